Background: an optimization exercise with open tools, aiming at a short achievable clock period and few clock cycles. Do not read the settings as production practice.
Where RTL was checked, it was by simulation tests only, not by an equivalence proof against the original.
The runs stand in the order in which they began. Some may have run side by side, so a run need not build on the results above it, and the first need not be the original design.
Some runs may be left out. An edit can pass the tests and still lose a function that they never use.
Only the layout flow was run in runs 2 and 5; the RTL was not checked for function there.
Power and IR drop assume default switching activity.

File: flow/design.v
module reflsamp (
    input  wire        clk,
    input  wire        rst,
    input  wire        cmd_valid,
    output wire        cmd_ready,
    input  wire [2:0]  cmd_op,
    input  wire [4:0]  cmd_size,
    input  wire [4:0]  cmd_ff,
    input  wire [3:0]  cmd_strength,
    input  wire [31:0] cmd_shiftx,
    input  wire [31:0] cmd_shifty,
    input  wire [31:0] cmd_nbase,
    input  wire [31:0] cmd_ebase,
    input  wire [31:0] cmd_dbase,
    output reg         done,
    output reg  [1:0]  fault,
    output reg         mem_req_valid,
    input  wire        mem_req_ready,
    output reg         mem_req_we,
    output reg  [31:0] mem_req_addr,
    output reg  [31:0] mem_req_wdata,
    output reg  [3:0]  mem_req_wstrb,
    input  wire        mem_rsp_valid,
    input  wire [31:0] mem_rsp_rdata
);
    localparam OP_OPT32  = 3'd0;
    localparam OP_OPT16  = 3'd1;
    localparam OP_FILT32 = 3'd2;
    localparam OP_FILT16 = 3'd3;
    localparam OP_PACK   = 3'd4;
    localparam F_NONE    = 2'd0;
    localparam F_ILLEGAL = 2'd1;
    localparam F_PARAM   = 2'd2;
    localparam F_ALIGN   = 2'd3;
    localparam S_IDLE  = 3'd0;
    localparam S_NREQ  = 3'd1;    
    localparam S_NWAIT = 3'd2;    
    localparam S_EREQ  = 3'd3;    
    localparam S_EWAIT = 3'd4;    
    localparam S_WREQ  = 3'd5;    
    localparam S_DONE  = 3'd6;
    reg [2:0]  state;
    reg [2:0]  op;
    reg [4:0]  size;
    reg [4:0]  ff;
    reg [3:0]  strength;
    reg [31:0] shiftx;
    reg [31:0] shifty;
    reg [31:0] nbase;
    reg [31:0] ebase;
    reg [31:0] dbase;
    reg [31:0] pix;         
    reg [3:0]  lane;        
    reg        ychunk;      
    reg [31:0] ntex;        
    reg [31:0] etex;        
    reg [7:0]  xb [0:7];    
    reg [7:0]  yb [0:7];    
    assign cmd_ready = (state == S_IDLE);
    wire c_refl   = (cmd_op <= OP_FILT16);
    wire c_filt   = (cmd_op == OP_FILT32) || (cmd_op == OP_FILT16);
    wire c_t16    = (cmd_op == OP_OPT16) || (cmd_op == OP_FILT16);
    wire [5:0] c_n = {1'b0, cmd_size} + {1'b0, cmd_ff};
    wire c_illegal = (cmd_op > OP_PACK)
                  || ((cmd_op == OP_OPT32 || cmd_op == OP_OPT16) && cmd_ff != 5'd0)
                  || ((cmd_op == OP_PACK) && (cmd_ff != 5'd0 || cmd_strength != 4'd0));
    wire c_param = c_refl ? (cmd_size == 5'd0 || cmd_size > 5'd16 || cmd_strength > 4'd8
                             || (c_filt && c_n > 6'd16))
                          : (cmd_size < 5'd3 || cmd_size > 5'd16);
    wire c_align = (cmd_nbase[1:0] != 2'b00)
                || (c_refl && !c_t16 && (cmd_ebase[1:0] != 2'b00 || cmd_dbase[1:0] != 2'b00))
                || (c_refl &&  c_t16 && (cmd_ebase[0] != 1'b0 || cmd_dbase[0] != 1'b0))
                || (!c_refl && cmd_dbase[2:0] != 3'b000);
    wire [1:0] c_fault = c_illegal ? F_ILLEGAL :
                         c_param   ? F_PARAM   :
                         c_align   ? F_ALIGN   : F_NONE;
    wire        is_filt = (op == OP_FILT32) || (op == OP_FILT16);
    wire        is_t16  = (op == OP_OPT16) || (op == OP_FILT16);
    wire        is_pack = (op == OP_PACK);
    wire [4:0]  f       = is_filt ? ff : 5'd0;
    wire [4:0]  n       = size + f;                        
    wire [31:0] nmask   = (32'd1 << size) - 32'd1;         
    wire [32:0] npix    = 33'd1 << (2 * size);             
    wire        last_pix = ({1'b0, pix} == npix - 33'd1);
    wire [31:0] col     = pix & nmask;                     
    wire [31:0] row     = pix >> size;                     
    wire [3:0]  k       = 4'd8 - strength;
    wire signed [7:0] rdelta = $signed(ntex[7:0]  ^ 8'h80);
    wire signed [7:0] gdelta = $signed(ntex[15:8] ^ 8'h80);
    wire signed [7:0] dx     = rdelta >>> k;
    wire signed [7:0] dy     = gdelta >>> k;
    wire [31:0] dx32    = {{24{dx[7]}}, dx};
    wire [31:0] dy32    = {{24{dy[7]}}, dy};
    wire [31:0] xsum    = (col << f) + shiftx + (is_filt ? -dx32 : dx32);
    wire [31:0] ysum    = (row << f) + shifty - dy32;
    wire [31:0] wmask   = (32'd1 << n) - 32'd1;
    wire [31:0] xw      = xsum & wmask;
    wire [31:0] yw      = ysum & wmask;
    wire [31:0] eidx    = (yw << n) | xw;
    wire [31:0] eaddr   = is_t16 ? (ebase + (eidx << 1)) : (ebase + (eidx << 2));
    wire [31:0] daddr   = is_t16 ? (dbase + (pix  << 1)) : (dbase + (pix  << 2));
    wire [15:0] ehalf   = eaddr[1] ? etex[31:16] : etex[15:0];
    wire [31:0] paddr   = dbase + {pix[27:0], 4'b0000} + {28'd0, ychunk, lane[2:0]};
    wire [7:0]  pbyte   = ychunk ? yb[lane[2:0]] : xb[lane[2:0]];
    always @(*) begin
        mem_req_valid = 1'b0;
        mem_req_we    = 1'b0;
        mem_req_addr  = 32'd0;
        mem_req_wdata = 32'd0;
        mem_req_wstrb = 4'd0;
        case (state)
            S_NREQ: begin
                mem_req_valid = 1'b1;
                mem_req_addr  = is_pack ? (nbase + {pix[26:0], 5'b00000} + {27'd0, lane[2:0], 2'b00})
                                        : (nbase + (pix << 2));
            end
            S_EREQ: begin
                mem_req_valid = 1'b1;
                mem_req_addr  = {eaddr[31:2], 2'b00};
            end
            S_WREQ: begin
                mem_req_valid = 1'b1;
                mem_req_we    = 1'b1;
                if (is_pack) begin
                    mem_req_addr  = {paddr[31:2], 2'b00};
                    mem_req_wdata = {4{pbyte}};
                    mem_req_wstrb = 4'b0001 << paddr[1:0];
                end else if (is_t16) begin
                    mem_req_addr  = {daddr[31:2], 2'b00};
                    mem_req_wdata = {2{ehalf}};
                    mem_req_wstrb = daddr[1] ? 4'b1100 : 4'b0011;
                end else begin
                    mem_req_addr  = daddr;
                    mem_req_wdata = etex;
                    mem_req_wstrb = 4'b1111;
                end
            end
            default: ;
        endcase
    end
    wire [32:0] ngroups   = npix >> 3;
    wire        last_group = ({1'b0, pix} == ngroups - 33'd1);
    always @(posedge clk) begin
        if (rst) begin
            state <= S_IDLE;
            done  <= 1'b0;
            fault <= F_NONE;
        end else begin
            done <= 1'b0;
            case (state)
                S_IDLE: begin
                    if (cmd_valid) begin
                        op       <= cmd_op;
                        size     <= cmd_size;
                        ff       <= cmd_ff;
                        strength <= cmd_strength;
                        shiftx   <= cmd_shiftx;
                        shifty   <= cmd_shifty;
                        nbase    <= cmd_nbase;
                        ebase    <= cmd_ebase;
                        dbase    <= cmd_dbase;
                        pix      <= 32'd0;
                        lane     <= 4'd0;
                        ychunk   <= 1'b0;
                        fault    <= c_fault;
                        state    <= (c_fault == F_NONE) ? S_NREQ : S_DONE;
                    end
                end
                S_NREQ: begin
                    if (mem_req_ready)
                        state <= S_NWAIT;
                end
                S_NWAIT: begin
                    if (mem_rsp_valid) begin
                        if (is_pack) begin
                            xb[lane[2:0]] <= mem_rsp_rdata[7:0]  ^ 8'h80;
                            yb[lane[2:0]] <= mem_rsp_rdata[15:8] ^ 8'h80;
                            if (lane == 4'd7) begin
                                lane  <= 4'd0;
                                state <= S_WREQ;
                            end else begin
                                lane  <= lane + 4'd1;
                                state <= S_NREQ;
                            end
                        end else begin
                            ntex  <= mem_rsp_rdata;
                            state <= S_EREQ;
                        end
                    end
                end
                S_EREQ: begin
                    if (mem_req_ready)
                        state <= S_EWAIT;
                end
                S_EWAIT: begin
                    if (mem_rsp_valid) begin
                        etex  <= mem_rsp_rdata;
                        state <= S_WREQ;
                    end
                end
                S_WREQ: begin
                    if (mem_req_ready) begin
                        if (is_pack) begin
                            if (lane == 4'd7 && ychunk) begin
                                lane   <= 4'd0;
                                ychunk <= 1'b0;
                                pix    <= pix + 32'd1;
                                state  <= last_group ? S_DONE : S_NREQ;
                            end else if (lane == 4'd7) begin
                                lane   <= 4'd0;
                                ychunk <= 1'b1;
                            end else begin
                                lane   <= lane + 4'd1;
                            end
                        end else begin
                            pix   <= pix + 32'd1;
                            state <= last_pix ? S_DONE : S_NREQ;
                        end
                    end
                end
                S_DONE: begin
                    done  <= 1'b1;
                    state <= S_IDLE;
                end
                default: state <= S_IDLE;
            endcase
        end
    end
endmodule
File: flow/run.sh
#!/bin/bash
# synth_recipe.tcl (not shown) runs the flow's synth.tcl, then flattens the netlist and writes it again
# the make line also repeats each setting of config.mk as NAME=value (left out here)
make -C /OpenROAD-flow-scripts/flow DESIGN_CONFIG=/design/flow/config.mk WORK_HOME=/design/flow/orfs CLKGATE_MAP_FILE= SYNTH_SCRIPT=/design/flow/synth_recipe.tcl finish
File: flow/config.mk
export PLATFORM = sky130hd
export DESIGN_NAME = reflsamp
export DESIGN_NICKNAME = reflsamp
export VERILOG_FILES = /design/flow/design.v
export SDC_FILE = /design/flow/constraint.sdc
export NUM_CORES = 4
export LEC_CHECK = 0
export CAP_MARGIN = 20
export CORE_MARGIN = 2
export CORE_UTILIZATION = 40
export SLEW_MARGIN = 20
File: flow/constraint.sdc
create_clock -name core_clock -period 15.0 [get_ports {clk}]
set_input_delay 3.0000 -clock core_clock [delete_from_list [all_inputs] [get_ports {clk}]]
set_output_delay 3.0000 -clock core_clock [all_outputs]
set_load 0.01 [all_outputs]
==> reports/qor.csv, run 1 <==
stage;metric;value;unit
pwr;Pwr Density;200;mW/mm^2
worst_setup_path;WP buf/inv;4;
grt;pin count of the biggest net entering global routing;70;
cells_and_area;Util after Layout;46.2;%
floorplanning;die height;327;um
cells_and_area;layout cell share with drive strength beyond 1;8.34;%
worst_setup_path;worst-path maximum fanout;19;
run_status;status;finished clean;
cells_and_area;most common cell after layout, fill and taps aside;nand2_1;
logic_synthesis;Top FF cell, synth;edfxtp_1;
detailed_routing;WL/cell;24.8;um
worst_setup_path;Worst R2R Setup Slack;10.01;ns
worst_setup_path;CP max-delay cell;edfxtp_1;
clock_tree;clock root buffer;clkbuf_16;
floorplanning;Die W;327;um
grt;Overflow after GRT;0;
clock_tree;CTS tree;built;
logic_synthesis;register area share after synthesis;28.4;%
cells_and_area;commonest cells after routing, fill and taps aside;nand2_1 (477), a21oi_1 (396), nor2_1 (395);
worst_setup_path;worst reg2reg path startpoint;size[0];
floorplanning;Initial Util;40.3;%
job;max cap viols;0;
floorplanning;IO Count;288;
logic_synthesis;Post-synth EDFFs;387;
clock_tree;hold bufs inserted after CTS;0;
timing;min Tclk post-route;14.36;ns
logic_synthesis;Synth area leaders;edfxtp_1 (28%), ha_1 (9.0%), a21oi_1 (4.8%), mux4_2 (4.4%), nand2_1 (4.3%);
floorplanning;DIE AREA;0.107;sq mm
worst_setup_path;startpoint types;flip-flop;
detailed_routing;DR pass1 iterations;7;
grt;initial antenna violation count;10;
timing;crit share post-route;95.7;%
timing;Hold Vio Cnt, Final;0;
worst_setup_path;Reg2Reg Depth;15;
timing;max_slew headroom;28.5;%
worst_setup_path;crit-path leading delay family;compound AO/OA/AOI/OAI gates;
detailed_routing;Iter 0 DRT Violations;3947;
clock_tree;total CTS buffers;45;
pwr;Peak VDD IR;0.117;mV
clock_tree;CTS Sinks;396;
timing;maximum clock rate;0.0697;GHz
worst_hold_path;WHS Endpoint;fault[0];
placement;detailed placer's ending HPWL;122000;um
logic_synthesis;#FFs+latches synth;396;
logic_synthesis;Unique masters post-synth;117;
timing;Max Slew Vio Count;0;
worst_setup_path;Crit path required time;12.00;ns
logic_synthesis;syn avg cell area;8.81;sq um
detailed_routing;routed vias;39100;
floorplanning;# rows;118;
placement;RePlAce Congestion;0.991;
logic_synthesis;Yosys warning count;1;
grt;first-pass GRT wire length;234000;um
worst_hold_path;hold_sp;fault[0];
pwr;leak pwr;18.6;nW
worst_setup_path;max incr delay on CP;0.64;ns
detailed_routing;total wire length;158000;um
clock_tree;Clock transition at path regs;0.06;ns
timing;skew final;0.0388;ns
floorplanning;core area;0.103;sq mm
worst_hold_path;Worst Hold Class;reg2reg;
grt;vias in the first global route;36900;
logic_synthesis;Synth Net Count;5306;
logic_synthesis;Cells after Synth;4723;
cells_and_area;final net count;5513;
worst_setup_path;Critical Path AT;11.36;ns
detailed_routing;ANT nets after route;0;
placement;IO Port Bufs;285;
grt;overall global routing resource usage;28.5;%
worst_hold_path;cell depth of the worst hold path;2;
worst_setup_path;Crit. End Element;output port;
worst_setup_path;Setup CP Type;reg2out;
timing;Slew @ Worst Pin;1.06;ns
logic_synthesis;Yosys top cell area share;27.9;%
logic_synthesis;Synth Cell Area;0.0416;sq mm
detailed_routing;residual DRC count;0;
timing;unrepaired setup endpoints after global routing;false;
clock_tree;clock buffer depth;3;
clock_tree;Clock H-tree levels;2;
clock_tree;clock latency on the worst-skew pair;0.66;ns
timing;sum of negative setup slack;0;ns
timing;Final setup viols;0;
worst_setup_path;R2R Path End;state[1];
detailed_routing;DR vias/cell;6.17;
cells_and_area;Area Overhead vs Synth;14.7;%
logic_synthesis;Synth area leader;edfxtp_1;
logic_synthesis;Async SR Flop Fraction;0;%
[how the worst max path moves through the flow]
stage | startpoint | end | slack, ns | cells past startpoint
after floorplan | op[2] | mem_req_addr[31] | 3.23 | 38
after global placement | size[2] | mem_req_addr[29] | 1.21 | 40
after detailed placement | size[2] | mem_req_addr[29] | 1.15 | 41
after CTS | size[2] | mem_req_addr[27] | 0.44 | 40
after global routing | size[0] | mem_req_addr[25] | 0.02 | 39
final | size[0] | mem_req_addr[25] | 0.64 | 35
[synth_stat cells, drive strengths merged (40+ instances only)]
| cell type | count |
|---|---|
| clkbuf | 174 |
| o21ai | 318 |
| nor2 | 400 |
| a21o | 148 |
| fa | 70 |
| edfxtp | 387 |
| nand4 | 50 |
| nand2 | 479 |
| a211oi | 76 |
| o211ai | 66 |
| and3 | 41 |
| mux4 | 91 |
| mux2i | 85 |
| xor2 | 112 |
| nor3 | 95 |
| mux2 | 40 |
| o22ai | 52 |
| inv | 206 |
| a21oi | 399 |
| xnor2 | 170 |
| nand3 | 126 |
| buf | 90 |
| o21a | 46 |
| nand2b | 65 |
| a31oi | 92 |
| ha | 299 |
[through the flow]
stage          hold WS (ns)  power (mW)  instance area, sq um  setup WS [ns]  instances
6_report              0.538        9.57                 47700          0.645       6346
5_1_grt               0.566        10.2                 47700         0.0195       6345
4_1_cts               0.556        9.50                 47700          0.441       6341
3_5_place_dp          0.543        8.29                 46200           1.15       6259
3_3_place_gp          0.531        8.28                 46200           1.21       6259
2_1_floorplan         0.523        6.06                 41600           3.23       4723
[power by group]
part	total, mW	leakage [nW]	switching [mW]	internal [mW]
combinational	6.93	14.3	4.28	2.65
sequential	1.49	3.61	0.145	1.34
clock	1.15	0.718	0.500	0.646
total	9.57	18.6	4.92	4.64
[layout make-up]
class                      instances  area, sq um
sequential                       396        11800
tap                             1380         1730
timing repair buffer             424         3910
clock buffer                      51         1150
antenna                            1         2.50
clock inverter                    31          360
inverter                         211          792
fill                           10100        55600
multi-input combinational       3852        28000
[routing by layer]
metal	vias to the layer above	GRT usage [%]	share of wire, %
met2	1728	46.4	46
li1	18200	-	-
met1	18800	37.9	42
met5	-	0	0.075
met3	340	4.66	7.9
met4	18	11.3	4.4
[registers in the layout, indices dropped and copies added (netlist names), 16 cells and up, named ones only]
register / cells
shifty: 31
yb: 64
pix: 32
ntex: 16
dbase: 32
nbase: 32
ebase: 31
xb: 64
etex: 32
shiftx: 31
[logic make-up (layout without fill, tap and decap cells)]
kind of cell,Yosys count,count (layout),synth area share [%]
compound gates,1542,1542,24.3
xor+xnor,282,282,6.05
fa+ha+maj,370,370,12.4
buf+inv,475,717,4.66
flops,396,396,28.4
mux,216,216,8.13
other cells,0,1,0
simple gates,1442,1442,16.1
[tightest hold or removal path, stage by stage, from the launching register on]
cell and delay, ns:
dfxtp_1 0.33, a21oi_1 0.12, nor3_1 0.05
[timing repair]
action	4_1_cts	5_1_grt
setup buffers	0	4
resized for setup	0	5
endpoints found under the setup margin	0	6
Testbench counts, summed over its fixed seeds: cycles 327,176.
==> run 2: changes to the inputs <==
==> flow/design.v (replaced) <==
module reflsamp (
    input  wire        clk,
    input  wire        rst,
    input  wire        cmd_valid,
    output wire        cmd_ready,
    input  wire [2:0]  cmd_op,
    input  wire [4:0]  cmd_size,
    input  wire [4:0]  cmd_ff,
    input  wire [3:0]  cmd_strength,
    input  wire [31:0] cmd_shiftx,
    input  wire [31:0] cmd_shifty,
    input  wire [31:0] cmd_nbase,
    input  wire [31:0] cmd_ebase,
    input  wire [31:0] cmd_dbase,
    output reg         done,
    output reg  [1:0]  fault,
    output wire        mem_req_valid,
    input  wire        mem_req_ready,
    output wire        mem_req_we,
    output wire [31:0] mem_req_addr,
    output wire [31:0] mem_req_wdata,
    output wire [3:0]  mem_req_wstrb,
    input  wire        mem_rsp_valid,
    input  wire [31:0] mem_rsp_rdata
);
    localparam OP_OPT32  = 3'd0;
    localparam OP_OPT16  = 3'd1;
    localparam OP_FILT32 = 3'd2;
    localparam OP_FILT16 = 3'd3;
    localparam OP_PACK   = 3'd4;
    localparam F_NONE    = 2'd0;
    localparam F_ILLEGAL = 2'd1;
    localparam F_PARAM   = 2'd2;
    localparam F_ALIGN   = 2'd3;
    localparam S_IDLE  = 3'd0;
    localparam S_CHK   = 3'd1;
    localparam S_SET1  = 3'd2;
    localparam S_SET2  = 3'd3;
    localparam S_RUN   = 3'd4;
    localparam EQ_DEPTH = 16;
    localparam WQ_DEPTH = 16;
    function [31:0] ksadd;
        input [31:0] a;
        input [31:0] b;
        input        cin;
        reg   [31:0] g, p, gg, pp;
        integer i, s;
        begin
            g  = a & b;
            p  = a ^ b;
            gg = g;
            pp = p;
            gg[0] = g[0] | (p[0] & cin);
            for (s = 1; s < 32; s = s * 2)
                for (i = 31; i >= s; i = i - 1) begin
                    gg[i] = gg[i] | (pp[i] & gg[i-s]);
                    pp[i] = pp[i] & pp[i-s];
                end
            ksadd = p ^ {gg[30:0], cin};
        end
    endfunction
    reg [2:0]  state;
    reg        rdy_q;
    reg [2:0]  op;
    reg [4:0]  size;
    reg [4:0]  ff;
    reg [3:0]  strength;
    reg [31:0] shiftx, shifty, nbase, ebase, dbase;
    assign cmd_ready = rdy_q;
    always @(posedge clk) begin
        if (rdy_q) begin
            op       <= cmd_op;
            size     <= cmd_size;
            ff       <= cmd_ff;
            strength <= cmd_strength;
            shiftx   <= cmd_shiftx;
            shifty   <= cmd_shifty;
            nbase    <= cmd_nbase;
            ebase    <= cmd_ebase;
            dbase    <= cmd_dbase;
        end
    end
    wire c_refl = (op <= OP_FILT16);
    wire c_filt = (op == OP_FILT32) || (op == OP_FILT16);
    wire c_t16  = (op == OP_OPT16) || (op == OP_FILT16);
    wire [5:0] c_n = {1'b0, size} + {1'b0, ff};
    wire c_illegal = (op > OP_PACK)
                  || ((op == OP_OPT32 || op == OP_OPT16) && ff != 5'd0)
                  || ((op == OP_PACK) && (ff != 5'd0 || strength != 4'd0));
    wire c_param = c_refl ? (size == 5'd0 || size > 5'd16 || strength > 4'd8
                             || (c_filt && c_n > 6'd16))
                          : (size < 5'd3 || size > 5'd16);
    wire c_align = (nbase[1:0] != 2'b00)
                || (c_refl && !c_t16 && (ebase[1:0] != 2'b00 || dbase[1:0] != 2'b00))
                || (c_refl &&  c_t16 && (ebase[0] != 1'b0 || dbase[0] != 1'b0))
                || (!c_refl && dbase[2:0] != 3'b000);
    wire [1:0] c_fault = c_illegal ? F_ILLEGAL :
                         c_param   ? F_PARAM   :
                         c_align   ? F_ALIGN   : F_NONE;
    reg        is_pack, is_t16, is_filt;
    reg [4:0]  f;           
    reg [4:0]  sh_y;        
    reg [3:0]  k;           
    reg [15:0] nmask;       
    reg [15:0] wmask;       
    reg [15:0] fstep;       
    reg [31:0] npm1;        
    reg [31:0] dpen;        
    reg [31:0] dbase8;      
    wire [4:0] s_f = c_filt ? ff : 5'd0;
    wire [4:0] s_n = size + s_f;
    reg        rv;
    reg [31:0] rd;
    always @(posedge clk) begin
        rv <= mem_rsp_valid & ~rst;
        rd <= mem_rsp_rdata;
    end
    reg        or_valid, or_we, or_tag_e, or_tag_h;
    reg [31:0] or_addr, or_wdata;
    reg [3:0]  or_wstrb;
    assign mem_req_valid = or_valid;
    assign mem_req_we    = or_we;
    assign mem_req_addr  = or_addr;
    assign mem_req_wdata = or_wdata;
    assign mem_req_wstrb = or_wstrb;
    wire load = ~or_valid | mem_req_ready;
    reg        run;           
    reg [31:0] naddr;
    reg [31:0] nrem;          
    reg        nmore;         
    wire [31:0] naddr_inc = ksadd(naddr, 32'd4, 1'b0);
    wire [31:0] nrem_dec  = ksadd(nrem, 32'hFFFF_FFFF, 1'b0);
    wire        nrem_zero = (nrem == 32'd0);
    reg [5:0]  eq_used;       
    reg [5:0]  wq_used;       
    reg [30:0] eq_mem [0:EQ_DEPTH-1];    
    reg [3:0]  eq_wp, eq_rp;
    reg [4:0]  eq_cnt;
    wire [30:0] eq_head = eq_mem[eq_rp];
    reg [29:0] wq_addr [0:WQ_DEPTH-1];
    reg [31:0] wq_data [0:WQ_DEPTH-1];
    reg [3:0]  wq_strb [0:WQ_DEPTH-1];
    reg [3:0]  wq_wp, wq_rp;
    reg [4:0]  wq_cnt;
    wire can_w = (wq_cnt != 5'd0);
    wire can_e = (eq_cnt != 5'd0) && (wq_used < WQ_DEPTH);
    wire can_n = run && nmore && (is_pack ? (wq_used < WQ_DEPTH) : (eq_used < EQ_DEPTH));
    wire sel_w = can_w;
    wire sel_e = ~can_w & can_e;
    wire sel_n = ~can_w & ~can_e & can_n;
    wire pop_w = load & sel_w;
    wire pop_e = load & sel_e;
    wire iss_n = load & sel_n;
    always @(posedge clk) begin
        if (rst) begin
            or_valid <= 1'b0;
        end else if (load) begin
            or_valid <= sel_w | sel_e | sel_n;
            or_we    <= sel_w;
            or_tag_e <= sel_e;
            or_tag_h <= eq_head[0];
            if (sel_w) begin
                or_addr  <= {wq_addr[wq_rp], 2'b00};
                or_wdata <= wq_data[wq_rp];
                or_wstrb <= wq_strb[wq_rp];
            end else if (sel_e) begin
                or_addr  <= {eq_head[30:1], 2'b00};
            end else begin
                or_addr  <= naddr;
            end
        end
    end
    reg        acc_q, acc_e, acc_h;
    reg [1:0]  tag_mem [0:31];
    reg [4:0]  tag_wp, tag_rp;
    always @(posedge clk) begin
        acc_q <= or_valid & mem_req_ready & ~or_we & ~rst;
        acc_e <= or_tag_e;
        acc_h <= or_tag_h;
        if (acc_q) tag_mem[tag_wp] <= {acc_e, acc_h};
    end
    wire [1:0] rtag  = tag_mem[tag_rp];
    wire       rsp_n = rv & ~rtag[1];
    wire       rsp_e = rv &  rtag[1];
    reg [15:0] j_r;           
    reg [15:0] xb, yb;        
    wire       j_last = (j_r == nmask);
    wire [15:0] xb_inc = ksadd({16'd0, xb}, {16'd0, fstep}, 1'b0);
    wire [15:0] yb_inc = ksadd({16'd0, yb}, {16'd0, fstep}, 1'b0);
    reg        p1_v;
    reg [7:0]  p1_r, p1_g;
    reg [15:0] p1_xb, p1_yb;
    reg        p2_v;
    reg [15:0] p2_dx, p2_dy;    
    reg [15:0] p2_xb, p2_yb;
    reg        p3_v;
    reg [15:0] p3_x, p3_y;
    reg        p4_v;
    reg [31:0] p4_off;
    reg        p5_v;
    reg [31:0] p5_ea;
    wire signed [7:0] rdelta = $signed(p1_r ^ 8'h80);
    wire signed [7:0] gdelta = $signed(p1_g ^ 8'h80);
    wire signed [7:0] dx8    = rdelta >>> k;
    wire signed [7:0] dy8    = gdelta >>> k;
    wire [15:0] dx16 = {{8{dx8[7]}}, dx8};
    wire [15:0] dy16 = {{8{dy8[7]}}, dy8};
    wire [15:0] x_sum = ksadd({16'd0, p2_xb}, {16'd0, p2_dx}, 1'b0);
    wire [15:0] y_sum = ksadd({16'd0, p2_yb}, {16'd0, p2_dy}, 1'b0);
    wire [31:0] xoff = is_t16 ? {15'd0, p3_x, 1'b0} : {14'd0, p3_x, 2'b00};
    wire [31:0] yoff = {16'd0, p3_y} << sh_y;
    wire [31:0] ea_sum = ksadd(ebase, p4_off, 1'b0);
    always @(posedge clk) begin
        p1_v <= rsp_n & ~is_pack & ~rst;
        p1_r <= rd[7:0];
        p1_g <= rd[15:8];
        p1_xb <= xb;
        p1_yb <= yb;
        p2_v  <= p1_v & ~rst;
        p2_dx <= is_filt ? ~dx16 : dx16;       
        p2_dy <= ~dy16;
        p2_xb <= is_filt ? ksadd({16'd0, p1_xb}, 32'd1, 1'b0) : p1_xb;
        p2_yb <= ksadd({16'd0, p1_yb}, 32'd1, 1'b0);
        p3_v <= p2_v & ~rst;
        p3_x <= x_sum & wmask;
        p3_y <= y_sum & wmask;
        p4_v   <= p3_v & ~rst;
        p4_off <= yoff | xoff;
        p5_v  <= p4_v & ~rst;
        p5_ea <= ea_sum;
    end
    reg [31:0] dptr;          
    reg        dlast;         
    reg        lo_pend;       
    reg [15:0] lo_half;
    reg [1:0]  lane;          
    reg        qodd;          
    reg [31:0] pb, pb8;       
    reg [23:0] racc, gacc;
    reg        gpend;
    reg [31:0] gword;
    reg [29:0] gaddr;
    wire [15:0] ehalf = rtag[0] ? rd[31:16] : rd[15:0];
    wire [31:0] dptr_inc = ksadd(dptr, is_t16 ? 32'd2 : 32'd4, 1'b0);
    wire [31:0] pb_inc   = ksadd(pb,  32'd16, 1'b0);
    wire [31:0] pb8_inc  = ksadd(pb8, 32'd16, 1'b0);
    reg        w_push;
    reg [29:0] w_addr;
    reg [31:0] w_data;
    reg [3:0]  w_strb;
    reg [1:0]  w_rel;         
    always @(*) begin
        w_push = 1'b0;
        w_addr = dptr[31:2];
        w_data = rd;
        w_strb = 4'b1111;
        w_rel  = 2'd0;
        if (is_pack) begin
            if (gpend) begin
                w_push = 1'b1;
                w_addr = gaddr;
                w_data = gword;
            end else if (rsp_n && lane == 2'd3) begin
                w_push = 1'b1;
                w_addr = {pb[31:3], qodd};
                w_data = {rd[7:0] ^ 8'h80, racc};
                w_rel  = 2'd2;
            end
        end else if (rsp_e) begin
            if (!is_t16) begin
                w_push = 1'b1;
            end else if (!dptr[1]) begin
                w_push = dlast;
                w_data = {ehalf, ehalf};
                w_strb = 4'b0011;
                w_rel  = dlast ? 2'd0 : 2'd1;
            end else begin
                w_push = 1'b1;
                w_data = {ehalf, lo_pend ? lo_half : ehalf};
                w_strb = lo_pend ? 4'b1111 : 4'b1100;
            end
        end
    end
    always @(posedge clk) begin
        if (w_push) begin
            wq_addr[wq_wp] <= w_addr;
            wq_data[wq_wp] <= w_data;
            wq_strb[wq_wp] <= w_strb;
        end
        if (p5_v) eq_mem[eq_wp] <= {p5_ea[31:2], p5_ea[1]};
    end
    wire [5:0] eq_used_up = eq_used + 6'd1;
    wire [5:0] eq_used_dn = eq_used - 6'd1;
    wire [5:0] eq_used_nx = (iss_n & ~is_pack) ? eq_used_up : pop_e ? eq_used_dn : eq_used;
    wire [5:0] wq_used_b  = wq_used - {4'd0, w_rel};
    wire [5:0] wq_used_up = wq_used_b + 6'd1;
    wire [5:0] wq_used_dn = wq_used_b - 6'd1;
    wire [5:0] wq_used_nx = (pop_e | (iss_n & is_pack)) ? wq_used_up : pop_w ? wq_used_dn : wq_used_b;
    wire [4:0] eq_cnt_b   = eq_cnt + {4'd0, p5_v};
    wire [4:0] eq_cnt_dn  = eq_cnt_b - 5'd1;
    wire [4:0] wq_cnt_b   = wq_cnt + {4'd0, w_push};
    wire [4:0] wq_cnt_dn  = wq_cnt_b - 5'd1;
    wire finished = ~nmore && (eq_used == 6'd0) && (wq_used == 6'd0) && (~or_valid | mem_req_ready);
    always @(posedge clk) begin
        if (rst) begin
            state   <= S_IDLE;
            rdy_q   <= 1'b1;
            done    <= 1'b0;
            fault   <= F_NONE;
            run     <= 1'b0;
            nmore   <= 1'b0;
            eq_used <= 6'd0;
            wq_used <= 6'd0;
            eq_wp   <= 4'd0;
            eq_rp   <= 4'd0;
            eq_cnt  <= 5'd0;
            wq_wp   <= 4'd0;
            wq_rp   <= 4'd0;
            wq_cnt  <= 5'd0;
            tag_wp  <= 5'd0;
            tag_rp  <= 5'd0;
            gpend   <= 1'b0;
            lo_pend <= 1'b0;
        end else begin
            done <= 1'b0;
            if (iss_n) begin
                naddr <= naddr_inc;
                nrem  <= nrem_dec;
                nmore <= ~nrem_zero;
            end
            eq_used <= eq_used_nx;
            wq_used <= wq_used_nx;
            if (p5_v) eq_wp <= eq_wp + 4'd1;
            if (pop_e) eq_rp <= eq_rp + 4'd1;
            eq_cnt <= pop_e ? eq_cnt_dn : eq_cnt_b;
            if (w_push) wq_wp <= wq_wp + 4'd1;
            if (pop_w) wq_rp <= wq_rp + 4'd1;
            wq_cnt <= pop_w ? wq_cnt_dn : wq_cnt_b;
            if (acc_q) tag_wp <= tag_wp + 5'd1;
            if (rv)    tag_rp <= tag_rp + 5'd1;
            if (rsp_n && !is_pack) begin
                if (j_last) begin
                    j_r <= 16'd0;
                    xb  <= shiftx[15:0];
                    yb  <= yb_inc;
                end else begin
                    j_r <= j_r + 16'd1;
                    xb  <= xb_inc;
                end
            end
            if (rsp_e) begin
                dptr  <= dptr_inc;
                dlast <= (dptr == dpen);
                if (is_t16 && !dptr[1]) begin
                    lo_pend <= 1'b1;
                    lo_half <= ehalf;
                end else begin
                    lo_pend <= 1'b0;
                end
            end
            if (is_pack) begin
                if (gpend) gpend <= 1'b0;
                if (rsp_n) begin
                    lane <= lane + 2'd1;
                    case (lane)
                        2'd0: begin racc[7:0]   <= rd[7:0] ^ 8'h80; gacc[7:0]   <= rd[15:8] ^ 8'h80; end
                        2'd1: begin racc[15:8]  <= rd[7:0] ^ 8'h80; gacc[15:8]  <= rd[15:8] ^ 8'h80; end
                        2'd2: begin racc[23:16] <= rd[7:0] ^ 8'h80; gacc[23:16] <= rd[15:8] ^ 8'h80; end
                        default: begin
                            gpend <= 1'b1;
                            gword <= {rd[15:8] ^ 8'h80, gacc};
                            gaddr <= {pb8[31:3], qodd};
                            qodd  <= ~qodd;
                            if (qodd) begin
                                pb  <= pb_inc;
                                pb8 <= pb8_inc;
                            end
                        end
                    endcase
                end
            end
            case (state)
                S_IDLE: begin
                    if (cmd_valid) begin
                        rdy_q <= 1'b0;
                        state <= S_CHK;
                    end
                end
                S_CHK: begin
                    fault <= c_fault;
                    if (c_fault != F_NONE) begin
                        done  <= 1'b1;
                        rdy_q <= 1'b1;
                        state <= S_IDLE;
                    end else begin
                        state <= S_SET1;
                    end
                    is_pack <= (op == OP_PACK);
                    is_t16  <= c_t16;
                    is_filt <= c_filt;
                    f       <= s_f;
                    sh_y    <= s_n + (c_t16 ? 5'd1 : 5'd2);
                    k       <= 4'd8 - strength;
                    nmask   <= ~(16'hFFFF << size);
                    wmask   <= ~(16'hFFFF << s_n);
                    fstep   <= 16'd1 << s_f;
                    npm1    <= ~(32'hFFFF_FFFF << {size, 1'b0});
                end
                S_SET1: begin
                    dpen    <= ksadd(dbase, is_t16 ? {npm1[30:1], 2'b00} : {npm1[29:1], 3'b000},
                                     1'b0);
                    dbase8  <= ksadd(dbase, 32'd8, 1'b0);
                    state   <= S_SET2;
                end
                S_SET2: begin
                    naddr   <= nbase;
                    nrem    <= npm1;
                    nmore   <= 1'b1;
                    j_r     <= 16'd0;
                    xb      <= shiftx[15:0];
                    yb      <= shifty[15:0];
                    dptr    <= dbase;
                    dlast   <= 1'b0;
                    lo_pend <= 1'b0;
                    lane    <= 2'd0;
                    qodd    <= 1'b0;
                    pb      <= dbase;
                    pb8     <= dbase8;
                    gpend   <= 1'b0;
                    run     <= 1'b1;
                    state   <= S_RUN;
                end
                S_RUN: begin
                    if (finished) begin
                        run   <= 1'b0;
                        done  <= 1'b1;
                        rdy_q <= 1'b1;
                        state <= S_IDLE;
                    end
                end
                default: state <= S_IDLE;
            endcase
        end
    end
endmodule
==> run 2 against run 1 <==
Net effect: combinational power is 59% lower; via count up 47%; register-to-register slack worse by 0.09 ns; power grew 90%; cell area grew to 2.5 times the previous value; sequential share of layout area increased by 36 points; setup slack gained 9.1 ns; critical path depth shrank 22; routed wire length is 66% higher; first-iteration DRC count rose by 55%; largest cell class is now flip-flops and latches; largest power group is now sequential cells.
==> reports/qor.csv, run 2 <==
stage;metric;value;unit;change
grt;pin count of the biggest net entering global routing;96;;+37%
logic_synthesis;Synth area leader;edfxtp_1;;
worst_setup_path;WP buf/inv;1;;-3
cells_and_area;Util after Layout;46.2;%;+0.063 points
cells_and_area;area of the multi-input gates;0.0303;sq mm;+8.3%
detailed_routing;WL/cell;25.0;um;+0.48%
grt;Overflow after GRT;0;;unchanged
cells_and_area;Most flops, register;wq_data;;
clock_tree;total CTS buffers;287;;+540%
detailed_routing;met2 wire len;121000;um;+67%
clock_tree;Clock H-tree levels;5;;+3
cells_and_area;Largest register FFs;512;;
pwr;leak pwr;39.6;nW;+110%
logic_synthesis;Synth area leaders;edfxtp_1 (64%), mux4_2 (10%), dfxtp_1 (5.8%), ha_1 (2.1%), xnor2_1 (1.9%);;
detailed_routing;residual DRC count;0;;unchanged
cells_and_area;most common cell after layout, fill and taps aside;edfxtp_1;;
clock_tree;post-cts resize count;0;;unchanged
worst_hold_path;Worst Hold Class;reg2reg;;
timing;crit share post-route;35.3;%;-60 points
logic_synthesis;Yosys top cell area share;64.2;%;+36 points
timing;Max Slew Vio Count;0;;unchanged
worst_setup_path;most frequent CP cell;a21oi_1;;
cells_and_area;fill count;22300;;+120%
clock_tree;clock buffer depth;4;;+1
placement;detailed placer's ending HPWL;162000;um;+33%
job;max cap viols;0;;unchanged
worst_setup_path;crit-path leading delay family;simple AND/OR/NAND/NOR gates;;
timing;max_slew headroom;23.4;%;-5.1 points
logic_synthesis;count leader, synth;edfxtp_1;;
timing;Slew @ Worst Pin;1.15;ns;+0.0861 ns
worst_setup_path;worst-path cell chain;clkdlybuf4s50_1, nor2b_1, or4_1, nand2b_1, ha_1, a21o_1, a21oi_1, o21bai_1, a21oi_1, nand2_1, o21ai_0, xnor2_1, nor2_1;;
timing;final hold slack;0.391;ns;-0.147 ns
floorplanning;die height;517;um;+58%
cells_and_area;commonest cells after routing, fill and taps aside;edfxtp_1 (2251), mux4_2 (475), nand2_1 (394);;
pwr;Total Power;18.2;mW;+90%
worst_setup_path;CP max-delay cell;or4_1;;
floorplanning;Initial Util;40.2;%;-0.086 points
timing;Hold Vio Cnt, Final;0;;unchanged
cells_and_area;layout cell share with drive strength beyond 1;16.5;%;+8.2 points
worst_setup_path;worst-path maximum fanout;10;;-9
logic_synthesis;top cells by count, synth;edfxtp_1 (2251), mux4_2 (475), nand2_1 (397);;
timing;min Tclk post-route;5.29;ns;-9.07 ns
worst_setup_path;startpoint types;input port;;
logic_synthesis;Synth Cell Area;0.105;sq mm;+150%
placement;Setup WS pre-CTS;8.80;ns;+7.65 ns
timing;Final setup viols;0;;unchanged
timing;sum of negative setup slack;0;ns;unchanged
clock_tree;CTS Sinks;2556;;+550%
run_status;status;finished clean;;
clock_tree;# Post-CTS Setup Buffers;0;;unchanged
logic_synthesis;Synth Net Count;6765;;+27%
clock_tree;clock root buffer;clkbuf_16;;
clock_tree;Clock transition at path regs;0.06;ns;about the same
detailed_routing;ANT nets after route;0;;unchanged
cells_and_area;Reg area;0.0737;sq mm;+520%
logic_synthesis;Cells after Synth;6360;;+35%
floorplanning;IO Count;288;;unchanged
floorplanning;# rows;188;;+59%
detailed_routing;routed vias;57600;;+47%
detailed_routing;DR vias/cell;5.50;;-11%
clock_tree;CTS tree;built;;
placement;Post-DP Area;0.112;sq mm;+140%
cells_and_area;final cell count without fillers;10500;;+65%
floorplanning;DIE AREA;0.268;sq mm;+150%
worst_setup_path;Crit path required time;15.76;ns;+3.76 ns
worst_setup_path;max incr delay on CP;0.63;ns;about the same
logic_synthesis;Top FF cell, synth;edfxtp_1;;
clock_tree;clock latency on the worst-skew pair;0.95;ns;+0.29 ns
detailed_routing;Met3 Wirelength;17600;um;+41%
logic_synthesis;#FFs+latches synth;2556;;+550%
placement;IO Port Bufs;255;;-11%
cells_and_area;Area Overhead vs Synth;15.1;%;
placement;total placed cells including tap cells;9981;;+59%
grt;vias in the first global route;57600;;+56%
timing;maximum clock rate;0.189;GHz;+170%
logic_synthesis;syn avg cell area;16.6;sq um;+88%
cells_and_area;final instance area;0.121;sq mm;+150%
timing;unrepaired setup endpoints after global routing;false;;
logic_synthesis;register area share after synthesis;69.9;%;+42 points
logic_synthesis;Post-synth EDFFs;2251;;+480%
clock_tree;hold bufs inserted after CTS;0;;unchanged
detailed_routing;total wire length;262000;um;+66%
cells_and_area;final net count;7163;;+30%
detailed_routing;Post-Route M1 WL;115000;um;+75%
detailed_routing;highest metal layer with signal wires;met5;;
pwr;Peak VDD IR;0.136;mV;+15%
timing;skew final;0.0909;ns;+0.0521 ns
floorplanning;core area;0.262;sq mm;+150%
grt;overall global routing resource usage;19.4;%;-9.2 points
timing;setup slack after layout;9.71;ns;+9.07 ns
detailed_routing;DR pass1 iterations;8;;+1
pwr;Pwr Density;150;mW/mm^2;-25%
worst_setup_path;Crit. End Element;flip-flop;;
placement;RePlAce Congestion;0.874;;-12%
detailed_routing;Iter 0 DRT Violations;6113;;+55%
logic_synthesis;Unique masters post-synth;83;;-29%
grt;first-pass GRT wire length;382000;um;+64%
worst_setup_path;Setup CP Type;in2reg;;
logic_synthesis;Async SR Flop Fraction;0;%;unchanged
worst_setup_path;Critical Path AT;6.05;ns;-5.31 ns
grt;initial antenna violation count;15;;+5
floorplanning;Die W;517;um;+58%
logic_synthesis;Yosys warning count;1;;unchanged
run 2: cell types whose count changed after synthesis, moves of 82 or more:
| cell | previous run | this run |
|---|---|---|
| nand2_1 | 479 | 397 |
| a21o_1 | 148 | 46 |
| mux4_2 | 82 | 475 |
| edfxtp_1 | 387 | 2251 |
| a21oi_1 | 396 | 269 |
| o21ai_0 | 308 | 178 |
| ha_1 | 299 | 179 |
| dfxtp_1 | 9 | 305 |
run 2: kinds of logic (layout without fill, tap and decap cells):
kind of cell,count (synthesis),in the layout,share of synthesized area [%]
DFF,2556,2556,69.9
and+or+nand+nor,1351,1351,6.11
AOI/OAI and AO/OA,832,832,5.11
muxes,616,616,11.6
buffers and inverters,409,1016,1.54
xor gates and xnor gates,405,405,3.37
adders and majority gates,191,191,2.35
other,0,6,0
run 2: cell type report:
cell class | instances | area share, %
Sequential cell | 2556 | 60.8
Multi-Input combinational cell | 3395 | 25.0
Clock buffer | 361 | 6.39
Tap cell | 3515 | 3.63
Timing Repair Buffer | 377 | 2.87
Clock inverter | 137 | 0.865
Inverter | 141 | 0.441
Antenna cell | 6 | 0.0124
run 2: final timing paths:
check,start,end,slack [ns],cells past startpoint
max reg2reg,flip-flop,wq_addr[7][21],9.92,8
min,xb[14],p1_xb[14],0.39,0
max,mem_req_ready,eq_used[5],9.71,13
min reg2reg,xb[14],p1_xb[14],0.39,0
run 2: power breakdown:
part | total (mW) | leakage (nW) | switching [mW] | internal [mW]
sequential | 8.66 | 23.1 | 0.438 | 8.23
combinational | 2.87 | 12.2 | 1.48 | 1.39
clock | 6.64 | 4.34 | 2.74 | 3.90
run 2: per-layer routing:
layer	global-route usage, %	up-vias
met1	27.8	29500
met5	0	-
li1	-	25700
met2	30.2	2019
met3	3.03	386
met4	6.32	2
==> run 3: changes to the inputs <==
--- a/flow/design.v
+++ b/flow/design.v
@@ -34,8 +34,6 @@
     localparam F_ALIGN   = 2'd3;
     localparam S_IDLE  = 3'd0;
     localparam S_CHK   = 3'd1;
-    localparam S_SET1  = 3'd2;
-    localparam S_SET2  = 3'd3;
     localparam S_RUN   = 3'd4;
     localparam EQ_DEPTH = 16;
     localparam WQ_DEPTH = 16;
@@ -60,7 +58,8 @@
         end
     endfunction
     reg [2:0]  state;
-    reg        rdy_q;
+    reg        rdy_q;         
+    reg        busy_q;        
     reg [2:0]  op;
     reg [4:0]  size;
     reg [4:0]  ff;
@@ -68,7 +67,7 @@
     reg [31:0] shiftx, shifty, nbase, ebase, dbase;
     assign cmd_ready = rdy_q;
     always @(posedge clk) begin
-        if (rdy_q) begin
+        if (!busy_q) begin
             op       <= cmd_op;
             size     <= cmd_size;
             ff       <= cmd_ff;
@@ -98,7 +97,6 @@
                          c_param   ? F_PARAM   :
                          c_align   ? F_ALIGN   : F_NONE;
     reg        is_pack, is_t16, is_filt;
-    reg [4:0]  f;           
     reg [4:0]  sh_y;        
     reg [3:0]  k;           
     reg [15:0] nmask;       
@@ -106,8 +104,9 @@
     reg [15:0] fstep;       
     reg [31:0] npm1;        
     reg [31:0] dpen;        
-    reg [31:0] dbase8;      
     wire [4:0] s_f = c_filt ? ff : 5'd0;
+    always @(posedge clk)
+        dpen <= ksadd(dbase, is_t16 ? {npm1[30:1], 2'b00} : {npm1[29:1], 3'b000}, 1'b0);
     wire [4:0] s_n = size + s_f;
     reg        rv;
     reg [31:0] rd;
@@ -116,6 +115,8 @@
         rd <= mem_rsp_rdata;
     end
     reg        or_valid, or_we, or_tag_e, or_tag_h;
+    reg        or_idle;       
+    reg        or_rd;         
     reg [31:0] or_addr, or_wdata;
     reg [3:0]  or_wstrb;
     assign mem_req_valid = or_valid;
@@ -123,7 +124,7 @@
     assign mem_req_addr  = or_addr;
     assign mem_req_wdata = or_wdata;
     assign mem_req_wstrb = or_wstrb;
-    wire load = ~or_valid | mem_req_ready;
+    wire load = or_idle | mem_req_ready;
     reg        run;           
     reg [31:0] naddr;
     reg [31:0] nrem;          
@@ -131,38 +132,62 @@
     wire [31:0] naddr_inc = ksadd(naddr, 32'd4, 1'b0);
     wire [31:0] nrem_dec  = ksadd(nrem, 32'hFFFF_FFFF, 1'b0);
     wire        nrem_zero = (nrem == 32'd0);
-    reg [5:0]  eq_used;       
-    reg [5:0]  wq_used;       
+    reg [EQ_DEPTH-1:0] eq_used;    
+    reg [WQ_DEPTH-1:0] wq_used;    
     reg [30:0] eq_mem [0:EQ_DEPTH-1];    
-    reg [3:0]  eq_wp, eq_rp;
-    reg [4:0]  eq_cnt;
-    wire [30:0] eq_head = eq_mem[eq_rp];
+    reg [3:0]  eq_wp;
+    reg [EQ_DEPTH-1:0] eq_rp;      
+    reg [EQ_DEPTH-1:0] eq_cnt;     
+    reg [30:0] eq_head;
+    integer qi;
+    always @(*) begin
+        eq_head = 31'd0;
+        for (qi = 0; qi < EQ_DEPTH; qi = qi + 1)
+            eq_head = eq_head | (eq_mem[qi] & {31{eq_rp[qi]}});
+    end
     reg [29:0] wq_addr [0:WQ_DEPTH-1];
     reg [31:0] wq_data [0:WQ_DEPTH-1];
     reg [3:0]  wq_strb [0:WQ_DEPTH-1];
-    reg [3:0]  wq_wp, wq_rp;
-    reg [4:0]  wq_cnt;
-    wire can_w = (wq_cnt != 5'd0);
-    wire can_e = (eq_cnt != 5'd0) && (wq_used < WQ_DEPTH);
-    wire can_n = run && nmore && (is_pack ? (wq_used < WQ_DEPTH) : (eq_used < EQ_DEPTH));
-    wire sel_w = can_w;
-    wire sel_e = ~can_w & can_e;
-    wire sel_n = ~can_w & ~can_e & can_n;
+    reg [3:0]  wq_wp;
+    reg [WQ_DEPTH-1:0] wq_rp;      
+    reg [WQ_DEPTH-1:0] wq_cnt;     
+    reg [29:0] wq_haddr;
+    reg [31:0] wq_hdata;
+    reg [3:0]  wq_hstrb;
+    always @(*) begin
+        wq_haddr = 30'd0;
+        wq_hdata = 32'd0;
+        wq_hstrb = 4'd0;
+        for (qi = 0; qi < WQ_DEPTH; qi = qi + 1) begin
+            wq_haddr = wq_haddr | (wq_addr[qi] & {30{wq_rp[qi]}});
+            wq_hdata = wq_hdata | (wq_data[qi] & {32{wq_rp[qi]}});
+            wq_hstrb = wq_hstrb | (wq_strb[qi] & {4{wq_rp[qi]}});
+        end
+    end
+    wire can_w = wq_cnt[0];
+    wire can_e = eq_cnt[0] && !wq_used[WQ_DEPTH-1];
+    wire can_n = run && nmore && (is_pack ? !wq_used[WQ_DEPTH-1] : !eq_used[EQ_DEPTH-1]);
+    wire sel_n = can_n;
+    wire sel_e = ~can_n & can_e;
+    wire sel_w = ~can_n & ~can_e & can_w;
     wire pop_w = load & sel_w;
     wire pop_e = load & sel_e;
     wire iss_n = load & sel_n;
     always @(posedge clk) begin
         if (rst) begin
             or_valid <= 1'b0;
+            or_idle  <= 1'b1;
         end else if (load) begin
             or_valid <= sel_w | sel_e | sel_n;
+            or_idle  <= ~(sel_w | sel_e | sel_n);
             or_we    <= sel_w;
+            or_rd    <= ~sel_w;
             or_tag_e <= sel_e;
             or_tag_h <= eq_head[0];
             if (sel_w) begin
-                or_addr  <= {wq_addr[wq_rp], 2'b00};
-                or_wdata <= wq_data[wq_rp];
-                or_wstrb <= wq_strb[wq_rp];
+                or_addr  <= {wq_haddr, 2'b00};
+                or_wdata <= wq_hdata;
+                or_wstrb <= wq_hstrb;
             end else if (sel_e) begin
                 or_addr  <= {eq_head[30:1], 2'b00};
             end else begin
@@ -174,14 +199,21 @@
     reg [1:0]  tag_mem [0:31];
     reg [4:0]  tag_wp, tag_rp;
     always @(posedge clk) begin
-        acc_q <= or_valid & mem_req_ready & ~or_we & ~rst;
+        acc_q <= ~or_idle & mem_req_ready & or_rd & ~rst;
         acc_e <= or_tag_e;
         acc_h <= or_tag_h;
         if (acc_q) tag_mem[tag_wp] <= {acc_e, acc_h};
     end
-    wire [1:0] rtag  = tag_mem[tag_rp];
-    wire       rsp_n = rv & ~rtag[1];
-    wire       rsp_e = rv &  rtag[1];
+    reg        rv2;
+    reg [31:0] rd2;
+    reg [1:0]  rtag;
+    always @(posedge clk) begin
+        rv2  <= rv & ~rst;
+        rd2  <= rd;
+        rtag <= tag_mem[tag_rp];
+    end
+    wire       rsp_n = rv2 & ~rtag[1];
+    wire       rsp_e = rv2 &  rtag[1];
     reg [15:0] j_r;           
     reg [15:0] xb, yb;        
     wire       j_last = (j_r == nmask);
@@ -212,8 +244,8 @@
     wire [31:0] ea_sum = ksadd(ebase, p4_off, 1'b0);
     always @(posedge clk) begin
         p1_v <= rsp_n & ~is_pack & ~rst;
-        p1_r <= rd[7:0];
-        p1_g <= rd[15:8];
+        p1_r <= rd2[7:0];
+        p1_g <= rd2[15:8];
         p1_xb <= xb;
         p1_yb <= yb;
         p2_v  <= p1_v & ~rst;
@@ -240,7 +272,7 @@
     reg        gpend;
     reg [31:0] gword;
     reg [29:0] gaddr;
-    wire [15:0] ehalf = rtag[0] ? rd[31:16] : rd[15:0];
+    wire [15:0] ehalf = rtag[0] ? rd2[31:16] : rd2[15:0];
     wire [31:0] dptr_inc = ksadd(dptr, is_t16 ? 32'd2 : 32'd4, 1'b0);
     wire [31:0] pb_inc   = ksadd(pb,  32'd16, 1'b0);
     wire [31:0] pb8_inc  = ksadd(pb8, 32'd16, 1'b0);
@@ -252,7 +284,7 @@
     always @(*) begin
         w_push = 1'b0;
         w_addr = dptr[31:2];
-        w_data = rd;
+        w_data = rd2;
         w_strb = 4'b1111;
         w_rel  = 2'd0;
         if (is_pack) begin
@@ -263,7 +295,7 @@
             end else if (rsp_n && lane == 2'd3) begin
                 w_push = 1'b1;
                 w_addr = {pb[31:3], qodd};
-                w_data = {rd[7:0] ^ 8'h80, racc};
+                w_data = {rd2[7:0] ^ 8'h80, racc};
                 w_rel  = 2'd2;
             end
         end else if (rsp_e) begin
@@ -289,34 +321,36 @@
         end
         if (p5_v) eq_mem[eq_wp] <= {p5_ea[31:2], p5_ea[1]};
     end
-    wire [5:0] eq_used_up = eq_used + 6'd1;
-    wire [5:0] eq_used_dn = eq_used - 6'd1;
-    wire [5:0] eq_used_nx = (iss_n & ~is_pack) ? eq_used_up : pop_e ? eq_used_dn : eq_used;
-    wire [5:0] wq_used_b  = wq_used - {4'd0, w_rel};
-    wire [5:0] wq_used_up = wq_used_b + 6'd1;
-    wire [5:0] wq_used_dn = wq_used_b - 6'd1;
-    wire [5:0] wq_used_nx = (pop_e | (iss_n & is_pack)) ? wq_used_up : pop_w ? wq_used_dn : wq_used_b;
-    wire [4:0] eq_cnt_b   = eq_cnt + {4'd0, p5_v};
-    wire [4:0] eq_cnt_dn  = eq_cnt_b - 5'd1;
-    wire [4:0] wq_cnt_b   = wq_cnt + {4'd0, w_push};
-    wire [4:0] wq_cnt_dn  = wq_cnt_b - 5'd1;
-    wire finished = ~nmore && (eq_used == 6'd0) && (wq_used == 6'd0) && (~or_valid | mem_req_ready);
+    wire [EQ_DEPTH-1:0] eq_used_up = {eq_used[EQ_DEPTH-2:0], 1'b1};
+    wire [EQ_DEPTH-1:0] eq_used_dn = {1'b0, eq_used[EQ_DEPTH-1:1]};
+    wire [EQ_DEPTH-1:0] eq_used_nx = (iss_n & ~is_pack) ? eq_used_up : pop_e ? eq_used_dn : eq_used;
+    wire [WQ_DEPTH-1:0] wq_used_b  = w_rel[1] ? {2'b00, wq_used[WQ_DEPTH-1:2]} :
+                                     w_rel[0] ? {1'b0, wq_used[WQ_DEPTH-1:1]} : wq_used;
+    wire [WQ_DEPTH-1:0] wq_used_up = {wq_used_b[WQ_DEPTH-2:0], 1'b1};
+    wire [WQ_DEPTH-1:0] wq_used_dn = {1'b0, wq_used_b[WQ_DEPTH-1:1]};
+    wire [WQ_DEPTH-1:0] wq_used_nx = (pop_e | (iss_n & is_pack)) ? wq_used_up : pop_w ? wq_used_dn : wq_used_b;
+    wire [EQ_DEPTH-1:0] eq_cnt_b   = p5_v ? {eq_cnt[EQ_DEPTH-2:0], 1'b1} : eq_cnt;
+    wire [EQ_DEPTH-1:0] eq_cnt_dn  = {1'b0, eq_cnt_b[EQ_DEPTH-1:1]};
+    wire [WQ_DEPTH-1:0] wq_cnt_b   = w_push ? {wq_cnt[WQ_DEPTH-2:0], 1'b1} : wq_cnt;
+    wire [WQ_DEPTH-1:0] wq_cnt_dn  = {1'b0, wq_cnt_b[WQ_DEPTH-1:1]};
+    wire finished = ~nmore && !eq_used[0] && !wq_used[0] && (or_idle | mem_req_ready);
     always @(posedge clk) begin
         if (rst) begin
             state   <= S_IDLE;
             rdy_q   <= 1'b1;
+            busy_q  <= 1'b0;
             done    <= 1'b0;
             fault   <= F_NONE;
             run     <= 1'b0;
             nmore   <= 1'b0;
-            eq_used <= 6'd0;
-            wq_used <= 6'd0;
+            eq_used <= {EQ_DEPTH{1'b0}};
+            wq_used <= {WQ_DEPTH{1'b0}};
             eq_wp   <= 4'd0;
-            eq_rp   <= 4'd0;
-            eq_cnt  <= 5'd0;
+            eq_rp   <= {{(EQ_DEPTH-1){1'b0}}, 1'b1};
+            eq_cnt  <= {EQ_DEPTH{1'b0}};
             wq_wp   <= 4'd0;
-            wq_rp   <= 4'd0;
-            wq_cnt  <= 5'd0;
+            wq_rp   <= {{(WQ_DEPTH-1){1'b0}}, 1'b1};
+            wq_cnt  <= {WQ_DEPTH{1'b0}};
             tag_wp  <= 5'd0;
             tag_rp  <= 5'd0;
             gpend   <= 1'b0;
@@ -331,10 +365,10 @@
             eq_used <= eq_used_nx;
             wq_used <= wq_used_nx;
             if (p5_v) eq_wp <= eq_wp + 4'd1;
-            if (pop_e) eq_rp <= eq_rp + 4'd1;
+            if (pop_e) eq_rp <= {eq_rp[EQ_DEPTH-2:0], eq_rp[EQ_DEPTH-1]};
             eq_cnt <= pop_e ? eq_cnt_dn : eq_cnt_b;
             if (w_push) wq_wp <= wq_wp + 4'd1;
-            if (pop_w) wq_rp <= wq_rp + 4'd1;
+            if (pop_w) wq_rp <= {wq_rp[WQ_DEPTH-2:0], wq_rp[WQ_DEPTH-1]};
             wq_cnt <= pop_w ? wq_cnt_dn : wq_cnt_b;
             if (acc_q) tag_wp <= tag_wp + 5'd1;
             if (rv)    tag_rp <= tag_rp + 5'd1;
@@ -363,12 +397,12 @@
                 if (rsp_n) begin
                     lane <= lane + 2'd1;
                     case (lane)
-                        2'd0: begin racc[7:0]   <= rd[7:0] ^ 8'h80; gacc[7:0]   <= rd[15:8] ^ 8'h80; end
-                        2'd1: begin racc[15:8]  <= rd[7:0] ^ 8'h80; gacc[15:8]  <= rd[15:8] ^ 8'h80; end
-                        2'd2: begin racc[23:16] <= rd[7:0] ^ 8'h80; gacc[23:16] <= rd[15:8] ^ 8'h80; end
+                        2'd0: begin racc[7:0]   <= rd2[7:0] ^ 8'h80; gacc[7:0]   <= rd2[15:8] ^ 8'h80; end
+                        2'd1: begin racc[15:8]  <= rd2[7:0] ^ 8'h80; gacc[15:8]  <= rd2[15:8] ^ 8'h80; end
+                        2'd2: begin racc[23:16] <= rd2[7:0] ^ 8'h80; gacc[23:16] <= rd2[15:8] ^ 8'h80; end
                         default: begin
                             gpend <= 1'b1;
-                            gword <= {rd[15:8] ^ 8'h80, gacc};
+                            gword <= {rd2[15:8] ^ 8'h80, gacc};
                             gaddr <= {pb8[31:3], qodd};
                             qodd  <= ~qodd;
                             if (qodd) begin
@@ -382,7 +416,8 @@
             case (state)
                 S_IDLE: begin
                     if (cmd_valid) begin
-                        rdy_q <= 1'b0;
+                        rdy_q  <= 1'b0;
+                        busy_q <= 1'b1;
                         state <= S_CHK;
                     end
                 end
@@ -390,32 +425,25 @@
                     fault <= c_fault;
                     if (c_fault != F_NONE) begin
                         done  <= 1'b1;
-                        rdy_q <= 1'b1;
+                        rdy_q  <= 1'b1;
+                        busy_q <= 1'b0;
                         state <= S_IDLE;
                     end else begin
-                        state <= S_SET1;
+                        run   <= 1'b1;
+                        nmore <= 1'b1;
+                        state <= S_RUN;
                     end
                     is_pack <= (op == OP_PACK);
                     is_t16  <= c_t16;
                     is_filt <= c_filt;
-                    f       <= s_f;
                     sh_y    <= s_n + (c_t16 ? 5'd1 : 5'd2);
                     k       <= 4'd8 - strength;
                     nmask   <= ~(16'hFFFF << size);
                     wmask   <= ~(16'hFFFF << s_n);
                     fstep   <= 16'd1 << s_f;
                     npm1    <= ~(32'hFFFF_FFFF << {size, 1'b0});
-                end
-                S_SET1: begin
-                    dpen    <= ksadd(dbase, is_t16 ? {npm1[30:1], 2'b00} : {npm1[29:1], 3'b000},
-                                     1'b0);
-                    dbase8  <= ksadd(dbase, 32'd8, 1'b0);
-                    state   <= S_SET2;
-                end
-                S_SET2: begin
                     naddr   <= nbase;
-                    nrem    <= npm1;
-                    nmore   <= 1'b1;
+                    nrem    <= ~(32'hFFFF_FFFF << {size, 1'b0});
                     j_r     <= 16'd0;
                     xb      <= shiftx[15:0];
                     yb      <= shifty[15:0];
@@ -425,16 +453,15 @@
                     lane    <= 2'd0;
                     qodd    <= 1'b0;
                     pb      <= dbase;
-                    pb8     <= dbase8;
+                    pb8     <= ksadd(dbase, 32'd8, 1'b0);
                     gpend   <= 1'b0;
-                    run     <= 1'b1;
-                    state   <= S_RUN;
                 end
                 S_RUN: begin
                     if (finished) begin
                         run   <= 1'b0;
                         done  <= 1'b1;
-                        rdy_q <= 1'b1;
+                        rdy_q  <= 1'b1;
+                        busy_q <= 1'b0;
                         state <= S_IDLE;
                     end
                 end
==> run 3 against run 2 <==
Net effect: sequential power about the same; utilization is 0.19 points higher; global-route usage up 2.3 points; still clean on timing, DRC and antenna; combinational power is 65% lower; first-iteration DRC count grew 20%; highest routed layer unchanged.
==> reports/qor.csv, run 3 <==
stage;metric;value;unit;change
run_status;status;finished clean;;
clock_tree;# Post-CTS Setup Buffers;0;;unchanged
logic_synthesis;Synth area leader;edfxtp_1;;
placement;RePlAce Congestion;0.864;;-1.1%
worst_setup_path;worst reg2reg path startpoint;is_t16;;
worst_hold_path;Worst Hold Class;reg2reg;;
worst_setup_path;Crit path required time;15.52;ns;-0.24 ns
grt;initial antenna violation count;12;;-3
logic_synthesis;Unique masters post-synth;67;;-19%
clock_tree;clock buffer depth;4;;unchanged
cells_and_area;Util after Layout;46.4;%;+0.19 points
logic_synthesis;Synth Net Count;7422;;+9.7%
floorplanning;# rows;186;;-1.1%
logic_synthesis;Async SR Flop Fraction;0;%;unchanged
logic_synthesis;#FFs+latches synth;2617;;+2.4%
cells_and_area;Area Overhead vs Synth;15.5;%;
clock_tree;post-cts resize count;0;;unchanged
worst_setup_path;Worst Setup SP;is_t16;;
grt;pin count of the biggest net entering global routing;81;;-16%
pwr;leak pwr;39.6;nW;+0.17%
logic_synthesis;simple-gate share of the synthesized area;7.21;%;+1.1 points
floorplanning;die height;512;um;-1.0%
pwr;P_int;12.8;mW;-5.6%
pwr;Total Power;16.5;mW;-9.1%
logic_synthesis;count leader, synth;edfxtp_1;;
job;max cap viols;0;;unchanged
logic_synthesis;Top FF cell, synth;edfxtp_1;;
worst_setup_path;Crit. End Element;flip-flop;;
worst_setup_path;Setup CP Type;reg2reg;;
grt;Overflow after GRT;0;;unchanged
timing;sum of negative setup slack;0;ns;unchanged
timing;maximum clock rate;0.192;GHz;+1.5%
grt;first-pass GRT wire length;422000;um;+10%
logic_synthesis;xor/xnor cell area share of the yosys netlist;3.23;%;-0.13 points
floorplanning;IO Count;288;;unchanged
cells_and_area;final instance area;0.119;sq mm;-1.7%
logic_synthesis;register area share after synthesis;72.0;%;+2.1 points
detailed_routing;ANT nets after route;0;;unchanged
clock_tree;CTS Sinks;2617;;+2.4%
clock_tree;Clock transition at path regs;0.06;ns;about the same
floorplanning;Initial Util;40.2;%;about the same
placement;detailed placer's ending HPWL;172000;um;+6.4%
logic_synthesis;Yosys top cell area share;63.7;%;-0.40 points
cells_and_area;Largest register FFs;512;;unchanged
worst_setup_path;startpoint types;flip-flop;;
clock_tree;clock latency on the worst-skew pair;0.95;ns;about the same
logic_synthesis;Synth area leaders;edfxtp_1 (64%), dfxtp_1 (8.3%), a221oi_1 (2.4%), a22o_1 (2.4%), xnor2_1 (2.0%);;
cells_and_area;final net count;7749;;+8.2%
cells_and_area;commonest cells after routing, fill and taps aside;edfxtp_1 (2191), nand2_1 (540), dfxtp_1 (408);;
clock_tree;clock root buffer;clkbuf_16;;
logic_synthesis;post-synthesis mux area share;2.20;%;-9.4 points
floorplanning;core area;0.257;sq mm;-2.1%
cells_and_area;Most flops, register;wq_data;;
timing;skew final;0.0617;ns;-0.0291 ns
logic_synthesis;top cells by count, synth;edfxtp_1 (2191), nand2_1 (540), dfxtp_1 (426);;
pwr;Sw Share;22.8;%;-2.9 points
logic_synthesis;post-synthesis compound-gate area fraction;11.5;%;+6.4 points
timing;Slew @ Worst Pin;1.21;ns;+0.0586 ns
logic_synthesis;adder-cell share of the synthesized area;2.21;%;-0.15 points
clock_tree;CTS tree;built;;
placement;Post-DP Area;0.110;sq mm;-2.2%
floorplanning;DIE AREA;0.262;sq mm;-2.0%
timing;Max Slew Vio Count;0;;unchanged
detailed_routing;Iter 0 DRT Violations;7325;;+20%
placement;IO Port Bufs;255;;unchanged
clock_tree;hold bufs inserted after CTS;0;;unchanged
clock_tree;Clock H-tree levels;5;;unchanged
detailed_routing;WL/cell;26.7;um;+6.9%
pwr;Clk pwr share;41.7;%;+5.2 points
pwr;P_sw;3.76;mW;-19%
timing;min Tclk post-route;5.21;ns;-0.0758 ns
timing;Final setup viols;0;;unchanged
timing;crit share post-route;34.7;%;-0.51 points
logic_synthesis;syn avg cell area;14.7;sq um;-11%
timing;max_slew headroom;18.6;%;-4.8 points
timing;Hold Vio Cnt, Final;0;;unchanged
cells_and_area;layout cell share with drive strength beyond 1;9.78;%;-6.8 points
logic_synthesis;Cells after Synth;7032;;+11%
pwr;Logic pwr share;6.0;%;-9.8 points
detailed_routing;DR vias/cell;5.81;;+5.8%
clock_tree;total CTS buffers;293;;+2.1%
detailed_routing;routed vias;63800;;+11%
detailed_routing;DR pass1 iterations;5;;-3
pwr;Pwr Density;139;mW/mm^2;-7.5%
cells_and_area;fill count;22200;;-0.67%
worst_setup_path;Critical Path AT;5.74;ns;-0.31 ns
detailed_routing;total wire length;293000;um;+12%
logic_synthesis;main combinational cell family by area after synthesis;compound AO/OA/AOI/OAI gates;;
logic_synthesis;Post-synth EDFFs;2191;;-2.7%
timing;unrepaired setup endpoints after global routing;false;;
grt;overall global routing resource usage;21.7;%;+2.3 points
cells_and_area;most common cell after layout, fill and taps aside;edfxtp_1;;
grt;vias in the first global route;62300;;+8.2%
logic_synthesis;Synth Cell Area;0.103;sq mm;-2.0%
worst_hold_path;hold_sp;rd[25];;
detailed_routing;residual DRC count;0;;unchanged
worst_setup_path;worst-path maximum fanout;42;;+32
logic_synthesis;Yosys warning count;1;;unchanged
pwr;Peak VDD IR;0.125;mV;-8.1%
pwr;sequential share of power;52.3;%;+4.6 points
floorplanning;Die W;512;um;-1.0%
run 3: routing by layer:
metal | track usage [%] | vias up | wire length, um
met5 | 0 | - | 43
met4 | 7.66 | 6 | 9790
met3 | 3.46 | 455 | 24700
met2 | 33.9 | 2947 | 133000
met1 | 30.7 | 32200 | 125000
li1 | - | 28100 | -
run 3: stage by stage:
step | hold WS, ns | std cells | setup slack (ns)
after floorplan | 0.310 | 7032 | 6.69
after global placement | 0.312 | 10400 | 9.24
after detailed placement | 0.313 | 10400 | 9.19
after CTS | 0.327 | 11000 | 9.75
after global routing | 0.330 | 11000 | 9.53
final | 0.323 | 11000 | 9.79
run 3: area by class of cell:
cell class	instances	area, sq um	area share, %
diodes	5	12.5	0.0105
clock buffers	393	8100	6.79
clock inverters	119	1050	0.884
inverters	101	387	0.324
multi-input cells	3959	27500	23.0
flip-flops and latches	2617	74400	62.4
well taps	3384	4230	3.55
repair buffers	387	3560	2.98
run 3: path summary, 6_finish.rpt:
check	to	slack, ns	cells past startpoint
worst max-delay path	wq_addr[0][10]	9.79	9
worst min-delay path	rd2[25]	0.32	0
worst max register to register	wq_addr[0][10]	9.79	9
worst min register to register	rd2[25]	0.32	0
run 3: kinds of logic after synthesis:
kind of cell | after synthesis
AND/OR/NAND/NOR | 1573
adder cells (fa/ha/maj) | 176
multiplexers | 182
XOR/XNOR | 381
AO/OA/AOI/OAI | 1647
buffers and inverters | 456
flip-flops | 2617
run 3: critical path: stages, from the launching register on:
cell and delay, ns:
edfxtp_1 0.73, buf_4 0.41, inv_1 0.55, nor3_1 0.16
o31ai_2 0.21, buf_4 0.29, clkinv_1 0.46, nor3_1 0.52
and2_4 0.58, buf_4 0.82
run 3: power groups by stage:
| stage | registers [mW] | clock network [mW] | logic (mW) |
|---|---|---|---|
| floorplan | 8.62 | 0 | 0.641 |
| global placement | 8.76 | 0 | 0.962 |
| detailed placement | 8.78 | 0 | 0.984 |
| CTS | 8.63 | 6.98 | 0.989 |
| global route | 8.66 | 7.27 | 1.09 |
| finish | 8.63 | 6.88 | 0.996 |
Testbench counts for the RTL of run 3, summed over its fixed seeds: cycles 98,792.
==> run 4: changes to the inputs <==
==> flow/flow/run.sh (new file) <==
#!/bin/bash
# Own layout flow: the standard ORFS flow, with the resizer's timing repair
# asked to leave extra setup slack (the clock period and constraints are
# unchanged) and free to resize cells across footprints.
set -euo pipefail
bash standard.sh SETUP_SLACK_MARGIN=11 MATCH_CELL_FOOTPRINT=0 finish > standard_flow.log 2>&1
==> flow/standard.sh (new file) <==
#!/bin/bash
# synth_recipe.tcl (not shown) runs the flow's synth.tcl, then flattens the netlist and writes it again
# the make line also repeats each setting of config.mk as NAME=value (left out here)
make -C /OpenROAD-flow-scripts/flow DESIGN_CONFIG=/design/flow/config.mk WORK_HOME=/design/flow/orfs CLKGATE_MAP_FILE= SYNTH_SCRIPT=/design/flow/synth_recipe.tcl "${@:-finish}"
removed: flow/run.sh
==> run 4 against run 3 <==
Net effect: critical path depth is 8 lower; still clean on timing, DRC and antenna; critical endpoint is now mem_req_addr[0]; highest routed layer unchanged; clock power is 1% lower; critical path type is now reg2out; maximum frequency is 14% higher.
==> reports/qor.csv, run 4 <==
stage;metric;value;unit;change
placement;Setup WS pre-CTS;9.31;ns;+0.119 ns
worst_setup_path;Critical Path AT;1.59;ns;-4.15 ns
placement;IO Port Bufs;255;;unchanged
clock_tree;total CTS buffers;294;;+0.34%
clock_tree;CTS Sinks;2617;;unchanged
worst_setup_path;CP max-delay cell;edfxtp_1;;
timing;max_slew headroom;18.1;%;-0.51 points
worst_setup_path;Setup CP Type;reg2out;;
timing;crit share post-route;30.6;%;-4.1 points
timing;sum of negative setup slack;0;ns;unchanged
cells_and_area;commonest cells after routing, fill and taps aside;edfxtp_1 (2191), nand2_1 (537), dfxtp_1 (403);;
timing;setup slack after layout;10.41;ns;+0.621 ns
cells_and_area;Most flops, register;wq_data;;
floorplanning;core area;0.257;sq mm;unchanged
timing;Max Slew Vio Count;0;;unchanged
worst_setup_path;Crit path required time;12.00;ns;-3.52 ns
grt;first-pass GRT wire length;428000;um;+1.4%
floorplanning;Die W;512;um;unchanged
clock_tree;clock root buffer;clkbuf_16;;
timing;Slew @ Worst Pin;1.23;ns;+0.0204 ns
worst_setup_path;crit-path leading delay family;flip-flops;;
cells_and_area;final net count;7774;;+0.32%
clock_tree;clock latency on the worst-skew pair;0.93;ns;-0.02 ns
worst_setup_path;max incr delay on CP;0.49;ns;-0.33 ns
worst_hold_path;Worst Hold Class;reg2reg;;
clock_tree;hold bufs inserted after CTS;0;;unchanged
grt;overall global routing resource usage;22.1;%;+0.39 points
clock_tree;clock buffer depth;4;;unchanged
grt;Overflow after GRT;0;;unchanged
worst_setup_path;startpoint types;flip-flop;;
timing;min Tclk post-route;4.59;ns;-0.621 ns
floorplanning;IO Count;288;;unchanged
detailed_routing;ANT nets after route;0;;unchanged
timing;final hold slack;0.282;ns;-0.0409 ns
pwr;leak pwr;39.9;nW;+0.55%
placement;detailed placer's ending HPWL;172000;um;-0.33%
detailed_routing;WL/cell;27.3;um;+2.2%
grt;initial antenna violation count;17;;+5
job;max cap viols;0;;unchanged
logic_synthesis;register area share after synthesis;72.0;%;unchanged
cells_and_area;Area Overhead vs Synth;15.7;%;
grt;pin count of the biggest net entering global routing;91;;+12%
detailed_routing;total wire length;299000;um;+2.3%
placement;Post-DP Area;0.110;sq mm;about the same
logic_synthesis;Synth Net Count;7422;;unchanged
floorplanning;Initial Util;40.2;%;unchanged
clock_tree;Clock H-tree levels;5;;unchanged
timing;Hold Vio Cnt, Final;0;;unchanged
pwr;Pwr Density;138;mW/mm^2;-0.62%
detailed_routing;routed vias;64400;;+1.0%
logic_synthesis;Synth area leader;edfxtp_1;;
worst_setup_path;Crit. End Element;output port;;
grt;vias in the first global route;62700;;+0.55%
detailed_routing;Iter 0 DRT Violations;7720;;+5.4%
logic_synthesis;Post-synth EDFFs;2191;;unchanged
clock_tree;CTS tree;built;;
pwr;Total Power;16.4;mW;-0.45%
timing;skew final;0.0598;ns;-0.00199 ns
logic_synthesis;Synth area leaders;edfxtp_1 (64%), dfxtp_1 (8.3%), a221oi_1 (2.4%), a22o_1 (2.4%), xnor2_1 (2.0%);;
logic_synthesis;Async SR Flop Fraction;0;%;unchanged
logic_synthesis;count leader, synth;edfxtp_1;;
floorplanning;# rows;186;;unchanged
cells_and_area;Util after Layout;46.5;%;+0.079 points
cells_and_area;final cell count without fillers;11000;;+0.073%
cells_and_area;Largest register FFs;512;;unchanged
placement;total placed cells including tap cells;10400;;-0.18%
logic_synthesis;Yosys warning count;1;;unchanged
pwr;Peak VDD IR;0.126;mV;+0.95%
run_status;status;finished clean;;
detailed_routing;DR vias/cell;5.87;;+0.96%
floorplanning;die height;512;um;unchanged
cells_and_area;layout cell share with drive strength beyond 1;11.5;%;+1.8 points
worst_setup_path;worst-path maximum fanout;1;;-98%
worst_setup_path;worst-path cell chain;clkbuf_2;;
cells_and_area;most common cell after layout, fill and taps aside;edfxtp_1;;
detailed_routing;residual DRC count;0;;unchanged
logic_synthesis;Synth Cell Area;0.103;sq mm;unchanged
worst_setup_path;WP buf/inv;1;;-4
timing;unrepaired setup endpoints after global routing;true;;
clock_tree;Clock transition at path regs;0.06;ns;about the same
logic_synthesis;Cells after Synth;7032;;unchanged
logic_synthesis;Top FF cell, synth;edfxtp_1;;
detailed_routing;DR pass1 iterations;9;;+4
logic_synthesis;syn avg cell area;14.7;sq um;unchanged
logic_synthesis;Yosys top cell area share;63.7;%;unchanged
timing;maximum clock rate;0.218;GHz;+14%
cells_and_area;final instance area;0.119;sq mm;+0.17%
floorplanning;DIE AREA;0.262;sq mm;unchanged
timing;Final setup viols;0;;unchanged
placement;RePlAce Congestion;0.850;;-1.7%
logic_synthesis;#FFs+latches synth;2617;;unchanged
logic_synthesis;Unique masters post-synth;67;;unchanged
logic_synthesis;top cells by count, synth;edfxtp_1 (2191), nand2_1 (540), dfxtp_1 (426);;
-- run 4: cell counts after synthesis --
No cell type changed its count.
-- run 4: path summary, 6_finish.rpt --
kind                            startpoint               to  slack (ns)  cells after the start
worst max-delay path            or_addr[0]  mem_req_addr[0]       10.41                      1
worst min-delay path                 rd[4]           rd2[4]        0.28                      0
worst max register to register     is_pack      or_addr[13]       11.05                      8
worst min register to register       rd[4]           rd2[4]        0.28                      0
-- run 4: where the power goes --
part	total [mW]	internal [mW]	switching (mW)	leakage, nW
Sequential	8.64	8.30	0.338	23.6
Clock	6.79	4.00	2.80	4.42
Combinational	1.01	0.394	0.611	11.8
-- run 4: per-layer routing --
| metal | track usage, % | wire [um] | vias to the layer above |
|---|---|---|---|
| li1 | - | - | 28200 |
| met1 | 31.7 | 126000 | 32500 |
| met2 | 34.7 | 137000 | 3212 |
| met3 | 3.11 | 27200 | 503 |
| met4 | 6.99 | 9470 | 2 |
| met5 | 0 | 13 | - |
-- run 4: cell families after synthesis --
family | share of synthesized area (%)
AO/OA/AOI/OAI | 11.5
buffers and inverters | 1.67
adder cells (fa/ha/maj) | 2.21
multiplexers | 2.20
XOR/XNOR | 3.23
AND/OR/NAND/NOR | 7.21
flip-flops | 72.0
-- run 4: final cells by class --
cell class                 instances  area (sq um)
fill                           22100        137000
sequential                      2617         74400
multi-input combinational       3972         27800
clock buffer                     384          8120
tap                             3384          4230
timing repair buffer             398          3550
clock inverter                   114           865
inverter                         101           394
antenna                            3          7.51
-- run 4: repair_timing --
item | in CTS | in global routing
setup buffers | 15 | 13
setup endpoints to repair | 1511 | 737
cloned | 12 | 4
pin swaps | 14 | 4
gates resized for setup | 227 | 17
==> run 5: changes to the inputs <==
--- a/flow/design.v
+++ b/flow/design.v
@@ -173,27 +173,27 @@
     wire pop_w = load & sel_w;
     wire pop_e = load & sel_e;
     wire iss_n = load & sel_n;
+    reg [31:0] oi_addr, oi_wdata;
+    reg [3:0]  oi_wstrb;
+    wire [31:0] nx_addr = sel_w ? {wq_haddr, 2'b00} : sel_e ? {eq_head[30:1], 2'b00} : naddr;
+    wire        nx_any  = sel_w | sel_e | sel_n;
     always @(posedge clk) begin
         if (rst) begin
-            or_valid <= 1'b0;
             or_idle  <= 1'b1;
         end else if (load) begin
-            or_valid <= sel_w | sel_e | sel_n;
-            or_idle  <= ~(sel_w | sel_e | sel_n);
-            or_we    <= sel_w;
+            or_idle  <= ~nx_any;
             or_rd    <= ~sel_w;
             or_tag_e <= sel_e;
             or_tag_h <= eq_head[0];
-            if (sel_w) begin
-                or_addr  <= {wq_haddr, 2'b00};
-                or_wdata <= wq_hdata;
-                or_wstrb <= wq_hstrb;
-            end else if (sel_e) begin
-                or_addr  <= {eq_head[30:1], 2'b00};
-            end else begin
-                or_addr  <= naddr;
-            end
+            oi_addr  <= nx_addr;
+            oi_wdata <= wq_hdata;
+            oi_wstrb <= wq_hstrb;
         end
+        or_valid <= rst ? 1'b0 : load ? nx_any : ~or_idle;
+        or_we    <= load ? sel_w : ~or_rd;
+        or_addr  <= load ? nx_addr : oi_addr;
+        or_wdata <= load ? wq_hdata : oi_wdata;
+        or_wstrb <= load ? wq_hstrb : oi_wstrb;
     end
     reg        acc_q, acc_e, acc_h;
     reg [1:0]  tag_mem [0:31];
--- a/flow/config.mk
+++ b/flow/config.mk
@@ -7,5 +7,7 @@
 export LEC_CHECK = 0
 export CAP_MARGIN = 20
 export CORE_MARGIN = 2
-export CORE_UTILIZATION = 40
+export CORE_UTILIZATION = 65
+export CTS_CLUSTER_DIAMETER = 100
+export CTS_CLUSTER_SIZE = 30
 export SLEW_MARGIN = 20
==> run 5 against run 4 <==
Net effect: utilization rose by 24 points; largest cell class unchanged; critical path type unchanged; first-iteration DRC count rose by 16%; largest power group unchanged; still clean on timing, DRC and antenna; via count is 1.1% higher; maximum frequency up 5.1%; routed wire length is 6.2% lower; sequential cell count rose by 70.
==> reports/qor.csv, run 5 <==
stage;metric;value;unit;change
logic_synthesis;Synth area leader;edfxtp_1;;
detailed_routing;Iter 0 DRT Violations;8935;;+16%
logic_synthesis;Top FF cell, synth;edfxtp_1;;
logic_synthesis;syn avg cell area;14.4;sq um;-2.2%
clock_tree;clock buffer depth;3;;-1
detailed_routing;WL/cell;28.8;um;+5.5%
grt;initial antenna violation count;8;;-9
worst_setup_path;Crit path required time;12.00;ns;about the same
timing;min Tclk post-route;4.37;ns;-0.225 ns
timing;sum of negative setup slack;0;ns;unchanged
floorplanning;core area;0.162;sq mm;-37%
logic_synthesis;Async SR Flop Fraction;0;%;unchanged
logic_synthesis;Unique masters post-synth;78;;+16%
clock_tree;clock latency on the worst-skew pair;0.79;ns;-0.14 ns
cells_and_area;layout cell share with drive strength beyond 1;8.07;%;-3.5 points
logic_synthesis;top cells by count, synth;edfxtp_1 (2192), nand2_1 (560), dfxtp_1 (495);;
worst_setup_path;max incr delay on CP;0.46;ns;-0.03 ns
timing;unrepaired setup endpoints after global routing;true;;
timing;Max Slew Vio Count;0;;unchanged
worst_hold_path;Worst Hold Class;reg2reg;;
detailed_routing;residual DRC count;0;;unchanged
grt;vias in the first global route;62500;;-0.24%
timing;Hold Vio Cnt, Final;0;;unchanged
grt;pin count of the biggest net entering global routing;82;;-9.9%
floorplanning;IO Count;288;;unchanged
timing;max_slew headroom;21.1;%;+3.0 points
timing;Slew @ Worst Pin;1.18;ns;-0.0453 ns
pwr;leak pwr;37.7;nW;-5.5%
job;max cap viols;0;;unchanged
placement;detailed placer's ending HPWL;167000;um;-2.9%
floorplanning;# rows;148;;-20%
pwr;Peak VDD IR;0.105;mV;-16%
placement;Post-DP Area;0.111;sq mm;+1.0%
logic_synthesis;Cells after Synth;7380;;+4.9%
pwr;Pwr Density;116;mW/mm^2;-16%
logic_synthesis;Post-synth EDFFs;2192;;+0.046%
detailed_routing;DR pass1 iterations;8;;-1
placement;RePlAce Congestion;0.886;;+4.3%
floorplanning;Initial Util;65.3;%;+25 points
cells_and_area;commonest cells after routing, fill and taps aside;edfxtp_1 (2192), nand2_1 (559), dfxtp_1 (418);;
detailed_routing;DR vias/cell;6.67;;+14%
detailed_routing;total wire length;281000;um;-6.2%
run_status;status;finished clean;;
worst_setup_path;startpoint types;flip-flop;;
cells_and_area;Most flops, register;wq_data;;
logic_synthesis;Yosys warning count;1;;unchanged
cells_and_area;Area Overhead vs Synth;8.37;%;
clock_tree;hold bufs inserted after CTS;0;;unchanged
grt;Overflow after GRT;0;;unchanged
detailed_routing;routed vias;65100;;+1.1%
clock_tree;Clock transition at path regs;0.12;ns;+0.06 ns
worst_setup_path;Critical Path AT;1.37;ns;-0.22 ns
clock_tree;clock root buffer;clkbuf_16;;
placement;IO Port Bufs;255;;unchanged
logic_synthesis;count leader, synth;edfxtp_1;;
timing;Final setup viols;0;;unchanged
worst_setup_path;Crit. End Element;output port;;
worst_setup_path;worst-path cell chain;buf_6;;
worst_setup_path;worst-path maximum fanout;1;;unchanged
worst_setup_path;CP max-delay cell;dfxtp_4;;
timing;skew final;0.0339;ns;-0.0259 ns
timing;maximum clock rate;0.229;GHz;+5.1%
clock_tree;CTS tree;built;;
worst_setup_path;Setup CP Type;reg2out;;
detailed_routing;ANT nets after route;0;;unchanged
floorplanning;Die W;408;um;-20%
cells_and_area;most common cell after layout, fill and taps aside;edfxtp_1;;
cells_and_area;final instance area;0.115;sq mm;-3.9%
worst_setup_path;WP buf/inv;1;;unchanged
logic_synthesis;Synth area leaders;edfxtp_1 (62%), dfxtp_1 (9.4%), a22oi_1 (2.2%), nand2_1 (2.0%), ha_1 (2.0%);;
floorplanning;DIE AREA;0.166;sq mm;-37%
logic_synthesis;Yosys top cell area share;62.1;%;-1.6 points
clock_tree;total CTS buffers;99;;-66%
clock_tree;CTS Sinks;2687;;+2.7%
logic_synthesis;Synth Cell Area;0.106;sq mm;+2.6%
clock_tree;Clock H-tree levels;3;;-2
floorplanning;die height;408;um;-20%
logic_synthesis;register area share after synthesis;71.5;%;-0.51 points
logic_synthesis;Synth Net Count;7770;;+4.7%
logic_synthesis;#FFs+latches synth;2687;;+2.7%
grt;first-pass GRT wire length;408000;um;-4.7%
timing;crit share post-route;29.1;%;-1.5 points
worst_setup_path;crit-path leading delay family;flip-flops;;
grt;overall global routing resource usage;33.3;%;+11 points
cells_and_area;Largest register FFs;512;;unchanged
cells_and_area;final net count;7890;;+1.5%
## run 5: cell count changes after synthesis, moves of 27 or more
cell	delta
nor3_1	+43
inv_1	+35
o22a_1	+27
and3_1	+41
o22ai_1	-27
a221oi_1	-51
a22o_1	-43
dfxtp_1	+69
nor2_1	+64
a22oi_1	+75
o21ai_1	+34
## run 5: where the power goes
| group | switching, mW | total, mW | internal (mW) |
|---|---|---|---|
| Combinational | 0.620 | 1.03 | 0.409 |
| Clock | 2.18 | 3.46 | 1.29 |
| Sequential | 0.329 | 8.81 | 8.48 |
| Total | 3.13 | 13.3 | 10.2 |
## run 5: logic make-up (layout without fill, tap and decap cells)
family                   Yosys count  after routing  synth area share (%)
flip-flops                      2687           2687                  71.5
other                              0              1                     0
adder cells (fa/ha/maj)          176            176                  2.15
AND/OR/NAND/NOR                 1737           1741                  7.85
buffers and inverters            526            723                  1.87
AO/OA/AOI/OAI                   1685           1686                  11.3
XOR/XNOR                         377            377                  3.12
multiplexers                     192            192                  2.24
## run 5: path summary, 6_finish.rpt
kind / to / startpoint / cells after the start / slack (ns)
max: mem_req_addr[1] / or_addr[1] / 1 / 10.63
min: rd2[30] / rd[30] / 0 / 0.33
max reg2reg: oi_addr[3] / is_pack / 10 / 11.13
min reg2reg: rd2[30] / rd[30] / 0 / 0.33
## run 5: stage by stage
stage               utilization [%]  setup slack (ns)  hold slack (ns)  power [mW]  cells
floorplan                         -              9.65            0.310        9.48   7380
global placement               68.4              9.05            0.313        9.93   9540
detailed placement             68.5              9.03            0.312        9.97   9541
CTS                            70.7             10.62            0.331        13.3   9757
global route                   70.8             10.63            0.335        13.7   9758
finish                         70.8             10.63            0.333        13.3   9758
## run 5: cell type report
cell class | instances | area [sq um]
fillers | 11000 | 47400
diodes | 1 | 2.50
repair buffers | 403 | 4020
flip-flops and latches | 2687 | 75900
inverters | 137 | 529
clock inverters | 8 | 139
multi-input cells | 4172 | 28700
well taps | 2175 | 2720
clock buffers | 175 | 2760
## run 5: layer usage
layer	GRT usage, %	vias to the layer above	wire (um)
met4	9.91	0	8290
met5	0	-	0
met1	48.9	32600	110000
met2	52.8	3556	131000
li1	-	28600	-
met3	4.16	362	31200
## run 5: timing repair
item / CTS / global route
endpoints found under the hold margin: 0 / 0
gates cloned: 13 / 0
setup buffers: 20 / 0
resized for setup: 417 / 28
setup endpoints to repair: 1178 / 415
pin swaps: 8 / 1
==> run 6: changes to the inputs <==
--- a/flow/design.v
+++ b/flow/design.v
@@ -35,8 +35,8 @@
     localparam S_IDLE  = 3'd0;
     localparam S_CHK   = 3'd1;
     localparam S_RUN   = 3'd4;
-    localparam EQ_DEPTH = 16;
-    localparam WQ_DEPTH = 16;
+    localparam EQ_DEPTH = 12;
+    localparam WQ_DEPTH = 8;
     function [31:0] ksadd;
         input [31:0] a;
         input [31:0] b;
@@ -135,7 +135,7 @@
     reg [EQ_DEPTH-1:0] eq_used;    
     reg [WQ_DEPTH-1:0] wq_used;    
     reg [30:0] eq_mem [0:EQ_DEPTH-1];    
-    reg [3:0]  eq_wp;
+    reg [EQ_DEPTH-1:0] eq_wp;      
     reg [EQ_DEPTH-1:0] eq_rp;      
     reg [EQ_DEPTH-1:0] eq_cnt;     
     reg [30:0] eq_head;
@@ -148,7 +148,7 @@
     reg [29:0] wq_addr [0:WQ_DEPTH-1];
     reg [31:0] wq_data [0:WQ_DEPTH-1];
     reg [3:0]  wq_strb [0:WQ_DEPTH-1];
-    reg [3:0]  wq_wp;
+    reg [WQ_DEPTH-1:0] wq_wp;      
     reg [WQ_DEPTH-1:0] wq_rp;      
     reg [WQ_DEPTH-1:0] wq_cnt;     
     reg [29:0] wq_haddr;
@@ -314,12 +314,14 @@
         end
     end
     always @(posedge clk) begin
-        if (w_push) begin
-            wq_addr[wq_wp] <= w_addr;
-            wq_data[wq_wp] <= w_data;
-            wq_strb[wq_wp] <= w_strb;
-        end
-        if (p5_v) eq_mem[eq_wp] <= {p5_ea[31:2], p5_ea[1]};
+        for (qi = 0; qi < WQ_DEPTH; qi = qi + 1)
+            if (w_push && wq_wp[qi]) begin
+                wq_addr[qi] <= w_addr;
+                wq_data[qi] <= w_data;
+                wq_strb[qi] <= w_strb;
+            end
+        for (qi = 0; qi < EQ_DEPTH; qi = qi + 1)
+            if (p5_v && eq_wp[qi]) eq_mem[qi] <= {p5_ea[31:2], p5_ea[1]};
     end
     wire [EQ_DEPTH-1:0] eq_used_up = {eq_used[EQ_DEPTH-2:0], 1'b1};
     wire [EQ_DEPTH-1:0] eq_used_dn = {1'b0, eq_used[EQ_DEPTH-1:1]};
@@ -345,10 +347,10 @@
             nmore   <= 1'b0;
             eq_used <= {EQ_DEPTH{1'b0}};
             wq_used <= {WQ_DEPTH{1'b0}};
-            eq_wp   <= 4'd0;
+            eq_wp   <= {{(EQ_DEPTH-1){1'b0}}, 1'b1};
             eq_rp   <= {{(EQ_DEPTH-1){1'b0}}, 1'b1};
             eq_cnt  <= {EQ_DEPTH{1'b0}};
-            wq_wp   <= 4'd0;
+            wq_wp   <= {{(WQ_DEPTH-1){1'b0}}, 1'b1};
             wq_rp   <= {{(WQ_DEPTH-1){1'b0}}, 1'b1};
             wq_cnt  <= {WQ_DEPTH{1'b0}};
             tag_wp  <= 5'd0;
@@ -364,10 +366,10 @@
             end
             eq_used <= eq_used_nx;
             wq_used <= wq_used_nx;
-            if (p5_v) eq_wp <= eq_wp + 4'd1;
+            if (p5_v) eq_wp <= {eq_wp[EQ_DEPTH-2:0], eq_wp[EQ_DEPTH-1]};
             if (pop_e) eq_rp <= {eq_rp[EQ_DEPTH-2:0], eq_rp[EQ_DEPTH-1]};
             eq_cnt <= pop_e ? eq_cnt_dn : eq_cnt_b;
-            if (w_push) wq_wp <= wq_wp + 4'd1;
+            if (w_push) wq_wp <= {wq_wp[WQ_DEPTH-2:0], wq_wp[WQ_DEPTH-1]};
             if (pop_w) wq_rp <= {wq_rp[WQ_DEPTH-2:0], wq_rp[WQ_DEPTH-1]};
             wq_cnt <= pop_w ? wq_cnt_dn : wq_cnt_b;
             if (acc_q) tag_wp <= tag_wp + 5'd1;
==> run 6 against run 5 <==
Net effect: still clean; count of clock-buffer cells in the layout decreased by 41; sequential power decreased by 24%; utilization increased by 0.34 points; sequential cell count decreased by 660; first-iteration DRC count decreased by 23%; clock power decreased by 22%; setup slack improved by 0.12 ns; non-clock buffer count decreased by 62; combinational power decreased by 4%.
==> reports/qor.csv, run 6 <==
stage;metric;value;unit;change
floorplanning;Initial Util;65.3;%;about the same
logic_synthesis;Yosys warning count;5;;+4
grt;global routing usage on met3;3.76;%;-0.40 points
floorplanning;# rows;130;;-12%
detailed_routing;total wire length;203000;um;-28%
worst_setup_path;worst reg2reg path startpoint;is_pack;;
detailed_routing;Iter 0 DRT Violations;6837;;-23%
clock_tree;total CTS buffers;77;;-22%
floorplanning;die height;359;um;-12%
logic_synthesis;Cells after Synth;6019;;-18%
timing;Slew @ Worst Pin;1.32;ns;+0.135 ns
cells_and_area;commonest cells after routing, fill and taps aside;edfxtp_1 (1556), nand2_1 (472), nor2_1 (408);;
worst_setup_path;Reg2Reg Depth;7;;-3
worst_setup_path;Worst Setup SP;or_valid;;
timing;Hold Vio Cnt, Final;0;;unchanged
pwr;sequential share of power;64.6;%;-1.6 points
grt;initial antenna violation count;13;;+5
grt;vias in the first global route;47600;;-24%
timing;Max Slew Vio Count;0;;unchanged
cells_and_area;Area Overhead vs Synth;8.84;%;
floorplanning;Die W;359;um;-12%
clock_tree;CTS Sinks;2027;;-25%
floorplanning;DIE AREA;0.129;sq mm;-23%
worst_hold_path;WHS Endpoint;rd2[24];;
logic_synthesis;Unique masters post-synth;84;;+7.7%
grt;Global Route met1 Usage;46.2;%;-2.8 points
detailed_routing;residual DRC count;0;;unchanged
cells_and_area;final net count;6538;;-17%
pwr;Sw Share;24.1;%;+0.59 points
clock_tree;clock buffer depth;3;;unchanged
job;max cap viols;0;;unchanged
logic_synthesis;Synth Cell Area;0.0818;sq mm;-23%
pwr;P_sw;2.50;mW;-20%
timing;Final setup viols;0;;unchanged
logic_synthesis;syn avg cell area;13.6;sq um;-5.3%
grt;met2 Use GR;48.7;%;-4.1 points
placement;detailed placer's ending HPWL;124000;um;-25%
cells_and_area;Most flops, register;eq_mem;;
detailed_routing;DR vias/cell;6.44;;-3.5%
clock_tree;clock latency on the worst-skew pair;0.72;ns;-0.07 ns
placement;Post-DP Area;0.0861;sq mm;-22%
worst_setup_path;Worst R2R Setup Slack;11.16;ns;+0.03 ns
grt;Overflow after GRT;0;;unchanged
logic_synthesis;Synth area leader;edfxtp_1;;
logic_synthesis;Yosys top cell area share;57.1;%;-5.0 points
logic_synthesis;count leader, synth;edfxtp_1;;
detailed_routing;ANT nets after route;0;;unchanged
cells_and_area;most common cell after layout, fill and taps aside;edfxtp_1;;
logic_synthesis;Synth area leaders;edfxtp_1 (57%), dfxtp_1 (12%), xnor2_1 (2.6%), ha_1 (2.4%), nand2_1 (2.2%);;
cells_and_area;Largest register FFs;372;;-27%
worst_setup_path;worst-path cell chain;buf_6;;
clock_tree;Clock H-tree levels;3;;unchanged
worst_setup_path;R2R Path End;wq_data[7][7];;
worst_hold_path;hold_sp;rd[24];;
cells_and_area;layout cell share with drive strength beyond 1;8.31;%;+0.24 points
clock_tree;clock root buffer;clkbuf_16;;
worst_setup_path;CP max-delay cell;dfxtp_4;;
placement;IO Port Bufs;255;;unchanged
detailed_routing;WL/cell;25.7;um;-11%
timing;maximum clock rate;0.236;GHz;+2.8%
run_status;status;finished clean;;
worst_setup_path;worst-path maximum fanout;1;;unchanged
timing;crit share post-route;28.3;%;-0.80 points
timing;sum of negative setup slack;0;ns;unchanged
timing;max_slew headroom;12.1;%;-9.0 points
floorplanning;IO Count;288;;unchanged
logic_synthesis;top cells by count, synth;edfxtp_1 (1556), nand2_1 (473), dfxtp_1 (471);;
worst_setup_path;Crit path required time;12.00;ns;about the same
pwr;Clk pwr share;25.9;%;about the same
grt;pin count of the biggest net entering global routing;90;;+9.8%
logic_synthesis;Top FF cell, synth;edfxtp_1;;
logic_synthesis;Synth Net Count;6401;;-18%
cells_and_area;final instance area;0.0890;sq mm;-22%
worst_setup_path;WP buf/inv;1;;unchanged
timing;skew final;0.0341;ns;+0.000267 ns
detailed_routing;routed vias;50700;;-22%
placement;RePlAce Congestion;0.882;;-0.50%
pwr;P_int;7.89;mW;-22%
cells_and_area;fill count;8487;;-23%
logic_synthesis;Post-synth EDFFs;1556;;-29%
worst_setup_path;Setup CP Type;reg2out;;
logic_synthesis;#FFs+latches synth;2027;;-25%
worst_hold_path;cell depth of the worst hold path;0;;unchanged
detailed_routing;DR pass1 iterations;6;;-2
worst_setup_path;Crit. End Element;output port;;
timing;unrepaired setup endpoints after global routing;true;;
pwr;Logic pwr share;9.5;%;+1.8 points
timing;min Tclk post-route;4.25;ns;-0.120 ns
pwr;leak pwr;29.8;nW;-21%
floorplanning;core area;0.125;sq mm;-23%
worst_setup_path;Critical Path AT;1.25;ns;-0.12 ns
worst_setup_path;crit-path leading delay family;flip-flops;;
grt;overall global routing resource usage;30.8;%;-2.4 points
logic_synthesis;Async SR Flop Fraction;0;%;unchanged
clock_tree;CTS tree;built;;
pwr;Pwr Density;117;mW/mm^2;+0.74%
clock_tree;Clock transition at path regs;0.11;ns;about the same
grt;grt peak-use layer;met2;;
grt;first-pass GRT wire length;296000;um;-27%
worst_setup_path;startpoint types;flip-flop;;
worst_hold_path;Worst Hold Class;reg2reg;;
logic_synthesis;register area share after synthesis;68.6;%;-2.9 points
pwr;Peak VDD IR;0.103;mV;-2.1%
worst_setup_path;max incr delay on CP;0.42;ns;-0.04 ns
==> run 6: cell count changes in the layout (fill, tap and decap cells not counted), moves of 32 or more <==
cell | before | now
edfxtp_1 | 2192 | 1556
a22oi_1 | 311 | 131
nand2_1 | 559 | 472
a22o_1 | 236 | 159
a221oi_1 | 233 | 167
nor3_1 | 117 | 51
nand4_1 | 169 | 114
buf_4 | 120 | 73
a31oi_1 | 18 | 53
o22ai_1 | 43 | 9
o31ai_1 | 11 | 43
==> run 6: layout make-up <==
cell class	instances	area [sq um]	area share, %
repair inverters	3	33.8	0.0379
multi-input cells	3601	24500	27.5
repair buffers	341	3350	3.77
well taps	1650	2060	2.32
inverters	105	428	0.481
flip-flops and latches	2027	56300	63.2
clock buffers	134	2170	2.44
diodes	1	2.50	0.00281
clock inverters	10	171	0.193
==> run 6: per-stage QoR <==
stage                     utilization [%]  cells  hold WS (ns)  total power, mW  setup WS [ns]
after floorplan                         -   6019         0.310             7.36           9.73
after global placement               68.7   7695         0.313             7.76           8.87
after detailed placement             68.7   7695         0.312             7.80           8.85
after CTS                            70.9   7858         0.337             10.4          10.72
after global routing                 71.1   7871         0.345             10.7          10.73
final                                71.1   7872         0.338             10.4          10.75
==> run 6: logic make-up (layout without fill, tap and decap cells) <==
logic type	after synthesis	after routing	synth area share [%]
xor+xnor	382	382	4.09
mux	166	166	2.56
buf+inv	400	593	1.84
fa+ha+maj	168	168	2.66
flops	2027	2027	68.6
simple gates	1502	1510	8.69
other cells	0	1	0
compound gates	1374	1375	11.5
==> run 6: layer usage <==
| metal | up-vias | routed length [um] | share of wire (%) |
|---|---|---|---|
| met5 | - | 58 | 0.029 |
| met4 | 8 | 4740 | 2.3 |
| met3 | 241 | 18300 | 9.0 |
| met2 | 2266 | 93900 | 46 |
| met1 | 25100 | 85600 | 42 |
| li1 | 23000 | - | - |
==> run 6: worst max path at each step <==
stage	to	slack (ns)	cells after the start
CTS	mem_req_valid	10.72	1
floorplan	pb8[10]	9.73	5
finish	mem_req_valid	10.75	1
detailed placement	pb8[29]	8.85	7
global placement	pb8[27]	8.87	7
global route	mem_req_valid	10.73	1
==> run 6: what timing repair did <==
action	4_1_cts	5_1_grt
pin swaps	5	1
endpoints found under the setup margin	593	303
resized for setup	369	23
setup buffers	8	7
hold buffers	0	0
cloned	11	5
==> run 6: power by group through the flow <==
stage	Clock (mW)	Combinational (mW)	Sequential, mW
finish	2.69	0.992	6.72
global route	2.90	1.09	6.75
CTS	2.73	0.974	6.71
detailed placement	0	0.962	6.84
global placement	0	0.941	6.82
floorplan	0	0.648	6.71
Testbench counts for the RTL of run 6, summed over its fixed seeds: cycles 98,852.
==> run 7: changes to the inputs <==
==> flow/flow/run.sh (replaced) <==
#!/bin/bash
# Own layout flow: the standard ORFS flow (standard synthesis unchanged),
# with three changes to how the layout is made; the clock period and the
# constraints are unchanged:
#  * the resizer's timing repair is asked to leave extra setup slack,
#  * it may resize cells across footprints,
#  * before detailed placement, flip-flops that drive an output port's buffer
#    are moved next to that buffer (flow/near_ports.tcl).
# ORFS writes each step's full log under orfs/logs; make's own output goes to
# standard_flow.log here.
set -euo pipefail
bash standard.sh SETUP_SLACK_MARGIN=11 MATCH_CELL_FOOTPRINT=0 \
  PRE_DETAIL_PLACE_TCL="$PWD/flow/near_ports.tcl" finish > standard_flow.log 2>&1
==> flow/flow/near_ports.tcl (new file) <==
# Before detailed placement: move each flip-flop that drives an output port's
# buffer (and nothing else) onto that buffer, so the register-to-port wire is
# short; detailed placement then legalizes the moved cells.
set block [ord::get_db_block]
set moved 0
foreach bterm [$block getBTerms] {
  if {[$bterm getIoType] ne "OUTPUT"} { continue }
  set net [$bterm getNet]
  if {$net eq "NULL"} { continue }
  set buf ""
  foreach it [$net getITerms] {
    if {[$it isOutputSignal]} { set buf [$it getInst] }
  }
  if {$buf eq ""} { continue }
  set in_net ""
  foreach it [$buf getITerms] {
    if {[$it isInputSignal] && [$it getNet] ne "NULL"} { set in_net [$it getNet] }
  }
  if {$in_net eq ""} { continue }
  if {[llength [$in_net getITerms]] != 2} { continue }
  set drv ""
  foreach it [$in_net getITerms] {
    if {[$it isOutputSignal]} { set drv [$it getInst] }
  }
  if {$drv eq ""} { continue }
  if {![string match "*df*" [[$drv getMaster] getName]]} { continue }
  set loc [$buf getLocation]
  $drv setLocation [lindex $loc 0] [lindex $loc 1]
  $drv setPlacementStatus PLACED
  incr moved
}
puts "near_ports: moved $moved flip-flops next to their output buffers"
--- a/flow/config.mk
+++ b/flow/config.mk
@@ -8,6 +8,6 @@
 export CAP_MARGIN = 20
 export CORE_MARGIN = 2
 export CORE_UTILIZATION = 65
-export CTS_CLUSTER_DIAMETER = 100
-export CTS_CLUSTER_SIZE = 30
+export CTS_CLUSTER_DIAMETER = 80
+export CTS_CLUSTER_SIZE = 24
 export SLEW_MARGIN = 20
==> run 7 against run 6 <==
Net effect: critical path type unchanged; clock skew up 0.0030 ns; clock power rose by 14%; cell area up 0.66%; die area unchanged; largest power group unchanged; global-route usage is 0.24 points higher; synthesized cell count unchanged; area after synthesis did not move.
==> reports/qor.csv, run 7 <==
stage;metric;value;unit;change
grt;global routing usage on met3;4.57;%;+0.81 points
detailed_routing;total wire length;203000;um;about the same
worst_setup_path;Critical Path AT;1.25;ns;about the same
floorplanning;# rows;130;;unchanged
worst_setup_path;Reg2Reg Depth;12;;+5
floorplanning;IO Count;288;;unchanged
grt;first-pass GRT wire length;297000;um;+0.40%
timing;min Tclk post-route;4.25;ns;+0.00260 ns
grt;Global Route met1 Usage;45.9;%;-0.30 points
worst_setup_path;R2R Path End;dpen[31];;
cells_and_area;Area Overhead vs Synth;9.55;%;
timing;skew final;0.0372;ns;+0.00303 ns
run_status;status;finished clean;;
timing;Hold Vio Cnt, Final;0;;unchanged
worst_hold_path;Worst Hold Class;reg2reg;;
logic_synthesis;top cells by count, synth;edfxtp_1 (1556), nand2_1 (473), dfxtp_1 (471);;
grt;vias in the first global route;47800;;+0.32%
floorplanning;die height;359;um;unchanged
clock_tree;clock buffer depth;3;;unchanged
logic_synthesis;Cells after Synth;6019;;unchanged
cells_and_area;most common cell after layout, fill and taps aside;edfxtp_1;;
clock_tree;clock root buffer;clkbuf_16;;
logic_synthesis;Post-synth EDFFs;1556;;unchanged
detailed_routing;Iter 0 DRT Violations;6992;;+2.3%
timing;max_slew headroom;18.2;%;+6.1 points
worst_setup_path;Crit. End Element;output port;;
worst_setup_path;cell count along the critical path;1;;unchanged
pwr;leak pwr;30.1;nW;+1.1%
timing;setup slack after layout;10.75;ns;-0.00260 ns
worst_setup_path;Crit path required time;12.00;ns;about the same
cells_and_area;fill count;8284;;-2.4%
logic_synthesis;Async SR Flop Fraction;0;%;unchanged
placement;Post-DP Area;0.0861;sq mm;unchanged
worst_setup_path;startpoint types;flip-flop;;
clock_tree;CTS tree;built;;
pwr;Pwr Density;120;mW/mm^2;+2.9%
timing;crit share post-route;28.3;%;about the same
grt;pin count of the biggest net entering global routing;90;;unchanged
floorplanning;Die W;359;um;unchanged
placement;Setup WS pre-CTS;8.83;ns;-0.0143 ns
worst_setup_path;Worst Setup SP;rdy_q;;
logic_synthesis;Synth area leaders;edfxtp_1 (57%), dfxtp_1 (12%), xnor2_1 (2.6%), ha_1 (2.4%), nand2_1 (2.2%);;
logic_synthesis;Top FF cell, synth;edfxtp_1;;
clock_tree;Clock transition at path regs;0.09;ns;-0.02 ns
floorplanning;core area;0.125;sq mm;unchanged
clock_tree;CTS Sinks;2027;;unchanged
cells_and_area;final instance area;0.0896;sq mm;+0.66%
grt;initial antenna violation count;11;;-2
detailed_routing;WL/cell;25.6;um;-0.53%
worst_setup_path;Worst R2R Setup Slack;11.18;ns;+0.02 ns
grt;met2 Use GR;49.0;%;+0.32 points
worst_setup_path;Setup CP Type;reg2out;;
worst_setup_path;CP endpoint;cmd_ready;;
timing;Max Slew Vio Count;0;;unchanged
logic_synthesis;Synth Net Count;6401;;unchanged
worst_setup_path;WP buf/inv;1;;unchanged
logic_synthesis;#FFs+latches synth;2027;;unchanged
cells_and_area;final net count;6563;;+0.38%
logic_synthesis;register area share after synthesis;68.6;%;unchanged
detailed_routing;DR vias/cell;6.41;;-0.47%
detailed_routing;residual DRC count;0;;unchanged
cells_and_area;Reg area;0.0563;sq mm;about the same
cells_and_area;commonest cells after routing, fill and taps aside;edfxtp_1 (1556), nand2_1 (472), nor2_1 (407);;
timing;Slew @ Worst Pin;1.21;ns;-0.104 ns
floorplanning;Initial Util;65.3;%;unchanged
logic_synthesis;Unique masters post-synth;84;;unchanged
cells_and_area;Most flops, register;eq_mem;;
timing;unrepaired setup endpoints after global routing;true;;
cells_and_area;area of the multi-input gates;0.0245;sq mm;about the same
placement;IO Port Bufs;255;;unchanged
timing;Final setup viols;0;;unchanged
worst_setup_path;worst-path cell chain;buf_6;;
clock_tree;Clock H-tree levels;3;;unchanged
grt;overall global routing resource usage;31.1;%;+0.24 points
timing;sum of negative setup slack;0;ns;unchanged
clock_tree;clock latency on the worst-skew pair;0.77;ns;+0.05 ns
job;max cap viols;0;;unchanged
logic_synthesis;Yosys top cell area share;57.1;%;unchanged
clock_tree;hold bufs inserted after CTS;0;;unchanged
detailed_routing;ANT nets after route;0;;unchanged
worst_setup_path;worst-path maximum fanout;2;;+1
detailed_routing;DR pass1 iterations;12;;+6
worst_setup_path;crit-path leading delay family;flip-flops;;
worst_setup_path;CP max-delay cell;dfxtp_4;;
cells_and_area;Largest register FFs;372;;unchanged
logic_synthesis;syn avg cell area;13.6;sq um;unchanged
timing;maximum clock rate;0.235;GHz;about the same
logic_synthesis;Synth area leader;edfxtp_1;;
logic_synthesis;Synth Cell Area;0.0818;sq mm;unchanged
logic_synthesis;count leader, synth;edfxtp_1;;
pwr;Total Power;10.8;mW;+3.5%
floorplanning;DIE AREA;0.129;sq mm;unchanged
logic_synthesis;Yosys warning count;5;;unchanged
clock_tree;total CTS buffers;99;;+29%
grt;grt peak-use layer;met2;;
detailed_routing;routed vias;50700;;+0.12%
timing;final hold slack;0.332;ns;-0.00611 ns
worst_setup_path;max incr delay on CP;0.39;ns;-0.03 ns
placement;RePlAce Congestion;0.882;;unchanged
worst_setup_path;worst reg2reg path startpoint;is_t16;;
placement;detailed placer's ending HPWL;125000;um;+0.47%
pwr;Peak VDD IR;0.134;mV;+30%
grt;Overflow after GRT;0;;unchanged
cells_and_area;layout cell share with drive strength beyond 1;8.76;%;+0.45 points
[run 7: cell count changes in the layout (fill, tap and decap cells not counted), moves of 3 or more]
cell       before  now
o21ai_1         4   12
buf_2          15   23
clkbuf_1       55   61
clkbuf_16      81  101
o21ai_0       230  222
inv_6           3    9
buf_4          73   79
buf_6          64   56
dfxtp_4        16    2
inv_4           2    5
inv_16          1    4
dfxtp_1       390  397
dfxtp_2        65   72
[run 7: report_power, final]
group | switching (mW) | total (mW) | internal (mW)
sequential | 0.284 | 6.71 | 6.43
combinational | 0.587 | 0.993 | 0.406
clock | 1.75 | 3.06 | 1.30
total | 2.62 | 10.8 | 8.14
[run 7: metal layers]
layer,wire [um],share of wire [%],up-vias
li1,-,-,23100
met1,84800,42,25000
met2,94100,46,2348
met3,18700,9.2,251
met4,5110,2.5,4
met5,22,0.011,-
[run 7: logic make-up (layout without fill, tap and decap cells)]
logic type               count (synthesis)  count (layout)  synth area share, %
AND/OR/NAND/NOR                       1502            1511                 8.69
XOR/XNOR                               382             382                 4.09
other                                    0               3                    0
multiplexers                           166             166                 2.56
adder cells (fa/ha/maj)                168             168                 2.66
AO/OA/AOI/OAI                         1374            1375                 11.5
flip-flops                            2027            2027                 68.6
buffers and inverters                  400             637                 1.84
[run 7: timing repair]
action                     4_1_cts  5_1_grt
pin swaps                        5        2
gates resized for setup        312       59
setup endpoints to repair      615      247
cloned                          11        2
setup buffers                    7       11
[run 7: through the flow]
stage               instances  utilization [%]
global placement         7695             68.7
global route             7916             71.6
detailed placement       7695             68.7
CTS                      7899             71.2
floorplan                6019                -
finish                   7919             71.6
[run 7: area by class of cell]
cell class | count | share of cell area [%]
multi-input cells | 3602 | 27.4
clock inverters | 25 | 0.322
repair buffers | 345 | 3.70
clock buffers | 161 | 3.05
repair inverters | 1 | 0.0126
inverters | 105 | 0.480
diodes | 3 | 0.00838
flip-flops and latches | 2027 | 62.8
well taps | 1650 | 2.30
[run 7: how the worst min path moves through the flow]
stage	slack [ns]	start	endpoint	cells past startpoint
floorplan	0.31	rd[0]	rd2[0]	0
finish	0.33	rd[17]	rd2[17]	0
CTS	0.34	rd[10]	rd2[10]	0
global route	0.33	rd[17]	rd2[17]	0
global placement	0.31	rd[11]	rd2[11]	0
detailed placement	0.31	rd[9]	rd2[9]	0
==> run 8: changes to the inputs <==
--- a/flow/design.v
+++ b/flow/design.v
@@ -66,6 +66,15 @@
     reg [3:0]  strength;
     reg [31:0] shiftx, shifty, nbase, ebase, dbase;
     assign cmd_ready = rdy_q;
+    reg  [1:0] fault_i;
+    wire       finished;
+    wire       busy_nx = (state == S_IDLE) ? cmd_valid :
+                         (state == S_CHK)  ? (c_fault == F_NONE) :
+                         (state == S_RUN)  ? ~finished : busy_q;
+    always @(posedge clk) begin
+        rdy_q <= rst | ~busy_nx;
+        fault <= rst ? F_NONE : (state == S_CHK) ? c_fault : fault_i;
+    end
     always @(posedge clk) begin
         if (!busy_q) begin
             op       <= cmd_op;
@@ -335,14 +344,13 @@
     wire [EQ_DEPTH-1:0] eq_cnt_dn  = {1'b0, eq_cnt_b[EQ_DEPTH-1:1]};
     wire [WQ_DEPTH-1:0] wq_cnt_b   = w_push ? {wq_cnt[WQ_DEPTH-2:0], 1'b1} : wq_cnt;
     wire [WQ_DEPTH-1:0] wq_cnt_dn  = {1'b0, wq_cnt_b[WQ_DEPTH-1:1]};
-    wire finished = ~nmore && !eq_used[0] && !wq_used[0] && (or_idle | mem_req_ready);
+    assign finished = ~nmore && !eq_used[0] && !wq_used[0] && (or_idle | mem_req_ready);
     always @(posedge clk) begin
         if (rst) begin
             state   <= S_IDLE;
-            rdy_q   <= 1'b1;
             busy_q  <= 1'b0;
             done    <= 1'b0;
-            fault   <= F_NONE;
+            fault_i <= F_NONE;
             run     <= 1'b0;
             nmore   <= 1'b0;
             eq_used <= {EQ_DEPTH{1'b0}};
@@ -418,16 +426,14 @@
             case (state)
                 S_IDLE: begin
                     if (cmd_valid) begin
-                        rdy_q  <= 1'b0;
                         busy_q <= 1'b1;
                         state <= S_CHK;
                     end
                 end
                 S_CHK: begin
-                    fault <= c_fault;
+                    fault_i <= c_fault;
                     if (c_fault != F_NONE) begin
                         done  <= 1'b1;
-                        rdy_q  <= 1'b1;
                         busy_q <= 1'b0;
                         state <= S_IDLE;
                     end else begin
@@ -462,7 +468,6 @@
                     if (finished) begin
                         run   <= 1'b0;
                         done  <= 1'b1;
-                        rdy_q  <= 1'b1;
                         busy_q <= 1'b0;
                         state <= S_IDLE;
                     end
==> run 8 against run 7 <==
Net effect: clock power hardly changed; sequential share of layout area about the same; critical path depth is the same; critical path type unchanged; critical endpoint is now fault[0]; largest cell class unchanged.
==> reports/qor.csv, run 8 <==
stage;metric;value;unit;change
logic_synthesis;#FFs+latches synth;2027;;unchanged
worst_setup_path;crit-path leading delay family;flip-flops;;
worst_setup_path;Critical Path AT;1.23;ns;-0.02 ns
clock_tree;clock latency on the worst-skew pair;0.75;ns;-0.02 ns
grt;overall global routing resource usage;30.8;%;-0.24 points
cells_and_area;fill count;8444;;+1.9%
detailed_routing;total wire length;202000;um;-0.22%
cells_and_area;layout cell share with drive strength beyond 1;8.59;%;-0.18 points
logic_synthesis;Post-synth EDFFs;1556;;unchanged
detailed_routing;WL/cell;25.4;um;-0.79%
placement;IO Port Bufs;255;;unchanged
worst_setup_path;Crit path required time;12.00;ns;about the same
logic_synthesis;Async SR Flop Fraction;0;%;unchanged
logic_synthesis;register area share after synthesis;68.5;%;-0.11 points
clock_tree;Clock transition at path regs;0.10;ns;about the same
worst_setup_path;cell count along the critical path;1;;unchanged
cells_and_area;final net count;6610;;+0.72%
logic_synthesis;Synth area leaders;edfxtp_1 (57%), dfxtp_1 (12%), xnor2_1 (2.4%), ha_1 (2.4%), a21oi_1 (2.3%);;
timing;Max Slew Vio Count;0;;unchanged
grt;pin count of the biggest net entering global routing;88;;-2.2%
worst_setup_path;CP max-delay cell;dfxtp_4;;
detailed_routing;residual DRC count;0;;unchanged
clock_tree;CTS tree;built;;
grt;initial antenna violation count;4;;-7
logic_synthesis;Top FF cell, synth;edfxtp_1;;
worst_setup_path;max incr delay on CP;0.37;ns;-0.02 ns
cells_and_area;Util after Layout;71.5;%;-0.073 points
clock_tree;total CTS buffers;98;;-1.0%
worst_setup_path;Setup CP Type;reg2out;;
run_status;status;finished clean;;
timing;unrepaired setup endpoints after global routing;true;;
cells_and_area;Largest register FFs;372;;unchanged
logic_synthesis;Yosys top cell area share;57.0;%;-0.092 points
floorplanning;DIE AREA;0.129;sq mm;+0.16%
logic_synthesis;Synth Net Count;6454;;+0.83%
floorplanning;Die W;359;um;about the same
cells_and_area;most common cell after layout, fill and taps aside;edfxtp_1;;
grt;vias in the first global route;48600;;+1.8%
timing;crit share post-route;28.2;%;-0.15 points
cells_and_area;commonest cells after routing, fill and taps aside;edfxtp_1 (1556), nand2_1 (452), nor2_1 (410);;
clock_tree;CTS Sinks;2027;;unchanged
timing;min Tclk post-route;4.23;ns;-0.0221 ns
floorplanning;die height;359;um;about the same
placement;detailed placer's ending HPWL;127000;um;+1.2%
worst_setup_path;WP buf/inv;1;;unchanged
pwr;Pwr Density;119;mW/mm^2;-0.64%
detailed_routing;DR pass1 iterations;6;;-6
logic_synthesis;Synth Cell Area;0.0819;sq mm;+0.16%
pwr;Peak VDD IR;0.111;mV;-17%
floorplanning;# rows;130;;unchanged
clock_tree;Clock H-tree levels;3;;unchanged
timing;skew final;0.0311;ns;-0.00607 ns
worst_hold_path;cell depth of the worst hold path;0;;unchanged
floorplanning;Initial Util;65.3;%;about the same
timing;maximum clock rate;0.237;GHz;+0.52%
detailed_routing;ANT nets after route;0;;unchanged
logic_synthesis;Synth area leader;edfxtp_1;;
logic_synthesis;Cells after Synth;6072;;+0.88%
timing;Slew @ Worst Pin;1.15;ns;-0.0626 ns
detailed_routing;DR vias/cell;6.37;;-0.63%
cells_and_area;Area Overhead vs Synth;9.41;%;
worst_hold_path;Worst Hold Class;reg2reg;;
clock_tree;hold bufs inserted after CTS;0;;unchanged
clock_tree;clock buffer depth;3;;unchanged
job;max cap viols;0;;unchanged
worst_setup_path;Reg2Reg Depth;13;;+1
floorplanning;IO Count;288;;unchanged
detailed_routing;routed vias;50700;;-0.055%
logic_synthesis;count leader, synth;edfxtp_1;;
grt;first-pass GRT wire length;300000;um;+1.0%
pwr;leak pwr;30.4;nW;+0.91%
timing;max_slew headroom;23.2;%;+5.0 points
timing;Final setup viols;0;;unchanged
worst_setup_path;worst-path cell chain;buf_6;;
clock_tree;clock root buffer;clkbuf_16;;
placement;RePlAce Congestion;0.898;;+1.8%
timing;sum of negative setup slack;0;ns;unchanged
logic_synthesis;syn avg cell area;13.5;sq um;-0.71%
logic_synthesis;Unique masters post-synth;77;;-8.3%
logic_synthesis;top cells by count, synth;edfxtp_1 (1556), dfxtp_1 (471), nand2_1 (460);;
floorplanning;core area;0.125;sq mm;+0.13%
worst_setup_path;Crit. End Element;output port;;
logic_synthesis;Yosys warning count;5;;unchanged
cells_and_area;Most flops, register;eq_mem;;
grt;Overflow after GRT;0;;unchanged
timing;Hold Vio Cnt, Final;0;;unchanged
worst_setup_path;startpoint types;flip-flop;;
worst_setup_path;worst-path maximum fanout;2;;unchanged
detailed_routing;Iter 0 DRT Violations;5664;;-19%
run 8: cell types whose count changed after synthesis, moves of 27 or more:
| cell | previous run | this run |
|---|---|---|
| o31ai_1 | 44 | 12 |
| o21ai_1 | 0 | 40 |
| o221ai_1 | 31 | 0 |
| a221oi_1 | 167 | 194 |
| a31oi_1 | 53 | 83 |
| a22oi_1 | 131 | 74 |
| o22a_1 | 3 | 31 |
| o21ai_0 | 235 | 208 |
| a22o_1 | 159 | 189 |
| nand4_1 | 114 | 59 |
| a21oi_1 | 320 | 382 |
run 8: worst paths after layout:
path	to	startpoint	slack, ns
max	fault[0]	fault_i[0]	10.77
min	rd2[20]	rd[20]	0.33
max reg2reg	dpen[30]	is_t16	11.21
min reg2reg	rd2[20]	rd[20]	0.33
run 8: cell families (layout without fill, tap and decap cells):
kind of cell,count (synthesis),count (layout),share of synthesized area [%]
DFF,2027,2027,68.5
adders and majority gates,168,168,2.66
buffers and inverters,434,668,1.99
other,0,2,0
AOI/OAI and AO/OA,1442,1442,11.9
muxes,155,155,2.42
xor gates and xnor gates,383,383,4.09
and+or+nand+nor,1463,1470,8.43
run 8: metrics by stage:
stage	worst slack, ns	std cells	cell area (sq um)	hold slack, ns	power [mW]
finish	10.77	7965	89700	0.327	10.7
floorplan	9.76	6072	82200	0.310	7.33
detailed placement	8.64	7743	86200	0.312	7.75
CTS	10.73	7949	89300	0.326	10.7
global placement	8.70	7743	86200	0.312	7.71
global route	10.72	7963	89600	0.343	11.0
run 8: cell type report:
| cell class | count | area [sq um] | area share, % |
|---|---|---|---|
| Inverter | 128 | 492 | 0.548 |
| Tap cell | 1650 | 2060 | 2.30 |
| Multi-Input combinational cell | 3618 | 24500 | 27.3 |
| Clock inverter | 20 | 199 | 0.222 |
| Timing Repair Buffer | 355 | 3360 | 3.74 |
| Antenna cell | 2 | 5.00 | 0.00558 |
| Clock buffer | 165 | 2800 | 3.12 |
| Sequential cell | 2027 | 56200 | 62.7 |
run 8: power breakdown:
group | switching [mW] | leakage, nW | total [mW] | internal (mW)
logic | 0.549 | 10.7 | 0.946 | 0.397
registers | 0.285 | 18.2 | 6.71 | 6.42
clock network | 1.74 | 1.45 | 3.04 | 1.31
run 8: layer usage:
layer	part of all wire, %	GRT usage [%]	up-vias
met5	0	0	-
met4	3.1	8.96	0
met3	9.2	5.33	267
met2	46	48.1	2124
met1	42	45.0	25100
li1	-	-	23200
run 8: repair_timing:
action | 4_1_cts | 5_1_grt
pin swaps | 8 | 4
endpoints found under the setup margin | 719 | 282
cloned | 8 | 1
setup buffers | 13 | 12
resized for setup | 305 | 55
Testbench counts for the RTL of run 8, summed over its fixed seeds: cycles 98,852.
==> run 9: changes to the inputs <==
--- a/flow/design.v
+++ b/flow/design.v
@@ -113,9 +113,12 @@
     reg [15:0] fstep;       
     reg [31:0] npm1;        
     reg [31:0] dpen;        
+    reg [31:0] dpen2;       
     wire [4:0] s_f = c_filt ? ff : 5'd0;
     always @(posedge clk)
         dpen <= ksadd(dbase, is_t16 ? {npm1[30:1], 2'b00} : {npm1[29:1], 3'b000}, 1'b0);
+    always @(posedge clk)
+        dpen2 <= ksadd(dbase, {npm1[30:2], 3'b010}, 1'b0);    
     wire [4:0] s_n = size + s_f;
     reg        rv;
     reg [31:0] rd;
@@ -123,7 +126,7 @@
         rv <= mem_rsp_valid & ~rst;
         rd <= mem_rsp_rdata;
     end
-    reg        or_valid, or_we, or_tag_e, or_tag_h;
+    reg        or_valid, or_we, or_tag_e, or_tag_h, or_tag_r, or_tag_h1;
     reg        or_idle;       
     reg        or_rd;         
     reg [31:0] or_addr, or_wdata;
@@ -147,6 +150,9 @@
     reg [EQ_DEPTH-1:0] eq_wp;      
     reg [EQ_DEPTH-1:0] eq_rp;      
     reg [EQ_DEPTH-1:0] eq_cnt;     
+    reg [EQ_DEPTH-1:0] eq_rep, eq_h1;
+    reg [29:0] last_word;          
+    reg        last_rep;           
     reg [30:0] eq_head;
     integer qi;
     always @(*) begin
@@ -174,7 +180,9 @@
         end
     end
     wire can_w = wq_cnt[0];
-    wire can_e = eq_cnt[0] && !wq_used[WQ_DEPTH-1];
+    wire can_e = eq_cnt[0] && !wq_used[WQ_DEPTH-2];
+    wire head_rep = |(eq_rep & eq_rp);
+    wire head_h1  = |(eq_h1 & eq_rp);
     wire can_n = run && nmore && (is_pack ? !wq_used[WQ_DEPTH-1] : !eq_used[EQ_DEPTH-1]);
     wire sel_n = can_n;
     wire sel_e = ~can_n & can_e;
@@ -194,6 +202,8 @@
             or_rd    <= ~sel_w;
             or_tag_e <= sel_e;
             or_tag_h <= eq_head[0];
+            or_tag_r <= head_rep;
+            or_tag_h1 <= head_h1;
             oi_addr  <= nx_addr;
             oi_wdata <= wq_hdata;
             oi_wstrb <= wq_hstrb;
@@ -204,25 +214,27 @@
         or_wdata <= load ? wq_hdata : oi_wdata;
         or_wstrb <= load ? wq_hstrb : oi_wstrb;
     end
-    reg        acc_q, acc_e, acc_h;
-    reg [1:0]  tag_mem [0:31];
+    reg        acc_q, acc_e, acc_h, acc_r, acc_h1;
+    reg [3:0]  tag_mem [0:31];
     reg [4:0]  tag_wp, tag_rp;
     always @(posedge clk) begin
         acc_q <= ~or_idle & mem_req_ready & or_rd & ~rst;
         acc_e <= or_tag_e;
         acc_h <= or_tag_h;
-        if (acc_q) tag_mem[tag_wp] <= {acc_e, acc_h};
+        acc_r <= or_tag_r;
+        acc_h1 <= or_tag_h1;
+        if (acc_q) tag_mem[tag_wp] <= {acc_e, acc_h, acc_r, acc_h1};
     end
     reg        rv2;
     reg [31:0] rd2;
-    reg [1:0]  rtag;
+    reg [3:0]  rtag;           
     always @(posedge clk) begin
         rv2  <= rv & ~rst;
         rd2  <= rd;
         rtag <= tag_mem[tag_rp];
     end
-    wire       rsp_n = rv2 & ~rtag[1];
-    wire       rsp_e = rv2 &  rtag[1];
+    wire       rsp_n = rv2 & ~rtag[3];
+    wire       rsp_e = rv2 &  rtag[3];
     reg [15:0] j_r;           
     reg [15:0] xb, yb;        
     wire       j_last = (j_r == nmask);
@@ -281,8 +293,13 @@
     reg        gpend;
     reg [31:0] gword;
     reg [29:0] gaddr;
-    wire [15:0] ehalf = rtag[0] ? rd2[31:16] : rd2[15:0];
-    wire [31:0] dptr_inc = ksadd(dptr, is_t16 ? 32'd2 : 32'd4, 1'b0);
+    wire [15:0] ehalf  = rtag[2] ? rd2[31:16] : rd2[15:0];
+    wire [15:0] ehalf1 = rtag[0] ? rd2[31:16] : rd2[15:0];
+    wire        erep   = rtag[1];
+    wire [31:0] dptr_inc = ksadd(dptr, is_t16 ? (erep ? 32'd4 : 32'd2) : 32'd4, 1'b0);
+    reg         fpend;         
+    reg [15:0]  fhalf;
+    reg [29:0]  faddr;
     wire [31:0] pb_inc   = ksadd(pb,  32'd16, 1'b0);
     wire [31:0] pb8_inc  = ksadd(pb8, 32'd16, 1'b0);
     reg        w_push;
@@ -307,9 +324,23 @@
                 w_data = {rd2[7:0] ^ 8'h80, racc};
                 w_rel  = 2'd2;
             end
+        end else if (fpend) begin
+            w_push = 1'b1;
+            w_addr = faddr;
+            w_data = {fhalf, fhalf};
+            w_strb = 4'b0011;
         end else if (rsp_e) begin
             if (!is_t16) begin
                 w_push = 1'b1;
+            end else if (erep && !dptr[1]) begin
+                w_push = 1'b1;
+                w_data = {ehalf1, ehalf};
+                w_rel  = 2'd1;
+            end else if (erep) begin
+                w_push = 1'b1;
+                w_data = {ehalf, lo_pend ? lo_half : ehalf};
+                w_strb = lo_pend ? 4'b1111 : 4'b1100;
+                w_rel  = (dptr == dpen) ? 2'd0 : 2'd1;
             end else if (!dptr[1]) begin
                 w_push = dlast;
                 w_data = {ehalf, ehalf};
@@ -329,18 +360,39 @@
                 wq_data[qi] <= w_data;
                 wq_strb[qi] <= w_strb;
             end
-        for (qi = 0; qi < EQ_DEPTH; qi = qi + 1)
-            if (p5_v && eq_wp[qi]) eq_mem[qi] <= {p5_ea[31:2], p5_ea[1]};
+        for (qi = 0; qi < EQ_DEPTH; qi = qi + 1) begin
+            if (l_push && eq_wp[qi]) begin
+                eq_mem[qi] <= {p5_ea[31:2], p5_ea[1]};
+                eq_rep[qi] <= 1'b0;
+            end
+            if (l_merge && eq_tail[qi]) begin
+                eq_rep[qi] <= 1'b1;
+                eq_h1[qi]  <= p5_ea[1];
+            end
+        end
+        if (l_push) begin
+            last_word <= p5_ea[31:2];
+            last_rep  <= 1'b0;
+        end
+        if (l_merge) last_rep <= 1'b1;
     end
+    wire [EQ_DEPTH-1:0] eq_tail = {eq_wp[0], eq_wp[EQ_DEPTH-1:1]};
+    wire l_merge = p5_v && is_t16 && eq_cnt[1] && !last_rep && (last_word == p5_ea[31:2]);
+    wire l_push  = p5_v && !l_merge;
     wire [EQ_DEPTH-1:0] eq_used_up = {eq_used[EQ_DEPTH-2:0], 1'b1};
     wire [EQ_DEPTH-1:0] eq_used_dn = {1'b0, eq_used[EQ_DEPTH-1:1]};
-    wire [EQ_DEPTH-1:0] eq_used_nx = (iss_n & ~is_pack) ? eq_used_up : pop_e ? eq_used_dn : eq_used;
+    wire [EQ_DEPTH-1:0] eq_used_dn2 = {2'b00, eq_used[EQ_DEPTH-1:2]};
+    wire [EQ_DEPTH-1:0] eq_used_nx = (iss_n & ~is_pack) ? eq_used_up :
+                                     pop_e ? (head_rep ? eq_used_dn2 : eq_used_dn) : eq_used;
     wire [WQ_DEPTH-1:0] wq_used_b  = w_rel[1] ? {2'b00, wq_used[WQ_DEPTH-1:2]} :
                                      w_rel[0] ? {1'b0, wq_used[WQ_DEPTH-1:1]} : wq_used;
     wire [WQ_DEPTH-1:0] wq_used_up = {wq_used_b[WQ_DEPTH-2:0], 1'b1};
     wire [WQ_DEPTH-1:0] wq_used_dn = {1'b0, wq_used_b[WQ_DEPTH-1:1]};
-    wire [WQ_DEPTH-1:0] wq_used_nx = (pop_e | (iss_n & is_pack)) ? wq_used_up : pop_w ? wq_used_dn : wq_used_b;
-    wire [EQ_DEPTH-1:0] eq_cnt_b   = p5_v ? {eq_cnt[EQ_DEPTH-2:0], 1'b1} : eq_cnt;
+    wire [WQ_DEPTH-1:0] wq_used_up2 = {wq_used_b[WQ_DEPTH-3:0], 2'b11};
+    wire [WQ_DEPTH-1:0] wq_used_nx = (iss_n & is_pack) ? wq_used_up :
+                                     pop_e ? (head_rep ? wq_used_up2 : wq_used_up) :
+                                     pop_w ? wq_used_dn : wq_used_b;
+    wire [EQ_DEPTH-1:0] eq_cnt_b   = l_push ? {eq_cnt[EQ_DEPTH-2:0], 1'b1} : eq_cnt;
     wire [EQ_DEPTH-1:0] eq_cnt_dn  = {1'b0, eq_cnt_b[EQ_DEPTH-1:1]};
     wire [WQ_DEPTH-1:0] wq_cnt_b   = w_push ? {wq_cnt[WQ_DEPTH-2:0], 1'b1} : wq_cnt;
     wire [WQ_DEPTH-1:0] wq_cnt_dn  = {1'b0, wq_cnt_b[WQ_DEPTH-1:1]};
@@ -365,6 +417,7 @@
             tag_rp  <= 5'd0;
             gpend   <= 1'b0;
             lo_pend <= 1'b0;
+            fpend   <= 1'b0;
         end else begin
             done <= 1'b0;
             if (iss_n) begin
@@ -374,7 +427,7 @@
             end
             eq_used <= eq_used_nx;
             wq_used <= wq_used_nx;
-            if (p5_v) eq_wp <= {eq_wp[EQ_DEPTH-2:0], eq_wp[EQ_DEPTH-1]};
+            if (l_push) eq_wp <= {eq_wp[EQ_DEPTH-2:0], eq_wp[EQ_DEPTH-1]};
             if (pop_e) eq_rp <= {eq_rp[EQ_DEPTH-2:0], eq_rp[EQ_DEPTH-1]};
             eq_cnt <= pop_e ? eq_cnt_dn : eq_cnt_b;
             if (w_push) wq_wp <= {wq_wp[WQ_DEPTH-2:0], wq_wp[WQ_DEPTH-1]};
@@ -392,10 +445,21 @@
                     xb  <= xb_inc;
                 end
             end
+            fpend <= 1'b0;
             if (rsp_e) begin
                 dptr  <= dptr_inc;
-                dlast <= (dptr == dpen);
-                if (is_t16 && !dptr[1]) begin
+                dlast <= erep ? (dptr == dpen2) : (dptr == dpen);
+                if (is_t16 && erep) begin
+                    if (dptr[1] && dptr == dpen) begin
+                        fpend   <= 1'b1;
+                        fhalf   <= ehalf1;
+                        faddr   <= dptr_inc[31:2];
+                        lo_pend <= 1'b0;
+                    end else begin
+                        lo_pend <= dptr[1];
+                        lo_half <= ehalf1;
+                    end
+                end else if (is_t16 && !dptr[1]) begin
                     lo_pend <= 1'b1;
                     lo_half <= ehalf;
                 end else begin
==> run 9 against run 8 <==
Net effect: clock skew shrank 0.0042 ns; sequential share of layout area down 0.33 points; routed wire length up 12%; utilization down 0.21 points; register-to-register slack got worse by 0.14 ns; largest power group unchanged; final cell count rose by 10%; setup slack lost 0.034 ns; power rose by 13%; count of clock-buffer cells in the layout grew 16; maximum frequency down 0.80%; non-clock buffer count rose by 1; synthesized cell count grew 10%; largest cell class unchanged.
==> reports/qor.csv, run 9 <==
stage;metric;value;unit;change
run_status;status;finished clean;;
logic_synthesis;count leader, synth;edfxtp_1;;
timing;crit share post-route;28.4;%;+0.23 points
logic_synthesis;Yosys top cell area share;56.6;%;-0.40 points
detailed_routing;routed vias;55900;;+10%
worst_setup_path;Crit path required time;12.00;ns;about the same
timing;skew final;0.0269;ns;-0.00424 ns
logic_synthesis;Async SR Flop Fraction;0;%;unchanged
logic_synthesis;Unique masters post-synth;77;;unchanged
timing;unrepaired setup endpoints after global routing;true;;
worst_setup_path;WP buf/inv;1;;unchanged
cells_and_area;Area Overhead vs Synth;9.27;%;
worst_setup_path;startpoint types;flip-flop;;
pwr;Peak VDD IR;0.118;mV;+6.3%
placement;RePlAce Congestion;0.911;;+1.4%
detailed_routing;WL/cell;25.7;um;+1.3%
logic_synthesis;xor/xnor cell area share of the yosys netlist;4.58;%;+0.48 points
logic_synthesis;syn avg cell area;13.6;sq um;+0.53%
worst_setup_path;CP max-delay cell;dfxtp_4;;
detailed_routing;DR vias/cell;6.37;;about the same
worst_setup_path;Crit. End Element;output port;;
detailed_routing;ANT nets after route;0;;unchanged
timing;sum of negative setup slack;0;ns;unchanged
detailed_routing;Iter 0 DRT Violations;6232;;+10%
cells_and_area;Most flops, register;eq_mem;;
clock_tree;clock buffer depth;3;;unchanged
logic_synthesis;top cells by count, synth;edfxtp_1 (1710), nand2_1 (539), dfxtp_1 (520);;
logic_synthesis;Post-synth EDFFs;1710;;+9.9%
clock_tree;clock root buffer;clkbuf_16;;
worst_setup_path;worst-path maximum fanout;2;;unchanged
timing;maximum clock rate;0.235;GHz;-0.80%
worst_hold_path;Worst Hold Class;reg2reg;;
worst_setup_path;max incr delay on CP;0.38;ns;about the same
floorplanning;# rows;137;;+5.4%
logic_synthesis;Synth Net Count;7080;;+9.7%
logic_synthesis;adder-cell share of the synthesized area;2.59;%;-0.063 points
job;max cap viols;0;;unchanged
logic_synthesis;Top FF cell, synth;edfxtp_1;;
detailed_routing;DR pass1 iterations;9;;+3
logic_synthesis;post-synthesis mux area share;3.02;%;+0.60 points
placement;Setup WS pre-CTS;8.70;ns;+0.0614 ns
logic_synthesis;post-synthesis compound-gate area fraction;11.4;%;-0.53 points
clock_tree;clock latency on the worst-skew pair;0.77;ns;+0.02 ns
detailed_routing;residual DRC count;0;;unchanged
grt;initial antenna violation count;10;;+6
worst_setup_path;Setup CP Type;reg2out;;
timing;setup slack after layout;10.74;ns;-0.0340 ns
cells_and_area;fill count;9339;;+11%
logic_synthesis;Cells after Synth;6684;;+10%
grt;overall global routing resource usage;31.3;%;+0.52 points
worst_setup_path;Critical Path AT;1.26;ns;+0.03 ns
timing;Final setup viols;0;;unchanged
floorplanning;Die W;378;um;+5.1%
grt;pin count of the biggest net entering global routing;81;;-8.0%
grt;vias in the first global route;53700;;+10%
clock_tree;CTS Sinks;2230;;+10%
worst_setup_path;crit-path leading delay family;flip-flops;;
pwr;leak pwr;34.1;nW;+12%
timing;max_slew headroom;25.0;%;+1.8 points
timing;min Tclk post-route;4.26;ns;+0.0340 ns
detailed_routing;total wire length;226000;um;+12%
logic_synthesis;main combinational cell family by area after synthesis;compound AO/OA/AOI/OAI gates;;
logic_synthesis;simple-gate share of the synthesized area;8.41;%;-0.019 points
clock_tree;Clock transition at path regs;0.09;ns;about the same
cells_and_area;layout cell share with drive strength beyond 1;9.22;%;+0.63 points
floorplanning;core area;0.139;sq mm;+11%
floorplanning;DIE AREA;0.143;sq mm;+11%
clock_tree;Clock H-tree levels;3;;unchanged
cells_and_area;Largest register FFs;372;;unchanged
placement;detailed placer's ending HPWL;143000;um;+13%
logic_synthesis;Synth Cell Area;0.0907;sq mm;+11%
pwr;Pwr Density;122;mW/mm^2;+2.5%
logic_synthesis;Yosys warning count;5;;unchanged
timing;Slew @ Worst Pin;1.12;ns;-0.0277 ns
clock_tree;hold bufs inserted after CTS;0;;unchanged
placement;IO Port Bufs;255;;unchanged
pwr;Total Power;12.1;mW;+13%
cells_and_area;most common cell after layout, fill and taps aside;edfxtp_1;;
timing;Hold Vio Cnt, Final;0;;unchanged
logic_synthesis;Synth area leader;edfxtp_1;;
floorplanning;IO Count;288;;unchanged
logic_synthesis;register area share after synthesis;68.1;%;-0.42 points
logic_synthesis;Synth area leaders;edfxtp_1 (57%), dfxtp_1 (11%), xnor2_1 (2.5%), ha_1 (2.4%), nand2_1 (2.2%);;
timing;final hold slack;0.333;ns;+0.00598 ns
worst_setup_path;worst-path cell chain;buf_6;;
cells_and_area;Util after Layout;71.3;%;-0.21 points
grt;first-pass GRT wire length;332000;um;+11%
logic_synthesis;#FFs+latches synth;2230;;+10%
timing;Max Slew Vio Count;0;;unchanged
grt;Overflow after GRT;0;;unchanged
clock_tree;total CTS buffers;111;;+13%
worst_setup_path;Worst R2R Setup Slack;11.07;ns;-0.14 ns
cells_and_area;commonest cells after routing, fill and taps aside;edfxtp_1 (1710), nand2_1 (535), dfxtp_1 (460);;
cells_and_area;final net count;7209;;+9.1%
floorplanning;Initial Util;65.2;%;-0.11 points
floorplanning;die height;378;um;+5.1%
clock_tree;CTS tree;built;;
==> run 9: what timing repair did <==
item,in CTS,in global routing
gates cloned,7,1
setup endpoints to repair,1190,337
pin swaps,6,4
setup buffers,8,5
gates resized for setup,331,50
==> run 9: per-layer routing <==
metal  global-route usage, %  share of wire (%)  up-vias
met5                       0              0.010        -
met4                    10.0                3.1        4
met3                    4.05                8.7      286
met2                    50.4                 47     2385
met1                    44.8                 41    27700
li1                        -                  -    25500
==> run 9: cells by family after synthesis <==
kind of cell             Yosys count
AND/OR/NAND/NOR                 1629
multiplexers                     201
AO/OA/AOI/OAI                   1500
buffers and inverters            468
adder cells (fa/ha/maj)          182
XOR/XNOR                         474
flip-flops                      2230
==> run 9: final timing paths <==
path / from / endpoint / cells past startpoint
setup / recovery: fault_i[0] / fault[0] / 1
hold / removal: rd[8] / rd2[8] / 0
setup reg to reg: is_t16 / dpen[30] / 13
hold reg to reg: rd[8] / rd2[8] / 0
==> run 9: area by class of cell <==
class,count,area (sq um),area share [%]
Antenna cell,2,5.00,0.00505
Clock buffer,181,3190,3.22
Clock inverter,29,322,0.325
Inverter,121,489,0.494
Multi-Input combinational cell,3991,27500,27.8
Sequential cell,2230,61800,62.4
Tap cell,1876,2350,2.37
Timing Repair Buffer,356,3340,3.37
Timing Repair inverter,2,22.5,0.0227
==> run 9: metrics by stage <==
stage / std cells / area (sq um)
final: 8788 / 99100
after global routing: 8786 / 99100
after CTS: 8780 / 98800
after detailed placement: 8555 / 95200
after global placement: 8555 / 95200
after floorplan: 6684 / 91000
==> run 9: power breakdown <==
part	switching [mW]	leakage, nW	total [mW]	internal [mW]
Clock	1.95	1.70	3.46	1.51
Combinational	0.679	12.4	1.18	0.503
Sequential	0.380	20.0	7.48	7.10
Total	3.01	34.1	12.1	9.11
Testbench counts for the RTL of run 9, summed over its fixed seeds: cycles 98,342.
==> run 10: changes to the inputs <==
--- a/flow/design.v
+++ b/flow/design.v
@@ -183,7 +183,8 @@
     wire can_e = eq_cnt[0] && !wq_used[WQ_DEPTH-2];
     wire head_rep = |(eq_rep & eq_rp);
     wire head_h1  = |(eq_h1 & eq_rp);
-    wire can_n = run && nmore && (is_pack ? !wq_used[WQ_DEPTH-1] : !eq_used[EQ_DEPTH-1]);
+    wire chk_go = (state == S_CHK) && (c_fault == F_NONE);
+    wire can_n = (run || chk_go) && nmore && (is_pack ? !wq_used[WQ_DEPTH-1] : !eq_used[EQ_DEPTH-1]);
     wire sel_n = can_n;
     wire sel_e = ~can_n & can_e;
     wire sel_w = ~can_n & ~can_e & can_w;
@@ -493,19 +494,22 @@
                         busy_q <= 1'b1;
                         state <= S_CHK;
                     end
+                    naddr   <= cmd_nbase;
+                    nrem    <= ~(32'hFFFF_FFFF << {cmd_size, 1'b0});
+                    nmore   <= 1'b1;
+                    is_pack <= (cmd_op == OP_PACK);
                 end
                 S_CHK: begin
                     fault_i <= c_fault;
                     if (c_fault != F_NONE) begin
                         done  <= 1'b1;
                         busy_q <= 1'b0;
+                        nmore <= 1'b0;
                         state <= S_IDLE;
                     end else begin
                         run   <= 1'b1;
-                        nmore <= 1'b1;
                         state <= S_RUN;
                     end
-                    is_pack <= (op == OP_PACK);
                     is_t16  <= c_t16;
                     is_filt <= c_filt;
                     sh_y    <= s_n + (c_t16 ? 5'd1 : 5'd2);
@@ -514,8 +518,6 @@
                     wmask   <= ~(16'hFFFF << s_n);
                     fstep   <= 16'd1 << s_f;
                     npm1    <= ~(32'hFFFF_FFFF << {size, 1'b0});
-                    naddr   <= nbase;
-                    nrem    <= ~(32'hFFFF_FFFF << {size, 1'b0});
                     j_r     <= 16'd0;
                     xb      <= shiftx[15:0];
                     yb      <= shifty[15:0];
==> run 10 against run 9 <==
Net effect: synthesized cell count decreased by 1.0%; die area decreased by 0.86%; global-route usage increased by 0.50 points; final cell count decreased by 1.6%; sequential cell count decreased by 30; combinational power increased by 9%; worst hold slack got worse by 0.00083 ns.
==> reports/qor.csv, run 10 <==
stage;metric;value;unit;change
run_status;status;finished clean;;
detailed_routing;DR pass1 iterations;8;;-1
timing;sum of negative setup slack;0;ns;unchanged
timing;unrepaired setup endpoints after global routing;true;;
grt;vias in the first global route;54000;;+0.58%
logic_synthesis;Post-synth EDFFs;1680;;-1.8%
pwr;Clk pwr share;28.1;%;-0.4 points
worst_setup_path;crit-path leading delay family;flip-flops;;
logic_synthesis;Synth area leaders;edfxtp_1 (56%), dfxtp_1 (12%), xnor2_1 (2.5%), ha_1 (2.4%), a22oi_1 (2.1%);;
worst_setup_path;worst-path maximum fanout;2;;unchanged
grt;pin count of the biggest net entering global routing;90;;+11%
cells_and_area;Most flops, register;eq_mem;;
worst_setup_path;Critical Path AT;1.27;ns;about the same
timing;min Tclk post-route;4.27;ns;+0.00430 ns
clock_tree;CTS Sinks;2200;;-1.3%
grt;initial antenna violation count;19;;+9
detailed_routing;total wire length;228000;um;+0.77%
logic_synthesis;count leader, synth;edfxtp_1;;
clock_tree;Clock H-tree levels;3;;unchanged
clock_tree;hold bufs inserted after CTS;0;;unchanged
pwr;Peak VDD IR;0.0975;mV;-18%
detailed_routing;WL/cell;26.3;um;+2.4%
logic_synthesis;Synth Cell Area;0.0899;sq mm;-0.86%
cells_and_area;most common cell after layout, fill and taps aside;edfxtp_1;;
clock_tree;clock root buffer;clkbuf_16;;
timing;Final setup viols;0;;unchanged
timing;maximum clock rate;0.234;GHz;-0.10%
worst_setup_path;WP buf/inv;1;;unchanged
cells_and_area;Area Overhead vs Synth;9.54;%;
pwr;leak pwr;33.4;nW;-1.9%
floorplanning;core area;0.137;sq mm;-1.2%
logic_synthesis;syn avg cell area;13.6;sq um;+0.19%
logic_synthesis;Top FF cell, synth;edfxtp_1;;
cells_and_area;layout cell share with drive strength beyond 1;9.89;%;+0.67 points
floorplanning;Initial Util;65.5;%;+0.23 points
logic_synthesis;register area share after synthesis;67.7;%;-0.41 points
clock_tree;CTS tree;built;;
cells_and_area;final instance area;0.0985;sq mm;-0.61%
floorplanning;DIE AREA;0.141;sq mm;-0.86%
worst_setup_path;worst-path cell chain;buf_6;;
pwr;sequential share of power;61.2;%;-0.5 points
logic_synthesis;Synth area leader;edfxtp_1;;
clock_tree;total CTS buffers;108;;-2.7%
worst_hold_path;Worst Hold Class;reg2reg;;
grt;overall global routing resource usage;31.8;%;+0.50 points
placement;RePlAce Congestion;0.915;;+0.43%
timing;skew final;0.0413;ns;+0.0145 ns
job;max cap viols;0;;unchanged
worst_setup_path;Crit path required time;12.00;ns;about the same
detailed_routing;routed vias;56300;;+0.67%
cells_and_area;Largest register FFs;372;;unchanged
logic_synthesis;top cells by count, synth;edfxtp_1 (1680), dfxtp_1 (520), nand2_1 (479);;
grt;first-pass GRT wire length;337000;um;+1.4%
clock_tree;Clock transition at path regs;0.10;ns;about the same
detailed_routing;Iter 0 DRT Violations;6835;;+9.7%
logic_synthesis;Unique masters post-synth;90;;+17%
cells_and_area;commonest cells after routing, fill and taps aside;edfxtp_1 (1680), nand2_1 (475), dfxtp_1 (475);;
worst_setup_path;max incr delay on CP;0.38;ns;about the same
floorplanning;IO Count;288;;unchanged
worst_setup_path;startpoint types;flip-flop;;
cells_and_area;final net count;7149;;-0.83%
grt;Overflow after GRT;0;;unchanged
timing;Slew @ Worst Pin;1.14;ns;+0.0180 ns
placement;Post-DP Area;0.0942;sq mm;-1.0%
logic_synthesis;Synth Net Count;7009;;-1.0%
timing;Max Slew Vio Count;0;;unchanged
timing;max_slew headroom;23.8;%;-1.2 points
detailed_routing;DR vias/cell;6.51;;+2.3%
timing;crit share post-route;28.4;%;+0.029 points
placement;IO Port Bufs;255;;unchanged
clock_tree;clock latency on the worst-skew pair;0.78;ns;about the same
logic_synthesis;Yosys warning count;5;;unchanged
detailed_routing;residual DRC count;0;;unchanged
pwr;P_int;9.07;mW;-0.47%
logic_synthesis;Yosys top cell area share;56.1;%;-0.51 points
floorplanning;die height;376;um;-0.43%
pwr;Logic pwr share;10.7;%;+1.0 points
logic_synthesis;Cells after Synth;6614;;-1.0%
detailed_routing;ANT nets after route;0;;unchanged
pwr;P_sw;3.04;mW;+0.85%
timing;Hold Vio Cnt, Final;0;;unchanged
pwr;Pwr Density;123;mW/mm^2;+0.48%
floorplanning;# rows;136;;-0.73%
logic_synthesis;Async SR Flop Fraction;0;%;unchanged
logic_synthesis;#FFs+latches synth;2200;;-1.3%
floorplanning;Die W;376;um;-0.43%
worst_setup_path;Setup CP Type;reg2out;;
worst_setup_path;Crit. End Element;output port;;
pwr;Sw Share;25.1;%;+0.25 points
worst_setup_path;CP max-delay cell;dfxtp_4;;
placement;detailed placer's ending HPWL;144000;um;+0.61%
clock_tree;clock buffer depth;3;;unchanged
[run 10: changes by cell type after synthesis, moves of 20 or more]
cell | before | now
nand4_1 | 55 | 84
a21oi_1 | 367 | 296
o21ai_0 | 257 | 212
a41o_1 | 1 | 33
a22o_1 | 200 | 102
o211ai_1 | 8 | 40
nor3_1 | 45 | 65
a221oi_1 | 213 | 116
a22oi_1 | 70 | 255
nand2_1 | 539 | 479
edfxtp_1 | 1710 | 1680
[run 10: final timing paths]
| kind | startpoint | end | slack [ns] | depth (start not counted) |
|---|---|---|---|---|
| max reg2reg | size[0] | oi_addr[30] | 11.02 | 13 |
| min reg2reg | rd[4] | rd2[4] | 0.33 | 0 |
| min | rd[4] | rd2[4] | 0.33 | 0 |
| max | fault_i[0] | fault[0] | 10.74 | 1 |
[run 10: power by group through the flow]
stage | Combinational, mW | Sequential (mW) | Clock, mW
6_report | 1.29 | 7.41 | 3.40
4_1_cts | 1.26 | 7.40 | 3.44
3_3_place_gp | 1.21 | 7.54 | 0
2_1_floorplan | 0.839 | 7.37 | 0
5_1_grt | 1.41 | 7.45 | 3.64
3_5_place_dp | 1.25 | 7.54 | 0
[run 10: layout make-up]
class                   instances  area (sq um)
diodes                          9          22.5
clock buffers                 176          3110
clock inverters                28           340
fillers                      9149         38800
inverters                     106           447
multi-input cells            3960         27900
flip-flops and latches       2200         60900
well taps                    1794          2240
repair buffers                378          3550
[run 10: per-stage QoR]
step	total power [mW]	instances	hold WS, ns	setup slack, ns	utilization (%)
floorplan	8.21	6614	0.310	9.37	-
finish	12.1	8651	0.333	10.74	71.7
CTS	12.1	8616	0.333	10.69	71.3
global placement	8.75	8386	0.310	8.69	68.6
detailed placement	8.79	8386	0.312	8.64	68.6
global route	12.5	8645	0.335	10.69	71.7
[run 10: cell families after synthesis]
family / synth area share (%)
simple gates: 8.57
fa+ha+maj: 2.60
flops: 67.7
xor+xnor: 4.54
compound gates: 11.5
mux: 3.15
buf+inv: 1.93
[run 10: routing by layer]
metal	GRT usage, %	vias up	wire length (um)
met2	51.0	2558	107000
met4	8.30	4	6110
met5	0	-	22
li1	-	25400	-
met3	4.34	308	20400
met1	46.5	28000	94000
[run 10: what timing repair did]
action / CTS / global route
setup buffers: 17 / 23
gates cloned: 9 / 3
pin swaps: 18 / 14
resized for setup: 338 / 74
setup endpoints to repair: 951 / 725
Testbench counts for the RTL of run 10, summed over its fixed seeds: cycles 98,258.

==> re-timing with driven ports <==
How much do the figures lean on ideal ports? The routed layouts below were timed once more, with nothing changed but the port constraints. Step 1: set_driving_cell puts a clkbuf_16 on clk and a buf_2 on each other input, an assumption about the parent block. Step 2 adds t to the input delays and takes it off the output delays; t is the mean of the earliest and latest rising clock arrival at the registers after step 1. Input paths then give back, and output paths get back, about the clock's delay inside the block. Slacks: ideal ports / drivers / drivers and shift; pairs: ideal ports / drivers.
run | t, ns | slack for setup (ns) | worst hold slack (ns) | latest minus earliest clock arrival (ns) | worst data-port slew with drivers (ns)
run 1 | 0.716 | 0.645 / 0.572 / 1.288 | 0.538 / 0.538 / 0.538 | 0.039 / 0.039 | 0.07
run 2 | 1.001 | 9.712 / 9.667 / 8.666 | 0.391 / 0.391 / 0.391 | 0.098 / 0.098 | 0.15
run 3 | 1.008 | 9.788 / 9.788 / 9.082 | 0.323 / 0.323 / 0.323 | 0.074 / 0.073 | 0.17
run 4 | 0.994 | 10.409 / 10.316 / 10.044 | 0.282 / 0.282 / 0.282 | 0.085 / 0.085 | 0.16
run 5 | 0.869 | 10.634 / 10.538 / 10.195 | 0.333 / 0.333 / 0.333 | 0.039 / 0.039 | 0.14
run 6 | 0.778 | 10.754 / 10.677 / 10.183 | 0.338 / 0.338 / 0.338 | 0.035 / 0.035 | 0.23
run 7 | 0.825 | 10.751 / 10.675 / 10.070 | 0.332 / 0.332 / 0.332 | 0.037 / 0.037 | 0.17
run 8 | 0.822 | 10.773 / 10.688 / 10.106 | 0.327 / 0.327 / 0.327 | 0.034 / 0.034 | 0.18
run 9 | 0.841 | 10.739 / 10.657 / 10.024 | 0.333 / 0.333 / 0.333 | 0.032 / 0.032 | 0.31
run 10 | 0.847 | 10.735 / 10.647 / 10.123 | 0.333 / 0.333 / 0.333 | 0.045 / 0.045 | 0.18
After both steps every run listed still meets setup and hold. The setup slack of run 2, which loses most, moves by -0.045 ns with the drivers and by -1.046 ns with both steps.
